From an optimization exercise on the open Yosys and OpenROAD flow, aimed at small area, a short achievable clock period and few clock cycles per item; shortcuts taken in it are not production practice. Function was checked by simulation only, so behaviour that the tests miss may differ from the original. Order is by start time. A run may have started before the one above it ended, and the first run may already hold edits. Some runs may be left out. An edit can pass the tests and still lose a function that they never use.

**flow/run.sh**
```bash
#!/bin/bash
# synth_recipe.tcl (not shown) runs the flow's synth.tcl, then flattens the netlist and writes it again
# the make line also repeats each setting of config.mk as NAME=value (left out here)
make -C /OpenROAD-flow-scripts/flow DESIGN_CONFIG=/design/flow/config.mk WORK_HOME=/design/flow/orfs CLKGATE_MAP_FILE= SYNTH_SCRIPT=/design/flow/synth_recipe.tcl finish
```
**flow/config.mk**
```make
export PLATFORM = sky130hd
export DESIGN_NAME = bc4_encoder
export DESIGN_NICKNAME = bc4_encoder
export VERILOG_FILES = /design/flow/design.v
export SDC_FILE = /design/flow/constraint.sdc
export NUM_CORES = 8
export LEC_CHECK = 0
export CAP_MARGIN = 20
export CORE_MARGIN = 2
export CORE_UTILIZATION = 30
export PLACE_DENSITY = 0.5
export SLEW_MARGIN = 20
```
**flow/constraint.sdc**
```tcl
create_clock -name core_clock -period 25.0 [get_ports {clk}]
set_input_delay 5.0000 -clock core_clock [delete_from_list [all_inputs] [get_ports {clk}]]
set_output_delay 5.0000 -clock core_clock [all_outputs]
set_load 0.01 [all_outputs]
```
**flow/design.v**
```verilog
module bc4_fround (
    input         sign,
    input  signed [11:0] eb,
    input  [26:0] m27,
    input         sticky,
    output [31:0] y
);
    wire        denorm = (eb < 12'sd1);
    wire [11:0] shamt  = 12'd1 - eb;
    wire        allout = denorm && (shamt > 12'd27);
    wire [26:0] lostm  = ~({27{1'b1}} << shamt[4:0]);
    wire [26:0] m_sh   = allout ? 27'd0 : (denorm ? (m27 >> shamt[4:0]) : m27);
    wire        st2    = allout ? (|m27) : (denorm ? |(m27 & lostm) : 1'b0);
    wire [23:0] mant   = m_sh[26:3];
    wire        g      = m_sh[2];
    wire        s      = |m_sh[1:0] | sticky | st2;
    wire        rup    = g & (s | mant[0]);
    wire        ovf    = !denorm && (eb >= 12'sd255);
    wire [7:0]  expf   = denorm ? 8'd0 : eb[7:0];
    wire [30:0] body   = {expf, mant[22:0]} + {30'd0, rup};
    assign y = ovf ? {sign, 8'hff, 23'd0} : {sign, body};
endmodule
module bc4_fadd (
    input  [31:0] a,
    input  [31:0] b,
    output [31:0] y
);
    function [4:0] clz27(input [26:0] v);
        integer i;
        reg found;
        begin
            clz27 = 5'd27;
            found = 1'b0;
            for (i = 26; i >= 0; i = i - 1)
                if (!found && v[i]) begin
                    clz27 = 26 - i;
                    found = 1'b1;
                end
        end
    endfunction
    wire a_nan = (&a[30:23]) & (|a[22:0]);
    wire b_nan = (&b[30:23]) & (|b[22:0]);
    wire a_inf = (&a[30:23]) & ~(|a[22:0]);
    wire b_inf = (&b[30:23]) & ~(|b[22:0]);
    wire        swap = b[30:0] > a[30:0];
    wire [31:0] x    = swap ? b : a;
    wire [31:0] z    = swap ? a : b;
    wire [7:0]  ex   = (x[30:23] == 8'd0) ? 8'd1 : x[30:23];
    wire [7:0]  ez   = (z[30:23] == 8'd0) ? 8'd1 : z[30:23];
    wire [23:0] mx   = {|x[30:23], x[22:0]};
    wire [23:0] mz   = {|z[30:23], z[22:0]};
    wire [7:0]  d    = ex - ez;
    wire [26:0] mz_ext = {mz, 3'b000};
    wire        far    = (d > 8'd26);
    wire [26:0] mz_sh  = far ? 27'd0 : (mz_ext >> d[4:0]);
    wire        lost   = far ? (|mz) : |(mz_ext & ~({27{1'b1}} << d[4:0]));
    wire [26:0] mz_al  = mz_sh | {26'd0, lost};
    wire        sub    = x[31] ^ z[31];
    wire [27:0] sum    = sub ? ({1'b0, mx, 3'b000} - {1'b0, mz_al})
                             : ({1'b0, mx, 3'b000} + {1'b0, mz_al});
    wire [4:0]  lz     = clz27(sum[26:0]);
    wire [26:0] m_norm = sum[27] ? sum[27:1] : (sum[26:0] << lz);
    wire        st_n   = sum[27] ? sum[0] : 1'b0;
    wire signed [11:0] eb_n = sum[27] ? ($signed({4'd0, ex}) + 12'sd1)
                                      : ($signed({4'd0, ex}) - $signed({7'd0, lz}));
    wire [31:0] y_r;
    bc4_fround u_rnd (.sign(x[31]), .eb(eb_n), .m27(m_norm), .sticky(st_n), .y(y_r));
    assign y = (a_nan | b_nan | (a_inf & b_inf & (a[31] ^ b[31]))) ? 32'h7fc00000 :
               a_inf ? a :
               b_inf ? b :
               (sum == 28'd0) ? {x[31] & ~sub, 31'd0} :
               y_r;
endmodule
module bc4_fmul (
    input  [31:0] a,
    input  [31:0] b,
    output [31:0] y
);
    function [5:0] clz48(input [47:0] v);
        integer i;
        reg found;
        begin
            clz48 = 6'd48;
            found = 1'b0;
            for (i = 47; i >= 0; i = i - 1)
                if (!found && v[i]) begin
                    clz48 = 47 - i;
                    found = 1'b1;
                end
        end
    endfunction
    wire a_nan  = (&a[30:23]) & (|a[22:0]);
    wire b_nan  = (&b[30:23]) & (|b[22:0]);
    wire a_inf  = (&a[30:23]) & ~(|a[22:0]);
    wire b_inf  = (&b[30:23]) & ~(|b[22:0]);
    wire a_zero = ~(|a[30:0]);
    wire b_zero = ~(|b[30:0]);
    wire sign   = a[31] ^ b[31];
    wire [7:0]  ea = (a[30:23] == 8'd0) ? 8'd1 : a[30:23];
    wire [7:0]  eb = (b[30:23] == 8'd0) ? 8'd1 : b[30:23];
    wire [23:0] ma = {|a[30:23], a[22:0]};
    wire [23:0] mb = {|b[30:23], b[22:0]};
    wire [47:0] p  = ma * mb;
    wire [5:0]  lz = clz48(p);
    wire [47:0] pn = p << lz;
    wire signed [11:0] e_r = $signed({4'd0, ea}) + $signed({4'd0, eb})
                             - 12'sd126 - $signed({6'd0, lz});
    wire [31:0] y_r;
    bc4_fround u_rnd (.sign(sign), .eb(e_r), .m27(pn[47:21]), .sticky(|pn[20:0]), .y(y_r));
    assign y = (a_nan | b_nan | (a_inf & b_zero) | (b_inf & a_zero)) ? 32'h7fc00000 :
               (a_inf | b_inf) ? {sign, 8'hff, 23'd0} :
               (a_zero | b_zero) ? {sign, 31'd0} :
               y_r;
endmodule
module bc4_fdiv (
    input         clk,
    input         rst,
    input         start,
    input  [31:0] a,
    input  [31:0] b,
    output reg    done,
    output [31:0] y
);
    function [4:0] clz24(input [23:0] v);
        integer i;
        reg found;
        begin
            clz24 = 5'd24;
            found = 1'b0;
            for (i = 23; i >= 0; i = i - 1)
                if (!found && v[i]) begin
                    clz24 = 23 - i;
                    found = 1'b1;
                end
        end
    endfunction
    wire a_nan  = (&a[30:23]) & (|a[22:0]);
    wire b_nan  = (&b[30:23]) & (|b[22:0]);
    wire a_inf  = (&a[30:23]) & ~(|a[22:0]);
    wire b_inf  = (&b[30:23]) & ~(|b[22:0]);
    wire a_zero = ~(|a[30:0]);
    wire b_zero = ~(|b[30:0]);
    wire [7:0]  ea  = (a[30:23] == 8'd0) ? 8'd1 : a[30:23];
    wire [7:0]  eb  = (b[30:23] == 8'd0) ? 8'd1 : b[30:23];
    wire [23:0] ma  = {|a[30:23], a[22:0]};
    wire [23:0] mb  = {|b[30:23], b[22:0]};
    wire [4:0]  lza = clz24(ma);
    wire [4:0]  lzb = clz24(mb);
    reg        busy;
    reg [4:0]  cnt;
    reg [25:0] rem;
    reg [23:0] dvs;
    reg [26:0] q;
    reg        sign;
    reg signed [11:0] e_base;
    reg [1:0]  special;    
    always @(posedge clk) begin
        if (rst) begin
            busy <= 1'b0;
            done <= 1'b0;
        end else begin
            done <= 1'b0;
            if (start) begin
                busy   <= 1'b1;
                cnt    <= 5'd26;
                sign   <= a[31] ^ b[31];
                rem    <= {2'b00, ma << lza};
                dvs    <= mb << lzb;
                q      <= 27'd0;
                e_base <= $signed({4'd0, ea}) - $signed({7'd0, lza})
                          - $signed({4'd0, eb}) + $signed({7'd0, lzb}) + 12'sd126;
                if (a_nan | b_nan | (a_zero & b_zero) | (a_inf & b_inf))
                    special <= 2'd1;
                else if (a_inf | b_zero)
                    special <= 2'd2;
                else if (a_zero | b_inf)
                    special <= 2'd3;
                else
                    special <= 2'd0;
            end else if (busy) begin
                if (rem >= {2'b00, dvs}) begin
                    q   <= {q[25:0], 1'b1};
                    rem <= (rem - {2'b00, dvs}) << 1;
                end else begin
                    q   <= {q[25:0], 1'b0};
                    rem <= rem << 1;
                end
                cnt <= cnt - 5'd1;
                if (cnt == 5'd0) begin
                    busy <= 1'b0;
                    done <= 1'b1;
                end
            end
        end
    end
    wire [26:0] m27   = q[26] ? q : {q[25:0], 1'b0};
    wire signed [11:0] e_r = q[26] ? (e_base + 12'sd1) : e_base;
    wire [31:0] y_r;
    bc4_fround u_rnd (.sign(sign), .eb(e_r), .m27(m27), .sticky(|rem), .y(y_r));
    assign y = (special == 2'd1) ? 32'h7fc00000 :
               (special == 2'd2) ? {sign, 8'hff, 23'd0} :
               (special == 2'd3) ? {sign, 31'd0} :
               y_r;
endmodule
module bc4_encoder (
    input              clk,
    input              rst,         
    input              start,       
    input              is_signed,   
    input      [511:0] samples,     
    output             ready,
    output reg         done,        
    output reg [63:0]  block,
    output reg [3:0]   iters,
    output reg         six
);
    localparam [31:0] F_ZERO  = 32'h00000000;
    localparam [31:0] F_HALF  = 32'h3F000000;
    localparam [31:0] F_ONE   = 32'h3F800000;
    localparam [31:0] F_MONE  = 32'hBF800000;
    localparam [31:0] F_RSTOP = 32'h3B800000;   
    localparam [31:0] F_GSTOP = 32'h3C800000;   
    localparam [31:0] F_255   = 32'h437F0000;
    localparam [31:0] F_127   = 32'h42FE0000;
    function [31:0] f_small(input [2:0] v);
        case (v)
            3'd0: f_small = 32'h00000000;
            3'd1: f_small = 32'h3F800000;
            3'd2: f_small = 32'h40000000;
            3'd3: f_small = 32'h40400000;
            3'd4: f_small = 32'h40800000;
            3'd5: f_small = 32'h40A00000;
            3'd6: f_small = 32'h40C00000;
            default: f_small = 32'h40E00000;
        endcase
    endfunction
    function [31:0] c_weight(input six_pt, input [2:0] k);
        if (six_pt)
            case (k)
                3'd0: c_weight = 32'h3F800000;
                3'd1: c_weight = 32'h3F4CCCCD;
                3'd2: c_weight = 32'h3F19999A;
                3'd3: c_weight = 32'h3ECCCCCD;
                3'd4: c_weight = 32'h3E4CCCCD;
                default: c_weight = 32'h00000000;
            endcase
        else
            case (k)
                3'd0: c_weight = 32'h3F800000;
                3'd1: c_weight = 32'h3F5B6DB7;
                3'd2: c_weight = 32'h3F36DB6E;
                3'd3: c_weight = 32'h3F124925;
                3'd4: c_weight = 32'h3EDB6DB7;
                3'd5: c_weight = 32'h3E924925;
                3'd6: c_weight = 32'h3E124925;
                default: c_weight = 32'h00000000;
            endcase
    endfunction
    function [31:0] i2f(input signed [9:0] v);
        reg [8:0] mag;
        reg [3:0] pos;
        integer j;
        begin
            mag = v[9] ? -v[8:0] : v[8:0];
            pos = 4'd0;
            for (j = 0; j < 9; j = j + 1)
                if (mag[j]) pos = j;
            if (mag == 9'd0)
                i2f = 32'h00000000;
            else
                i2f = {v[9], 8'd127 + {4'd0, pos}, ({14'd0, mag} << (5'd23 - {1'b0, pos})) & 23'h7FFFFF};
        end
    endfunction
    function signed [9:0] f2i(input [31:0] v);
        reg [23:0] m;
        reg [8:0]  mag;
        begin
            m = {1'b1, v[22:0]};
            if (v[30:23] < 8'd127)
                mag = 9'd0;
            else if (v[30:23] > 8'd135)
                mag = 9'd511;
            else
                mag = m >> (8'd150 - v[30:23]);
            f2i = v[31] ? -$signed({1'b0, mag}) : $signed({1'b0, mag});
        end
    endfunction
    function is_nan(input [31:0] v);
        is_nan = (&v[30:23]) & (|v[22:0]);
    endfunction
    function f_lt(input [31:0] a, input [31:0] b);
        if ((a[30:0] == 31'd0) && (b[30:0] == 31'd0))
            f_lt = 1'b0;
        else if (a[31] != b[31])
            f_lt = a[31];
        else if (a[31])
            f_lt = a[30:0] > b[30:0];
        else
            f_lt = a[30:0] < b[30:0];
    endfunction
    function f_eq(input [31:0] a, input [31:0] b);
        f_eq = (a == b) || ((a[30:0] == 31'd0) && (b[30:0] == 31'd0));
    endfunction
    function f_le(input [31:0] a, input [31:0] b);
        f_le = f_lt(a, b) || f_eq(a, b);
    endfunction
    localparam [5:0]
        S_IDLE   = 6'd0,
        S_CLAMP  = 6'd1,
        S_MODE   = 6'd2,
        S_BRACK  = 6'd3,
        S_BRACK2 = 6'd4,
        S_RANGE  = 6'd5,
        S_SCALE0 = 6'd6,
        S_SCALE1 = 6'd7,
        S_HALF0  = 6'd8,
        S_HALF1  = 6'd9,
        S_STA    = 6'd10,
        S_STB    = 6'd11,
        S_STC    = 6'd12,
        S_ASA    = 6'd13,
        S_ASB    = 6'd14,
        S_ASC    = 6'd15,
        S_ACCA   = 6'd16,
        S_ACCB   = 6'd17,
        S_ACCC   = 6'd18,
        S_ACCD   = 6'd19,
        S_ACCE   = 6'd20,
        S_ACCF   = 6'd21,
        S_UPDX0  = 6'd22,
        S_UPDX1  = 6'd23,
        S_UPDX2  = 6'd24,
        S_UPDY0  = 6'd25,
        S_UPDY1  = 6'd26,
        S_UPDY2  = 6'd27,
        S_SWAP   = 6'd28,
        S_GRAD   = 6'd29,
        S_FIN    = 6'd30,
        S_QA     = 6'd31,
        S_QB     = 6'd32,
        S_QC     = 6'd33,
        S_QD     = 6'd34,
        S_PAL0   = 6'd35,
        S_PAL1   = 6'd36,
        S_PAL2   = 6'd37,
        S_PAL3   = 6'd38,
        S_PALA   = 6'd39,
        S_PALB   = 6'd40,
        S_PALC   = 6'd41,
        S_PALD   = 6'd42,
        S_PALE   = 6'd43,
        S_FC     = 6'd44,
        S_DONE   = 6'd45;
    reg [5:0]  state;
    reg [3:0]  i;           
    reg [2:0]  k;           
    reg [3:0]  it;          
    reg [31:0] s  [0:15];   
    reg [2:0]  st [0:15];   
    reg [31:0] steps [0:7];
    reg [31:0] pal   [0:7];
    reg        sgn;         
    reg        n6;          
    reg        cnt;         
    reg [31:0] mn, mx;
    reg [31:0] X, Y;
    reg [31:0] rng, scale, hx, hy;
    reg [31:0] dX, dY, d2X, d2Y;
    reg [31:0] t1, m;
    reg signed [9:0] e0, e1;
    reg [2:0]  best;
    reg [31:0] bd;
    reg [47:0] idx;
    wire [31:0] lo   = sgn ? F_MONE : F_ZERO;
    wire [31:0] hi   = F_ONE;
    wire [2:0]  nm1  = n6 ? 3'd5 : 3'd7;
    wire [31:0] fnm1 = f_small(nm1);
    wire [31:0] p    = s[0];
    wire        pal8 = (e0 > e1);
    function [31:0] clampv(input [31:0] v, input [31:0] l, input [31:0] h);
        if (is_nan(v) || f_lt(v, l))
            clampv = l;
        else if (f_lt(h, v))
            clampv = h;
        else
            clampv = v;
    endfunction
    reg  [31:0] add_a, add_b, mul_a, mul_b, div_a, div_b;
    reg         add_sub;
    reg         div_start;
    wire [31:0] add_y, mul_y, div_y;
    wire        div_done;
    bc4_fadd u_add (.a(add_a), .b({add_b[31] ^ add_sub, add_b[30:0]}), .y(add_y));
    bc4_fmul u_mul (.a(mul_a), .b(mul_b), .y(mul_y));
    bc4_fdiv u_div (.clk(clk), .rst(rst), .start(div_start), .a(div_a), .b(div_b),
                    .done(div_done), .y(div_y));
    wire [2:0]  sk    = st[0];
    wire [31:0] c_sk  = c_weight(n6, sk);
    wire [31:0] d_sk  = c_weight(n6, nm1 - sk);
    wire [31:0] c_k   = c_weight(n6, k);
    wire [31:0] d_k   = c_weight(n6, nm1 - k);
    wire [31:0] fcd   = {1'b0, add_y[30:0]};    
    wire [31:0] dscl  = sgn ? F_127 : F_255;
    wire signed [9:0] q_u = f2i(m);
    wire signed [9:0] q_t = f2i(add_y);
    wire signed [9:0] q_s = (q_t > 10'sd127) ? 10'sd127 :
                            (q_t < -10'sd127) ? -10'sd127 : q_t;
    always @* begin
        add_a = p; add_b = X; add_sub = 1'b0;
        mul_a = X; mul_b = F_HALF;
        div_a = fnm1; div_b = rng; div_start = 1'b0;
        case (state)
            S_RANGE:  begin add_a = Y;  add_b = X;      add_sub = 1'b1; end
            S_SCALE0: begin div_a = fnm1; div_b = rng;  div_start = 1'b1; end
            S_HALF0:  begin mul_a = X;  mul_b = F_HALF; add_a = Y; add_b = F_ONE; end
            S_HALF1:  begin mul_a = t1; mul_b = F_HALF; end
            S_STA:    begin mul_a = c_k; mul_b = X; end
            S_STB:    begin mul_a = d_k; mul_b = Y; end
            S_STC:    begin add_a = m;  add_b = t1; end
            S_ASA:    begin add_a = p;  add_b = X;  add_sub = 1'b1; end
            S_ASB:    begin mul_a = t1; mul_b = scale; end
            S_ASC:    begin add_a = m;  add_b = F_HALF; end
            S_ACCA:   begin add_a = steps[sk]; add_b = p; add_sub = 1'b1; end
            S_ACCB:   begin mul_a = c_sk; mul_b = t1; end
            S_ACCC:   begin add_a = dX;  add_b = m; mul_a = c_sk; mul_b = c_sk; end
            S_ACCD:   begin add_a = d2X; add_b = m; mul_a = d_sk; mul_b = t1; end
            S_ACCE:   begin add_a = dY;  add_b = m; mul_a = d_sk; mul_b = d_sk; end
            S_ACCF:   begin add_a = d2Y; add_b = m; end
            S_UPDX0:  begin div_a = dX; div_b = d2X; div_start = f_lt(F_ZERO, d2X); end
            S_UPDX2:  begin add_a = X;  add_b = t1; add_sub = 1'b1; end
            S_UPDY0:  begin div_a = dY; div_b = d2Y; div_start = f_lt(F_ZERO, d2Y); end
            S_UPDY2:  begin add_a = Y;  add_b = t1; add_sub = 1'b1; end
            S_SWAP:   begin mul_a = dX; mul_b = dX; end
            S_GRAD:   begin mul_a = dY; mul_b = dY; end
            S_QA:     begin mul_a = X;  mul_b = dscl; end
            S_QB:     begin add_a = m;  add_b = F_HALF; add_sub = f_lt(m, F_ZERO); end
            S_QC:     begin mul_a = Y;  mul_b = dscl; end
            S_QD:     begin add_a = m;  add_b = F_HALF; add_sub = f_lt(m, F_ZERO); end
            S_PAL0:   begin div_a = i2f(e0); div_b = dscl; div_start = 1'b1; end
            S_PAL2:   begin div_a = i2f(e1); div_b = dscl; div_start = 1'b1; end
            S_PALA:   begin mul_a = pal[0]; mul_b = f_small(pal8 ? 3'd0 - k : 3'd6 - k); end
            S_PALB:   begin mul_a = pal[1]; mul_b = f_small(k - 3'd1); end
            S_PALC:   begin add_a = m;  add_b = t1; end
            S_PALD:   begin div_a = t1; div_b = pal8 ? f_small(3'd7) : f_small(3'd5); div_start = 1'b1; end
            S_FC:     begin add_a = pal[k]; add_b = p; add_sub = 1'b1; end
            default: ;
        endcase
    end
    reg [2:0] st_new;
    always @* begin
        if (f_le(m, F_ZERO))
            st_new = (n6 && f_le(p, hx)) ? 3'd6 : 3'd0;
        else if (f_le(fnm1, m))
            st_new = (n6 && f_le(hy, p)) ? 3'd7 : nm1;
        else
            st_new = f2i(add_y);
    end
    wire [31:0] p_cl = clampv(p, lo, hi);
    wire [31:0] x_cl = clampv(X, lo, hi);
    wire [31:0] y_cl = clampv(Y, lo, hi);
    wire        fc_take = (k == 3'd0) || f_lt(fcd, bd);
    wire [2:0]  fc_best = fc_take ? k : best;
    integer j;
    assign ready = (state == S_IDLE);
    always @(posedge clk) begin
        if (rst) begin
            state <= S_IDLE;
            done  <= 1'b0;
            block <= 64'd0;
            iters <= 4'd0;
            six   <= 1'b0;
        end else begin
            done <= 1'b0;
            case (state)
                S_IDLE: begin
                    if (start) begin
                        for (j = 0; j < 16; j = j + 1)
                            s[j] <= samples[32*j +: 32];
                        sgn   <= is_signed;
                        i     <= 4'd0;
                        state <= S_CLAMP;
                    end
                end
                S_CLAMP: begin
                    for (j = 0; j < 15; j = j + 1)
                        s[j] <= s[j+1];
                    s[15] <= p_cl;
                    if (i == 4'd0) begin
                        mn <= p_cl;
                        mx <= p_cl;
                    end else begin
                        if (f_lt(p_cl, mn)) mn <= p_cl;
                        if (f_lt(mx, p_cl)) mx <= p_cl;
                    end
                    i <= i + 4'd1;
                    if (i == 4'd15)
                        state <= S_MODE;
                end
                S_MODE: begin
                    it <= 4'd0;
                    if (f_eq(mn, lo) || f_eq(mx, hi)) begin
                        n6    <= 1'b1;
                        X     <= hi;
                        Y     <= lo;
                        cnt   <= 1'b0;
                        i     <= 4'd0;
                        state <= S_BRACK;
                    end else begin
                        n6    <= 1'b0;
                        X     <= mn;
                        Y     <= mx;
                        state <= S_RANGE;
                    end
                end
                S_BRACK: begin
                    if (f_lt(lo, p) && f_lt(p, hi)) begin
                        cnt <= 1'b1;
                        if (f_lt(p, X)) X <= p;
                        if (f_lt(Y, p)) Y <= p;
                    end
                    for (j = 0; j < 15; j = j + 1)
                        s[j] <= s[j+1];
                    s[15] <= p;
                    i <= i + 4'd1;
                    if (i == 4'd15)
                        state <= S_BRACK2;
                end
                S_BRACK2: begin
                    if (!cnt) Y <= hi;
                    state <= S_RANGE;
                end
                S_RANGE: begin
                    rng <= add_y;
                    if (it == 4'd8 || f_lt(add_y, F_RSTOP))
                        state <= S_FIN;
                    else
                        state <= S_SCALE0;
                end
                S_SCALE0: state <= S_SCALE1;
                S_SCALE1: begin
                    if (div_done) begin
                        scale <= div_y;
                        state <= S_HALF0;
                    end
                end
                S_HALF0: begin
                    hx    <= mul_y;
                    t1    <= add_y;
                    state <= S_HALF1;
                end
                S_HALF1: begin
                    hy    <= mul_y;
                    k     <= 3'd0;
                    state <= S_STA;
                end
                S_STA: begin
                    m     <= mul_y;
                    state <= S_STB;
                end
                S_STB: begin
                    t1    <= mul_y;
                    state <= S_STC;
                end
                S_STC: begin
                    steps[k] <= add_y;
                    if (k == nm1) begin
                        i     <= 4'd0;
                        state <= S_ASA;
                    end else begin
                        k     <= k + 3'd1;
                        state <= S_STA;
                    end
                end
                S_ASA: begin
                    t1    <= add_y;
                    state <= S_ASB;
                end
                S_ASB: begin
                    m     <= mul_y;
                    state <= S_ASC;
                end
                S_ASC: begin
                    for (j = 0; j < 15; j = j + 1) begin
                        s[j]  <= s[j+1];
                        st[j] <= st[j+1];
                    end
                    s[15]  <= p;
                    st[15] <= st_new;
                    i <= i + 4'd1;
                    if (i == 4'd15) begin
                        dX    <= F_ZERO;
                        dY    <= F_ZERO;
                        d2X   <= F_ZERO;
                        d2Y   <= F_ZERO;
                        state <= S_ACCA;
                    end else begin
                        state <= S_ASA;
                    end
                end
                S_ACCA: begin
                    if (n6 && sk[2:1] == 2'b11) begin
                        for (j = 0; j < 15; j = j + 1) begin
                            s[j]  <= s[j+1];
                            st[j] <= st[j+1];
                        end
                        s[15]  <= p;
                        st[15] <= sk;
                        i <= i + 4'd1;
                        if (i == 4'd15)
                            state <= S_UPDX0;
                    end else begin
                        t1    <= add_y;
                        state <= S_ACCB;
                    end
                end
                S_ACCB: begin
                    m     <= mul_y;
                    state <= S_ACCC;
                end
                S_ACCC: begin
                    dX    <= add_y;
                    m     <= mul_y;
                    state <= S_ACCD;
                end
                S_ACCD: begin
                    d2X   <= add_y;
                    m     <= mul_y;
                    state <= S_ACCE;
                end
                S_ACCE: begin
                    dY    <= add_y;
                    m     <= mul_y;
                    state <= S_ACCF;
                end
                S_ACCF: begin
                    d2Y <= add_y;
                    for (j = 0; j < 15; j = j + 1) begin
                        s[j]  <= s[j+1];
                        st[j] <= st[j+1];
                    end
                    s[15]  <= p;
                    st[15] <= sk;
                    i <= i + 4'd1;
                    state <= (i == 4'd15) ? S_UPDX0 : S_ACCA;
                end
                S_UPDX0: state <= f_lt(F_ZERO, d2X) ? S_UPDX1 : S_UPDY0;
                S_UPDX1: begin
                    if (div_done) begin
                        t1    <= div_y;
                        state <= S_UPDX2;
                    end
                end
                S_UPDX2: begin
                    X     <= add_y;
                    state <= S_UPDY0;
                end
                S_UPDY0: state <= f_lt(F_ZERO, d2Y) ? S_UPDY1 : S_SWAP;
                S_UPDY1: begin
                    if (div_done) begin
                        t1    <= div_y;
                        state <= S_UPDY2;
                    end
                end
                S_UPDY2: begin
                    Y     <= add_y;
                    state <= S_SWAP;
                end
                S_SWAP: begin
                    it <= it + 4'd1;
                    if (f_lt(Y, X)) begin
                        X <= Y;
                        Y <= X;
                    end
                    m     <= mul_y;
                    state <= S_GRAD;
                end
                S_GRAD: begin
                    if (f_lt(m, F_GSTOP) && f_lt(mul_y, F_GSTOP))
                        state <= S_FIN;
                    else
                        state <= S_RANGE;
                end
                S_FIN: begin
                    X     <= n6 ? x_cl : y_cl;    
                    Y     <= n6 ? y_cl : x_cl;    
                    state <= S_QA;
                end
                S_QA: begin
                    m     <= mul_y;
                    state <= S_QB;
                end
                S_QB: begin
                    e0    <= sgn ? q_s : q_u;
                    state <= S_QC;
                end
                S_QC: begin
                    m     <= mul_y;
                    state <= S_QD;
                end
                S_QD: begin
                    e1    <= sgn ? q_s : q_u;
                    state <= S_PAL0;
                end
                S_PAL0: state <= S_PAL1;
                S_PAL1: begin
                    if (div_done) begin
                        pal[0] <= div_y;
                        state  <= S_PAL2;
                    end
                end
                S_PAL2: state <= S_PAL3;
                S_PAL3: begin
                    if (div_done) begin
                        pal[1] <= div_y;
                        k      <= 3'd2;
                        state  <= S_PALA;
                    end
                end
                S_PALA: begin
                    m     <= mul_y;
                    state <= S_PALB;
                end
                S_PALB: begin
                    t1    <= mul_y;
                    state <= S_PALC;
                end
                S_PALC: begin
                    t1    <= add_y;
                    state <= S_PALD;
                end
                S_PALD: state <= S_PALE;
                S_PALE: begin
                    if (div_done) begin
                        pal[k] <= div_y;
                        if (k == (pal8 ? 3'd7 : 3'd5)) begin
                            if (!pal8) begin
                                pal[6] <= lo;
                                pal[7] <= hi;
                            end
                            k     <= 3'd0;
                            i     <= 4'd0;
                            state <= S_FC;
                        end else begin
                            k     <= k + 3'd1;
                            state <= S_PALA;
                        end
                    end
                end
                S_FC: begin
                    if (fc_take) begin
                        best <= k;
                        bd   <= fcd;
                    end
                    k <= k + 3'd1;
                    if (k == 3'd7) begin
                        idx <= {fc_best, idx[47:3]};
                        for (j = 0; j < 15; j = j + 1)
                            s[j] <= s[j+1];
                        s[15] <= p;
                        i <= i + 4'd1;
                        if (i == 4'd15)
                            state <= S_DONE;
                    end
                end
                S_DONE: begin
                    block <= {idx, e1[7:0], e0[7:0]};
                    iters <= it;
                    six   <= n6;
                    done  <= 1'b1;
                    state <= S_IDLE;
                end
                default: state <= S_IDLE;
            endcase
        end
    end
endmodule
```
==> results.py, run 1 <==
metrics = {
    "finish": {
        "utilization_pct": 35.5,
        "drive_above_1_share_pct": 14.8,
        "multi_input_area_mm2": 0.0826,
        "syn2layout_area_growth_pct": 17.8,
        "final_area_mm2": 0.169,
        "nets": 17200,
        "regArea_mm2": 0.0537,
        "fillers": 48500,
    },
    "logic_synthesis": {
        "synth_commonest_cells": "edfxtp_1 (1733), nand2_1 (1540), nor2_1 (1112)",
        "synth_area_per_cell_um2": 9.71,
        "syn_area_mm2": 0.143,
        "synthCells": 14700,
        "synth_top_area_cell": "edfxtp_1",
        "synth_top_area_share_pct": 36.3,
        "synth_area_leaders": "edfxtp_1 (36%), fa_1 (6.9%), ha_1 (5.8%)",
        "ys_seq_area_share_pct": 37.5,
        "synth_edf_count": 1733,
        "synthMostInstantiatedCell": "edfxtp_1",
        "async_flop_share_pct": 0,
        "ys_types": 143,
        "ys_ff_latch": 1817,
        "ys.flop_type": "edfxtp_1",
        "yosysWarnings": 6,
    },
    "cts": {
        "cts_buffers": 220,
        "cts_hold_buf": 0,
        "htree_levels": 4,
        "clockBufferDepth": 4,
        "clk_pin_slew_worst_paths_ns": 0.06,
        "clock_sinks": 1817,
        "clk-insertion-delay-late_ns": 1.05,
        "cts-root-buf": "clkbuf_16",
        "cts_tree": "done",
    },
    "floorplan": {
        "std_cell_rows": 253,
        "die_area_mm2": 0.483,
        "ios": 587,
        "die_x_um": 695,
        "start_util_pct": 30.1,
        "core-area_mm2": 0.475,
        "die_h_um": 695,
    },
    "setup_path": {
        "cp-start-kind": "flop",
        "critPathKind": "reg -> reg",
        "reg2regPathDepth": 94,
        "cp_max_fo": 32,
        "reg2reg_slack_ns": 1.07,
        "cp-end-kind": "flop",
        "cpMaxStageDelayCell": "ha_1",
        "cp_common_cell": "buf_4",
        "critPathRequiredTime_ns": 25.64,
        "crit_arrival_ns": 24.57,
        "critPathMaxStageDelay_ns": 0.68,
    },
    "sta": {
        "max_slew_margin_pct": 12.0,
        "fin_tns_setup_ns": 0,
        "rsz0062_at_grt": "no",
        "max_freq_mhz": 41.8,
        "tightest_slew_ns": 1.32,
        "clock_skew_ns": 0.128,
        "min_period_ns": 23.93,
        "hold_violations": 0,
        "min_period_over_period_pct": 95.7,
        "setup_viol": 0,
        "slew_violations": 0,
    },
    "routing": {
        "drt_iter0_drc": 20200,
        "detail_route.first_pass.iterations": 15,
        "drt-total-wl_um": 809000,
        "antenna_left": 0,
        "drc": 0,
        "wl_per_cell_um": 36.5,
        "via_count": 135000,
        "viasPerCell": 6.10,
    },
    "place": {
        "dpl-instance-area_mm2": 0.161,
        "gp_congestion": 1.09,
        "portBuffers": 586,
        "dp_hpwl_um": 626000,
    },
    "run_status": {
        "status": "finished clean",
    },
    "global_routing": {
        "grt_pass1_wl_um": 1090000,
        "antenna_found_initial": 139,
        "overflow": 0,
        "track_usage_pct": 32.3,
        "grt_max_degree": 84,
        "first_global_vias": 126000,
    },
    "min_path": {
        "hold_path_depth": 0,
        "min_path_type": "reg -> reg",
    },
    "run": {
        "maxCapViolCount": 0,
    },
}
==> metal layers <==
layer	part of all wire [%]	global-route usage [%]	wire length, um	vias up
met1	41	42.7	332000	68400
met3	9.8	8.40	79300	1839
met5	0.055	0	447	-
li1	-	-	-	56800
met2	42	47.5	343000	8136
met4	6.7	18.4	54300	58
==> cell families (layout without fill, tap and decap cells) <==
logic type	Yosys count	after routing	synth area share, %
compound gates	3709	3709	18.0
xor+xnor	241	241	1.47
flops	1817	1817	37.5
fa+ha+maj	1165	1165	12.8
other cells	2	92	0.00524
simple gates	4835	4835	16.3
mux	945	945	8.43
buf+inv	2033	2977	5.55
==> layout make-up <==
type	count	share of cell area, %
Antenna cell	88	0.130
Clock buffer	261	3.37
Clock inverter	137	0.910
Inverter	1087	2.42
Multi-Input combinational cell	10900	48.9
Sequential cell	1817	31.8
Tap cell	6375	4.73
Timing Repair Buffer	1492	7.65
==> state kept, by name, summed over array words and instances (netlist names), 48 cells and up, named ones only <==
register / count
block: 64
pal: 256
st: 48
idx: 48
s: 512
steps: 256
==> worst paths after layout <==
check | startpoint | end
worst max register to register | state[2]$_SDFFE_PP0P_ | e0[3]$_DFFE_PP_
worst min-delay path | st[11][2]$_DFFE_PP_ | st[10][2]$_DFFE_PP_
worst min register to register | st[11][2]$_DFFE_PP_ | st[10][2]$_DFFE_PP_
worst max-delay path | state[2]$_SDFFE_PP0P_ | e0[3]$_DFFE_PP_
==> worst max-delay path: cells and delay by family (launching register included) <==
kind                       cells  cell delay (ns)
buffers and inverters         15             2.66
adders and majority gates      8             3.20
muxes                          3             0.93
AOI/OAI and AO/OA             32             7.12
xor gates and xnor gates       3             0.78
and+or+nand+nor               33             8.11
DFF                            1             0.63
==> cells in the final DEF (no fill, tap or decap), types with 188 or more instances in the layout <==
cell type | synthesis | routed
a21oi_1 | 826 | 805
and2_1 | 216 | 211
buf_4 | 29 | 874
clkbuf_16 | 0 | 221
clkdlybuf4s50_1 | 0 | 585
edfxtp_1 | 1733 | 1733
fa_1 | 495 | 495
ha_1 | 664 | 664
inv_1 | 1062 | 1061
mux2_2 | 573 | 573
mux2i_1 | 219 | 214
nand2_1 | 1540 | 1537
nand3_1 | 272 | 270
nand4_1 | 188 | 188
nor2_1 | 1112 | 1078
nor3_1 | 438 | 425
nor4_1 | 195 | 190
o21ai_0 | 695 | 671
==> through the flow <==
step / hold slack [ns] / cells / setup slack [ns]
final: 0.395 / 22200 / 1.07
after floorplan: 0.400 / 14700 / 2.10
after global routing: 0.393 / 22100 / 0.00712
after CTS: 0.380 / 22100 / 0.514
after detailed placement: 0.405 / 21700 / 0.680
after global placement: 0.402 / 21600 / 0.309
==> repair_timing <==
| item | CTS | global route |
|---|---|---|
| gates resized for setup | 0 | 32 |
| setup buffers | 0 | 10 |
| hold endpoints to repair | 0 | 0 |
| endpoints found under the setup margin | 0 | 59 |
Testbench counts, summed over its fixed seeds: cycles 318,752, blocks 512.
Power of run 1 is left out: the tool's default activity adds up to more than one toggle a clock period on the data nets, which glitch-free logic cannot reach.
==> run 2, diff against run 1 <==
==> flow/design.v (replaced) <==
module bc4_clz32 (
    input  [31:0] v,
    output [5:0]  n
);
    wire [15:0] h = v[31:16], l = v[15:0];
    wire        hz = ~|h;
    wire [15:0] s16 = hz ? l : h;
    wire        z8 = ~|s16[15:8];
    wire [7:0]  s8 = z8 ? s16[7:0] : s16[15:8];
    wire        z4 = ~|s8[7:4];
    wire [3:0]  s4 = z4 ? s8[3:0] : s8[7:4];
    wire        z2 = ~|s4[3:2];
    wire [1:0]  s2 = z2 ? s4[1:0] : s4[3:2];
    wire        z1 = ~s2[1];
    wire        zz = hz & ~|l;
    assign n = zz ? 6'd32 : {1'b0, hz, z8, z4, z2, z1};
endmodule
module bc4_fadd (
    input         clk,
    input  [31:0] a,
    input  [31:0] b,
    output [31:0] y
);
    wire a_nan = (&a[30:23]) & (|a[22:0]);
    wire b_nan = (&b[30:23]) & (|b[22:0]);
    wire a_inf = (&a[30:23]) & ~(|a[22:0]);
    wire b_inf = (&b[30:23]) & ~(|b[22:0]);
    wire        spec   = a_nan | b_nan | a_inf | b_inf;
    wire [31:0] spec_y = (a_nan | b_nan | (a_inf & b_inf & (a[31] ^ b[31]))) ? 32'h7fc00000 :
                         a_inf ? a : b;
    wire        swap = b[30:0] > a[30:0];
    wire [7:0]  ea   = {a[30:24], a[23] | ~|a[30:23]};
    wire [7:0]  eb   = {b[30:24], b[23] | ~|b[30:23]};
    wire [7:0]  dab  = ea - eb;
    wire [7:0]  dba  = eb - ea;
    wire [7:0]  d    = swap ? dba : dab;
    wire [31:0] x    = swap ? b : a;
    wire [31:0] z    = swap ? a : b;
    wire [7:0]  ex   = swap ? eb : ea;
    wire [23:0] mx   = {|x[30:23], x[22:0]};
    wire [23:0] mz   = {|z[30:23], z[22:0]};
    wire        sub  = x[31] ^ z[31];
    wire [26:0] mz_ext = {mz, 3'b000};
    wire        far    = (d > 8'd26);
    wire [26:0] mz_sh  = far ? 27'd0 : (mz_ext >> d[4:0]);
    wire        lost   = far ? (|mz) : |(mz_ext & ~({27{1'b1}} << d[4:0]));
    wire [26:0] mz_al  = mz_sh | {26'd0, lost};
    wire [27:0] sum    = sub ? ({1'b0, mx, 3'b000} - {1'b0, mz_al})
                             : ({1'b0, mx, 3'b000} + {1'b0, mz_al});
    reg  [27:0] r_sum;
    reg  [7:0]  r_ex;
    reg         r_sign, r_sub, r_spec;
    reg  [31:0] r_spec_y;
    always @(posedge clk) begin
        r_sum    <= sum;
        r_ex     <= ex;
        r_sign   <= x[31];
        r_sub    <= sub;
        r_spec   <= spec;
        r_spec_y <= spec_y;
    end
    wire [5:0]  lz32;
    bc4_clz32 u_lz (.v({r_sum[26:0], 5'b11111}), .n(lz32));
    wire [4:0]  lz    = lz32[4:0];                     
    wire        big   = r_sum[27];
    wire        norm  = {3'd0, lz} < r_ex;             
    wire [4:0]  sh    = norm ? lz : (r_ex[4:0] - 5'd1);
    wire [26:0] m_l   = r_sum[26:0] << sh;
    wire [26:0] m27   = big ? r_sum[27:1] : m_l;
    wire        stk   = big & r_sum[0];
    wire [7:0]  e_l   = norm ? (r_ex - {3'd0, lz}) : 8'd0;
    wire [7:0]  e_r   = big ? (r_ex + 8'd1) : e_l;
    wire        g     = m27[2];
    wire        s     = |m27[1:0] | stk;
    wire        rup   = g & (s | m27[3]);
    wire [30:0] body  = {e_r, m27[25:3]} + {30'd0, rup};
    wire        ovf   = big & (&r_ex[7:1]);            
    wire        zero  = ~|r_sum;
    assign y = r_spec ? r_spec_y :
               ovf    ? {r_sign, 8'hff, 23'd0} :
               zero   ? {r_sign & ~r_sub, 31'd0} :
               {r_sign, body};
endmodule
module bc4_fmul (
    input         clk,
    input  [31:0] a,
    input  [31:0] b,
    output [31:0] y
);
    wire a_nan  = (&a[30:23]) & (|a[22:0]);
    wire b_nan  = (&b[30:23]) & (|b[22:0]);
    wire a_inf  = (&a[30:23]) & ~(|a[22:0]);
    wire b_inf  = (&b[30:23]) & ~(|b[22:0]);
    wire a_zero = ~(|a[30:0]);
    wire b_zero = ~(|b[30:0]);
    wire sign   = a[31] ^ b[31];
    wire        spec   = a_nan | b_nan | a_inf | b_inf | a_zero | b_zero;
    wire [31:0] spec_y = (a_nan | b_nan | (a_inf & b_zero) | (b_inf & a_zero)) ? 32'h7fc00000 :
                         (a_inf | b_inf) ? {sign, 8'hff, 23'd0} : {sign, 31'd0};
    wire [7:0]  ea = {a[30:24], a[23] | ~|a[30:23]};
    wire [7:0]  eb = {b[30:24], b[23] | ~|b[30:23]};
    wire [23:0] ma = {|a[30:23], a[22:0]};
    wire [23:0] mb = {|b[30:23], b[22:0]};
    wire [47:0] p  = ma * mb;
    wire signed [9:0] e0 = $signed({2'd0, ea}) + $signed({2'd0, eb}) - 10'sd127;
    reg  [47:0] r_p;
    reg  signed [9:0] r_e0;
    reg         r_sign, r_spec;
    reg  [31:0] r_spec_y;
    always @(posedge clk) begin
        r_p      <= p;
        r_e0     <= e0;
        r_sign   <= sign;
        r_spec   <= spec;
        r_spec_y <= spec_y;
    end
    wire [5:0]  lzh, lzl;
    bc4_clz32 u_lzh (.v(r_p[47:16]), .n(lzh));
    bc4_clz32 u_lzl (.v({r_p[15:0], 16'hffff}), .n(lzl));
    wire [5:0]  lz    = lzh[5] ? (6'd32 + lzl) : lzh;               
    wire        norm  = $signed({4'd0, lz}) <= r_e0;                
    wire        rsh   = ~norm & r_e0[9];                            
    wire [5:0]  lsh   = norm ? lz : (r_e0[9] ? 6'd0 : r_e0[5:0]);
    wire [9:0]  nr    = -r_e0;
    wire [5:0]  rsa   = (nr > 10'd48) ? 6'd48 : nr[5:0];
    wire [47:0] pl    = r_p << lsh;
    wire [95:0] pr    = {r_p, 48'd0} >> rsa;
    wire [47:0] pn    = rsh ? pr[95:48] : pl;
    wire        lostr = rsh & (|pr[47:0]);
    wire signed [9:0] e_r = norm ? (r_e0 + 10'sd1 - $signed({4'd0, lz})) : 10'sd0;
    wire        ovf   = norm & (e_r >= 10'sd255);
    wire [26:0] m27   = pn[47:21];
    wire        g     = m27[2];
    wire        s     = |m27[1:0] | (|pn[20:0]) | lostr;
    wire        rup   = g & (s | m27[3]);
    wire [30:0] body  = {e_r[7:0], m27[25:3]} + {30'd0, rup};
    assign y = r_spec ? r_spec_y :
               ovf    ? {r_sign, 8'hff, 23'd0} :
               {r_sign, body};
endmodule
module bc4_fround (
    input         sign,
    input  signed [11:0] eb,
    input  [26:0] m27,
    input         sticky,
    output [31:0] y
);
    wire        denorm = (eb < 12'sd1);
    wire [11:0] shamt  = 12'd1 - eb;
    wire        allout = denorm && (shamt > 12'd27);
    wire [26:0] lostm  = ~({27{1'b1}} << shamt[4:0]);
    wire [26:0] m_sh   = allout ? 27'd0 : (denorm ? (m27 >> shamt[4:0]) : m27);
    wire        st2    = allout ? (|m27) : (denorm ? |(m27 & lostm) : 1'b0);
    wire [23:0] mant   = m_sh[26:3];
    wire        g      = m_sh[2];
    wire        s      = |m_sh[1:0] | sticky | st2;
    wire        rup    = g & (s | mant[0]);
    wire        ovf    = !denorm && (eb >= 12'sd255);
    wire [7:0]  expf   = denorm ? 8'd0 : eb[7:0];
    wire [30:0] body   = {expf, mant[22:0]} + {30'd0, rup};
    assign y = ovf ? {sign, 8'hff, 23'd0} : {sign, body};
endmodule
module bc4_fdiv #(parameter BPC = 4) (
    input         clk,
    input         start,
    input  [31:0] a,
    input  [31:0] b,
    output        done,
    output [31:0] y
);
    localparam NIT = 28 / BPC;
    wire a_nan  = (&a[30:23]) & (|a[22:0]);
    wire b_nan  = (&b[30:23]) & (|b[22:0]);
    wire a_inf  = (&a[30:23]) & ~(|a[22:0]);
    wire b_inf  = (&b[30:23]) & ~(|b[22:0]);
    wire a_zero = ~(|a[30:0]);
    wire b_zero = ~(|b[30:0]);
    wire [7:0]  ea  = {a[30:24], a[23] | ~|a[30:23]};
    wire [7:0]  eb  = {b[30:24], b[23] | ~|b[30:23]};
    wire [5:0]  lza, lzb;
    bc4_clz32 u_lza (.v({|a[30:23], a[22:0], 8'hff}), .n(lza));
    bc4_clz32 u_lzb (.v({|b[30:23], b[22:0], 8'hff}), .n(lzb));
    wire [23:0] ma  = {|a[30:23], a[22:0]} << lza[4:0];
    wire [23:0] mb  = {|b[30:23], b[22:0]} << lzb[4:0];
    reg [3:0]  cnt;
    reg [24:0] rem;
    reg [23:0] dvs;
    reg [27:0] q;
    reg        sign;
    reg signed [11:0] e_base;
    reg [1:0]  special;    
    reg [24:0] r_n;
    reg [27:0] q_n;
    reg [25:0] t;
    integer j;
    always @* begin
        r_n = rem;
        q_n = q;
        for (j = 0; j < BPC; j = j + 1) begin
            t = {1'b0, r_n} - {2'b00, dvs};
            if (!t[25]) begin
                q_n = {q_n[26:0], 1'b1};
                r_n = {t[23:0], 1'b0};
            end else begin
                q_n = {q_n[26:0], 1'b0};
                r_n = {r_n[23:0], 1'b0};
            end
        end
    end
    always @(posedge clk) begin
        if (start) begin
            cnt    <= NIT[3:0];
            sign   <= a[31] ^ b[31];
            rem    <= {1'b0, ma};
            dvs    <= mb;
            q      <= 28'd0;
            e_base <= $signed({4'd0, ea}) - $signed({6'd0, lza})
                      - $signed({4'd0, eb}) + $signed({6'd0, lzb}) + 12'sd126;
            if (a_nan | b_nan | (a_zero & b_zero) | (a_inf & b_inf))
                special <= 2'd1;
            else if (a_inf | b_zero)
                special <= 2'd2;
            else if (a_zero | b_inf)
                special <= 2'd3;
            else
                special <= 2'd0;
        end else if (cnt != 4'd0) begin
            rem <= r_n;
            q   <= q_n;
            cnt <= cnt - 4'd1;
        end
    end
    assign done = (cnt == 4'd0);
    wire [26:0] m27   = q[27] ? q[27:1] : q[26:0];
    wire        stk   = (q[27] & q[0]) | (|rem);
    wire signed [11:0] e_r = q[27] ? (e_base + 12'sd1) : e_base;
    wire [31:0] y_r;
    bc4_fround u_rnd (.sign(sign), .eb(e_r), .m27(m27), .sticky(stk), .y(y_r));
    assign y = (special == 2'd1) ? 32'h7fc00000 :
               (special == 2'd2) ? {sign, 8'hff, 23'd0} :
               (special == 2'd3) ? {sign, 31'd0} :
               y_r;
endmodule
module bc4_fdivc (
    input         clk,
    input  [31:0] a,
    input         sev,
    output [31:0] y
);
    localparam NB = 29;    
    localparam S1 = 15;    
    wire [28:0] num = {1'b1, a[22:0], 5'd0};
    reg  [2:0]  r1;
    reg  [S1-1:0] q1;
    reg  [3:0]  v;
    integer j;
    always @* begin
        r1 = 3'd0;
        q1 = {S1{1'b0}};
        for (j = NB - 1; j >= NB - S1; j = j - 1) begin
            v  = {r1, num[j]};
            if (v >= (sev ? 4'd7 : 4'd5)) begin
                q1 = {q1[S1-2:0], 1'b1};
                r1 = v - (sev ? 4'd7 : 4'd5);
            end else begin
                q1 = {q1[S1-2:0], 1'b0};
                r1 = v[2:0];
            end
        end
    end
    reg  [2:0]  r_r;
    reg  [S1-1:0] r_q;
    reg  [13:0] r_num;
    reg         r_sev, r_zero, r_sign;
    reg  [7:0]  r_e;
    always @(posedge clk) begin
        r_r    <= r1;
        r_q    <= q1;
        r_num  <= num[NB-S1-1:0];
        r_sev  <= sev;
        r_zero <= ~|a[30:0];
        r_sign <= a[31];
        r_e    <= a[30:23];
    end
    reg  [2:0]  r2;
    reg  [NB-1:0] q;
    reg  [3:0]  v2;
    always @* begin
        r2 = r_r;
        q  = {{(NB-S1){1'b0}}, r_q};
        for (j = NB - S1 - 1; j >= 0; j = j - 1) begin
            v2 = {r2, r_num[j]};
            if (v2 >= (r_sev ? 4'd7 : 4'd5)) begin
                q  = {q[NB-2:0], 1'b1};
                r2 = v2 - (r_sev ? 4'd7 : 4'd5);
            end else begin
                q  = {q[NB-2:0], 1'b0};
                r2 = v2[2:0];
            end
        end
    end
    wire        top  = q[26];
    wire [26:0] m27  = top ? q[26:0] : {q[25:0], 1'b0};
    wire        stk  = |r2;
    wire [7:0]  eb   = top ? (r_e - 8'd2) : (r_e - 8'd3);
    wire        g    = m27[2];
    wire        s    = |m27[1:0] | stk;
    wire        rup  = g & (s | m27[3]);
    wire [30:0] body = {eb, m27[25:3]} + {30'd0, rup};
    assign y = r_zero ? {r_sign, 31'd0} : {r_sign, body};
endmodule
module bc4_encoder (
    input              clk,
    input              rst,         
    input              start,       
    input              is_signed,   
    input      [511:0] samples,     
    output             ready,
    output             done,        
    output     [63:0]  block,
    output     [3:0]   iters,
    output             six
);
    localparam [31:0] F_ZERO  = 32'h00000000;
    localparam [31:0] F_HALF  = 32'h3F000000;
    localparam [31:0] F_ONE   = 32'h3F800000;
    localparam [31:0] F_MONE  = 32'hBF800000;
    localparam [31:0] F_RSTOP = 32'h3B800000;   
    localparam [31:0] F_GSTOP = 32'h3C800000;   
    localparam [31:0] F_255   = 32'h437F0000;
    localparam [31:0] F_127   = 32'h42FE0000;
    function [31:0] f_small(input [2:0] v);
        case (v)
            3'd0: f_small = 32'h00000000;
            3'd1: f_small = 32'h3F800000;
            3'd2: f_small = 32'h40000000;
            3'd3: f_small = 32'h40400000;
            3'd4: f_small = 32'h40800000;
            3'd5: f_small = 32'h40A00000;
            3'd6: f_small = 32'h40C00000;
            default: f_small = 32'h40E00000;
        endcase
    endfunction
    function [31:0] c_weight(input six_pt, input [2:0] k);
        if (six_pt)
            case (k)
                3'd0: c_weight = 32'h3F800000;
                3'd1: c_weight = 32'h3F4CCCCD;
                3'd2: c_weight = 32'h3F19999A;
                3'd3: c_weight = 32'h3ECCCCCD;
                3'd4: c_weight = 32'h3E4CCCCD;
                default: c_weight = 32'h00000000;
            endcase
        else
            case (k)
                3'd0: c_weight = 32'h3F800000;
                3'd1: c_weight = 32'h3F5B6DB7;
                3'd2: c_weight = 32'h3F36DB6E;
                3'd3: c_weight = 32'h3F124925;
                3'd4: c_weight = 32'h3EDB6DB7;
                3'd5: c_weight = 32'h3E924925;
                3'd6: c_weight = 32'h3E124925;
                default: c_weight = 32'h00000000;
            endcase
    endfunction
    function [36:0] c_sq(input six_pt, input [2:0] k);
        if (six_pt)
            case (k)
                3'd0: c_sq = 37'h100000000;
                3'd1: c_sq = 37'h0A3D70B00;
                3'd2: c_sq = 37'h05C28F600;
                3'd3: c_sq = 37'h028F5C2C0;
                3'd4: c_sq = 37'h00A3D70B0;
                default: c_sq = 37'h0;
            endcase
        else
            case (k)
                3'd0: c_sq = 37'h100000000;
                3'd1: c_sq = 37'h0BC14E600;
                3'd2: c_sq = 37'h0829CBC00;
                3'd3: c_sq = 37'h053978300;
                3'd4: c_sq = 37'h02F053980;
                3'd5: c_sq = 37'h014E5E0C0;
                3'd6: c_sq = 37'h005397830;
                default: c_sq = 37'h0;
            endcase
    endfunction
    function signed [9:0] f2i(input [31:0] v);
        reg [23:0] m;
        reg [8:0]  mag;
        begin
            m = {1'b1, v[22:0]};
            if (v[30:23] < 8'd127)
                mag = 9'd0;
            else if (v[30:23] > 8'd135)
                mag = 9'd511;
            else
                mag = m >> (8'd150 - v[30:23]);
            f2i = v[31] ? -$signed({1'b0, mag}) : $signed({1'b0, mag});
        end
    endfunction
    function is_nan(input [31:0] v);
        is_nan = (&v[30:23]) & (|v[22:0]);
    endfunction
    function f_lt(input [31:0] a, input [31:0] b);
        if ((a[30:0] == 31'd0) && (b[30:0] == 31'd0))
            f_lt = 1'b0;
        else if (a[31] != b[31])
            f_lt = a[31];
        else if (a[31])
            f_lt = a[30:0] > b[30:0];
        else
            f_lt = a[30:0] < b[30:0];
    endfunction
    function f_eq(input [31:0] a, input [31:0] b);
        f_eq = (a == b) || ((a[30:0] == 31'd0) && (b[30:0] == 31'd0));
    endfunction
    function f_le(input [31:0] a, input [31:0] b);
        f_le = f_lt(a, b) || f_eq(a, b);
    endfunction
    function [31:0] clampv(input [31:0] v, input [31:0] l, input [31:0] h);
        if (is_nan(v) || f_lt(v, l))
            clampv = l;
        else if (f_lt(h, v))
            clampv = h;
        else
            clampv = v;
    endfunction
    function [31:0] f_half(input [31:0] x);
        reg [23:0] m;
        begin
            m = {x[23], x[22:0]};
            if (x[30:24] != 7'd0)
                f_half = {x[31], x[30:23] - 8'd1, x[22:0]};
            else
                f_half = {x[31], 8'd0, m[23:1]} + {31'd0, m[0] & m[1]};
        end
    endfunction
    function [31:0] f_recip(input signed [9:0] a, input sg);
        reg [7:0]  mag;
        reg [2:0]  p;
        reg [39:0] rep;
        reg [24:0] w;
        reg [7:0]  ex;
        integer j;
        begin
            mag = a[9] ? -a[7:0] : a[7:0];
            p = 3'd0;
            for (j = 0; j < 8; j = j + 1)
                if (mag[j]) p = j;
            if (sg) begin
                rep = {mag[6:0], mag[6:0], mag[6:0], mag[6:0], mag[6:0], 5'd0} << (3'd6 - p);
                ex  = 8'd120 + {5'd0, p};
            end else begin
                rep = {mag, mag, mag, mag, mag} << (3'd7 - p);
                ex  = 8'd119 + {5'd0, p};
            end
            w = rep[39:15];
            if (mag == 8'd0)
                f_recip = 32'h00000000;
            else
                f_recip = {a[9], {ex, w[23:1]} + {30'd0, w[0]}};
        end
    endfunction
    function [31:0] f_smul(input [31:0] r, input [2:0] j);
        reg [26:0] pr;
        reg [1:0]  sh;
        reg [23:0] mt;
        reg        g, s;
        begin
            pr = {1'b1, r[22:0]} * j;
            sh = pr[26] ? 2'd3 : pr[25] ? 2'd2 : pr[24] ? 2'd1 : 2'd0;
            mt = pr >> sh;
            g  = (sh == 2'd0) ? 1'b0 : pr[sh - 2'd1];
            s  = (sh == 2'd3) ? |pr[1:0] : (sh == 2'd2) ? pr[0] : 1'b0;
            if (r[30:0] == 31'd0)
                f_smul = {r[31], 31'd0};
            else
                f_smul = {r[31], {r[30:23] + {6'd0, sh}, mt[22:0]} + {30'd0, g & (s | mt[0])}};
        end
    endfunction
    function [36:0] fx_round(input [36:0] v);
        reg [36:0] t, low, grd, stk, lsb;
        reg        rup;
        begin
            t = v | (v >> 1);
            t = t | (t >> 2);
            t = t | (t >> 4);
            t = t | (t >> 8);
            t = t | (t >> 16);
            t = t | (t >> 32);
            low = t >> 24;
            grd = low ^ (low >> 1);
            stk = low >> 1;
            lsb = grd << 1;
            rup = (|(v & grd)) & ((|(v & stk)) | (|(v & lsb)));
            fx_round = (v & ~low) + (rup ? lsb : 37'd0);
        end
    endfunction
    function [31:0] fx_float(input [36:0] v);
        reg [5:0]  p;
        reg [36:0] n;
        integer j;
        begin
            p = 6'd0;
            for (j = 0; j < 37; j = j + 1)
                if (v[j]) p = j;
            n = v << (6'd36 - p);
            if (v == 37'd0)
                fx_float = 32'h00000000;
            else
                fx_float = {1'b0, 8'd95 + {2'd0, p}, n[35:13]};
        end
    endfunction
    localparam [2:0]
        S_IDLE = 3'd0,
        S_SCAN = 3'd1,
        S_MODE = 3'd2,
        S_IT   = 3'd3,
        S_FIN  = 3'd4,
        S_NEAR = 3'd5,
        S_DONE = 3'd6;
    reg [2:0]  state;
    reg [6:0]  c;           
    reg [3:0]  it;          
    reg [31:0] s  [0:15];   
    reg [2:0]  st [0:15];   
    reg [31:0] stp [1:6];   
    reg        sgn;         
    reg        n6;          
    reg        cnt;         
    reg [31:0] X, Y;
    reg [31:0] hx, hy;
    reg [31:0] dX, dY;      
    reg [36:0] d2X, d2Y;    
    reg [31:0] stp0, stpn;  
    reg [31:0] a0r, a1r, mr, mr0, dvq;
    reg        gxs, gys;    
    reg signed [9:0] e0, e1;
    reg [31:0] r0, r1;      
    reg [31:0] pa, pb;
    reg        pal8, peq;
    reg [47:0] idx;
    wire [31:0] lo   = sgn ? F_MONE : F_ZERO;
    wire [31:0] hi   = F_ONE;
    wire [2:0]  nm1  = n6 ? 3'd5 : 3'd7;
    wire [31:0] fnm1 = n6 ? 32'h40A00000 : 32'h40E00000;
    wire [31:0] dscl = sgn ? F_127 : F_255;
    wire [31:0] p    = s[0];
    localparam BPC = 2;
    localparam DVL = (28 + BPC - 1) / BPC + 2;
    localparam [6:0] T0_6 = (DVL > 9)  ? DVL : 9;
    localparam [6:0] T0_8 = (DVL > 13) ? DVL : 13;
    localparam [6:0] UX = 36 + DVL;           
    localparam [6:0] UY = 36 + 2 * DVL;       
    wire [6:0]  T0   = n6 ? T0_6 : T0_8;       
    wire [6:0]  U0   = T0 + 7'd16;             
    wire [6:0]  ST2  = n6 ? 7'd10 : 7'd14;     
    wire [6:0]  cT   = c - T0;
    wire [6:0]  cU   = c - U0;
    reg  [31:0] a0_a, a0_b, a1_a, a1_b, m_a, m_b, dv_a, dv_b;
    reg         a0_sub, a1_sub;
    reg  [1:0]  a0_tag;     
    reg  [2:0]  a1_tag;     
    reg  [2:0]  m_tag;      
    reg         dv_go;
    reg  [1:0]  a0_t;
    reg  [2:0]  a1_t, m_t;
    reg  [2:0]  a1_k;
    reg  [2:0]  a1_kq;
    reg         cd_go;
    reg         cd_v;
    reg  [2:0]  cd_kq;
    wire [31:0] a0_y, a1_y, m_y, dv_y, cd_y;
    wire        dv_done;
    bc4_fadd  u_a0 (.clk(clk), .a(a0_a), .b({a0_b[31] ^ a0_sub, a0_b[30:0]}), .y(a0_y));
    bc4_fadd  u_a1 (.clk(clk), .a(a1_a), .b({a1_b[31] ^ a1_sub, a1_b[30:0]}), .y(a1_y));
    bc4_fmul  u_m  (.clk(clk), .a(m_a), .b(m_b), .y(m_y));
    bc4_fdiv #(.BPC(BPC)) u_dv (.clk(clk), .start(dv_go), .a(dv_a), .b(dv_b), .done(dv_done), .y(dv_y));
    bc4_fdivc u_cd (.clk(clk), .a(a0r), .sev(pal8), .y(cd_y));
    wire [3:0]  i_a  = cU[4:1];                
    wire [3:0]  i_m  = cU[4:1] - 4'd1;         
    wire [3:0]  i_d  = cU[4:1] - 4'd2;         
    wire [2:0]  k_a  = st[i_a];
    wire [2:0]  k_m  = st[i_m];
    wire [2:0]  k_d  = st[i_d];
    wire        acc_d = !(n6 && k_d[2:1] == 2'b11);
    reg  [31:0] stp_k;
    always @* begin
        case (k_a)
            3'd0: stp_k = stp0;
            3'd1: stp_k = stp[1];
            3'd2: stp_k = stp[2];
            3'd3: stp_k = stp[3];
            3'd4: stp_k = stp[4];
            3'd5: stp_k = n6 ? stpn : stp[5];
            3'd6: stp_k = stp[6];
            default: stp_k = stpn;
        endcase
    end
    wire [31:0] pal [0:7];
    assign pal[0] = r0;
    assign pal[1] = r1;
    assign pal[2] = stp[1];
    assign pal[3] = stp[2];
    assign pal[4] = stp[3];
    assign pal[5] = stp[4];
    assign pal[6] = stp[5];
    assign pal[7] = stp[6];
    reg  [7:0]  le, lt;       
    reg  [7:0]  ale, alt;     
    reg  [7:0]  ohl, ohu;     
    reg  [2:0]  rk [0:7];
    reg  [2:0]  kl, ku;
    integer j;
    always @* begin
        for (j = 0; j < 8; j = j + 1) begin
            le[j] = f_le(pal[j], p);
            lt[j] = f_lt(pal[j], p);
        end
        if (pal8) begin
            rk[0] = 3'd1; rk[1] = 3'd7; rk[2] = 3'd6; rk[3] = 3'd5;
            rk[4] = 3'd4; rk[5] = 3'd3; rk[6] = 3'd2; rk[7] = 3'd0;
        end else begin
            rk[0] = 3'd6; rk[1] = 3'd0; rk[2] = 3'd2; rk[3] = 3'd3;
            rk[4] = 3'd4; rk[5] = 3'd5; rk[6] = 3'd1; rk[7] = 3'd7;
        end
        for (j = 0; j < 8; j = j + 1) begin
            ale[j] = le[rk[j]];
            alt[j] = lt[rk[j]];
        end
        for (j = 0; j < 8; j = j + 1) begin
            ohl[j] = ale[j] & ((j == 7) ? 1'b1 : ~ale[(j + 1) % 8]);
            ohu[j] = ~alt[j] & ((j == 0) ? 1'b1 : alt[(j + 7) % 8]);
        end
        kl = rk[0];
        ku = rk[7];
        for (j = 0; j < 8; j = j + 1) begin
            if (ohl[j]) kl = rk[j];
            if (ohu[j]) ku = rk[j];
        end
        if (ohl == 8'd0) kl = ku;    
        if (ohu == 8'd0) ku = kl;    
    end
    reg  [31:0] nl, nu;       
    reg  [2:0]  nkl, nku;     
    reg  [2:0]  nk0, nk1;     
    reg  [2:0]  nk0b, nk1b;
    wire [2:0]  ik0 = peq ? (c[0] ? 3'd3 : 3'd0) : nkl;
    wire [2:0]  ik1 = peq ? (c[0] ? (f_lt(p, r0) ? 3'd6 : 3'd7) : 3'd2) : nku;
    reg  [31:0] bd;           
    reg  [2:0]  bk;
    wire [31:0] d0a = {1'b0, a0r[30:0]};
    wire [31:0] d1a = {1'b0, a1r[30:0]};
    wire        take1 = f_lt(d1a, d0a) || (f_eq(d1a, d0a) && (nk1b < nk0b));
    wire [31:0] pd  = take1 ? d1a : d0a;
    wire [2:0]  pk  = take1 ? nk1b : nk0b;
    wire [2:0] kst = c[3:1] - 3'd1;    
    always @* begin
        a0_a = Y;  a0_b = X;  a0_sub = 1'b1; a0_tag = 2'd0;
        a1_a = Y;  a1_b = F_ONE; a1_sub = 1'b0; a1_tag = 3'd0; a1_k = 3'd0;
        m_a  = X;  m_b  = dscl; m_tag = 3'd0;
        dv_a = fnm1; dv_b = a0r; dv_go = 1'b0;
        cd_go = 1'b0;
        case (state)
            S_IT: begin
                if (c == 7'd0 && it != 4'd8) begin
                    a0_a = Y; a0_b = X; a0_sub = 1'b1; a0_tag = 2'd1;
                    a1_a = Y; a1_b = F_ONE; a1_sub = 1'b0; a1_tag = 3'd1;
                end
                if (c == 7'd2 && !f_lt(a0r, F_RSTOP)) begin
                    dv_a = fnm1; dv_b = a0r; dv_go = 1'b1;
                end
                if (c >= 7'd3 && c <= ST2) begin
                    if (c[0]) begin
                        m_a = c_weight(n6, c[3:1]); m_b = X; m_tag = 3'd2;
                    end else begin
                        m_a = c_weight(n6, nm1 - kst); m_b = Y; m_tag = 3'd1;
                    end
                end
                if (c >= 7'd6 && c <= ST2 + 7'd2 && !c[0]) begin
                    a1_a = mr0; a1_b = mr; a1_sub = 1'b0; a1_tag = 3'd2; a1_k = c[3:1] - 3'd2;
                end
                if (cT < 7'd16) begin
                    a0_a = p; a0_b = X; a0_sub = 1'b1; a0_tag = 2'd1;
                end
                if (cT >= 7'd2 && cT < 7'd18) begin
                    m_a = a0r; m_b = dvq; m_tag = 3'd1;
                end
                if (cT >= 7'd4 && cT < 7'd20) begin
                    a1_a = mr; a1_b = F_HALF; a1_sub = 1'b0; a1_tag = 3'd1;
                end
                if (cU < 7'd32 && !cU[0] && !(n6 && k_a[2:1] == 2'b11)) begin
                    a0_a = stp_k; a0_b = p; a0_sub = 1'b1; a0_tag = 2'd1;
                end
                if (cU >= 7'd2 && cU < 7'd34) begin
                    m_a = cU[0] ? c_weight(n6, nm1 - k_m) : c_weight(n6, k_m);
                    m_b = a0r; m_tag = 3'd1;
                end
                if (cU >= 7'd4 && cU < 7'd36 && acc_d) begin
                    a1_a = cU[0] ? dY : dX; a1_b = mr; a1_sub = 1'b0;
                    a1_tag = cU[0] ? 3'd4 : 3'd3;
                end
                if (cU == 7'd36) begin
                    m_a = dX; m_b = dX; m_tag = 3'd3;
                    dv_a = dX; dv_b = d2X[31:0]; dv_go = f_lt(F_ZERO, d2X[31:0]);
                end
                if (cU == 7'd37) begin
                    m_a = dY; m_b = dY; m_tag = 3'd4;
                end
                if (cU == UX) begin
                    a0_a = X; a0_b = dvq; a0_sub = 1'b1; a0_tag = f_lt(F_ZERO, d2X[31:0]) ? 2'd2 : 2'd0;
                    dv_a = dY; dv_b = d2Y[31:0]; dv_go = f_lt(F_ZERO, d2Y[31:0]);
                end
                if (cU == UY) begin
                    a0_a = Y; a0_b = dvq; a0_sub = 1'b1; a0_tag = f_lt(F_ZERO, d2Y[31:0]) ? 2'd3 : 2'd0;
                end
            end
            S_FIN: begin
                if (c == 7'd1) begin m_a = X; m_b = dscl; m_tag = 3'd1; end
                if (c == 7'd2) begin m_a = Y; m_b = dscl; m_tag = 3'd1; end
                if (c == 7'd3 || c == 7'd4) begin
                    a0_a = mr; a0_b = F_HALF; a0_sub = f_lt(mr, F_ZERO); a0_tag = 2'd1;
                end
                if (c >= 7'd9 && c < 7'd15) begin
                    a0_a = pa; a0_b = pb; a0_sub = 1'b0; a0_tag = 2'd1;
                end
                if (c >= 7'd11 && c < (pal8 ? 7'd17 : 7'd15))
                    cd_go = 1'b1;
            end
            S_NEAR: begin
                if (!peq) begin
                    if (c >= 7'd1 && c < 7'd17) begin
                        a0_a = nl; a0_b = s[15]; a0_sub = 1'b1; a0_tag = 2'd1;
                        a1_a = nu; a1_b = s[15]; a1_sub = 1'b1; a1_tag = 3'd1;
                    end
                end else begin
                    if (c < 7'd32) begin
                        a0_a = c[0] ? stp[2] : r0;
                        a0_b = p; a0_sub = 1'b1; a0_tag = 2'd1;
                        a1_a = c[0] ? (f_lt(p, r0) ? lo : F_ONE) : stp[1];
                        a1_b = p; a1_sub = 1'b1; a1_tag = 3'd1;
                    end
                end
            end
            default: ;
        endcase
    end
    reg  [5:0]  ple_d, pge_d;   
    reg         le0_a, gen_a, le0_r, gen_r;
    reg  [2:0]  st_new;
    always @* begin
        if (le0_r)
            st_new = (n6 && ple_d[5]) ? 3'd6 : 3'd0;
        else if (gen_r)
            st_new = (n6 && pge_d[5]) ? 3'd7 : nm1;
        else
            st_new = f2i(a1r);
    end
    wire [31:0] p_cl = clampv(p, lo, hi);
    wire        p_in = f_lt(lo, p_cl) && f_lt(p_cl, hi);
    wire [31:0] x_cl = clampv(X, lo, hi);
    wire [31:0] y_cl = clampv(Y, lo, hi);
    wire signed [9:0] q_u = f2i(mr);
    wire signed [9:0] q_t = f2i(a0r);
    wire signed [9:0] q_s = (q_t > 10'sd127) ? 10'sd127 :
                            (q_t < -10'sd127) ? -10'sd127 : q_t;
    wire [2:0]  pk_k = c[2:0] - 3'd6;
    wire [2:0]  pj0  = pal8 ? (3'd0 - pk_k) : (3'd6 - pk_k);
    wire [2:0]  pj1  = pk_k - 3'd1;
    wire [2:0]  k_q  = st[cT[3:0] - 4'd7];
    wire        acc_q = !(n6 && k_q[2:1] == 2'b11);
    assign ready = (state == S_IDLE) || (state == S_DONE);
    assign done  = (state == S_DONE);
    assign block = {idx, e1[7:0], e0[7:0]};
    assign iters = it;
    assign six   = n6;
    always @(posedge clk) begin
        a0_t  <= a0_tag;
        a1_t  <= a1_tag;
        a1_kq <= a1_k;
        m_t   <= m_tag;
        cd_v  <= cd_go;
        cd_kq <= c[2:0] - 3'd2;
        nk0   <= ik0;
        nk1   <= ik1;
        nk0b  <= nk0;
        nk1b  <= nk1;
        if (dv_done) dvq <= dv_y;
        case (a0_t)
            2'd1: a0r <= a0_y;
            2'd2: X   <= a0_y;
            2'd3: Y   <= a0_y;
            default: ;
        endcase
        case (a1_t)
            3'd1: a1r <= a1_y;
            3'd2: stp[a1_kq] <= a1_y;
            3'd3: dX  <= a1_y;
            3'd4: dY  <= a1_y;
            default: ;
        endcase
        case (m_t)
            3'd1: mr  <= m_y;
            3'd2: mr0 <= m_y;
            3'd3: gxs <= f_lt(m_y, F_GSTOP);
            3'd4: gys <= f_lt(m_y, F_GSTOP);
            default: ;
        endcase
        if (cd_v) stp[cd_kq] <= cd_y;
        if (rst) begin
            state <= S_IDLE;
        end else begin
            case (state)
                S_IDLE, S_DONE: begin
                    if (start) begin
                        for (j = 0; j < 16; j = j + 1)
                            s[j] <= samples[32*j +: 32];
                        sgn   <= is_signed;
                        c     <= 7'd0;
                        state <= S_SCAN;
                    end else begin
                        state <= S_IDLE;
                    end
                end
                S_SCAN: begin
                    for (j = 0; j < 15; j = j + 1)
                        s[j] <= s[j+1];
                    s[15] <= p_cl;
                    if (c == 7'd0) begin
                        dX  <= p_cl;
                        dY  <= p_cl;
                        cnt <= p_in;
                        X   <= p_in ? p_cl : hi;
                        Y   <= p_in ? p_cl : lo;
                    end else begin
                        if (f_lt(p_cl, dX)) dX <= p_cl;
                        if (f_lt(dY, p_cl)) dY <= p_cl;
                        if (p_in) begin
                            cnt <= 1'b1;
                            if (f_lt(p_cl, X)) X <= p_cl;
                            if (f_lt(Y, p_cl)) Y <= p_cl;
                        end
                    end
                    c <= c + 7'd1;
                    if (c == 7'd15)
                        state <= S_MODE;
                end
                S_MODE: begin
                    it <= 4'd0;
                    c  <= 7'd0;
                    if (f_eq(dX, lo) || f_eq(dY, hi)) begin
                        n6 <= 1'b1;
                        if (!cnt) Y <= hi;
                    end else begin
                        n6 <= 1'b0;
                        X  <= dX;
                        Y  <= dY;
                    end
                    state <= S_IT;
                end
                S_IT: begin
                    c <= c + 7'd1;
                    if (c == 7'd0) begin
                        if (it == 4'd8) begin
                            state <= S_FIN;
                        end
                        hx   <= f_half(X);
                        stp0 <= (X[30:0] == 31'd0) ? {X[31] & Y[31], 31'd0} : X;
                        stpn <= (Y[30:0] == 31'd0) ? {X[31] & Y[31], 31'd0} : Y;
                        d2X  <= 37'd0;
                        d2Y  <= 37'd0;
                        dX   <= F_ZERO;
                        dY   <= F_ZERO;
                    end
                    if (c == 7'd2) begin
                        hy <= f_half(a1r);
                        if (f_lt(a0r, F_RSTOP))
                            state <= S_FIN;
                    end
                    if (cT < 7'd16) begin
                        for (j = 0; j < 15; j = j + 1)
                            s[j] <= s[j+1];
                        s[15] <= p;
                    end
                    ple_d <= {ple_d[4:0], f_le(p, hx)};
                    pge_d <= {pge_d[4:0], f_le(hy, p)};
                    le0_a <= f_le(mr, F_ZERO);
                    gen_a <= f_le(fnm1, mr);
                    le0_r <= le0_a;
                    gen_r <= gen_a;
                    if (cT >= 7'd6 && cT < 7'd22)
                        st[cT[3:0] - 4'd6] <= st_new;
                    if (cT >= 7'd7 && cT < 7'd23 && acc_q) begin
                        d2X <= fx_round(d2X + c_sq(n6, k_q));
                        d2Y <= fx_round(d2Y + c_sq(n6, nm1 - k_q));
                    end
                    if (cT == 7'd23) begin
                        d2X <= {5'd0, fx_float(d2X)};
                        d2Y <= {5'd0, fx_float(d2Y)};
                    end
                    if (cU < 7'd32 && cU[0]) begin
                        for (j = 0; j < 15; j = j + 1)
                            s[j] <= s[j+1];
                        s[15] <= p;
                    end
                    if (cU == UY + 7'd2) begin
                        it <= it + 4'd1;
                        if (f_lt(Y, X)) begin
                            X <= Y;
                            Y <= X;
                        end
                        c <= 7'd0;
                        if (gxs && gys)
                            state <= S_FIN;
                    end
                    if ((c == 7'd0 && it == 4'd8) || (c == 7'd2 && f_lt(a0r, F_RSTOP)))
                        c <= 7'd0;
                end
                S_FIN: begin
                    c <= c + 7'd1;
                    if (c == 7'd0) begin
                        X <= n6 ? x_cl : y_cl;    
                        Y <= n6 ? y_cl : x_cl;    
                    end
                    if (c == 7'd3 && !sgn) e0 <= q_u;
                    if (c == 7'd4 && !sgn) e1 <= q_u;
                    if (c == 7'd5 && sgn)  e0 <= q_s;
                    if (c == 7'd6 && sgn)  e1 <= q_s;
                    if (c == 7'd7) begin
                        r0   <= f_recip(e0, sgn);
                        r1   <= f_recip(e1, sgn);
                        pal8 <= (e0 > e1);
                        peq  <= (e0 == e1);
                    end
                    if (c >= 7'd8 && c < 7'd14) begin
                        pa <= f_smul(r0, pj0);
                        pb <= f_smul(r1, pj1);
                    end
                    if (c == 7'd8 && !pal8) begin
                        stp[5] <= lo;
                        stp[6] <= hi;
                    end
                    if (c == 7'd18) begin
                        c     <= 7'd0;
                        state <= S_NEAR;
                    end
                end
                S_NEAR: begin
                    c <= c + 7'd1;
                    if (!peq) begin
                        if (c < 7'd16) begin
                            nl  <= pal[kl];
                            nu  <= pal[ku];
                            nkl <= kl;
                            nku <= ku;
                            for (j = 0; j < 15; j = j + 1)
                                s[j] <= s[j+1];
                            s[15] <= p;
                        end
                        if (c >= 7'd3 && c < 7'd19)
                            idx <= {pk, idx[47:3]};
                        if (c == 7'd18)
                            state <= S_DONE;
                    end else begin
                        if (c < 7'd32 && c[0]) begin
                            for (j = 0; j < 15; j = j + 1)
                                s[j] <= s[j+1];
                            s[15] <= p;
                        end
                        if (c >= 7'd2 && !c[0]) begin
                            bd <= pd;
                            bk <= pk;
                        end
                        if (c >= 7'd3 && c[0])
                            idx <= {f_lt(pd, bd) ? pk : bk, idx[47:3]};
                        if (c == 7'd33)
                            state <= S_DONE;
                    end
                end
                default: state <= S_IDLE;
            endcase
        end
    end
endmodule
==> run 2 against run 1 <==
Compared with the run above:
- still clean on timing, DRC and antenna
- synthesized cell count increased by 70%
- final cell count increased by 56%
- setup slack improved by 4.1 ns
- design area increased by 36%
- routed wire length increased by 60%
- sequential cell count increased by 126
- area after synthesis increased by 39%
- sequential share of layout area decreased by 8.5 points
- critical path type unchanged
==> results.py, run 2 <==
metrics = {
    "routing": {
        "dr_wl_met2_um": 532000,
        "drt-total-wl_um": 1290000,
        "via_count": 213000,
        "detail_route.first_pass.iterations": 10,
        "m1WireLength_um": 518000,
        "antenna_left": 0,
        "drt_iter0_drc": 30200,
        "drc": 0,
        "wl_met3_um": 137000,
        "wl_per_cell_um": 37.4,
        "topRoutingLayerUsed": "met5",
        "viasPerCell": 6.16,
    },
    "finish": {
        "final_cell_mix": "nand2_1 (4229), nor2_1 (1893), a21oi_1 (1813)",
        "syn2layout_area_growth_pct": 14.8,
        "largest-register": "s",
        "stdcell_count": 34600,
        "largest_reg_flops": 512,
        "drive_above_1_share_pct": 9.14,
        "nets": 27700,
        "final_common_cell": "nand2_1",
        "reg.largest.list": "s (512), stp (192)",
    },
    "cts": {
        "cts_buffers": 271,
        "htree_levels": 5,
        "clk_pin_slew_worst_paths_ns": 0.06,
        "clockBufferDepth": 4,
        "cts_hold_buf": 0,
        "cts_tree": "done",
        "cts.repair.resized": 0,
        "clock_sinks": 1943,
        "cts-root-buf": "clkbuf_16",
        "cts_setup_buffers": 0,
        "clk-insertion-delay-late_ns": 1.04,
    },
    "setup_path": {
        "critPathRequiredTime_ns": 25.75,
        "crit_arrival_ns": 20.57,
        "critPathKind": "reg -> reg",
        "cpMaxStageDelayCell": "a2111oi_1",
        "critPathMaxStageDelay_ns": 0.78,
        "cp_max_fo": 16,
        "cp_common_cell": "ha_1",
        "cp-end-kind": "flop",
        "cp-start-kind": "flop",
    },
    "floorplan": {
        "core-area_mm2": 0.663,
        "ios": 587,
        "start_util_pct": 30.1,
        "std_cell_rows": 299,
        "die_area_mm2": 0.672,
        "die_h_um": 820,
        "die_x_um": 820,
    },
    "sta": {
        "fin_tns_setup_ns": 0,
        "max_slew_margin_pct": 8.71,
        "hold_violations": 0,
        "clock_skew_ns": 0.0825,
        "min_period_ns": 19.82,
        "tightest_slew_ns": 1.37,
        "slew_violations": 0,
        "rsz0062_at_grt": "no",
        "min_period_over_period_pct": 79.3,
        "max_freq_mhz": 50.4,
        "setup_viol": 0,
    },
    "logic_synthesis": {
        "synth_top_area_cell": "edfxtp_1",
        "async_flop_share_pct": 0,
        "synth_area_leaders": "edfxtp_1 (22%), ha_1 (8.2%), nand2_1 (8.0%)",
        "ys.flop_type": "edfxtp_1",
        "synthMostInstantiatedCell": "nand2_1",
        "ys_seq_area_share_pct": 26.8,
        "synthCells": 25100,
        "yosysWarnings": 7,
        "syn_area_mm2": 0.200,
        "ys_ff_latch": 1943,
        "ys_types": 124,
        "synth_edf_count": 1455,
        "synth_top_area_share_pct": 21.9,
        "synth_commonest_cells": "nand2_1 (4245), nor2_1 (1932), a21oi_1 (1855)",
        "synth_area_per_cell_um2": 7.97,
    },
    "global_routing": {
        "antenna_found_initial": 273,
        "grt_pass1_wl_um": 1720000,
        "overflow": 0,
        "first_global_vias": 196000,
        "grt_max_degree": 199,
        "track_usage_pct": 36.8,
    },
    "place": {
        "dp_hpwl_um": 984000,
        "portBuffers": 586,
        "gp_congestion": 1.07,
        "placedCellCount": 33900,
    },
    "min_path": {
        "min_path_type": "reg -> reg",
    },
    "run_status": {
        "status": "finished clean",
    },
    "run": {
        "maxCapViolCount": 0,
    },
}
[run 2: cell types whose count changed after synthesis, sizes merged, moves of 319 or more]
cell,change
nand2,+2704
o21ai,+882
inv,+547
ha,+647
xnor2,+319
dfxtp,+404
mux2,-385
clkbuf,+708
mux2i,+833
a21oi,+1028
nor2,+817
[run 2: worst max-delay path: cells and delay by family, from the launching register on]
family                   cells  cell delay [ns]
AND/OR/NAND/NOR             27             6.33
AO/OA/AOI/OAI               18             5.76
adder cells (fa/ha/maj)     20             5.07
XOR/XNOR                     5             1.31
flip-flops                   1             0.37
buffers and inverters        4             0.36
multiplexers                 2             0.27
[run 2: worst paths after layout]
path	startpoint	end	slack, ns	cells after the start
setup / recovery	u_cd.r_sev$_DFF_P_	stp[4][21]$_DFFE_PP_	5.18	76
hold / removal	nk0[0]$_DFF_P_	nk0b[0]$_DFF_P_	0.26	0
setup reg to reg	u_cd.r_sev$_DFF_P_	stp[4][21]$_DFFE_PP_	5.18	76
hold reg to reg	nk0[0]$_DFF_P_	nk0b[0]$_DFF_P_	0.26	0
[run 2: through the flow]
| step | utilization (%) | hold WS, ns | setup slack (ns) | cell area (um2) |
|---|---|---|---|---|
| 3_5_place_dp | 33.1 | 0.314 | 5.33 | 220000 |
| 2_1_floorplan | - | 0.310 | 6.24 | 200000 |
| 3_3_place_gp | 33.1 | 0.315 | 4.74 | 220000 |
| 4_1_cts | 34.5 | 0.284 | 5.23 | 229000 |
| 6_report | 34.6 | 0.260 | 5.18 | 229000 |
| 5_1_grt | 34.5 | 0.289 | 3.34 | 229000 |
[run 2: area by class of cell]
| class | count | area (um2) |
|---|---|---|
| multi-input combinational | 19800 | 135000 |
| antenna | 211 | 528 |
| clock buffer | 361 | 7390 |
| timing repair buffer | 1673 | 14100 |
| inverter | 1645 | 6180 |
| tap | 8879 | 11100 |
| clock inverter | 130 | 1460 |
| sequential | 1943 | 53500 |
| fill | 69700 | 434000 |
[run 2: kinds of logic (layout without fill, tap and decap cells)]
kind of cell	count (synthesis)	after routing	synth area share [%]
muxes	1389	1389	8.00
other	2	215	0.00376
and+or+nand+nor	9251	9251	20.9
AOI/OAI and AO/OA	6562	6562	21.0
adders and majority gates	1892	1892	14.0
buffers and inverters	3341	3809	6.35
DFF	1943	1943	26.8
xor gates and xnor gates	681	681	2.99
[run 2: routing by layer]
metal / global-route usage, % / up-vias
met5: 0 / -
met2: 53.0 / 13300
met3: 10.1 / 3117
met1: 47.4 / 106000
li1: - / 90800
met4: 25.7 / 92
Testbench counts for the RTL of run 2, summed over its fixed seeds: cycles 80,025, blocks 512.
Power of run 2 is not shown: the default activity estimate is doubtful for this run.
==> run 3, diff against run 2 <==
==> flow/design.v (replaced) <==
module bc4_clz32 (
    input  [31:0] v,
    output [5:0]  n
);
    wire [15:0] h = v[31:16], l = v[15:0];
    wire        hz = ~|h;
    wire [15:0] s16 = hz ? l : h;
    wire        z8 = ~|s16[15:8];
    wire [7:0]  s8 = z8 ? s16[7:0] : s16[15:8];
    wire        z4 = ~|s8[7:4];
    wire [3:0]  s4 = z4 ? s8[3:0] : s8[7:4];
    wire        z2 = ~|s4[3:2];
    wire [1:0]  s2 = z2 ? s4[1:0] : s4[3:2];
    wire        z1 = ~s2[1];
    wire        zz = hz & ~|l;
    assign n = zz ? 6'd32 : {1'b0, hz, z8, z4, z2, z1};
endmodule
module bc4_fadd (
    input         clk,
    input  [31:0] a,
    input  [31:0] b,
    output [31:0] y
);
    wire a_nan = (&a[30:23]) & (|a[22:0]);
    wire b_nan = (&b[30:23]) & (|b[22:0]);
    wire a_inf = (&a[30:23]) & ~(|a[22:0]);
    wire b_inf = (&b[30:23]) & ~(|b[22:0]);
    wire spec  = a_nan | b_nan | a_inf | b_inf;
    wire spec_nan = a_nan | b_nan | (a_inf & b_inf & (a[31] ^ b[31]));
    wire spec_sg  = a_inf ? a[31] : b[31];
    wire        swap = b[30:0] > a[30:0];
    wire [7:0]  ea   = {a[30:24], a[23] | ~|a[30:23]};
    wire [7:0]  eb   = {b[30:24], b[23] | ~|b[30:23]};
    wire [23:0] ma   = {|a[30:23], a[22:0]};
    wire [23:0] mb   = {|b[30:23], b[22:0]};
    wire [7:0]  dab  = ea - eb;
    wire [7:0]  dba  = eb - ea;
    wire [26:0] mb_ext = {mb, 3'b000};
    wire [26:0] ma_ext = {ma, 3'b000};
    wire        far_b  = (dab > 8'd26);
    wire        far_a  = (dba > 8'd26);
    wire [26:0] mb_sh  = far_b ? 27'd0 : (mb_ext >> dab[4:0]);
    wire [26:0] ma_sh  = far_a ? 27'd0 : (ma_ext >> dba[4:0]);
    wire        lost_b = far_b ? (|mb) : |(mb_ext & ~({27{1'b1}} << dab[4:0]));
    wire        lost_a = far_a ? (|ma) : |(ma_ext & ~({27{1'b1}} << dba[4:0]));
    wire [7:0]  ex     = swap ? eb : ea;
    wire        sx     = swap ? b[31] : a[31];
    wire        sub    = a[31] ^ b[31];
    wire [27:0] sum_a  = {1'b0, ma, 3'b000} + ({1'b0, mb_sh | {26'd0, lost_b}} ^ {28{sub}}) + {27'd0, sub};
    wire [27:0] sum_b  = {1'b0, mb, 3'b000} + ({1'b0, ma_sh | {26'd0, lost_a}} ^ {28{sub}}) + {27'd0, sub};
    wire [27:0] sum    = swap ? sum_b : sum_a;
    wire [7:0]  exm1   = ex - 8'd1;
    wire [26:0] lim    = (exm1 > 8'd26) ? 27'd0 : (27'h4000000 >> exm1[4:0]);
    reg  [27:0] r_sum;
    reg  [26:0] r_lim;
    reg  [7:0]  r_ex;
    reg         r_sign, r_sub, r_spec, r_nan;
    always @(posedge clk) begin
        r_sum  <= sum;
        r_lim  <= lim;
        r_ex   <= ex;
        r_sign <= spec ? (spec_sg & ~spec_nan) : sx;
        r_sub  <= sub;
        r_spec <= spec;
        r_nan  <= spec_nan;
    end
    wire [5:0]  lz32;
    bc4_clz32 u_lz (.v({r_sum[26:0] | r_lim, 5'b11111}), .n(lz32));
    wire [4:0]  lz    = lz32[4:0];
    wire        big   = r_sum[27];
    wire [26:0] m_l   = r_sum[26:0] << lz;
    wire [26:0] m27   = big ? r_sum[27:1] : m_l;
    wire        stk   = big & r_sum[0];
    wire [7:0]  e_l   = m_l[26] ? (r_ex - {3'd0, lz}) : 8'd0;
    wire [7:0]  e_big = r_ex + 8'd1;
    wire [7:0]  e_r   = big ? e_big : e_l;
    wire        g     = m27[2];
    wire        s     = |m27[1:0] | stk;
    wire        rup   = g & (s | m27[3]);
    wire [22:0] mt    = m27[25:3];
    wire        mall  = &mt;
    wire [22:0] mt1   = mt + 23'd1;
    wire [7:0]  e_r1  = e_r + 8'd1;
    wire [30:0] body  = rup ? (mall ? {e_r1, 23'd0} : {e_r, mt1}) : {e_r, mt};
    wire        ovf   = big & (&r_ex[7:1]);            
    wire        zero  = ~|r_sum;
    assign y = r_spec ? {r_sign, 8'hff, r_nan, 22'd0} :
               ovf    ? {r_sign, 8'hff, 23'd0} :
               zero   ? {r_sign & ~r_sub, 31'd0} :
               {r_sign, body};
endmodule
module bc4_fmul (
    input         clk,
    input  [31:0] a,
    input  [31:0] b,
    output [31:0] y
);
    wire a_nan  = (&a[30:23]) & (|a[22:0]);
    wire b_nan  = (&b[30:23]) & (|b[22:0]);
    wire a_inf  = (&a[30:23]) & ~(|a[22:0]);
    wire b_inf  = (&b[30:23]) & ~(|b[22:0]);
    wire a_zero = ~(|a[30:0]);
    wire b_zero = ~(|b[30:0]);
    wire sign   = a[31] ^ b[31];
    wire spec   = a_nan | b_nan | a_inf | b_inf | a_zero | b_zero;
    wire sp_nan = a_nan | b_nan | (a_inf & b_zero) | (b_inf & a_zero);
    wire sp_inf = a_inf | b_inf;
    wire [7:0]  ea = {a[30:24], a[23] | ~|a[30:23]};
    wire [7:0]  eb = {b[30:24], b[23] | ~|b[30:23]};
    wire [23:0] ma = {|a[30:23], a[22:0]};
    wire [23:0] mb = {|b[30:23], b[22:0]};
    wire [31:0] p2 = ma * mb[23:16];
    wire [31:0] p1 = ma * mb[15:8];
    wire [31:0] p0 = ma * mb[7:0];
    wire [5:0]  lza, lzb;
    bc4_clz32 u_lza (.v({ma, 8'hff}), .n(lza));
    bc4_clz32 u_lzb (.v({mb, 8'hff}), .n(lzb));
    wire signed [9:0] e0 = $signed({2'd0, ea}) + $signed({2'd0, eb}) - 10'sd127;
    reg  [31:0] r_p2, r_p1, r_p0;
    reg  [4:0]  r_lza, r_lzb;
    reg  signed [9:0] r_e0;
    reg         r_sign, r_spec, r_nan, r_inf;
    always @(posedge clk) begin
        r_p2   <= p2;
        r_p1   <= p1;
        r_p0   <= p0;
        r_lza  <= lza[4:0];
        r_lzb  <= lzb[4:0];
        r_e0   <= e0;
        r_sign <= sign;
        r_spec <= spec;
        r_nan  <= sp_nan;
        r_inf  <= sp_inf;
    end
    wire [5:0]  L  = {1'b0, r_lza} + {1'b0, r_lzb};
    wire        nb = $signed({4'd0, L}) < r_e0;         
    wire        dn = $signed({4'd0, L}) > r_e0;         
    wire [9:0]  ne0 = -r_e0;
    wire [5:0]  sl = dn ? (r_e0[9] ? 6'd0 : r_e0[5:0]) : L;
    wire [5:0]  sr = (dn & r_e0[9]) ? ((ne0 > 10'd48) ? 6'd48 : ne0[5:0]) : 6'd0;
    wire signed [9:0] ebase = r_e0 + 10'sd1 - $signed({4'd0, L});
    wire [47:0] p   = {r_p2, 16'd0} + {8'd0, r_p1, 8'd0} + {16'd0, r_p0};
    wire [47:0] pls = p << sl;
    wire [95:0] prs = {p, 48'd0} >> sr;
    wire        rsh = dn & r_e0[9];
    wire [47:0] ps  = rsh ? prs[95:48] : pls;
    wire        lost = rsh & (|prs[47:0]);
    reg  [47:0] s_ps;
    reg         s_lost, s_nb, s_dn, s_sign, s_spec, s_nan, s_inf;
    reg  signed [9:0] s_eb;
    always @(posedge clk) begin
        s_ps   <= ps;
        s_lost <= lost;
        s_nb   <= nb;
        s_dn   <= dn;
        s_eb   <= ebase;
        s_sign <= r_sign;
        s_spec <= r_spec;
        s_nan  <= r_nan;
        s_inf  <= r_inf;
    end
    wire        top  = s_ps[47];
    wire        one  = ~top & s_nb;                    
    wire [26:0] m27  = one ? s_ps[46:20] : s_ps[47:21];
    wire        stk  = (one ? (|s_ps[19:0]) : (|s_ps[20:0])) | s_lost;
    wire signed [9:0] e_r = s_dn ? 10'sd0 : (top ? s_eb : s_eb - 10'sd1);
    wire        ovf  = e_r >= 10'sd255;
    wire        g    = m27[2];
    wire        s    = |m27[1:0] | stk;
    wire        rup  = g & (s | m27[3]);
    wire [22:0] mt   = m27[25:3];
    wire        mall = &mt;
    wire [7:0]  ex   = e_r[7:0];
    wire [30:0] body = rup ? (mall ? {ex + 8'd1, 23'd0} : {ex, mt + 23'd1}) : {ex, mt};
    assign y = s_spec ? (s_nan ? 32'h7fc00000 : {s_sign, s_inf ? 8'hff : 8'h00, 23'd0}) :
               ovf    ? {s_sign, 8'hff, 23'd0} :
               {s_sign, body};
endmodule
module bc4_fround (
    input         sign,
    input  signed [11:0] eb,
    input  [26:0] m27,
    input         sticky,
    output [31:0] y
);
    wire        denorm = (eb < 12'sd1);
    wire [11:0] shamt  = 12'd1 - eb;
    wire        allout = denorm && (shamt > 12'd27);
    wire [26:0] lostm  = ~({27{1'b1}} << shamt[4:0]);
    wire [26:0] m_sh   = allout ? 27'd0 : (denorm ? (m27 >> shamt[4:0]) : m27);
    wire        st2    = allout ? (|m27) : (denorm ? |(m27 & lostm) : 1'b0);
    wire [23:0] mant   = m_sh[26:3];
    wire        g      = m_sh[2];
    wire        s      = |m_sh[1:0] | sticky | st2;
    wire        rup    = g & (s | mant[0]);
    wire        ovf    = !denorm && (eb >= 12'sd255);
    wire [7:0]  expf   = denorm ? 8'd0 : eb[7:0];
    wire [30:0] body   = {expf, mant[22:0]} + {30'd0, rup};
    assign y = ovf ? {sign, 8'hff, 23'd0} : {sign, body};
endmodule
module bc4_fdiv #(parameter SPC = 4) (
    input         clk,
    input         start,
    input  [31:0] a,
    input  [31:0] b,
    output        idle,
    output [31:0] y
);
    localparam NIT = (27 + SPC - 1) / SPC;    
    localparam ND  = NIT * SPC + 1;           
    wire a_nan  = (&a[30:23]) & (|a[22:0]);
    wire b_nan  = (&b[30:23]) & (|b[22:0]);
    wire a_inf  = (&a[30:23]) & ~(|a[22:0]);
    wire b_inf  = (&b[30:23]) & ~(|b[22:0]);
    wire a_zero = ~(|a[30:0]);
    wire b_zero = ~(|b[30:0]);
    wire [7:0]  ea  = {a[30:24], a[23] | ~|a[30:23]};
    wire [7:0]  eb  = b[30:23];
    wire [5:0]  lza;
    bc4_clz32 u_lza (.v({|a[30:23], a[22:0], 8'hff}), .n(lza));
    wire [23:0] ma  = {|a[30:23], a[22:0]} << lza[4:0];
    wire [23:0] mb  = {1'b1, b[22:0]};
    wire signed [11:0] e_ab = $signed({4'd0, ea}) - $signed({4'd0, eb}) + 12'sd126;
    reg [3:0]  cnt;
    reg [27:0] ws, wc;
    reg [27:0] dd;         
    reg [ND-1:0] qp, qn;   
    reg        sign;
    reg signed [11:0] e_base;
    reg [1:0]  special;    
    reg [3:0]  est_r;
    reg [27:0] s_n, c_n, s2, c2, op;
    reg [ND-1:0] p_n, n_n;
    reg [3:0]  e_n;
    reg        qpos, qzero;
    reg [27:19] op_p, op_n, sh_p, sh_z, sh_n;
    reg [27:20] ch_p, ch_z, ch_n;
    reg [3:0]  ep, ez, en;
    integer j;
    always @* begin
        s_n = ws;
        c_n = wc;
        p_n = qp;
        n_n = qn;
        e_n = est_r;
        for (j = 0; j < SPC; j = j + 1) begin
            s2 = {s_n[26:0], 1'b0};
            c2 = {c_n[26:0], 1'b0};
            op_p = ~dd[27:19];
            op_n = dd[27:19];
            sh_p = s2[27:19] ^ c2[27:19] ^ op_p;
            sh_z = s2[27:19] ^ c2[27:19];
            sh_n = s2[27:19] ^ c2[27:19] ^ op_n;
            ch_p = (s2[26:19] & c2[26:19]) | (s2[26:19] & op_p[26:19]) | (c2[26:19] & op_p[26:19]);
            ch_z = (s2[26:19] & c2[26:19]);
            ch_n = (s2[26:19] & c2[26:19]) | (s2[26:19] & op_n[26:19]) | (c2[26:19] & op_n[26:19]);
            ep = sh_p[26:23] + ch_p[26:23];
            ez = sh_z[26:23] + ch_z[26:23];
            en = sh_n[26:23] + ch_n[26:23];
            qpos  = ~e_n[3];
            qzero = &e_n;
            op  = qpos ? ~dd : (qzero ? 28'd0 : dd);
            s_n = s2 ^ c2 ^ op;
            c_n = {((s2[26:0] & c2[26:0]) | (s2[26:0] & op[26:0]) | (c2[26:0] & op[26:0])), qpos};
            if (qpos) begin
                s_n[27:19] = sh_p; c_n[27:20] = ch_p; e_n = ep;
            end else if (qzero) begin
                s_n[27:19] = sh_z; c_n[27:20] = ch_z; e_n = ez;
            end else begin
                s_n[27:19] = sh_n; c_n[27:20] = ch_n; e_n = en;
            end
            p_n = {p_n[ND-2:0], qpos};
            n_n = {n_n[ND-2:0], ~qpos & ~qzero};
        end
    end
    wire [27:0] ws0  = {3'd0, ma, 1'b1};
    wire [27:0] wc0  = ~{3'd0, mb, 1'b0};
    wire [3:0]  est0 = ws0[26:23] + wc0[26:23];
    always @(posedge clk) begin
        if (start) begin
            cnt    <= NIT[3:0] + 4'd1;
            sign   <= a[31] ^ b[31];
            ws     <= ws0;
            wc     <= wc0;
            est_r  <= est0;
            dd     <= {3'd0, mb, 1'b0};
            qp     <= {{(ND-1){1'b0}}, 1'b1};
            qn     <= {ND{1'b0}};
            e_base <= e_ab - $signed({6'd0, lza});
            if (a_nan | b_nan | (a_zero & b_zero) | (a_inf & b_inf))
                special <= 2'd1;
            else if (a_inf | b_zero)
                special <= 2'd2;
            else if (a_zero | b_inf)
                special <= 2'd3;
            else
                special <= 2'd0;
        end else if (cnt > 4'd1) begin
            ws  <= s_n;
            wc  <= c_n;
            est_r <= e_n;
            qp  <= p_n;
            qn  <= n_n;
            cnt <= cnt - 4'd1;
        end else if (cnt == 4'd1) begin
            r_m27 <= m27;
            r_stk <= stk;
            r_e   <= e_r;
            cnt   <= 4'd0;
        end
    end
    assign idle = (cnt == 4'd0);
    wire [27:0] rf   = ws + wc;
    wire        neg  = rf[27];
    wire [ND-1:0] qd = qp - qn;
    wire [ND-1:0] qf = neg ? qd - {{(ND-1){1'b0}}, 1'b1} : qd;
    wire        rnz  = neg ? (rf != -dd) : (rf != 28'd0);
    wire [27:0] q    = qf[ND-1:ND-28];
    wire [ND-1:0] lowm = ~({ND{1'b1}} << (ND - 28));
    wire        qlo  = |(qf & lowm);
    wire [26:0] m27  = q[27] ? q[27:1] : q[26:0];
    wire        stk  = (q[27] & q[0]) | qlo | rnz;
    wire signed [11:0] e_r = q[27] ? (e_base + 12'sd1) : e_base;
    reg  [26:0] r_m27;
    reg         r_stk;
    reg signed [11:0] r_e;
    wire [31:0] y_r;
    bc4_fround u_rnd (.sign(sign), .eb(r_e), .m27(r_m27), .sticky(r_stk), .y(y_r));
    assign y = (special == 2'd1) ? 32'h7fc00000 :
               (special == 2'd2) ? {sign, 8'hff, 23'd0} :
               (special == 2'd3) ? {sign, 31'd0} :
               y_r;
endmodule
module bc4_fdivc (
    input         clk,
    input  [31:0] a,
    input         sev,
    output [31:0] y
);
    wire [31:0] num = {3'b000, 1'b1, a[22:0], 5'd0};    
    reg [6:0] p7 [0:9];
    reg [6:0] n7 [0:9];
    reg [6:0] p5 [0:7];
    reg [6:0] n5 [0:7];
    integer j, l;
    always @* begin
        for (j = 0; j < 10; j = j + 1)
            p7[j] = {4'd0, num[3*(9-j) +: 3]};
        for (l = 0; l < 4; l = l + 1) begin
            for (j = 0; j < 10; j = j + 1)
                n7[j] = ((j >> l) & 1) ? p7[j] + p7[((j >> l) << l) - 1] : p7[j];
            for (j = 0; j < 10; j = j + 1)
                p7[j] = n7[j];
        end
        for (j = 0; j < 10; j = j + 1)
            p7[j] = p7[j] % 7'd7;
        for (j = 0; j < 8; j = j + 1)
            p5[j] = {3'd0, num[4*(7-j) +: 4]};
        for (l = 0; l < 3; l = l + 1) begin
            for (j = 0; j < 8; j = j + 1)
                n5[j] = ((j >> l) & 1) ? p5[j] + p5[((j >> l) << l) - 1] : p5[j];
            for (j = 0; j < 8; j = j + 1)
                p5[j] = n5[j];
        end
        for (j = 0; j < 8; j = j + 1)
            p5[j] = p5[j] % 7'd5;
    end
    reg  [29:0] r_r;         
    reg  [2:0]  r_fin;
    reg  [22:0] r_m;
    reg         r_sev, r_zero, r_sign;
    reg  [7:0]  r_e;
    always @(posedge clk) begin
        for (j = 0; j < 10; j = j + 1)
            r_r[3*(9-j) +: 3] <= sev ? ((j == 0) ? 3'd0 : p7[j-1])
                                     : ((j == 0) ? 3'd0 : (j < 8) ? p5[j-1] : 3'd0);
        r_fin  <= sev ? p7[9] : p5[7];
        r_m    <= a[22:0];
        r_sev  <= sev;
        r_zero <= ~|a[30:0];
        r_sign <= a[31];
        r_e    <= a[30:23];
    end
    wire [31:0] nm = {3'b000, 1'b1, r_m, 5'd0};
    reg  [29:0] q7;
    reg  [31:0] q5;
    reg  [5:0]  v7;
    reg  [6:0]  v5;
    always @* begin
        for (j = 0; j < 10; j = j + 1) begin
            v7 = {r_r[3*(9-j) +: 3], nm[3*(9-j) +: 3]};
            q7[3*(9-j) +: 3] = v7 / 6'd7;
        end
        for (j = 0; j < 8; j = j + 1) begin
            v5 = {r_r[3*(9-j) +: 3], nm[4*(7-j) +: 4]};
            q5[4*(7-j) +: 4] = v5 / 7'd5;
        end
    end
    wire [26:0] qq   = r_sev ? q7[26:0] : q5[26:0];
    wire        top  = qq[26];
    wire [26:0] m27  = top ? qq : {qq[25:0], 1'b0};
    wire [7:0]  eb   = top ? (r_e - 8'd2) : (r_e - 8'd3);
    wire        g    = m27[2];
    wire        s    = |m27[1:0] | (r_fin != 3'd0);
    wire        rup  = g & (s | m27[3]);
    wire [30:0] body = {eb, m27[25:3]} + {30'd0, rup};
    assign y = r_zero ? {r_sign, 31'd0} : {r_sign, body};
endmodule
module bc4_encoder (
    input              clk,
    input              rst,         
    input              start,       
    input              is_signed,   
    input      [511:0] samples,     
    output             ready,
    output             done,        
    output     [63:0]  block,
    output     [3:0]   iters,
    output             six
);
    localparam [31:0] F_ZERO  = 32'h00000000;
    localparam [31:0] F_HALF  = 32'h3F000000;
    localparam [31:0] F_ONE   = 32'h3F800000;
    localparam [31:0] F_MONE  = 32'hBF800000;
    localparam [31:0] F_RSTOP = 32'h3B800000;   
    localparam [31:0] F_GSTOP = 32'h3C800000;   
    localparam [31:0] F_255   = 32'h437F0000;
    localparam [31:0] F_127   = 32'h42FE0000;
    function [31:0] f_small(input [2:0] v);
        case (v)
            3'd0: f_small = 32'h00000000;
            3'd1: f_small = 32'h3F800000;
            3'd2: f_small = 32'h40000000;
            3'd3: f_small = 32'h40400000;
            3'd4: f_small = 32'h40800000;
            3'd5: f_small = 32'h40A00000;
            3'd6: f_small = 32'h40C00000;
            default: f_small = 32'h40E00000;
        endcase
    endfunction
    function [31:0] c_weight(input six_pt, input [2:0] k);
        if (six_pt)
            case (k)
                3'd0: c_weight = 32'h3F800000;
                3'd1: c_weight = 32'h3F4CCCCD;
                3'd2: c_weight = 32'h3F19999A;
                3'd3: c_weight = 32'h3ECCCCCD;
                3'd4: c_weight = 32'h3E4CCCCD;
                default: c_weight = 32'h00000000;
            endcase
        else
            case (k)
                3'd0: c_weight = 32'h3F800000;
                3'd1: c_weight = 32'h3F5B6DB7;
                3'd2: c_weight = 32'h3F36DB6E;
                3'd3: c_weight = 32'h3F124925;
                3'd4: c_weight = 32'h3EDB6DB7;
                3'd5: c_weight = 32'h3E924925;
                3'd6: c_weight = 32'h3E124925;
                default: c_weight = 32'h00000000;
            endcase
    endfunction
    function [36:0] c_sq(input six_pt, input [2:0] k);
        if (six_pt)
            case (k)
                3'd0: c_sq = 37'h100000000;
                3'd1: c_sq = 37'h0A3D70B00;
                3'd2: c_sq = 37'h05C28F600;
                3'd3: c_sq = 37'h028F5C2C0;
                3'd4: c_sq = 37'h00A3D70B0;
                default: c_sq = 37'h0;
            endcase
        else
            case (k)
                3'd0: c_sq = 37'h100000000;
                3'd1: c_sq = 37'h0BC14E600;
                3'd2: c_sq = 37'h0829CBC00;
                3'd3: c_sq = 37'h053978300;
                3'd4: c_sq = 37'h02F053980;
                3'd5: c_sq = 37'h014E5E0C0;
                3'd6: c_sq = 37'h005397830;
                default: c_sq = 37'h0;
            endcase
    endfunction
    function signed [9:0] f2i(input [31:0] v);
        reg [23:0] m;
        reg [8:0]  mag;
        begin
            m = {1'b1, v[22:0]};
            if (v[30:23] < 8'd127)
                mag = 9'd0;
            else if (v[30:23] > 8'd135)
                mag = 9'd511;
            else
                mag = m >> (8'd150 - v[30:23]);
            f2i = v[31] ? -$signed({1'b0, mag}) : $signed({1'b0, mag});
        end
    endfunction
    function is_nan(input [31:0] v);
        is_nan = (&v[30:23]) & (|v[22:0]);
    endfunction
    function f_lt(input [31:0] a, input [31:0] b);
        if ((a[30:0] == 31'd0) && (b[30:0] == 31'd0))
            f_lt = 1'b0;
        else if (a[31] != b[31])
            f_lt = a[31];
        else if (a[31])
            f_lt = a[30:0] > b[30:0];
        else
            f_lt = a[30:0] < b[30:0];
    endfunction
    function f_eq(input [31:0] a, input [31:0] b);
        f_eq = (a == b) || ((a[30:0] == 31'd0) && (b[30:0] == 31'd0));
    endfunction
    function f_le(input [31:0] a, input [31:0] b);
        f_le = f_lt(a, b) || f_eq(a, b);
    endfunction
    function [31:0] clampv(input [31:0] v, input [31:0] l, input [31:0] h);
        if (is_nan(v) || f_lt(v, l))
            clampv = l;
        else if (f_lt(h, v))
            clampv = h;
        else
            clampv = v;
    endfunction
    function [31:0] f_half(input [31:0] x);
        reg [23:0] m;
        begin
            m = {x[23], x[22:0]};
            if (x[30:24] != 7'd0)
                f_half = {x[31], x[30:23] - 8'd1, x[22:0]};
            else
                f_half = {x[31], 8'd0, m[23:1]} + {31'd0, m[0] & m[1]};
        end
    endfunction
    function [31:0] f_recip(input signed [9:0] a, input sg);
        reg [7:0]  mag;
        reg [2:0]  p;
        reg [39:0] rep;
        reg [24:0] w;
        reg [7:0]  ex;
        integer j;
        begin
            mag = a[9] ? -a[7:0] : a[7:0];
            p = 3'd0;
            for (j = 0; j < 8; j = j + 1)
                if (mag[j]) p = j;
            if (sg) begin
                rep = {mag[6:0], mag[6:0], mag[6:0], mag[6:0], mag[6:0], 5'd0} << (3'd6 - p);
                ex  = 8'd120 + {5'd0, p};
            end else begin
                rep = {mag, mag, mag, mag, mag} << (3'd7 - p);
                ex  = 8'd119 + {5'd0, p};
            end
            w = rep[39:15];
            if (mag == 8'd0)
                f_recip = 32'h00000000;
            else
                f_recip = {a[9], {ex, w[23:1]} + {30'd0, w[0]}};
        end
    endfunction
    function [31:0] f_smul(input [31:0] r, input [2:0] j);
        reg [26:0] pr;
        reg [1:0]  sh;
        reg [23:0] mt;
        reg        g, s;
        begin
            pr = {1'b1, r[22:0]} * j;
            sh = pr[26] ? 2'd3 : pr[25] ? 2'd2 : pr[24] ? 2'd1 : 2'd0;
            mt = pr >> sh;
            g  = (sh == 2'd0) ? 1'b0 : pr[sh - 2'd1];
            s  = (sh == 2'd3) ? |pr[1:0] : (sh == 2'd2) ? pr[0] : 1'b0;
            if (r[30:0] == 31'd0)
                f_smul = {r[31], 31'd0};
            else
                f_smul = {r[31], {r[30:23] + {6'd0, sh}, mt[22:0]} + {30'd0, g & (s | mt[0])}};
        end
    endfunction
    function [36:0] fx_round(input [36:0] v);
        reg [36:0] t, low, grd, stk, lsb;
        reg        rup;
        begin
            t = v | (v >> 1);
            t = t | (t >> 2);
            t = t | (t >> 4);
            t = t | (t >> 8);
            t = t | (t >> 16);
            t = t | (t >> 32);
            low = t >> 24;
            grd = low ^ (low >> 1);
            stk = low >> 1;
            lsb = grd << 1;
            rup = (|(v & grd)) & ((|(v & stk)) | (|(v & lsb)));
            fx_round = (v & ~low) + (rup ? lsb : 37'd0);
        end
    endfunction
    function [31:0] fx_float(input [36:0] v);
        reg [5:0]  p;
        reg [36:0] n;
        integer j;
        begin
            p = 6'd0;
            for (j = 0; j < 37; j = j + 1)
                if (v[j]) p = j;
            n = v << (6'd36 - p);
            if (v == 37'd0)
                fx_float = 32'h00000000;
            else
                fx_float = {1'b0, 8'd95 + {2'd0, p}, n[35:13]};
        end
    endfunction
    localparam [2:0]
        S_IDLE = 3'd0,
        S_SCAN = 3'd1,
        S_MODE = 3'd2,
        S_IT   = 3'd3,
        S_FIN  = 3'd4,
        S_NEAR = 3'd5,
        S_DONE = 3'd6;
    localparam SPC = 4;
    localparam DVL = (27 + SPC - 1) / SPC + 3;
    localparam [6:0] T0_6 = (DVL > 10) ? DVL : 10;    
    localparam [6:0] T0_8 = (DVL > 10) ? DVL : 10;    
    localparam [6:0] UD = 7'd37;               
    localparam [6:0] UX = UD + DVL;            
    localparam [6:0] UY = UX + DVL;            
    localparam [6:0] UE = UY + 7'd2;           
    reg [2:0]  state;
    reg [6:0]  c;           
    reg [3:0]  it;          
    reg [31:0] s  [0:15];   
    reg [2:0]  st [0:15];   
    reg [31:0] stp [1:6];   
    reg        sgn;         
    reg        n6;          
    reg        cnt, cntb;   
    reg [31:0] X, Y;
    reg [31:0] hy;
    reg [31:0] dX, dY;      
    reg [36:0] d2X, d2Y;    
    reg [31:0] a0r, a1r, mr, dvq;
    reg        gxs, gys;    
    reg        upx, upy;    
    reg signed [9:0] e0, e1;
    reg [31:0] r0, r1;      
    reg        pal8, peq;
    wire       peq1 = peq && (stp[1] == r0) && (stp[2] == r0);
    wire       pq2  = peq && !peq1;          
    reg [47:0] idx;
    wire [31:0] lo   = sgn ? F_MONE : F_ZERO;
    wire [31:0] hi   = F_ONE;
    wire [2:0]  nm1  = n6 ? 3'd5 : 3'd7;
    wire [31:0] fnm1 = n6 ? 32'h40A00000 : 32'h40E00000;
    wire [31:0] dscl = sgn ? F_127 : F_255;
    wire [31:0] p    = s[8];      
    wire [31:0] pnx  = s[9];      
    wire [31:0] ppv  = s[7];      
    wire [6:0]  T0   = n6 ? T0_6 : T0_8;
    wire [6:0]  U0   = T0 + 7'd16;             
    wire [6:0]  ST2  = n6 ? 7'd7 : 7'd11;      
    wire [6:0]  cT   = c - T0;
    wire [6:0]  P0   = sgn ? 7'd7 : 7'd5;
    wire [6:0]  cf   = c - P0;
    wire [6:0]  fend = P0 + (pal8 ? 7'd10 : 7'd8);    
    wire [6:0]  cU   = c - U0;
    wire [31:0] pal [0:7];
    assign pal[0] = r0;
    assign pal[1] = r1;
    assign pal[2] = stp[1];
    assign pal[3] = stp[2];
    assign pal[4] = stp[3];
    assign pal[5] = stp[4];
    assign pal[6] = stp[5];
    assign pal[7] = stp[6];
    reg [2:0] state_n;
    reg [6:0] c_n;
    always @* begin
        state_n = state;
        c_n     = c + 7'd1;
        case (state)
            S_IDLE, S_DONE: begin
                c_n     = 7'd0;
                state_n = start ? S_SCAN : S_IDLE;
            end
            S_SCAN: if (c == 7'd7) begin state_n = S_MODE; c_n = 7'd0; end
            S_MODE: begin state_n = S_IT; c_n = 7'd0; end
            S_IT: begin
                if ((c == 7'd0 && it == 4'd8) || (c == 7'd2 && f_lt(a0r, F_RSTOP))) begin
                    state_n = S_FIN;
                    c_n     = 7'd0;
                end else if (cU == UE) begin
                    c_n = 7'd0;
                    if (gxs && gys) state_n = S_FIN;
                end
            end
            S_FIN: if (c == fend) begin state_n = S_NEAR; c_n = 7'd0; end
            S_NEAR: if (c == (pq2 ? 7'd33 : 7'd18)) begin state_n = S_DONE; c_n = 7'd0; end
            default: begin state_n = S_IDLE; c_n = 7'd0; end
        endcase
        if (rst) begin
            state_n = S_IDLE;
            c_n     = 7'd0;
        end
    end
    reg  [6:0] tn, un;           
    wire [6:0] c1    = c + 7'd1;
    wire       it_end = (state == S_IT) && (un == UE + 7'd1);
    wire       n_it0 = (state == S_MODE) || it_end;                
    wire       n_it  = (state == S_IT);
    wire       n_fin0 = (state == S_IT) && (state_n == S_FIN);        
    wire       n_fin = (state == S_FIN);
    wire       n_nr0 = (state == S_FIN) && (c == fend);
    wire       n_nr  = (state == S_NEAR);
    wire [31:0] mn_all = f_lt(a0r, dX) ? a0r : dX;                  
    wire [31:0] mx_all = f_lt(dY, a1r) ? a1r : dY;                  
    wire [31:0] bx_all = f_lt(mr, X) ? mr : X;                      
    wire [31:0] by_all = f_lt(Y, hy) ? hy : Y;
    wire        n6_m   = f_eq(mn_all, lo) || f_eq(mx_all, hi);      
    wire       n6_n  = (state == S_MODE) ? n6_m : n6;
    wire [6:0] T0_n  = n6_n ? T0_6 : T0_8;
    always @(posedge clk) begin
        if (n_it0) begin
            tn <= 7'd1 - T0_n;
            un <= 7'd1 - T0_n - 7'd16;
        end else begin
            tn <= tn + 7'd1;
            un <= un + 7'd1;
        end
    end
    wire [6:0] c_q = c1;         
    wire [6:0] cf1 = c1 - P0;    
    reg [1:0]  a0_sa, a0_sb, a0_sa_n, a0_sb_n;
    reg [2:0]  a1_sa, a1_sa_n;
    reg [3:0]  a1_sb, a1_sb_n;
    reg [2:0]  m_sa, m_sa_n, m_sb, m_sb_n;
    reg        a0_sub, a0_sub_n, a0_q, a0_q_n, a0_v, a0_v_n;
    reg        a1_sub, a1_sub_n, a1_v, a1_v_n;
    reg        m_v, m_v_n;
    reg        dv_go, dv_go_n;
    reg [1:0]  dv_s, dv_s_n;      
    reg        cd_go, cd_go_n;
    reg [31:0] oa0, ob0, oa1, mk, mkb;
    reg [31:0] oa0_n, ob0_n, oa1_n, mk_n, mkb_n;
    reg        d2_go, d2_go_n, d2_y, d2_y_n;    
    reg [36:0] d2c, d2c_n;
    reg        rot, rot_n;                      
    reg [2:0]  nkl, nku, nkl_n, nku_n;          
    reg [2:0]  j0r, j1r;                        
    wire [3:0] ia_n = un[4:1];                  
    wire [2:0] ka_n = st[ia_n];
    wire [3:0] im_n = un[4:1] - 4'd1;           
    wire [2:0] km_n = st[im_n];
    wire [6:0] ud_n = un - 7'd5;
    wire [3:0] id_n = ud_n[4:1];                
    wire [2:0] kd_n = st[id_n];
    wire [6:0] tq_n = tn - 7'd9;
    wire [3:0] iq_n = tq_n[4:1];                
    wire [2:0] kq_n = st[iq_n];
    wire [2:0] kst_n = c1[3:1] + 3'd1;          
    wire [31:0] stp0 = (X[30:0] == 31'd0) ? {X[31] & Y[31], 31'd0} : X;
    wire [31:0] stpn = (Y[30:0] == 31'd0) ? {X[31] & Y[31], 31'd0} : Y;
    reg [31:0] stp_k;
    always @* begin
        case (ka_n)
            3'd0: stp_k = stp0;
            3'd1: stp_k = stp[1];
            3'd2: stp_k = stp[2];
            3'd3: stp_k = stp[3];
            3'd4: stp_k = stp[4];
            3'd5: stp_k = n6 ? stpn : stp[5];
            3'd6: stp_k = stp[6];
            default: stp_k = stpn;
        endcase
    end
    reg [31:0] x_nx, y_nx;
    wire [31:0] y_up  = upy ? a0r : Y;         
    wire        y_lt  = f_lt(y_up, X);
    always @* begin
        if (state == S_MODE) begin
            x_nx = n6_m ? bx_all : mn_all;
            y_nx = n6_m ? ((cnt | cntb) ? by_all : hi) : mx_all;
        end else begin
            x_nx = y_lt ? y_up : X;
            y_nx = y_lt ? X : y_up;
        end
    end
    reg  [7:0]  le, le_r, ale, ohl;
    reg  [2:0]  rk [0:7];
    reg  [2:0]  kl, ku;
    integer j;
    always @* begin
        for (j = 0; j < 8; j = j + 1)
            le[j] = f_le((state == S_FIN && j == (pal8 ? 7 : 5)) ? cd_y : pal[j], p);
        if (pal8) begin
            rk[0] = 3'd1; rk[1] = 3'd7; rk[2] = 3'd6; rk[3] = 3'd5;
            rk[4] = 3'd4; rk[5] = 3'd3; rk[6] = 3'd2; rk[7] = 3'd0;
        end else begin
            rk[0] = 3'd6; rk[1] = 3'd0; rk[2] = 3'd2; rk[3] = 3'd3;
            rk[4] = 3'd4; rk[5] = 3'd5; rk[6] = 3'd1; rk[7] = 3'd7;
        end
        for (j = 0; j < 8; j = j + 1)
            ale[j] = le_r[rk[j]];
        for (j = 0; j < 8; j = j + 1)
            ohl[j] = ale[j] & ((j == 7) ? 1'b1 : ~ale[(j + 1) % 8]);
        kl = rk[0];
        ku = rk[0];                   
        for (j = 0; j < 8; j = j + 1)
            if (ohl[j]) begin
                kl = rk[j];
                ku = rk[(j == 7) ? 7 : j + 1];
            end
        if (ohl[7] && !pal8 && r1 == F_ONE) begin
            kl = 3'd1;
            ku = 3'd1;
        end
        if (peq1) begin
            kl = 3'd0;
            ku = f_lt(ppv, r0) ? 3'd6 : 3'd7;
        end
    end
    always @* begin
        a0_sa_n = 2'd0; a0_sb_n = 2'd0; a0_sub_n = 1'b1; a0_q_n = 1'b0; a0_v_n = 1'b0;
        a1_sa_n = 3'd0; a1_sb_n = 4'd0; a1_sub_n = 1'b0; a1_v_n = 1'b0;
        m_sa_n  = 3'd0; m_sb_n  = 3'd0; m_v_n = 1'b0;
        dv_go_n = 1'b0; dv_s_n = 2'd0;
        cd_go_n = 1'b0;
        d2_go_n = 1'b0; d2_y_n = 1'b0; d2c_n = 37'd0;
        oa0_n = oa0; ob0_n = ob0; oa1_n = oa1; mk_n = mk; mkb_n = mkb;
        nkl_n = nkl; nku_n = nku;
        rot_n = 1'b0;
        if ((state == S_IDLE || state == S_DONE) && start)
            rot_n = 1'b1;
        if (state == S_SCAN && c != 7'd7)
            rot_n = 1'b1;
        if (n_it0) begin
            a0_sa_n = 2'b01; a0_sb_n = 2'b01; a0_v_n = 1'b1;                       
            a1_sa_n = 3'b001; a1_sb_n = 4'b0001; a1_v_n = 1'b1;                    
            oa0_n = y_nx; ob0_n = x_nx; oa1_n = y_nx;
            m_sa_n = 3'b001; m_sb_n = 3'b001; m_v_n = 1'b1;                        
            mk_n   = c_weight(n6_n, 3'd1);
            mkb_n  = x_nx;
        end
        if (n_it) begin
            if (c_q == 7'd2) begin
                dv_go_n = 1'b1; dv_s_n = 2'd0;                                     
            end
            if (c_q >= 7'd1 && c_q <= ST2) begin                                    
                m_sa_n = 3'b001; m_sb_n = 3'b001; m_v_n = 1'b1;
                mk_n   = c_q[0] ? c_weight(n6, nm1 - kst_n) : c_weight(n6, kst_n);
                mkb_n  = c_q[0] ? Y : X;
            end
            if (c_q >= 7'd4 && c_q <= ST2 + 7'd3 && !c_q[0]) begin                 
                a1_sa_n = 3'b001; a1_sb_n = 4'b0100; a1_v_n = 1'b1;
                oa1_n   = mr;                                                      
            end
            if (tn < 7'd16) begin
                a0_sa_n = 2'b01; a0_sb_n = 2'b01; a0_v_n = 1'b1;
                oa0_n   = (tn == 7'd0) ? p : pnx;
                ob0_n   = X;
            end
            if (tn == 7'd2)
                mkb_n = dv_y;
            if (tn >= 7'd2 && tn < 7'd18) begin
                m_sa_n = 3'b010; m_sb_n = 3'b001; m_v_n = 1'b1;
            end
            if (tn >= 7'd5 && tn < 7'd21) begin
                a1_sa_n = 3'b010; a1_sb_n = 4'b0010; a1_v_n = 1'b1;
            end
            if (tn >= 7'd9 && tn < 7'd41) begin
                d2_go_n = 1'b1;
                d2_y_n  = ~tn[0];
                d2c_n   = tn[0] ? c_sq(n6, kq_n) : c_sq(n6, nm1 - kq_n);
            end
            if (tn < 7'd16)
                rot_n = 1'b1;
            if (un < 7'd32 && !un[0]) begin
                a0_sa_n = 2'b01; a0_sb_n = 2'b01; a0_v_n = 1'b1;
                oa0_n   = stp_k;
                ob0_n   = pnx;
            end
            if (un >= 7'd2 && un < 7'd34) begin
                m_sa_n = 3'b001; m_sb_n = 3'b010; m_v_n = 1'b1;
                mk_n   = un[0] ? c_weight(n6, nm1 - km_n) : c_weight(n6, km_n);
            end
            if (un >= 7'd5 && un < 7'd37) begin
                a1_sa_n  = (un >= 7'd7) ? 3'b100 : 3'b000;
                a1_sb_n  = (n6 && kd_n[2:1] == 2'b11) ? 4'b0000 : 4'b0100;
                a1_v_n   = 1'b1;
            end
            if (un < 7'd32 && un[0])
                rot_n = 1'b1;
            if (un == UD) begin
                m_sa_n = 3'b100; m_sb_n = 3'b100; m_v_n = 1'b1;                    
                dv_go_n = 1'b1; dv_s_n = 2'd1;                                     
            end
            if (un == UD + 7'd1) begin
                m_sa_n = 3'b100; m_sb_n = 3'b100; m_v_n = 1'b1;                    
            end
            if (un == UX) begin
                a0_sa_n = 2'b01; a0_sb_n = 2'b01; a0_v_n = 1'b1;                   
                oa0_n   = X;
                ob0_n   = dv_y;
                dv_go_n = 1'b1; dv_s_n = 2'd2;                                     
            end
            if (un == UY) begin
                a0_sa_n = 2'b01; a0_sb_n = 2'b01; a0_v_n = 1'b1;                   
                oa0_n   = Y;
                ob0_n   = dv_y;
            end
        end
        if (n_fin0) begin                                                       
            m_sa_n = 3'b001; m_sb_n = 3'b001; m_v_n = 1'b1;
            mk_n   = dscl;
            mkb_n  = n6 ? clampv(it_end ? x_nx : X, lo, hi) : clampv(it_end ? y_nx : Y, lo, hi);
        end
        if (n_fin) begin
            if (c_q == 7'd1) begin                                                  
                m_sa_n = 3'b001; m_sb_n = 3'b001; m_v_n = 1'b1;
                mk_n   = dscl;
                mkb_n  = n6 ? y_cl : x_cl;
            end
            if (sgn && (c_q == 7'd3 || c_q == 7'd4)) begin                          
                a0_sa_n = 2'b10; a0_sb_n = 2'b10; a0_sub_n = 1'b0; a0_q_n = 1'b1; a0_v_n = 1'b1;
            end
            if (cf1 >= 7'd2 && cf1 < (pal8 ? 7'd8 : 7'd6)) begin                    
                a0_sa_n = 2'b01; a0_sb_n = 2'b01; a0_sub_n = 1'b0; a0_v_n = 1'b1;
                oa0_n   = f_smul(r0, j0r);
                ob0_n   = f_smul(r1, j1r);
            end
            if (cf1 >= 7'd4 && cf1 < (pal8 ? 7'd10 : 7'd8))
                cd_go_n = 1'b1;
        end
        if (state == S_FIN && c == fend - 7'd1 && !pq2)
            rot_n = 1'b1;                                                       
        if (n_nr0) begin
            if (pq2) begin
                a0_sa_n = 2'b01; a0_sb_n = 2'b01; a0_v_n = 1'b1;
                a1_sa_n = 3'b001; a1_sb_n = 4'b1000; a1_sub_n = 1'b1; a1_v_n = 1'b1;
                oa0_n   = r0;
                oa1_n   = stp[1];
                ob0_n   = p;
            end else begin
                rot_n = 1'b1;
            end
        end
        if (n_nr) begin
            if (!pq2) begin
                if (c_q < 7'd15)
                    rot_n = 1'b1;
                if (c_q >= 7'd1 && c_q < 7'd17) begin
                    a0_sa_n = 2'b01; a0_sb_n = 2'b01; a0_v_n = 1'b1;
                    a1_sa_n = 3'b001; a1_sb_n = 4'b1000; a1_sub_n = 1'b1; a1_v_n = 1'b1;
                    oa0_n = pal[kl];
                    oa1_n = pal[ku];
                    ob0_n = ppv;
                    nkl_n = kl;
                    nku_n = ku;
                end
            end else begin
                if (c_q < 7'd32 && c_q[0])
                    rot_n = 1'b1;
                if (c_q < 7'd32) begin
                    a0_sa_n = 2'b01; a0_sb_n = 2'b01; a0_v_n = 1'b1;
                    a1_sa_n = 3'b001; a1_sb_n = 4'b1000; a1_sub_n = 1'b1; a1_v_n = 1'b1;
                    oa0_n   = c_q[0] ? stp[2] : r0;
                    oa1_n   = c_q[0] ? (f_lt(p, r0) ? lo : F_ONE) : stp[1];
                    ob0_n   = c_q[0] ? p : pnx;
                end
            end
        end
        if (rst)
            rot_n = 1'b0;
    end
    always @(posedge clk) begin
        a0_sa <= a0_sa_n; a0_sb <= a0_sb_n; a0_sub <= a0_sub_n; a0_q <= a0_q_n; a0_v <= a0_v_n & ~rst;
        a1_sa <= a1_sa_n; a1_sb <= a1_sb_n; a1_sub <= a1_sub_n; a1_v <= a1_v_n & ~rst;
        m_sa  <= m_sa_n;  m_sb  <= m_sb_n;  m_v <= m_v_n & ~rst;
        dv_go <= dv_go_n; dv_s  <= dv_s_n;
        cd_go <= cd_go_n & ~rst;
        d2_go <= d2_go_n & ~rst; d2_y  <= d2_y_n; d2c <= d2c_n;
        oa0 <= oa0_n; ob0 <= ob0_n; oa1 <= oa1_n; mk <= mk_n; mkb <= mkb_n;
        nkl <= nkl_n; nku <= nku_n;
        rot <= rot_n;
        le_r <= le;
        j0r <= ((cf == 7'd0) ? (e0 > e1) : pal8) ? (3'd0 - (cf[2:0] + 3'd2)) : (3'd6 - (cf[2:0] + 3'd2));
        j1r <= cf[2:0] + 3'd1;
    end
    wire        mr_neg = mr[31] & (|mr[30:0]);
    wire [31:0] a0_a = ({32{a0_sa[0]}} & oa0) | ({32{a0_sa[1]}} & mr);
    wire [31:0] a0_b = ({32{a0_sb[0]}} & ob0) | ({32{a0_sb[1]}} & F_HALF);
    wire [31:0] a1_a = ({32{a1_sa[0]}} & oa1) | ({32{a1_sa[1]}} & mr) | ({32{a1_sa[2]}} & a1r);
    wire [31:0] a1_b = ({32{a1_sb[0]}} & F_ONE) | ({32{a1_sb[1]}} & F_HALF) |
                       ({32{a1_sb[2]}} & mr) | ({32{a1_sb[3]}} & ob0);
    wire [31:0] m_a  = ({32{m_sa[0]}} & mk) | ({32{m_sa[1]}} & a0r) | ({32{m_sa[2]}} & a1r);
    wire [31:0] m_b  = ({32{m_sb[0]}} & mkb) | ({32{m_sb[1]}} & a0r) | ({32{m_sb[2]}} & a1r);
    wire [31:0] dv_a = (dv_s == 2'd0) ? fnm1 : (dv_s == 2'd1) ? a1r : dY;
    wire [31:0] dv_b = (dv_s == 2'd0) ? a0r  : (dv_s == 2'd1) ? d2X[31:0] : d2Y[31:0];
    wire [31:0] a0_y, a1_y, m_y, dv_y, cd_y;
    wire        dv_idle;
    bc4_fadd  u_a0 (.clk(clk), .a(a0_a), .b({a0_b[31] ^ a0_sub ^ (a0_q & mr_neg), a0_b[30:0]}), .y(a0_y));
    bc4_fadd  u_a1 (.clk(clk), .a(a1_a), .b({a1_b[31] ^ a1_sub, a1_b[30:0]}), .y(a1_y));
    bc4_fmul  u_m  (.clk(clk), .a(m_a), .b(m_b), .y(m_y));
    bc4_fdiv #(.SPC(SPC)) u_dv (.clk(clk), .start(dv_go), .a(dv_a), .b(dv_b), .idle(dv_idle), .y(dv_y));
    bc4_fdivc u_cd (.clk(clk), .a(a0r), .sev(pal8), .y(cd_y));
    wire [36:0] d2s  = (d2_y ? d2Y : d2X) + d2c;
    reg  [36:0] d2t;
    always @* begin
        d2t = d2s | (d2s >> 1);
        d2t = d2t | (d2t >> 2);
        d2t = d2t | (d2t >> 4);
        d2t = d2t | (d2t >> 8);
        d2t = d2t | (d2t >> 16);
        d2t = d2t | (d2t >> 32);
    end
    wire [36:0] d2low = d2t >> 24;
    wire [36:0] d2grd = d2low ^ (d2low >> 1);
    wire [36:0] d2lsb = d2grd << 1;
    wire        d2rup = (|(d2s & d2grd)) & ((|(d2s & (d2low >> 1))) | (|(d2s & d2lsb)));
    reg  [36:0] d2k, d2i;
    reg         d2w, d2wy;
    always @(posedge clk) begin
        d2k  <= d2s & ~d2low;
        d2i  <= d2rup ? d2lsb : 37'd0;
        d2w  <= d2_go;
        d2wy <= d2_y;
    end
    wire [36:0] d2r = d2k + d2i;
    wire [31:0] d2f = fx_float(cT[0] ? d2X : d2Y);    
    reg  [6:0]  ple_d, pge_d;   
    reg         le0_a, gen_a, le0_r, gen_r;
    reg  [2:0]  st_new;
    always @* begin
        if (le0_r)
            st_new = (n6 && ple_d[6]) ? 3'd6 : 3'd0;
        else if (gen_r)
            st_new = (n6 && pge_d[6]) ? 3'd7 : nm1;
        else
            st_new = f2i(a1r);
    end
    wire [31:0] pa_cl = clampv(s[0], lo, hi);
    wire        pa_in = f_lt(lo, pa_cl) && f_lt(pa_cl, hi);
    wire [31:0] pb_cl = clampv(s[8], lo, hi);
    wire        pb_in = f_lt(lo, pb_cl) && f_lt(pb_cl, hi);
    wire [31:0] x_cl = clampv(X, lo, hi);
    wire [31:0] y_cl = clampv(Y, lo, hi);
    wire signed [9:0] q_u = f2i(mr);
    wire signed [9:0] q_t = f2i(a0r);
    wire signed [9:0] q_s = (q_t > 10'sd127) ? 10'sd127 :
                            (q_t < -10'sd127) ? -10'sd127 : q_t;
    reg  [2:0]  nk0, nk1, nk0b, nk1b;
    reg  [31:0] bd;
    reg  [2:0]  bk;
    wire [31:0] d0a = {1'b0, a0r[30:0]};
    wire [31:0] d1a = {1'b0, a1r[30:0]};
    wire        take1 = f_lt(d1a, d0a) || (f_eq(d1a, d0a) && (nk1b < nk0b));
    wire [31:0] pd  = take1 ? d1a : d0a;
    wire [2:0]  pk  = take1 ? nk1b : nk0b;
    wire [31:0] rcp = f_recip((c == P0) ? e1 : e0, sgn);    
    assign ready = (state == S_IDLE) || (state == S_DONE);
    assign done  = (state == S_DONE);
    assign block = {idx, e1[7:0], e0[7:0]};
    assign iters = it;
    assign six   = n6;
    reg a0_w, a1_w, m_w1, m_w, cd_w;
    reg [2:0] cd_k, cd_kq;
    always @(posedge clk) begin
        state <= state_n;
        c     <= c_n;
        a0_w <= a0_v & ~rst;
        a1_w <= a1_v & ~rst;
        m_w1 <= m_v & ~rst;
        m_w  <= m_w1 & ~rst;
        cd_w <= cd_go;
        cd_kq <= cf[2:0] - 3'd3;
        if (a0_w) a0r <= a0_y;
        if (a1_w) a1r <= a1_y;
        if (m_w)  mr  <= m_y;
        if (dv_idle) dvq <= dv_y;
        if (cd_w) stp[cd_kq] <= cd_y;
        if (d2w) begin
            if (d2wy) d2Y <= d2r;
            else      d2X <= d2r;
        end
        nk0  <= pq2 ? (c[0] ? 3'd3 : 3'd0) : nkl;
        nk1  <= pq2 ? (c[0] ? (f_lt(p, r0) ? 3'd6 : 3'd7) : 3'd2) : nku;
        nk0b <= nk0;
        nk1b <= nk1;
        if (state == S_IDLE || state == S_DONE) begin
            for (j = 0; j < 16; j = j + 1)
                s[j] <= samples[32*j +: 32];
        end else if (rot) begin
            for (j = 0; j < 15; j = j + 1)
                s[j] <= s[j+1];
            s[15] <= (state == S_SCAN) ? pa_cl : s[0];
            s[7]  <= (state == S_SCAN) ? pb_cl : s[8];
        end
        case (state)
            S_IDLE, S_DONE: sgn <= is_signed;
            S_SCAN: begin
                if (c == 7'd0) begin
                    dX   <= pa_cl;
                    dY   <= pa_cl;
                    cnt  <= pa_in;
                    X    <= pa_in ? pa_cl : hi;
                    Y    <= pa_in ? pa_cl : lo;
                    a0r  <= pb_cl;
                    a1r  <= pb_cl;
                    cntb <= pb_in;
                    mr   <= pb_in ? pb_cl : hi;
                    hy   <= pb_in ? pb_cl : lo;
                end else begin
                    if (f_lt(pa_cl, dX)) dX <= pa_cl;
                    if (f_lt(dY, pa_cl)) dY <= pa_cl;
                    if (pa_in) begin
                        cnt <= 1'b1;
                        if (f_lt(pa_cl, X)) X <= pa_cl;
                        if (f_lt(Y, pa_cl)) Y <= pa_cl;
                    end
                    if (f_lt(pb_cl, a0r)) a0r <= pb_cl;
                    if (f_lt(a1r, pb_cl)) a1r <= pb_cl;
                    if (pb_in) begin
                        cntb <= 1'b1;
                        if (f_lt(pb_cl, mr)) mr <= pb_cl;
                        if (f_lt(hy, pb_cl)) hy <= pb_cl;
                    end
                end
            end
            S_MODE: begin
                it <= 4'd0;
                n6 <= n6_m;
                X  <= x_nx;
                Y  <= y_nx;
            end
            S_IT: begin
                if (c == 7'd0) begin
                    d2X  <= 37'd0;
                    d2Y  <= 37'd0;
                end
                if (c == 7'd2)
                    hy <= f_half(a1r);
                if (c >= 7'd6 && c <= ST2 + 7'd5 && !c[0])
                    stp[c[3:1] - 3'd2] <= a1r;
                ple_d <= {ple_d[5:0], f_le(p, f_half(X))};
                pge_d <= {pge_d[5:0], f_le(hy, p)};
                le0_a <= f_le(mr, F_ZERO);
                gen_a <= f_le(fnm1, mr);
                le0_r <= le0_a;
                gen_r <= gen_a;
                if (cT >= 7'd7 && cT < 7'd23)
                    st[cT[3:0] - 4'd7] <= st_new;
                if (cT == 7'd41) d2X <= {5'd0, d2f};
                if (cT == 7'd42) d2Y <= {5'd0, d2f};
                if (cT == 7'd43) begin
                    upx <= (d2X[30:0] != 31'd0);
                    upy <= (d2Y[30:0] != 31'd0);
                end
                if (cU == UD)          dX  <= a1r;
                if (cU == UD + 7'd1)   dY  <= a1r;
                if (cU == UD + 7'd3)   gxs <= f_lt(mr, F_GSTOP);
                if (cU == UD + 7'd4)   gys <= f_lt(mr, F_GSTOP);
                if (cU == UX + 7'd2 && upx) X <= a0r;
                if (cU == UE) begin
                    it <= it + 4'd1;
                    if (y_lt) begin
                        X <= y_up;
                        Y <= X;
                    end else begin
                        Y <= y_up;
                    end
                end
            end
            S_FIN: begin
                if (c == 7'd0) begin
                    X <= n6 ? x_cl : y_cl;    
                    Y <= n6 ? y_cl : x_cl;    
                end
                if (c == 7'd3 && !sgn) e0 <= q_u;
                if (c == 7'd4 && !sgn) e1 <= q_u;
                if (c == 7'd5 && sgn)  e0 <= q_s;
                if (c == 7'd6 && sgn)  e1 <= q_s;
                if (c == P0 - 7'd1)
                    r0   <= rcp;
                if (c == P0) begin
                    r1   <= rcp;
                    pal8 <= (e0 > e1);
                    peq  <= (e0 == e1);
                end
                if (cf == 7'd1 && !pal8) begin
                    stp[5] <= lo;
                    stp[6] <= hi;
                end
            end
            S_NEAR: begin
                if (!pq2) begin
                    if (c >= 7'd3 && c < 7'd19)
                        idx <= {pk, idx[47:3]};
                end else begin
                    if (c >= 7'd2 && !c[0]) begin
                        bd <= pd;
                        bk <= pk;
                    end
                    if (c >= 7'd3 && c[0])
                        idx <= {f_lt(pd, bd) ? pk : bk, idx[47:3]};
                end
            end
            default: ;
        endcase
    end
endmodule
--- a/flow/config.mk
+++ b/flow/config.mk
@@ -7,6 +7,6 @@
 export LEC_CHECK = 0
 export CAP_MARGIN = 20
 export CORE_MARGIN = 2
-export CORE_UTILIZATION = 30
-export PLACE_DENSITY = 0.5
+export CORE_UTILIZATION = 45
+export PLACE_DENSITY = 0.6
 export SLEW_MARGIN = 20
==> run 3 against run 2 <==
Compared with the run above:
- now fails the layout checks on capacitance limit, slew limit
- global-route usage rose by 21 points
- highest routed layer unchanged
- via count rose by 31%
- sequential cell count rose by 245
==> results.py, run 3 <==
metrics = {
    "run_status": {
        "status": "failed layout checks",
        "so.violations": "capacitance limit, slew limit",
    },
    "setup_path": {
        "reg2regPathDepth": 21,
        "crit_arrival_ns": 10.88,
        "cp-end-kind": "flop",
        "cp-start-kind": "flop",
        "critPathKind": "reg -> reg",
        "critPathRequiredTime_ns": 25.94,
        "cp_max_fo": 41,
    },
    "run": {
        "maxCapViolCount": 2,
    },
    "sta": {
        "max_freq_mhz": 101,
        "slew_violations": 9,
        "hold_violations": 0,
        "rsz0062_at_grt": "no",
        "max_slew_margin_pct": -7.56,
        "tightest_slew_ns": 1.60,
        "clock_skew_ns": 0.109,
        "whs_ns": 0.330,
        "min_period_over_period_pct": 39.8,
        "setup_viol": 0,
        "fin_tns_setup_ns": 0,
        "min_period_ns": 9.94,
    },
    "routing": {
        "wl_per_cell_um": 42.8,
        "viasPerCell": 7.45,
        "drt_iter0_drc": 54000,
        "detail_route.first_pass.iterations": 20,
        "drt-total-wl_um": 1610000,
        "via_count": 280000,
        "antenna_left": 0,
        "drc": 0,
    },
    "cts": {
        "clk-insertion-delay-late_ns": 1.10,
        "cts_hold_buf": 0,
        "clk_pin_slew_worst_paths_ns": 0.07,
        "cts_setup_buffers": 0,
        "cts_buffers": 280,
        "clock_sinks": 2188,
        "cts_tree": "done",
        "cts-root-buf": "clkbuf_16",
        "cts.repair.resized": 0,
        "htree_levels": 5,
        "clockBufferDepth": 4,
    },
    "min_path": {
        "hold_path_depth": 0,
        "min_path_type": "reg -> reg",
    },
    "floorplan": {
        "die_x_um": 725,
        "ios": 587,
        "die_area_mm2": 0.526,
        "start_util_pct": 45.2,
        "std_cell_rows": 264,
        "core-area_mm2": 0.517,
        "die_h_um": 725,
    },
    "place": {
        "portBuffers": 586,
        "placedCellCount": 36600,
        "dp_hpwl_um": 1230000,
        "gp_congestion": 1.23,
    },
    "finish": {
        "largest-register": "s",
        "reg.largest.list": "s (512), stp (192)",
        "drive_above_1_share_pct": 8.96,
        "fillers": 49000,
        "final_common_cell": "nand2_1",
        "nets": 33000,
        "stdcell_count": 37600,
        "final_cell_mix": "nand2_1 (4469), nor2_1 (2456), a21oi_1 (2129)",
        "largest_reg_flops": 512,
        "syn2layout_area_growth_pct": 12.2,
    },
    "logic_synthesis": {
        "synth_commonest_cells": "nand2_1 (4487), nor2_1 (2478), a21oi_1 (2162)",
        "synth_top_area_cell": "edfxtp_1",
        "yosysWarnings": 11,
        "ys_types": 126,
        "ys_ff_latch": 2188,
        "ys.flop_type": "edfxtp_1",
        "synth_top_area_share_pct": 15.6,
        "async_flop_share_pct": 0,
        "synth_area_per_cell_um2": 7.81,
        "synth_edf_count": 1217,
        "syn_area_mm2": 0.234,
        "synthCells": 29900,
        "synthMostInstantiatedCell": "nand2_1",
        "synth_area_leaders": "edfxtp_1 (16%), ha_1 (9.8%), dfxtp_1 (8.3%)",
        "ys_seq_area_share_pct": 23.9,
    },
    "global_routing": {
        "overflow": 0,
        "grt_pass1_wl_um": 2130000,
        "track_usage_pct": 58.2,
        "grt_max_degree": 198,
        "first_global_vias": 248000,
        "antenna_found_initial": 366,
    },
}
-- run 3: worst paths after layout --
| kind | from | endpoint | slack [ns] |
|---|---|---|---|
| setup / recovery | upy$_DFFE_PP_ | mkb[2]$_DFF_P_ | 15.06 |
| hold / removal | u_m.r_sign$_DFF_P_ | u_m.s_sign$_DFF_P_ | 0.33 |
| setup reg to reg | upy$_DFFE_PP_ | mkb[2]$_DFF_P_ | 15.06 |
| hold reg to reg | u_m.r_sign$_DFF_P_ | u_m.s_sign$_DFF_P_ | 0.33 |
-- run 3: cells by family (layout without fill, tap and decap cells) --
logic type	after synthesis	in the layout	synth area share, %
adders and majority gates	2484	2484	15.3
DFF	2188	2188	23.9
other	2	463	0.00321
and+or+nand+nor	10700	10700	20.9
muxes	1212	1212	6.33
buffers and inverters	3701	4010	6.04
AOI/OAI and AO/OA	8560	8560	23.6
xor gates and xnor gates	1041	1041	3.90
-- run 3: routing by layer --
| metal | vias up | global-route usage, % | wire [um] | share of wire (%) |
|---|---|---|---|---|
| met5 | - | 10.8 | 6550 | 0.41 |
| met4 | 216 | 48.1 | 178000 | 11 |
| met3 | 8166 | 36.6 | 286000 | 18 |
| met2 | 28000 | 75.1 | 587000 | 36 |
| met1 | 134000 | 65.8 | 554000 | 34 |
| li1 | 109000 | - | - | - |
-- run 3: final cells by class --
| class | instances | area [um2] | area share [%] |
|---|---|---|---|
| inverter | 1714 | 6450 | 2.46 |
| antenna | 455 | 1140 | 0.434 |
| sequential | 2188 | 56100 | 21.4 |
| clock buffer | 366 | 7770 | 2.96 |
| clock inverter | 149 | 1710 | 0.652 |
| multi-input combinational | 24100 | 166000 | 63.1 |
| timing repair buffer | 1781 | 15000 | 5.72 |
| tap | 6916 | 8650 | 3.30 |
-- run 3: through the flow --
step	cell area, um2	util [%]	setup WS (ns)
finish	262000	50.7	15.06
global route	262000	50.6	14.98
CTS	261000	50.4	15.70
detailed placement	251000	48.6	15.77
global placement	251000	48.6	15.50
floorplan	234000	-	11.06
-- run 3: worst max-delay path, stage by stage (launching register included) --
cell       delay [ns]
edfxtp_1         0.32
buf_4            0.35
buf_4            0.75
mux2_2           0.51
ha_1             0.35
a2111oi_0        0.72
a211oi_1         0.25
o311a_1          0.39
o21ai_0          0.49
a21o_4           0.62
mux2i_1          1.07
o221ai_1         0.28
mux2_2           0.43
nor4_1           0.31
a31oi_1          0.51
buf_4            0.33
nor3_2           0.24
nand2_1          0.27
a21oi_4          0.64
buf_4            0.47
a221oi_1         0.16
a211oi_1         0.23
Testbench counts for the RTL of run 3, summed over its fixed seeds: cycles 65,450, blocks 512.
Power of run 3 is not shown: the default activity estimate is doubtful for this run.
==> run 4, diff against run 3 <==
--- a/flow/design.v
+++ b/flow/design.v
@@ -145,11 +145,13 @@
     wire        rsh = dn & r_e0[9];
     wire [47:0] ps  = rsh ? prs[95:48] : pls;
     wire        lost = rsh & (|prs[47:0]);
-    reg  [47:0] s_ps;
+    reg  [47:20] s_ps;           
+    reg         s_lo;
     reg         s_lost, s_nb, s_dn, s_sign, s_spec, s_nan, s_inf;
     reg  signed [9:0] s_eb;
     always @(posedge clk) begin
-        s_ps   <= ps;
+        s_ps   <= ps[47:20];
+        s_lo   <= |ps[19:0];
         s_lost <= lost;
         s_nb   <= nb;
         s_dn   <= dn;
@@ -162,7 +164,7 @@
     wire        top  = s_ps[47];
     wire        one  = ~top & s_nb;                    
     wire [26:0] m27  = one ? s_ps[46:20] : s_ps[47:21];
-    wire        stk  = (one ? (|s_ps[19:0]) : (|s_ps[20:0])) | s_lost;
+    wire        stk  = s_lo | (~one & s_ps[20]) | s_lost;
     wire signed [9:0] e_r = s_dn ? 10'sd0 : (top ? s_eb : s_eb - 10'sd1);
     wire        ovf  = e_r >= 10'sd255;
     wire        g    = m27[2];
@@ -864,7 +866,7 @@
                 m_sa_n = 3'b010; m_sb_n = 3'b001; m_v_n = 1'b1;
             end
             if (tn >= 7'd5 && tn < 7'd21) begin
-                a1_sa_n = 3'b010; a1_sb_n = 4'b0010; a1_v_n = 1'b1;
+                a1_sa_n = 3'b010; a1_sb_n = 4'b0100; a1_v_n = 1'b1;
             end
             if (tn >= 7'd9 && tn < 7'd41) begin
                 d2_go_n = 1'b1;
@@ -986,13 +988,28 @@
         j1r <= cf[2:0] + 3'd1;
     end
     wire        mr_neg = mr[31] & (|mr[30:0]);
-    wire [31:0] a0_a = ({32{a0_sa[0]}} & oa0) | ({32{a0_sa[1]}} & mr);
-    wire [31:0] a0_b = ({32{a0_sb[0]}} & ob0) | ({32{a0_sb[1]}} & F_HALF);
-    wire [31:0] a1_a = ({32{a1_sa[0]}} & oa1) | ({32{a1_sa[1]}} & mr) | ({32{a1_sa[2]}} & a1r);
-    wire [31:0] a1_b = ({32{a1_sb[0]}} & F_ONE) | ({32{a1_sb[1]}} & F_HALF) |
-                       ({32{a1_sb[2]}} & mr) | ({32{a1_sb[3]}} & ob0);
-    wire [31:0] m_a  = ({32{m_sa[0]}} & mk) | ({32{m_sa[1]}} & a0r) | ({32{m_sa[2]}} & a1r);
-    wire [31:0] m_b  = ({32{m_sb[0]}} & mkb) | ({32{m_sb[1]}} & a0r) | ({32{m_sb[2]}} & a1r);
+    function [31:0] sel2(input [1:0] s, input [1:0] si, input [31:0] x0, input [31:0] x1);
+        sel2 = {({16{~si[0]}} & x0[31:16]) | ({16{~si[1]}} & x1[31:16]),
+                ({16{s[0]}} & x0[15:0]) | ({16{s[1]}} & x1[15:0])};
+    endfunction
+    function [31:0] sel3(input [2:0] s, input [2:0] si, input [31:0] x0, input [31:0] x1, input [31:0] x2);
+        sel3 = {({16{~si[0]}} & x0[31:16]) | ({16{~si[1]}} & x1[31:16]) | ({16{~si[2]}} & x2[31:16]),
+                ({16{s[0]}} & x0[15:0]) | ({16{s[1]}} & x1[15:0]) | ({16{s[2]}} & x2[15:0])};
+    endfunction
+    reg [1:0] a0_sa_i, a0_sb_i;
+    reg [2:0] a1_sa_i, m_sa_i, m_sb_i;
+    reg [3:0] a1_sb_i;
+    always @(posedge clk) begin
+        a0_sa_i <= ~a0_sa_n; a0_sb_i <= ~a0_sb_n;
+        a1_sa_i <= ~a1_sa_n; a1_sb_i <= ~a1_sb_n;
+        m_sa_i  <= ~m_sa_n;  m_sb_i  <= ~m_sb_n;
+    end
+    wire [31:0] a0_a = sel2(a0_sa, a0_sa_i, oa0, mr);
+    wire [31:0] a0_b = sel2(a0_sb, a0_sb_i, ob0, F_HALF);
+    wire [31:0] a1_a = sel3(a1_sa, a1_sa_i, oa1, F_HALF, a1r);
+    wire [31:0] a1_b = sel2(a1_sb[3:2], a1_sb_i[3:2], mr, ob0) | sel2(a1_sb[1:0], a1_sb_i[1:0], F_ONE, F_HALF);
+    wire [31:0] m_a  = sel3(m_sa, m_sa_i, mk, a0r, a1r);
+    wire [31:0] m_b  = sel3(m_sb, m_sb_i, mkb, a0r, a1r);
     wire [31:0] dv_a = (dv_s == 2'd0) ? fnm1 : (dv_s == 2'd1) ? a1r : dY;
     wire [31:0] dv_b = (dv_s == 2'd0) ? a0r  : (dv_s == 2'd1) ? d2X[31:0] : d2Y[31:0];
     wire [31:0] a0_y, a1_y, m_y, dv_y, cd_y;
@@ -1055,7 +1072,9 @@
     wire        take1 = f_lt(d1a, d0a) || (f_eq(d1a, d0a) && (nk1b < nk0b));
     wire [31:0] pd  = take1 ? d1a : d0a;
     wire [2:0]  pk  = take1 ? nk1b : nk0b;
-    wire [31:0] rcp = f_recip((c == P0) ? e1 : e0, sgn);    
+    reg         rsel;                                       
+    always @(posedge clk) rsel <= (c1 == P0);
+    wire [31:0] rcp = f_recip(rsel ? e1 : e0, sgn);         
     assign ready = (state == S_IDLE) || (state == S_DONE);
     assign done  = (state == S_DONE);
     assign block = {idx, e1[7:0], e0[7:0]};
==> flow/config.mk (replaced) <==
export PLATFORM = sky130hd
export DESIGN_NAME = bc4_encoder
export DESIGN_NICKNAME = bc4_encoder
export VERILOG_FILES = /design/flow/design.v
export SDC_FILE = /design/flow/constraint.sdc
export NUM_CORES = 8
export LEC_CHECK = 0
export CAP_MARGIN = 40
export CORE_MARGIN = 2
export CORE_UTILIZATION = 30
export PLACE_DENSITY = 0.5
export SLEW_MARGIN = 40
==> run 4 against run 3 <==
Compared with the run above:
- now clean on timing, DRC and antenna
- sequential cell count decreased by 6
- maximum frequency increased by 1.4%
- sequential share of layout area decreased by 0.32 points
- first-iteration DRC count decreased by 28%
- critical path depth decreased by 16
- synthesized cell count decreased by 1.8%
- count of clock-buffer cells in the layout increased by 46
- largest cell class unchanged
==> results.py, run 4 <==
metrics = {
    "floorplan": {
        "core-area_mm2": 0.763,
        "std_cell_rows": 321,
        "die_area_mm2": 0.772,
        "start_util_pct": 30.1,
        "die_x_um": 879,
        "ios": 587,
        "die_h_um": 879,
    },
    "finish": {
        "final_common_cell": "nand2_1",
        "utilization_pct": 34.8,
        "drive_above_1_share_pct": 10.1,
        "nets": 32700,
        "final_cell_mix": "nand2_1 (4431), nor2_1 (2415), a21oi_1 (2194)",
        "reg.largest.list": "s (512), stp (192)",
        "largest-register": "s",
        "largest_reg_flops": 512,
        "fillers": 80900,
        "syn2layout_area_growth_pct": 15.9,
    },
    "sta": {
        "max_freq_mhz": 102,
        "setup_viol": 0,
        "clock_skew_ns": 0.112,
        "min_period_over_period_pct": 39.2,
        "max_slew_margin_pct": 28.8,
        "slew_violations": 0,
        "hold_violations": 0,
        "min_period_ns": 9.80,
        "fin_tns_setup_ns": 0,
        "tightest_slew_ns": 1.06,
        "rsz0062_at_grt": "no",
    },
    "logic_synthesis": {
        "yosysWarnings": 11,
        "synth_commonest_cells": "nand2_1 (4465), nor2_1 (2465), a21oi_1 (2232)",
        "ys_seq_area_share_pct": 24.3,
        "synth_top_area_cell": "edfxtp_1",
        "synthCells": 29400,
        "synth_top_area_share_pct": 15.9,
        "ys.flop_type": "edfxtp_1",
        "ys_types": 123,
        "synth_area_leaders": "edfxtp_1 (16%), ha_1 (10%), dfxtp_1 (8.4%)",
        "async_flop_share_pct": 0,
        "synthMostInstantiatedCell": "nand2_1",
        "synth_edf_count": 1217,
        "synth_area_per_cell_um2": 7.81,
        "ys_ff_latch": 2182,
        "syn_area_mm2": 0.230,
    },
    "routing": {
        "viasPerCell": 6.38,
        "drt-total-wl_um": 1720000,
        "drt_iter0_drc": 38700,
        "antenna_left": 0,
        "drc": 0,
        "detail_route.first_pass.iterations": 10,
        "wl_per_cell_um": 42.6,
        "via_count": 258000,
    },
    "setup_path": {
        "reg2reg_from": "a0_sa_i[1]$_DFF_P_",
        "critPathKind": "reg -> out",
        "reg2reg_slack_ns": 15.44,
        "cp_max_fo": 52,
        "reg2regPathDepth": 30,
        "cp-end-kind": "output port",
        "cp-start-kind": "flop",
        "critPathRequiredTime_ns": 20.00,
        "crit_arrival_ns": 4.80,
        "r2r-end": "u_a0.r_sum[26]$_DFF_P_",
    },
    "cts": {
        "htree_levels": 5,
        "clk_pin_slew_worst_paths_ns": 0.06,
        "cts.repair.resized": 0,
        "clock_sinks": 2182,
        "clockBufferDepth": 4,
        "cts_buffers": 310,
        "clk-insertion-delay-late_ns": 1.13,
        "cts-root-buf": "clkbuf_16",
        "cts_setup_buffers": 0,
        "cts_tree": "done",
        "cts_hold_buf": 0,
    },
    "place": {
        "dp_hpwl_um": 1350000,
        "portBuffers": 586,
        "gp_congestion": 1.12,
    },
    "global_routing": {
        "first_global_vias": 235000,
        "grt_max_degree": 104,
        "overflow": 0,
        "grt_pass1_wl_um": 2230000,
        "antenna_found_initial": 446,
        "track_usage_pct": 42.4,
    },
    "min_path": {
        "min_path_type": "reg -> reg",
        "hold_path_depth": 0,
        "whs_endpoint": "u_m.s_spec$_DFF_P_",
        "min_from": "u_m.r_spec$_DFF_P_",
    },
    "run": {
        "maxCapViolCount": 0,
    },
    "run_status": {
        "status": "finished clean",
    },
}
-- run 4: cell types whose count changed in the layout (fill, tap and decap cells not counted), moves of 58 or more --
| cell | previous run | this run |
|---|---|---|
| diode_2 | 455 | 282 |
| mux2i_1 | 760 | 882 |
| nand3_1 | 745 | 650 |
| buf_4 | 1176 | 1253 |
| a21oi_1 | 2129 | 2194 |
| nand2b_1 | 271 | 329 |
-- run 4: worst max-delay path by stage --
| stage | cells after the start | slack [ns] | startpoint | end |
|---|---|---|---|---|
| floorplan | 6 | 11.00 | state[2]$_DFF_P_ | s[0][0]$_DFFE_PP_ |
| CTS | 5 | 15.26 | state[1]$_DFF_P_ | ready |
| global placement | 22 | 15.24 | a0r[29]$_DFF_P_ | mkb[16]$_DFF_P_ |
| detailed placement | 30 | 15.57 | a1r[26]$_DFF_P_ | u_a1.r_sum[26]$_DFF_P_ |
| global route | 30 | 14.96 | a0_sa_i[1]$_DFF_P_ | u_a0.r_sum[26]$_DFF_P_ |
| finish | 5 | 15.20 | state[1]$_DFF_P_ | ready |
-- run 4: routing by layer --
metal | part of all wire [%] | vias up | GRT usage (%)
met5 | 0.13 | - | 0.867
met4 | 8.2 | 178 | 28.8
met3 | 13 | 4055 | 17.0
met2 | 39 | 17700 | 58.9
met1 | 40 | 129000 | 53.4
li1 | - | 107000 | -
-- run 4: worst max-delay path, stage by stage, from the launching register on --
cell and delay [ns]:
dfxtp_1 0.54, inv_2 0.36, nand2_1 0.75, nand3_4 0.76, inv_8 0.62, clkdlybuf4s50_1 0.64
-- run 4: cell families after synthesis --
kind of cell | synth area share (%)
multiplexers | 6.66
flip-flops | 24.3
other | 0.00327
XOR/XNOR | 3.99
buffers and inverters | 6.06
AND/OR/NAND/NOR | 20.6
adder cells (fa/ha/maj) | 15.6
AO/OA/AOI/OAI | 22.8
-- run 4: final cells by class --
class | instances | area (um2) | share of cell area, %
antenna | 282 | 706 | 0.265
clock buffer | 412 | 8760 | 3.30
clock inverter | 155 | 1810 | 0.682
inverter | 1763 | 6650 | 2.50
multi-input combinational | 23500 | 163000 | 61.3
sequential | 2182 | 56000 | 21.0
tap | 10200 | 12700 | 4.79
timing repair buffer | 1912 | 16300 | 6.12
-- run 4: stage by stage --
step                      setup slack (ns)  hold WS [ns]  cells  cell area [um2]
after floorplan                      11.00         0.310  29400           230000
after global placement               15.24         0.313  39500           252000
after detailed placement             15.57         0.312  39600           254000
after CTS                            15.26         0.311  40100           265000
after global routing                 14.96         0.329  40200           265000
final                                15.20         0.325  40400           266000
Testbench counts for the RTL of run 4, summed over its fixed seeds: cycles 65,450, blocks 512.
Power of run 4 is not shown: the default activity estimate is doubtful for this run.
==> run 5, diff against run 4 <==
--- a/flow/design.v
+++ b/flow/design.v
@@ -1075,8 +1075,13 @@
     reg         rsel;                                       
     always @(posedge clk) rsel <= (c1 == P0);
     wire [31:0] rcp = f_recip(rsel ? e1 : e0, sgn);         
-    assign ready = (state == S_IDLE) || (state == S_DONE);
-    assign done  = (state == S_DONE);
+    reg ready_r, done_r;
+    always @(posedge clk) begin
+        ready_r <= (state_n == S_IDLE) || (state_n == S_DONE);
+        done_r  <= (state_n == S_DONE);
+    end
+    assign ready = ready_r;
+    assign done  = done_r;
     assign block = {idx, e1[7:0], e0[7:0]};
     assign iters = it;
     assign six   = n6;
==> run 5 against run 4 <==
Compared with the run above:
- still clean on timing, DRC and antenna
- area after synthesis rose by 0.82%
- synthesized cell count up 1.2%
- critical endpoint is now u_a1.r_sum[26]$_DFF_P_
- register-to-register slack worse by 0.23 ns
- global-route usage shrank 4.0 points
- highest routed layer unchanged
==> results.py, run 5 <==
metrics = {
    "finish": {
        "final_common_cell": "nand2_1",
        "reg.largest.list": "s (512), stp (192)",
        "stdcell_count": 40700,
        "largest-register": "s",
        "final_cell_mix": "nand2_1 (4455), nor2_1 (2511), o21ai_0 (2106)",
        "nets": 32900,
        "drive_above_1_share_pct": 9.58,
        "syn2layout_area_growth_pct": 15.3,
        "fillers": 80900,
        "largest_reg_flops": 512,
    },
    "run_status": {
        "status": "finished clean",
    },
    "sta": {
        "hold_violations": 0,
        "max_freq_mhz": 102,
        "min_period_over_period_pct": 39.2,
        "min_period_ns": 9.79,
        "setup_viol": 0,
        "tightest_slew_ns": 1.10,
        "max_slew_margin_pct": 26.6,
        "clock_skew_ns": 0.0859,
        "slew_violations": 0,
        "rsz0062_at_grt": "no",
        "fin_tns_setup_ns": 0,
    },
    "floorplan": {
        "core-area_mm2": 0.769,
        "die_h_um": 882,
        "ios": 587,
        "std_cell_rows": 322,
        "die_area_mm2": 0.778,
        "die_x_um": 882,
        "start_util_pct": 30.1,
    },
    "min_path": {
        "min_from": "nk1[2]$_DFF_P_",
        "min_path_type": "reg -> reg",
        "hold_path_depth": 0,
        "whs_endpoint": "nk1b[2]$_DFF_P_",
    },
    "cts": {
        "cts_setup_buffers": 0,
        "clk-insertion-delay-late_ns": 1.10,
        "cts_tree": "done",
        "clockBufferDepth": 4,
        "cts.repair.resized": 0,
        "htree_levels": 5,
        "clk_pin_slew_worst_paths_ns": 0.06,
        "clock_sinks": 2184,
        "cts_buffers": 304,
        "cts-root-buf": "clkbuf_16",
        "cts_hold_buf": 0,
    },
    "setup_path": {
        "cpMaxStageDelayCell": "nor4_1",
        "critPathMaxStageDelay_ns": 0.79,
        "critPathTopFamily": "compound AO/OA/AOI/OAI gates",
        "cp_max_fo": 33,
        "critPathKind": "reg -> reg",
        "critPathRequiredTime_ns": 25.92,
        "cp-end-kind": "flop",
        "reg2reg_from": "a1r[28]$_DFF_P_",
        "r2r-end": "u_a1.r_sum[26]$_DFF_P_",
        "path_buf_inv": 6,
        "reg2regPathDepth": 35,
        "cp-start-kind": "flop",
        "reg2reg_slack_ns": 15.21,
        "crit_arrival_ns": 10.71,
    },
    "logic_synthesis": {
        "synth_area_leaders": "edfxtp_1 (16%), ha_1 (9.9%), dfxtp_1 (8.4%)",
        "async_flop_share_pct": 0,
        "synth_top_area_cell": "edfxtp_1",
        "syn_area_mm2": 0.231,
        "ys_seq_area_share_pct": 24.2,
        "synthCells": 29700,
        "synth_top_area_share_pct": 15.8,
        "ys_types": 117,
        "synth_edf_count": 1217,
        "yosysWarnings": 11,
        "synth_commonest_cells": "nand2_1 (4474), nor2_1 (2565), o21ai_0 (2175)",
        "synthMostInstantiatedCell": "nand2_1",
        "ys_ff_latch": 2184,
        "ys.flop_type": "edfxtp_1",
        "synth_area_per_cell_um2": 7.78,
    },
    "place": {
        "portBuffers": 586,
        "gp_congestion": 1.12,
        "placedCellCount": 39800,
        "dp_hpwl_um": 1220000,
    },
    "global_routing": {
        "antenna_found_initial": 363,
        "first_global_vias": 234000,
        "track_usage_pct": 38.4,
        "grt_max_degree": 145,
        "overflow": 0,
        "grt_pass1_wl_um": 2080000,
    },
    "routing": {
        "antenna_left": 0,
        "via_count": 258000,
        "wl_per_cell_um": 38.5,
        "detail_route.first_pass.iterations": 10,
        "drt-total-wl_um": 1570000,
        "drc": 0,
        "drt_iter0_drc": 37900,
        "viasPerCell": 6.36,
    },
    "run": {
        "maxCapViolCount": 0,
    },
}
-- run 5: worst max path at each step --
stage,from,end,slack (ns),cells past startpoint
2_1_floorplan,state[1]$_DFF_P_,s[0][0]$_DFFE_PP_,11.03,6
3_3_place_gp,a1r[28]$_DFF_P_,u_a1.r_sum[26]$_DFF_P_,15.21,35
3_5_place_dp,a1r[28]$_DFF_P_,u_a1.r_sum[26]$_DFF_P_,15.47,35
4_1_cts,a1r[28]$_DFF_P_,u_a1.r_sum[26]$_DFF_P_,15.43,35
5_1_grt,a1r[28]$_DFF_P_,u_a1.r_sum[26]$_DFF_P_,14.73,35
6_report,a1r[28]$_DFF_P_,u_a1.r_sum[26]$_DFF_P_,15.21,35
-- run 5: cell type report --
| type | count | area [um2] | area share, % |
|---|---|---|---|
| Timing Repair Buffer | 1787 | 15400 | 5.77 |
| Multi-Input combinational cell | 23900 | 165000 | 61.7 |
| Clock buffer | 378 | 8340 | 3.13 |
| Inverter | 1752 | 6590 | 2.47 |
| Sequential cell | 2184 | 56000 | 21.0 |
| Tap cell | 10200 | 12800 | 4.79 |
| Clock inverter | 181 | 2300 | 0.861 |
| Antenna cell | 300 | 751 | 0.281 |
-- run 5: metal layers --
| layer | GRT usage, % | vias to the layer above | routed length [um] |
|---|---|---|---|
| met1 | 47.5 | 127000 | 608000 |
| met4 | 27.2 | 178 | 135000 |
| li1 | - | 108000 | - |
| met3 | 17.1 | 4592 | 209000 |
| met2 | 52.7 | 18300 | 612000 |
| met5 | 1.14 | - | 2480 |
-- run 5: logic make-up (layout without fill, tap and decap cells) --
kind of cell,Yosys count,in the layout,share of synthesized area [%]
simple gates,10700,10700,21.0
compound gates,8387,8387,23.3
buf+inv,3692,4098,6.04
fa+ha+maj,2478,2478,15.4
flops,2184,2184,24.2
mux,1193,1193,6.05
xor+xnor,1051,1051,3.98
other cells,2,308,0.00325
-- run 5: per-stage QoR --
step                util [%]  setup slack (ns)  hold slack [ns]  cell area, um2
floorplan                  -             11.03            0.310          231000
global placement        32.9             15.21            0.311          253000
detailed placement      33.1             15.47            0.317          255000
CTS                     34.5             15.43            0.326          265000
global route            34.6             14.73            0.328          266000
finish                  34.7             15.21            0.325          267000
Testbench counts for the RTL of run 5, summed over its fixed seeds: cycles 65,450, blocks 512.
Power of run 5 is not shown: the default activity estimate is doubtful for this run.

## static timing again, ports no longer ideal
Ports are ideal in the flow. The routed layouts listed here were re-timed in OpenROAD. Step 1, drivers: a clkbuf_16 drives clk and a buf_2 each remaining input, both assumed. Step 2 moves the port delays by t, midway between the first and last clock arrival at a register: inputs arrive t later, outputs are due t later. That takes back most of the time a late clock gives input paths. a / b / c = ideal / step 1 / step 2; a / b = the first two.
run | t (ns) | setup WS [ns] | worst setup path at the end
run 1 | 1.129 | 1.067 / 1.067 / 1.067 | register to register
run 2 | 1.153 | 5.176 / 5.176 / 5.176 | register to register
run 3 | 1.195 | 15.059 / 15.059 / 15.059 | register to register
run 4 | 1.241 | 15.199 / 15.033 / 15.438 | register to register
run 5 | 1.224 | 15.211 / 15.211 / 15.211 | register to register
